From an optimization exercise on the open Yosys and OpenROAD flow, aimed at small area; shortcuts taken in it are not production practice. RTL that was checked went through simulation tests only; none was proved equivalent to the original. Runs are listed by start time; runs that overlapped did not see each other's results, and the first one shown may already differ from the original design. The series may have gaps, and a smaller design here may also do less where the tests do not look. The RTL of runs 1, 3, 4 and 11 was laid out without a check of its function. Power is estimated from default activity; no workload was simulated.

--- run.sh ---
#!/bin/bash
# synth_recipe.tcl (not shown) runs the flow's synth.tcl, then flattens the netlist and writes it again
# the make line also repeats each setting of config.mk as NAME=value (left out here)
make -C /OpenROAD-flow-scripts/flow DESIGN_CONFIG=/design/flow/config.mk WORK_HOME=/design/flow/orfs CLKGATE_MAP_FILE= SYNTH_SCRIPT=/design/flow/synth_recipe.tcl finish
--- config.mk ---
export PLATFORM = sky130hd
export DESIGN_NAME = audio_sequencer_timing_fsm
export DESIGN_NICKNAME = audio_sequencer_timing_fsm
export VERILOG_FILES = /design/flow/design.v
export SDC_FILE = /design/flow/constraint.sdc
export NUM_CORES = 4
export LEC_CHECK = 0
export CAP_MARGIN = 20
export CORE_MARGIN = 2
export CORE_UTILIZATION = 40
export PLACE_DENSITY = 0.6
export SLEW_MARGIN = 20
--- constraint.sdc ---
create_clock -name core_clock -period 14.0 [get_ports {clk}]
set_input_delay 2.8000 -clock core_clock [delete_from_list [all_inputs] [get_ports {clk}]]
set_output_delay 2.8000 -clock core_clock [all_outputs]
set_load 0.01 [all_outputs]
--- design.v ---
module timing_fsm (
    input  wire        clk,
    input  wire        rst,
    input  wire        advance,
    input  wire [11:0] spt_i,
    input  wire [4:0]  loop_bars_i,
    output reg  [3:0]  bar,
    output reg  [6:0]  tick,
    output wire        tick_start
);
    localparam [6:0] LAST_TICK = 7'd71;
    reg [11:0] cnt;
    assign tick_start = (cnt[11:1] == 11'd0);
    always @(posedge clk) begin
        if (rst) begin
            bar  <= 4'd0;
            tick <= 7'd0;
            cnt  <= 12'd0;
        end else if (advance) begin
            cnt <= tick_start ? spt_i : cnt - 12'd1;
            if (tick_start) begin
                if (tick == LAST_TICK) begin
                    tick <= 7'd0;
                    if ({1'b0, bar} + 5'd1 == loop_bars_i)
                        bar <= 4'd0;
                    else
                        bar <= bar + 4'd1;
                end else begin
                    tick <= tick + 7'd1;
                end
            end
        end
    end
endmodule
module ring_ctrl (
    input  wire       clk,
    input  wire       rst,
    input  wire       start_i,
    input  wire       complete_i,
    input  wire       frame_done,      
    output wire       may_fill,        
    output reg  [1:0] filling,
    output reg  [4:0] frame_idx,
    output reg        stream_start_o,
    output wire [1:0] stream_slot_o
);
    reg       prefill;
    reg       started;
    reg [1:0] playing;
    assign stream_slot_o = playing;
    assign may_fill = prefill || (frame_idx != 5'd0) ||
                      (started && filling != playing);
    always @(posedge clk) begin
        if (rst) begin
            frame_idx <= 5'd0;
            filling   <= 2'd0;
            prefill   <= 1'b1;
        end else if (frame_done) begin
            {filling, frame_idx} <= {filling, frame_idx} + 7'd1;
            if ({filling, frame_idx} == 7'd127)
                prefill <= 1'b0;
        end
    end
    always @(posedge clk) begin
        if (rst) begin
            playing        <= 2'd3;
            started        <= 1'b0;
            stream_start_o <= 1'b0;
        end else begin
            stream_start_o <= 1'b0;
            if (!started) begin
                if (start_i && !prefill) begin
                    started        <= 1'b1;
                    playing        <= playing + 2'd1;
                    stream_start_o <= 1'b1;
                end
            end else if (complete_i) begin
                playing        <= playing + 2'd1;
                stream_start_o <= 1'b1;
            end
        end
    end
endmodule
module voice_bank (
    input  wire        clk,
    input  wire        clr,
    input  wire        trig_en,
    input  wire [7:0]  trig_sym,
    input  wire        step,
    input  wire [11:0] len_h,
    output wire [11:0] pos_h,
    output wire [3:0]  lvl_h
);
    reg [11:0] pos [0:5];
    reg [3:0]  lvl [0:5];
    wire hit = trig_en && (trig_sym >= 8'h31) && (trig_sym <= 8'h39);
    wire [11:0] pos_inc  = pos[0] + 12'd1;
    wire [11:0] pos_next = (pos[0] == 12'd0 || pos_inc == len_h) ? 12'd0 : pos_inc;
    integer i;
    always @(posedge clk) begin
        if (hit) begin
            pos[0] <= 12'd1;
            lvl[0] <= trig_sym[3:0] - 4'd1;
        end else if (clr) begin
            pos[0] <= 12'd0;
            lvl[0] <= 4'd0;
        end else begin
            pos[0] <= pos[5];
            lvl[0] <= lvl[5];
        end
        pos[1] <= step ? pos_next : pos[0];
        lvl[1] <= lvl[0];
        for (i = 2; i < 6; i = i + 1) begin
            pos[i] <= pos[i-1];
            lvl[i] <= lvl[i-1];
        end
    end
    assign pos_h = pos[0];
    assign lvl_h = lvl[0];
endmodule
module emphasis_gain_multiplier (
    input  wire       clk,
    input  wire [3:0] level,
    input  wire [7:0] volume,
    input  wire [5:0] pan,
    input  wire [2:0] k,
    output reg  [2:0] dig_l,
    output reg  [2:0] dig_r
);
    wire [8:0]  gain = {1'b0, level, 3'b000} + {2'b00, level, 2'b00} + {1'b0, volume};
    wire [13:0] c_l  = gain * pan;
    wire [13:0] c_r  = {gain, 5'b00000} - c_l;
    wire [16:0] x_l = {2'b00, c_l, 1'b0};
    wire [16:0] x_r = {2'b00, c_r, 1'b0};
    always @(posedge clk) begin
        dig_l <= x_l[2*k +: 3];
        dig_r <= x_r[2*k +: 3];
    end
endmodule
module mixer_acc (
    input  wire        clk,
    input  wire        first,     
    input  wire        clear,     
    input  wire [2:0]  dig,       
    input  wire [15:0] s,
    output wire [15:0] word
);
    reg [19:0] acc;
    wire one = dig[1] ^ dig[0];
    wire two = (dig[2] & ~dig[1] & ~dig[0]) | (~dig[2] & dig[1] & dig[0]);
    wire neg = dig[2];
    wire [16:0] y  = one ? {s[15], s} : two ? {s, 1'b0} : 17'd0;
    wire [19:0] yx = {{3{y[16]}}, y} ^ {20{neg}};
    wire [19:0] base = first ? (clear ? 20'd0 : {{2{acc[19]}}, acc[19:2]}) : acc;
    always @(posedge clk)
        acc <= base + yx + {19'd0, neg};
    assign word = acc[16:1];
endmodule
module audio_sequencer_timing_fsm (
    input  wire        clk,
    input  wire        rst,             
    input  wire [11:0] spt_i,
    input  wire [4:0]  loop_bars_i,
    input  wire [35:0] pan_i,
    input  wire [47:0] vol_i,
    input  wire [17:0] smp_i,
    input  wire [95:0] len_i,
    input  wire        start_i,
    input  wire        complete_i,
    output wire        stream_start_o,
    output wire [1:0]  stream_slot_o,
    output wire        ring_we_o,
    output wire [1:0]  ring_slot_o,
    output wire [4:0]  ring_frame_o,
    output wire [31:0] ring_wdata_o,
    output wire        song_re_o,
    output wire [3:0]  song_b_o,
    input  wire [2:0]  song_d_i,
    output wire        pat_re_o,
    output wire [2:0]  pat_p_o,
    output wire [2:0]  pat_v_o,
    output wire [6:0]  pat_t_o,
    input  wire [7:0]  pat_d_i,
    output wire        samp_re_o,
    output wire [2:0]  samp_k_o,
    output wire [11:0] samp_i_o,
    input  wire [15:0] samp_d_i
);
    localparam [3:0] R_WRITE = 4'd8,
                     R_WAIT  = 4'd9;
    reg  [2:0] h;         
    reg  [3:0] rc;        
    reg        boot;      
    wire h5      = (h == 3'd5);
    wire idle    = rc[3];
    wire may_fill;
    always @(posedge clk) begin
        if (rst) begin
            h    <= 3'd0;
            rc   <= R_WAIT;
            boot <= 1'b1;
        end else begin
            h <= h5 ? 3'd0 : h + 3'd1;
            if (h5) begin
                boot <= 1'b0;
                if (idle)
                    rc <= may_fill ? 4'd0 : R_WAIT;
                else
                    rc <= rc + 4'd1;
            end
        end
    end
    wire rc0     = (rc == 4'd0);
    wire wr      = (rc == R_WRITE) && (h == 3'd1);
    wire advance = rc0 && h5;
    ring_ctrl u_ring (
        .clk            (clk),
        .rst            (rst),
        .start_i        (start_i),
        .complete_i     (complete_i),
        .frame_done     (wr),
        .may_fill       (may_fill),
        .filling        (ring_slot_o),
        .frame_idx      (ring_frame_o),
        .stream_start_o (stream_start_o),
        .stream_slot_o  (stream_slot_o)
    );
    assign ring_we_o = wr;
    wire [3:0] bar;
    wire [6:0] tick;
    wire       tick_start;
    timing_fsm u_timing (
        .clk         (clk),
        .rst         (rst),
        .advance     (advance),
        .spt_i       (spt_i),
        .loop_bars_i (loop_bars_i),
        .bar         (bar),
        .tick        (tick),
        .tick_start  (tick_start)
    );
    assign song_re_o = 1'b1;
    assign song_b_o  = bar;
    assign pat_re_o  = 1'b1;
    assign pat_p_o   = song_d_i;
    assign pat_t_o   = tick;
    assign pat_v_o   = (h == 3'd4) ? 3'd0 :
                       (h == 3'd5) ? 3'd1 : h + 3'd2;
    wire trig_en = tick_start & ((rc0 & ~h5) | (h5 & idle & may_fill));
    wire [2:0]  k_h   = smp_i[3*h +: 3];
    wire [11:0] len_h = len_i[12*k_h +: 12];
    wire [11:0] pos_h;
    wire [3:0]  lvl_h;
    voice_bank u_voices (
        .clk      (clk),
        .clr      (boot),
        .trig_en  (trig_en),
        .trig_sym (pat_d_i),
        .step     (rc == 4'd7),
        .len_h    (len_h),
        .pos_h    (pos_h),
        .lvl_h    (lvl_h)
    );
    assign samp_re_o = ~boot;
    assign samp_k_o  = k_h;
    assign samp_i_o  = pos_h;
    wire [2:0] dig_l, dig_r;
    emphasis_gain_multiplier u_gain (
        .clk    (clk),
        .level  (lvl_h),
        .volume (vol_i[8*h +: 8]),
        .pan    (pan_i[6*h +: 6]),
        .k      (rc[2:0]),
        .dig_l  (dig_l),
        .dig_r  (dig_r)
    );
    wire first  = (h == 3'd1);      
    wire [15:0] word_l, word_r;
    mixer_acc u_mix_l (
        .clk   (clk),
        .first (first),
        .clear (rc0),
        .dig   (dig_l),
        .s     (samp_d_i),
        .word  (word_l)
    );
    mixer_acc u_mix_r (
        .clk   (clk),
        .first (first),
        .clear (rc0),
        .dig   (dig_r),
        .s     (samp_d_i),
        .word  (word_r)
    );
    assign ring_wdata_o = {word_l, word_r};
endmodule
==> results.json, run 1 <==
{
  "outcome": "timing/DRC/antenna clean",
  "fin_nets": 2336,
  "crit_type": "input port to flip-flop",
  "htreeDepth": 4,
  "ant_nets": 0,
  "ir_drop_v": 0.000160,
  "slew-limit-headroom": 0.298,
  "fmax_ghz": 0.104,
  "clk_latency_ps": 450,
  "critical_path.most_common_cell": "fa_1",
  "synth-seq-cells": 185,
  "yosysWarnings": 8,
  "dr.pass1.iters": 5,
  "hold_viol": 0,
  "areaGrowthSynthToFinish_pct": 26.7,
  "min_period_over_period": 0.685,
  "clock_sinks": 185,
  "gp_congestion": 0.848,
  "worstHoldPathType": "flip-flop to flip-flop",
  "startpoint_type": "input port",
  "muxShareOfSynthArea": 0.0664,
  "start_util": 0.407,
  "cts.clk_slew.worst_paths_ps": 80,
  "synthDistinctLibCells": 81,
  "crit_arrival_ps": 9980,
  "drt_iter0_markers": 684,
  "yosys.area_share.simple": 0.195,
  "synthXorXnorAreaFrac": 0.0625,
  "fin_setup_tns_ps": 0,
  "post-cts-setup-buffers": 0,
  "cpPeakStageDelay_ps": 540,
  "synthAdderAreaFrac": 0.136,
  "layout_min_cycle_time_ps": 9590,
  "port_buffers": 315,
  "die_w_um": 192,
  "postCtsHoldBufs": 0,
  "synth_top_area_frac": 0.262,
  "clock_path_buffers": 2,
  "cts_tree": "done",
  "synth_area_leader_cell": "dfxtp_1",
  "synth_comb_area_leader": "compound AO/OA/AOI/OAI gates",
  "end_kind": "flip-flop",
  "max_cap_viol_count": 0,
  "rsz0062_at_grt": "false",
  "drt_wl_total_mm": 41.1,
  "grt_pass1_vias": 12700,
  "synth-compound-area-share": 0.203,
  "coreArea_um2": 34700,
  "crit_fanout": 5,
  "hpwl_mm": 31.9,
  "vias": 13100,
  "track_usage": 0.222,
  "clk_root_buffer_cell": "clkbuf_16",
  "startpoint": "vol_i[10]",
  "placementRows": 68,
  "avgViaCountPerCell": 5.37,
  "drt-wirelength-per-cell_um": 16.9,
  "grt-ovfl-total": 0,
  "cts_resized": 0,
  "drcViolationCount": 0,
  "p_per_area_nw_per_um2": 216,
  "grt_pass1_wl_mm": 65.5,
  "worstPathRequired_ps": 14390,
  "die_y_um": 192,
  "async_reset_ff_frac": 0,
  "final_cell_mix": "315 x clkdlybuf4s50_1, 244 x nand2_1, 184 x dfxtp_1, 150 x nor2_1, 141 x a21oi_1",
  "fin_total_pwr_mw": 3.88,
  "finClkSkew_ps": 13.3,
  "r2r-start": "h[0]$_SDFF_PP0_",
  "synth-main-ff-cell": "dfxtp_1",
  "dieArea_um2": 36900,
  "ys_top_cells_by_area": "dfxtp_1 26%, ha_1 8.1%, nand2_1 6.5%, a21oi_1 5.0%, fa_1 4.5%",
  "mostFrequentLayoutCell": "clkdlybuf4s50_1",
  "slowest_stage": "fa_1",
  "syn-cell-area_um2": 14100,
  "antenna_cells": 0,
  "hp-start": "u_voices.lvl[4][3]$_DFF_P_",
  "synth_edf_count": 0,
  "grt_max_degree": 74,
  "setup_viol": 0,
  "slew_viol_final": 0,
  "drive_gt1_frac": 0.0540,
  "syn_avg_cell_area_um2": 8.04,
  "worstMarginPinSlew_ps": 1030,
  "cts_buffers": 17,
  "ys_seq_area_frac": 0.262,
  "leakage_nw": 7.40,
  "pin_count": 324,
  "synthCells": 1758,
  "antenna_found_initial": 1
}
## cell families after synthesis
group / after synthesis
xor+xnor: 96
compound gates: 436
simple gates: 604
flops: 185
other cells: 1
fa+ha+maj: 138
buf+inv: 229
mux: 69
## sequential cells by signal (all words and copies together), names as in the netlist, 2 cells and up
| signal | count |
|---|---|
| h | 3 |
| rc | 4 |
| u_gain.dig_l | 3 |
| u_gain.dig_r | 3 |
| u_mix_l.acc | 20 |
| u_mix_r.acc | 20 |
| u_ring.filling | 2 |
| u_ring.frame_idx | 5 |
| u_ring.playing | 2 |
| u_timing.bar | 4 |
| u_timing.cnt | 12 |
| u_timing.tick | 7 |
| u_voices.lvl | 24 |
| u_voices.pos | 72 |
## area by class of cell
| class | instances | area [um2] |
|---|---|---|
| clock buffers | 17 | 425 |
| clock inverters | 15 | 223 |
| fillers | 3272 | 16800 |
| inverters | 85 | 319 |
| multi-input cells | 1345 | 9390 |
| flip-flops and latches | 185 | 3700 |
| well taps | 455 | 569 |
| repair buffers | 333 | 3290 |
## Yosys cell counts, types with 17 or more instances
cell type	number
nand2_1	244
dfxtp_1	185
nor2_1	150
a21oi_1	141
ha_1	91
o21ai_0	91
inv_1	80
clkbuf_1	79
xnor2_1	56
mux2i_1	45
buf_4	38
xor2_1	37
fa_1	32
nor3_1	32
nand3_1	31
a221oi_1	30
nor2b_1	28
nand2b_1	26
and3_1	24
mux4_2	19
a21o_1	18
o22ai_1	17
## through the flow
step / utilization / hold WS (ps) / area [um2] / std cells / setup WS [ps]
global route: 0.516 / 327 / 17900 / 2435 / 3950
finish: 0.516 / 322 / 17900 / 2435 / 4410
detailed placement: 0.498 / 312 / 17300 / 2403 / 3990
CTS: 0.516 / 323 / 17900 / 2435 / 4450
global placement: 0.498 / 310 / 17300 / 2403 / 4110
floorplan: - / 310 / 14100 / 1759 / 5010
## report_power, final
group,total (mW),internal (mW),switching (mW)
Sequential,0.693,0.624,0.0683
Combinational,2.67,1.21,1.45
Clock,0.517,0.277,0.240
## worst paths after layout
check | to | slack [ps] | cells after the start
worst max-delay path | u_gain.dig_r[2]$_DFF_P_ | 4410 | 32
worst min-delay path | u_voices.lvl[5][3]$_DFF_P_ | 320 | 0
worst max register to register | u_gain.dig_r[2]$_DFF_P_ | 6180 | 32
worst min register to register | u_voices.lvl[5][3]$_DFF_P_ | 320 | 0
## worst max-delay path, delay by kind of cell
| kind | cells | cell delay, ps |
|---|---|---|
| and+or+nand+nor | 5 | 710 |
| xor gates and xnor gates | 3 | 670 |
| muxes | 2 | 580 |
| adders and majority gates | 7 | 2710 |
| buffers and inverters | 4 | 720 |
| AOI/OAI and AO/OA | 11 | 1770 |
## layer usage
layer | wire length (um) | vias to the layer above | track usage
li1 | - | 6572 | -
met1 | 18400 | 6133 | 0.284
met2 | 19700 | 345 | 0.383
met3 | 2500 | 31 | 0.0506
met4 | 439 | 2 | 0.0467
met5 | 13 | - | 0
==> run 2, diff against run 1 <==
--- a/design.v
+++ b/design.v
@@ -8,26 +8,35 @@
     output reg  [6:0]  tick,
     output wire        tick_start
 );
-    localparam [6:0] LAST_TICK = 7'd71;
     reg [11:0] cnt;
     assign tick_start = (cnt[11:1] == 11'd0);
+    wire [12:0] bw;
+    wire [11:0] cnt_dec;
+    assign bw[0] = 1'b1;
+    genvar i;
+    generate
+        for (i = 0; i < 12; i = i + 1) begin : g_dec
+            assign cnt_dec[i] = cnt[i] ^ bw[i];
+            assign bw[i+1]    = ~cnt[i] & bw[i];
+        end
+    endgenerate
+    wire [6:0] tick_inc;
+    wire [3:0] bar_inc;
+    rinc #(.W(7)) u_tick (.a(tick), .ci(1'b1), .s(tick_inc));
+    rinc #(.W(4)) u_bar  (.a(bar),  .ci(1'b1), .s(bar_inc));
+    wire last_tick = (tick == 7'd71);
+    wire last_bar  = ({1'b0, bar_inc} == loop_bars_i);
     always @(posedge clk) begin
         if (rst) begin
             bar  <= 4'd0;
             tick <= 7'd0;
             cnt  <= 12'd0;
         end else if (advance) begin
-            cnt <= tick_start ? spt_i : cnt - 12'd1;
+            cnt <= tick_start ? spt_i : cnt_dec;
             if (tick_start) begin
-                if (tick == LAST_TICK) begin
-                    tick <= 7'd0;
-                    if ({1'b0, bar} + 5'd1 == loop_bars_i)
-                        bar <= 4'd0;
-                    else
-                        bar <= bar + 4'd1;
-                end else begin
-                    tick <= tick + 7'd1;
-                end
+                tick <= last_tick ? 7'd0 : tick_inc;
+                if (last_tick)
+                    bar <= last_bar ? 4'd0 : bar_inc;
             end
         end
     end
@@ -48,6 +57,8 @@
     reg       started;
     reg [1:0] playing;
     assign stream_slot_o = playing;
+    wire [6:0] wc_inc;
+    rinc #(.W(7)) u_inc (.a({filling, frame_idx}), .ci(1'b1), .s(wc_inc));
     assign may_fill = prefill || (frame_idx != 5'd0) ||
                       (started && filling != playing);
     always @(posedge clk) begin
@@ -56,7 +67,7 @@
             filling   <= 2'd0;
             prefill   <= 1'b1;
         end else if (frame_done) begin
-            {filling, frame_idx} <= {filling, frame_idx} + 7'd1;
+            {filling, frame_idx} <= wc_inc;
             if ({filling, frame_idx} == 7'd127)
                 prefill <= 1'b0;
         end
@@ -94,7 +105,8 @@
     reg [11:0] pos [0:5];
     reg [3:0]  lvl [0:5];
     wire hit = trig_en && (trig_sym >= 8'h31) && (trig_sym <= 8'h39);
-    wire [11:0] pos_inc  = pos[0] + 12'd1;
+    wire [11:0] pos_inc;
+    rinc #(.W(12)) u_inc (.a(pos[0]), .ci(1'b1), .s(pos_inc));
     wire [11:0] pos_next = (pos[0] == 12'd0 || pos_inc == len_h) ? 12'd0 : pos_inc;
     integer i;
     always @(posedge clk) begin
@@ -127,9 +139,45 @@
     output reg  [2:0] dig_l,
     output reg  [2:0] dig_r
 );
-    wire [8:0]  gain = {1'b0, level, 3'b000} + {2'b00, level, 2'b00} + {1'b0, volume};
-    wire [13:0] c_l  = gain * pan;
-    wire [13:0] c_r  = {gain, 5'b00000} - c_l;
+    reg [6:0] emph;
+    always @(*) begin
+        case (level)
+            4'd0: emph = 7'd0;
+            4'd1: emph = 7'd12;
+            4'd2: emph = 7'd24;
+            4'd3: emph = 7'd36;
+            4'd4: emph = 7'd48;
+            4'd5: emph = 7'd60;
+            4'd6: emph = 7'd72;
+            4'd7: emph = 7'd84;
+            default: emph = 7'd96;
+        endcase
+    end
+    wire [8:0] gain;
+    rca #(.W(8)) u_gain (.a(volume), .b({1'b0, emph}), .ci(1'b0),
+                         .s(gain[7:0]), .co(gain[8]));
+    wire [8:0] pp0 = gain & {9{pan[0]}};
+    wire [8:0] pp1 = gain & {9{pan[1]}};
+    wire [8:0] pp2 = gain & {9{pan[2]}};
+    wire [8:0] pp3 = gain & {9{pan[3]}};
+    wire [8:0] pp4 = gain & {9{pan[4]}};
+    wire [9:0] t1, t2, t3, t4;
+    rca #(.W(9)) u_m1 (.a({1'b0, pp0[8:1]}), .b(pp1), .ci(1'b0), .s(t1[8:0]), .co(t1[9]));
+    rca #(.W(9)) u_m2 (.a(t1[9:1]),          .b(pp2), .ci(1'b0), .s(t2[8:0]), .co(t2[9]));
+    rca #(.W(9)) u_m3 (.a(t2[9:1]),          .b(pp3), .ci(1'b0), .s(t3[8:0]), .co(t3[9]));
+    rca #(.W(9)) u_m4 (.a(t3[9:1]),          .b(pp4), .ci(1'b0), .s(t4[8:0]), .co(t4[9]));
+    wire [13:0] c_l = {t4[9:1] | (gain & {9{pan[5]}}), t4[0], t3[0], t2[0], t1[0], pp0[0]};
+    wire [5:0]  bw;           
+    wire [13:0] c_r;
+    assign bw[0] = 1'b0;
+    genvar i;
+    generate
+        for (i = 0; i < 5; i = i + 1) begin : g_neg
+            assign c_r[i]  = c_l[i] ^ bw[i];
+            assign bw[i+1] = c_l[i] | bw[i];
+        end
+    endgenerate
+    rca #(.W(9)) u_sub (.a(gain), .b(~c_l[13:5]), .ci(~bw[5]), .s(c_r[13:5]), .co());
     wire [16:0] x_l = {2'b00, c_l, 1'b0};
     wire [16:0] x_r = {2'b00, c_r, 1'b0};
     always @(posedge clk) begin
@@ -149,13 +197,51 @@
     wire one = dig[1] ^ dig[0];
     wire two = (dig[2] & ~dig[1] & ~dig[0]) | (~dig[2] & dig[1] & dig[0]);
     wire neg = dig[2];
-    wire [16:0] y  = one ? {s[15], s} : two ? {s, 1'b0} : 17'd0;
+    wire [16:0] sx = {s[15], s};
+    wire [16:0] s2 = {s, 1'b0};
+    wire [16:0] y  = ({17{one}} & sx) | ({17{two}} & s2);
     wire [19:0] yx = {{3{y[16]}}, y} ^ {20{neg}};
-    wire [19:0] base = first ? (clear ? 20'd0 : {{2{acc[19]}}, acc[19:2]}) : acc;
+    wire [19:0] sh = {{2{acc[19]}}, acc[19:2]};
+    wire [19:0] base = ({20{~first}} & acc) | ({20{first & ~clear}} & sh);
+    wire [19:0] sum;
+    rca #(.W(20)) u_add (.a(base), .b(yx), .ci(neg), .s(sum), .co());
     always @(posedge clk)
-        acc <= base + yx + {19'd0, neg};
+        acc <= sum;
     assign word = acc[16:1];
 endmodule
+module rca #(parameter W = 8) (
+    input  wire [W-1:0] a,
+    input  wire [W-1:0] b,
+    input  wire         ci,
+    output wire [W-1:0] s,
+    output wire         co
+);
+    wire [W:0] c;
+    assign c[0] = ci;
+    genvar i;
+    generate
+        for (i = 0; i < W; i = i + 1) begin : g
+            assign s[i]   = a[i] ^ b[i] ^ c[i];
+            assign c[i+1] = (a[i] & b[i]) | (c[i] & (a[i] ^ b[i]));
+        end
+    endgenerate
+    assign co = c[W];
+endmodule
+module rinc #(parameter W = 8) (
+    input  wire [W-1:0] a,
+    input  wire         ci,
+    output wire [W-1:0] s
+);
+    wire [W:0] c;
+    assign c[0] = ci;
+    genvar i;
+    generate
+        for (i = 0; i < W; i = i + 1) begin : g
+            assign s[i]   = a[i] ^ c[i];
+            assign c[i+1] = a[i] & c[i];
+        end
+    endgenerate
+endmodule
 module audio_sequencer_timing_fsm (
     input  wire        clk,
     input  wire        rst,             
@@ -194,19 +280,23 @@
     wire h5      = (h == 3'd5);
     wire idle    = rc[3];
     wire may_fill;
+    wire [2:0] h_inc;
+    wire [3:0] rc_inc;
+    rinc #(.W(3)) u_hinc (.a(h),  .ci(1'b1), .s(h_inc));
+    rinc #(.W(4)) u_rinc (.a(rc), .ci(1'b1), .s(rc_inc));
     always @(posedge clk) begin
         if (rst) begin
             h    <= 3'd0;
             rc   <= R_WAIT;
             boot <= 1'b1;
         end else begin
-            h <= h5 ? 3'd0 : h + 3'd1;
+            h <= h5 ? 3'd0 : h_inc;
             if (h5) begin
                 boot <= 1'b0;
                 if (idle)
                     rc <= may_fill ? 4'd0 : R_WAIT;
                 else
-                    rc <= rc + 4'd1;
+                    rc <= rc_inc;
             end
         end
     end
@@ -245,7 +335,7 @@
     assign pat_p_o   = song_d_i;
     assign pat_t_o   = tick;
     assign pat_v_o   = (h == 3'd4) ? 3'd0 :
-                       (h == 3'd5) ? 3'd1 : h + 3'd2;
+                       (h == 3'd5) ? 3'd1 : {h[2] | h[1], ~h[1], h[0]};
     wire trig_en = tick_start & ((rc0 & ~h5) | (h5 & idle & may_fill));
     wire [2:0]  k_h   = smp_i[3*h +: 3];
     wire [11:0] len_h = len_i[12*k_h +: 12];
==> flow/run.sh (new file) <==
#!/bin/bash
# Standard layout, with the smallest buffer (buf_1) on every port.
set -e
export BUFFER_PORTS_ARGS="-buffer_cell sky130_fd_sc_hd__buf_1"
bash standard.sh > standard.log 2>&1
==> standard.sh (new file) <==
#!/bin/bash
# synth_recipe.tcl (not shown) runs the flow's synth.tcl, then flattens the netlist and writes it again
# the make line also repeats each setting of config.mk as NAME=value (left out here)
make -C /OpenROAD-flow-scripts/flow DESIGN_CONFIG=/design/flow/config.mk WORK_HOME=/design/flow/orfs CLKGATE_MAP_FILE= SYNTH_SCRIPT=/design/flow/synth_recipe.tcl "${@:-finish}"
removed: run.sh
==> run 2 against run 1 <==
Effect of this change:
- count of clock-buffer cells in the layout up 1
- flip-flop and latch count is 4 higher
- clock power is 4.3% lower
- wire length decreased by 23%
- first-iteration DRC count down 25%
- combinational power is 51% lower
- maximum frequency shrank 16%
- power fell by 35%
- die area shrank 14%
- critical endpoint is now u_gain.dig_r[0]$_DFF_P_
- highest routed layer is now met4
==> results.json, run 2 <==
{
  "grt_pass1_wl_mm": 50.5,
  "coreArea_um2": 29700,
  "synth_area_leader_cell": "dfxtp_1",
  "drive_gt1_frac": 0.0522,
  "grt_pass1_vias": 10100,
  "crit_type": "input port to flip-flop",
  "outcome": "timing/DRC/antenna clean",
  "htreeDepth": 4,
  "worstHoldPathType": "flip-flop to flip-flop",
  "start_util": 0.407,
  "fin_nets": 1958,
  "clk_latency_ps": 450,
  "clk_root_buffer_cell": "clkbuf_16",
  "slew-limit-headroom": 0.319,
  "mostFrequentLayoutCell": "buf_1",
  "cpPeakStageDelay_ps": 490,
  "async_reset_ff_frac": 0,
  "yosysMostFrequentCell": "nand2_1",
  "avgViaCountPerCell": 5.20,
  "ir_drop_v": 0.0000906,
  "hpwl_mm": 24.7,
  "synthCells": 1357,
  "synth_common_cells": "200 x nand2_1, 189 x dfxtp_1, 92 x nor2_1",
  "syn-cell-area_um2": 12100,
  "p_per_area_nw_per_um2": 183,
  "postCtsHoldBufs": 0,
  "startpoint_type": "input port",
  "utilization": 0.465,
  "synthDistinctLibCells": 63,
  "areaGrowthSynthToFinish_pct": 14.1,
  "fmax_ghz": 0.0879,
  "ant_nets": 0,
  "crit_fanout": 7,
  "leakage_nw": 5.50,
  "cp_top_family": "adder cells",
  "finClkSkew_ps": 17.7,
  "synth-main-ff-cell": "dfxtp_1",
  "slew_viol_final": 0,
  "synth_top_area_frac": 0.313,
  "ys_top_cells_by_area": "dfxtp_1 31%, fa_1 13%, nand2_1 6.2%, ha_1 5.8%, mux2i_1 4.5%",
  "worstPathRequired_ps": 14320,
  "drcViolationCount": 0,
  "drt_wl_total_mm": 31.6,
  "place_area_um2": 13200,
  "end_kind": "flip-flop",
  "worstMarginPinSlew_ps": 1020,
  "fillers": 2956,
  "synth-seq-cells": 189,
  "cts_buffers": 17,
  "whs_ps": 318,
  "largest_reg_flops": 72,
  "fin_setup_tns_ps": 0,
  "slowest_stage": "fa_1",
  "layoutNonFillerInstCount": 1981,
  "final_cell_mix": "314 x buf_1, 200 x nand2_1, 188 x dfxtp_1, 92 x nor2_1, 81 x a21oi_1",
  "gp_congestion": 0.904,
  "setup_viol": 0,
  "dr.pass1.iters": 5,
  "critical_path.most_common_cell": "fa_1",
  "port_buffers": 315,
  "die_w_um": 178,
  "fin_total_pwr_mw": 2.53,
  "grt-ovfl-total": 0,
  "cts.clk_slew.worst_paths_ps": 80,
  "vias": 10300,
  "dp_slack_ps": 2140,
  "dieArea_um2": 31700,
  "rsz0062_at_grt": "false",
  "design_area_um2": 13800,
  "drt_iter0_markers": 510,
  "cts_resized": 0,
  "drt-wirelength-per-cell_um": 15.9,
  "reg.largest.list": "u_voices.pos x72, u_voices.lvl x24",
  "cts_tree": "done",
  "dp.cells": 1948,
  "min_period_over_period": 0.813,
  "pin_count": 324,
  "hold_viol": 0,
  "die_y_um": 178,
  "crit_buf_inv": 2,
  "yosysWarnings": 10,
  "crit_arrival_ps": 11700,
  "ys_seq_area_frac": 0.313,
  "layout_min_cycle_time_ps": 11380,
  "grt_max_degree": 64,
  "clock_sinks": 189,
  "setup_slack_ps": 2620,
  "syn_avg_cell_area_um2": 8.92,
  "post-cts-setup-buffers": 0,
  "clock_path_buffers": 2,
  "antenna_found_initial": 1,
  "track_usage": 0.203,
  "max_cap_viol_count": 0,
  "placementRows": 63,
  "largest_register": "u_voices.pos",
  "synth_edf_count": 0
}
[run 2: area by class of cell]
cell class / instances / area [um2] / share of cell area
inverters: 78 / 293 / 0.0212
diodes: 1 / 2.50 / 0.000181
well taps: 390 / 488 / 0.0353
multi-input cells: 963 / 7350 / 0.532
repair buffers: 328 / 1280 / 0.0928
clock buffers: 18 / 429 / 0.0311
flip-flops and latches: 189 / 3780 / 0.274
clock inverters: 14 / 183 / 0.0132
[run 2: worst paths after layout]
kind / start / endpoint / slack (ps) / cells past startpoint
worst max register to register: h[1]$_SDFF_PP0_ / u_mix_r.acc[19]$_DFF_P_ / 3730 / 27
worst max-delay path: vol_i[42] / u_gain.dig_r[0]$_DFF_P_ / 2620 / 27
worst min register to register: u_voices.pos[4][1]$_DFF_P_ / u_voices.pos[5][1]$_DFF_P_ / 320 / 0
worst min-delay path: u_voices.pos[4][1]$_DFF_P_ / u_voices.pos[5][1]$_DFF_P_ / 320 / 0
[run 2: layer usage]
metal	GRT usage	up-vias	wire [um]
met3	0.0360	41	1720
met2	0.364	328	16000
met5	0	-	0
li1	-	5072	-
met1	0.243	4854	13000
met4	0.0721	0	777
[run 2: logic make-up (layout without fill, tap and decap cells)]
family	Yosys count	in the layout	synth area share
XOR/XNOR	25	25	0.0181
adder cells (fa/ha/maj)	135	135	0.189
multiplexers	83	83	0.0886
flip-flops	189	189	0.313
AO/OA/AOI/OAI	256	256	0.138
buffers and inverters	206	438	0.0803
other	1	3	0.000310
AND/OR/NAND/NOR	462	462	0.174
[run 2: power breakdown]
part	total, mW	internal (mW)	switching [mW]
logic	1.32	0.571	0.752
clock network	0.495	0.245	0.250
registers	0.708	0.635	0.0727
==> run 3, diff against run 2 <==
--- a/design.v
+++ b/design.v
@@ -10,9 +10,11 @@
 );
     reg [11:0] cnt;
     assign tick_start = (cnt[11:1] == 11'd0);
+    wire load     = advance & tick_start;     
+    wire tick_end = load & (tick == 7'd71);   
     wire [12:0] bw;
     wire [11:0] cnt_dec;
-    assign bw[0] = 1'b1;
+    assign bw[0] = advance & ~tick_start;
     genvar i;
     generate
         for (i = 0; i < 12; i = i + 1) begin : g_dec
@@ -22,22 +24,18 @@
     endgenerate
     wire [6:0] tick_inc;
     wire [3:0] bar_inc;
-    rinc #(.W(7)) u_tick (.a(tick), .ci(1'b1), .s(tick_inc));
-    rinc #(.W(4)) u_bar  (.a(bar),  .ci(1'b1), .s(bar_inc));
-    wire last_tick = (tick == 7'd71);
-    wire last_bar  = ({1'b0, bar_inc} == loop_bars_i);
+    rinc #(.W(7)) u_tick (.a(tick), .ci(load),     .s(tick_inc));
+    rinc #(.W(4)) u_bar  (.a(bar),  .ci(tick_end), .s(bar_inc));
+    wire bar_end = tick_end & ({1'b0, bar_inc} == loop_bars_i);
     always @(posedge clk) begin
         if (rst) begin
             bar  <= 4'd0;
             tick <= 7'd0;
             cnt  <= 12'd0;
-        end else if (advance) begin
-            cnt <= tick_start ? spt_i : cnt_dec;
-            if (tick_start) begin
-                tick <= last_tick ? 7'd0 : tick_inc;
-                if (last_tick)
-                    bar <= last_bar ? 4'd0 : bar_inc;
-            end
+        end else begin
+            cnt  <= load ? spt_i : cnt_dec;
+            tick <= tick_inc & {7{~tick_end}};
+            bar  <= bar_inc & {4{~bar_end}};
         end
     end
 endmodule
@@ -58,7 +56,7 @@
     reg [1:0] playing;
     assign stream_slot_o = playing;
     wire [6:0] wc_inc;
-    rinc #(.W(7)) u_inc (.a({filling, frame_idx}), .ci(1'b1), .s(wc_inc));
+    rinc #(.W(7)) u_inc (.a({filling, frame_idx}), .ci(frame_done), .s(wc_inc));
     assign may_fill = prefill || (frame_idx != 5'd0) ||
                       (started && filling != playing);
     always @(posedge clk) begin
@@ -66,9 +64,9 @@
             frame_idx <= 5'd0;
             filling   <= 2'd0;
             prefill   <= 1'b1;
-        end else if (frame_done) begin
+        end else begin
             {filling, frame_idx} <= wc_inc;
-            if ({filling, frame_idx} == 7'd127)
+            if (frame_done && {filling, frame_idx} == 7'd127)
                 prefill <= 1'b0;
         end
     end
@@ -105,9 +103,11 @@
     reg [11:0] pos [0:5];
     reg [3:0]  lvl [0:5];
     wire hit = trig_en && (trig_sym >= 8'h31) && (trig_sym <= 8'h39);
+    wire        playing = (pos[0] != 12'd0);
     wire [11:0] pos_inc;
-    rinc #(.W(12)) u_inc (.a(pos[0]), .ci(1'b1), .s(pos_inc));
-    wire [11:0] pos_next = (pos[0] == 12'd0 || pos_inc == len_h) ? 12'd0 : pos_inc;
+    rinc #(.W(12)) u_inc (.a(pos[0]), .ci(step & playing), .s(pos_inc));
+    wire        at_end  = step & (pos_inc == len_h);
+    wire [11:0] pos_next = pos_inc & {12{~at_end}};
     integer i;
     always @(posedge clk) begin
         if (hit) begin
@@ -120,7 +120,7 @@
             pos[0] <= pos[5];
             lvl[0] <= lvl[5];
         end
-        pos[1] <= step ? pos_next : pos[0];
+        pos[1] <= pos_next;
         lvl[1] <= lvl[0];
         for (i = 2; i < 6; i = i + 1) begin
             pos[i] <= pos[i-1];
@@ -180,9 +180,22 @@
     rca #(.W(9)) u_sub (.a(gain), .b(~c_l[13:5]), .ci(~bw[5]), .s(c_r[13:5]), .co());
     wire [16:0] x_l = {2'b00, c_l, 1'b0};
     wire [16:0] x_r = {2'b00, c_r, 1'b0};
+    reg [2:0] sel_l, sel_r;
+    always @(*) begin
+        case (k)
+            3'd0: begin sel_l = x_l[2:0];   sel_r = x_r[2:0];   end
+            3'd1: begin sel_l = x_l[4:2];   sel_r = x_r[4:2];   end
+            3'd2: begin sel_l = x_l[6:4];   sel_r = x_r[6:4];   end
+            3'd3: begin sel_l = x_l[8:6];   sel_r = x_r[8:6];   end
+            3'd4: begin sel_l = x_l[10:8];  sel_r = x_r[10:8];  end
+            3'd5: begin sel_l = x_l[12:10]; sel_r = x_r[12:10]; end
+            3'd6: begin sel_l = x_l[14:12]; sel_r = x_r[14:12]; end
+            default: begin sel_l = x_l[16:14]; sel_r = x_r[16:14]; end
+        endcase
+    end
     always @(posedge clk) begin
-        dig_l <= x_l[2*k +: 3];
-        dig_r <= x_r[2*k +: 3];
+        dig_l <= sel_l;
+        dig_r <= sel_r;
     end
 endmodule
 module mixer_acc (
@@ -274,23 +287,21 @@
 );
     localparam [3:0] R_WRITE = 4'd8,
                      R_WAIT  = 4'd9;
-    reg  [2:0] h;         
+    reg  [5:0] hv;        
     reg  [3:0] rc;        
     reg        boot;      
-    wire h5      = (h == 3'd5);
+    wire h5      = hv[5];
     wire idle    = rc[3];
     wire may_fill;
-    wire [2:0] h_inc;
     wire [3:0] rc_inc;
-    rinc #(.W(3)) u_hinc (.a(h),  .ci(1'b1), .s(h_inc));
     rinc #(.W(4)) u_rinc (.a(rc), .ci(1'b1), .s(rc_inc));
     always @(posedge clk) begin
         if (rst) begin
-            h    <= 3'd0;
+            hv   <= 6'b000001;
             rc   <= R_WAIT;
             boot <= 1'b1;
         end else begin
-            h <= h5 ? 3'd0 : h_inc;
+            hv <= {hv[4:0], hv[5]};
             if (h5) begin
                 boot <= 1'b0;
                 if (idle)
@@ -301,7 +312,7 @@
         end
     end
     wire rc0     = (rc == 4'd0);
-    wire wr      = (rc == R_WRITE) && (h == 3'd1);
+    wire wr      = (rc == R_WRITE) && hv[1];
     wire advance = rc0 && h5;
     ring_ctrl u_ring (
         .clk            (clk),
@@ -334,10 +345,22 @@
     assign pat_re_o  = 1'b1;
     assign pat_p_o   = song_d_i;
     assign pat_t_o   = tick;
-    assign pat_v_o   = (h == 3'd4) ? 3'd0 :
-                       (h == 3'd5) ? 3'd1 : {h[2] | h[1], ~h[1], h[0]};
+    assign pat_v_o   = {hv[2] | hv[3], hv[0] | hv[1], hv[1] | hv[3] | hv[5]};
     wire trig_en = tick_start & ((rc0 & ~h5) | (h5 & idle & may_fill));
-    wire [2:0]  k_h   = smp_i[3*h +: 3];
+    reg  [2:0]  k_h;
+    reg  [7:0]  vol_h;
+    reg  [5:0]  pan_h;
+    integer v;
+    always @(*) begin
+        k_h   = 3'd0;
+        vol_h = 8'd0;
+        pan_h = 6'd0;
+        for (v = 0; v < 6; v = v + 1) begin
+            k_h   = k_h   | (smp_i[3*v +: 3] & {3{hv[v]}});
+            vol_h = vol_h | (vol_i[8*v +: 8] & {8{hv[v]}});
+            pan_h = pan_h | (pan_i[6*v +: 6] & {6{hv[v]}});
+        end
+    end
     wire [11:0] len_h = len_i[12*k_h +: 12];
     wire [11:0] pos_h;
     wire [3:0]  lvl_h;
@@ -358,13 +381,13 @@
     emphasis_gain_multiplier u_gain (
         .clk    (clk),
         .level  (lvl_h),
-        .volume (vol_i[8*h +: 8]),
-        .pan    (pan_i[6*h +: 6]),
+        .volume (vol_h),
+        .pan    (pan_h),
         .k      (rc[2:0]),
         .dig_l  (dig_l),
         .dig_r  (dig_r)
     );
-    wire first  = (h == 3'd1);      
+    wire first  = hv[1];      
     wire [15:0] word_l, word_r;
     mixer_acc u_mix_l (
         .clk   (clk),
==> flow/run.sh (replaced) <==
#!/bin/bash
# Standard ORFS layout with two changes:
#  - synthesis maps the logic with an area-oriented ABC script (abc_area.script);
#    everything else in synthesis (registers, flattening, renaming) is the standard flow's own
#  - every port gets the smallest buffer (buf_1)
set -euo pipefail
here=$(pwd)
sed 's|^source \$::env(SCRIPTS_DIR)/synth_preamble.tcl|&\nset abc_args [lreplace $abc_args 1 1 '"$here"'/flow/abc_area.script]|' \
    "$FLOW_HOME/scripts/synth.tcl" > my_synth.tcl
sed "s|source \$::env(SCRIPTS_DIR)/synth.tcl|source $here/my_synth.tcl|" synth_recipe.tcl > my_synth_recipe.tcl
sed "s|SYNTH_SCRIPT=[^ ]*|SYNTH_SCRIPT=$here/my_synth_recipe.tcl|" standard.sh > my_standard.sh
export BUFFER_PORTS_ARGS="-buffer_cell sky130_fd_sc_hd__buf_1"
bash my_standard.sh > standard.log 2>&1
==> flow/abc_area.script (new file) <==
&get -n
&st
&dch -x
&nf -R 1000 -p -F 10 -C 32
&put
topo
==> run 3 against run 2 <==
Effect of this change:
- cell area decreased by 8.5%
- synthesized cell count decreased by 20%
- flip-flop and latch count increased by 3
- critical path depth decreased by 1
- combinational power decreased by 32%
- hold slack improved by 2.2 ps
==> results.json, run 3 <==
{
  "outcome": "timing/DRC/antenna clean",
  "cts_resized": 0,
  "antenna_found_initial": 0,
  "worstPathRequired_ps": 14300,
  "synth_area_leader_cell": "dfxtp_1",
  "drt_iter0_markers": 538,
  "crit_buf_inv": 3,
  "dr.pass1.iters": 8,
  "synth_top_area_frac": 0.364,
  "ys_seq_area_frac": 0.364,
  "crit_end": "u_gain.dig_r[2]$_DFF_P_",
  "clk_root_buffer_cell": "clkbuf_16",
  "path_depth": 26,
  "cts.clk_slew.worst_paths_ps": 80,
  "layoutNonFillerInstCount": 1748,
  "max_cap_viol_count": 0,
  "synth_edf_count": 0,
  "crit_type": "input port to flip-flop",
  "slew-limit-headroom": 0.337,
  "p_clk_frac": 0.239,
  "rsz0062_at_grt": "false",
  "dieArea_um2": 27700,
  "cpPeakStageDelay_ps": 580,
  "r2r-end": "u_gain.dig_r[2]$_DFF_P_",
  "place_area_um2": 12000,
  "syn-cell-area_um2": 10600,
  "whs_ps": 320,
  "post-cts-setup-buffers": 0,
  "worstHoldPathType": "flip-flop to flip-flop",
  "final_cell_mix": "314 x buf_1, 191 x dfxtp_1, 155 x nand2_1, 87 x clkinv_1, 79 x fa_1",
  "crit_fanout": 6,
  "die_y_um": 166,
  "mostFrequentLayoutCell": "buf_1",
  "grt_pass1_vias": 9069,
  "p_comb_frac": 0.426,
  "switchingPower_uw": 814,
  "syn_avg_cell_area_um2": 9.73,
  "startpoint": "vol_i[42]",
  "yosysWarnings": 10,
  "die_w_um": 166,
  "antenna_cells": 0,
  "vias": 9041,
  "placementRows": 59,
  "reg2reg_depth": 26,
  "gp_congestion": 0.861,
  "p_sw_frac": 0.388,
  "yosysMostFrequentCell": "dfxtp_1",
  "pin_count": 324,
  "fillers": 2540,
  "setup_slack_ps": 2850,
  "drcViolationCount": 0,
  "cts_buffers": 17,
  "clock_sinks": 192,
  "cp_top_family": "adder cells",
  "start_util": 0.406,
  "areaGrowthSynthToFinish_pct": 19.7,
  "port_buffers": 315,
  "end_kind": "flip-flop",
  "startpoint_type": "input port",
  "async_reset_ff_frac": 0,
  "postCtsHoldBufs": 0,
  "synth_common_cells": "192 x dfxtp_1, 155 x nand2_1, 87 x clkinv_1",
  "grt_max_degree": 50,
  "p_per_area_nw_per_um2": 166,
  "fmax_ghz": 0.0897,
  "synthDistinctLibCells": 43,
  "clk_latency_ps": 430,
  "slowest_stage": "fa_1",
  "ant_nets": 0,
  "fin_setup_tns_ps": 0,
  "coreArea_um2": 26000,
  "synthCells": 1085,
  "fin_nets": 1784,
  "slew_viol_final": 0,
  "p_int_mw": 1.28,
  "hold_viol": 0,
  "clock_path_buffers": 2,
  "crit_arrival_ps": 11450,
  "grt_pass1_wl_mm": 45.1,
  "finClkSkew_ps": 11.3,
  "dp.cells": 1716,
  "utilization": 0.486,
  "cts_tree": "done",
  "hpwl_mm": 21.6,
  "fin_total_pwr_mw": 2.10,
  "drive_gt1_frac": 0.0368,
  "min_period_over_period": 0.796,
  "largest_reg_flops": 72,
  "synth-seq-cells": 192,
  "htreeDepth": 4,
  "dp_slack_ps": 2390,
  "track_usage": 0.199,
  "critical_path.most_common_cell": "fa_1",
  "synth-main-ff-cell": "dfxtp_1",
  "r2r-start": "hv[5]$_SDFF_PP0_",
  "avgViaCountPerCell": 5.17,
  "leakage_nw": 4.91,
  "largest_register": "u_voices.pos",
  "ys_top_cells_by_area": "dfxtp_1 36%, fa_1 15%, ha_1 7.0%, nand2_1 5.5%, xnor2_1 4.0%",
  "layout_min_cycle_time_ps": 11150,
  "design_area_um2": 12600,
  "ir_drop_v": 0.000102,
  "reg.largest.list": "u_voices.pos x72, u_voices.lvl x24",
  "p_seq_frac": 0.336,
  "drt_wl_total_mm": 27.5,
  "worstMarginPinSlew_ps": 995,
  "grt-ovfl-total": 0,
  "drt-wirelength-per-cell_um": 15.7,
  "setup_viol": 0,
  "rrSetupSlack_ps": 4630
}
[run 3: cell count changes in the layout (fill, tap and decap cells not counted), moves of 28 or more]
cell / previous run / this run
clkinv_1: 1 / 87
nand2b_1: 32 / 4
a222oi_1: 1 / 35
a221oi_1: 43 / 10
nand2_1: 200 / 155
xnor2_1: 13 / 48
mux2i_1: 55 / 7
and2_0: 0 / 40
nand3_1: 52 / 11
nor2_1: 92 / 32
inv_1: 75 / 0
[run 3: final cells by class]
| cell class | count | area (um2) | area share |
|---|---|---|---|
| Clock inverter | 15 | 195 | 0.0154 |
| Clock buffer | 17 | 425 | 0.0337 |
| Multi-Input combinational cell | 770 | 6110 | 0.484 |
| Tap cell | 335 | 419 | 0.0332 |
| Timing Repair Buffer | 332 | 1310 | 0.104 |
| Sequential cell | 192 | 3840 | 0.304 |
| Inverter | 87 | 327 | 0.0258 |
[run 3: cell families (layout without fill, tap and decap cells)]
group                      after synthesis  in the layout  synth area share
and+or+nand+nor                        319            319             0.144
other                                    1              2          0.000355
adders and majority gates              138            138             0.220
muxes                                    7              7           0.00664
buffers and inverters                  124            451            0.0573
DFF                                    192            192             0.364
xor gates and xnor gates                60             60            0.0498
AOI/OAI and AO/OA                      244            244             0.158
[run 3: power groups by stage]
| stage | sequential [mW] | combinational (mW) | clock, mW |
|---|---|---|---|
| after floorplan | 0.711 | 0.704 | 0 |
| after global placement | 0.714 | 0.872 | 0 |
| after detailed placement | 0.717 | 0.904 | 0 |
| after CTS | 0.704 | 0.912 | 0.515 |
| after global routing | 0.714 | 1.06 | 0.536 |
| final | 0.703 | 0.893 | 0.500 |
[run 3: worst min-delay path by stage]
stage                                start                          end  cells after the start
2_1_floorplan   u_voices.lvl[0][1]$_DFF_P_   u_voices.lvl[1][1]$_DFF_P_                      0
3_3_place_gp    u_voices.pos[2][5]$_DFF_P_   u_voices.pos[3][5]$_DFF_P_                      0
3_5_place_dp    u_voices.pos[1][8]$_DFF_P_   u_voices.pos[2][8]$_DFF_P_                      0
4_1_cts        u_voices.pos[2][11]$_DFF_P_  u_voices.pos[3][11]$_DFF_P_                      0
5_1_grt         u_voices.lvl[2][3]$_DFF_P_   u_voices.lvl[3][3]$_DFF_P_                      0
6_report       u_voices.pos[2][11]$_DFF_P_  u_voices.pos[3][11]$_DFF_P_                      0
[run 3: worst reg2reg max path, delay by kind of cell, from the launching register on]
kind            cells  cell delay (ps)
xor+xnor            1              220
compound gates      3              750
buf+inv             3              530
simple gates        3              260
flops               1              400
fa+ha+maj          16             7090
[run 3: routing by layer]
metal  share of wire  track usage  up-vias
met4           0.023       0.0656        0
met3           0.060       0.0342       37
met5               0            0        -
met2            0.49        0.348      333
li1                -            -     4403
met1            0.43        0.251     4268
==> run 4, diff against run 3 <==
--- a/design.v
+++ b/design.v
@@ -72,21 +72,13 @@
     end
     always @(posedge clk) begin
         if (rst) begin
-            playing        <= 2'd3;
+            playing        <= 2'd0;
             started        <= 1'b0;
             stream_start_o <= 1'b0;
         end else begin
-            stream_start_o <= 1'b0;
-            if (!started) begin
-                if (start_i && !prefill) begin
-                    started        <= 1'b1;
-                    playing        <= playing + 2'd1;
-                    stream_start_o <= 1'b1;
-                end
-            end else if (complete_i) begin
-                playing        <= playing + 2'd1;
-                stream_start_o <= 1'b1;
-            end
+            stream_start_o <= started ? complete_i : (start_i & ~prefill);
+            started        <= started | (start_i & ~prefill);
+            playing        <= playing + {1'b0, started & complete_i};
         end
     end
 endmodule
@@ -112,10 +104,10 @@
     always @(posedge clk) begin
         if (hit) begin
             pos[0] <= 12'd1;
-            lvl[0] <= trig_sym[3:0] - 4'd1;
+            lvl[0] <= trig_sym[3:0];
         end else if (clr) begin
             pos[0] <= 12'd0;
-            lvl[0] <= 4'd0;
+            lvl[0] <= 4'd1;
         end else begin
             pos[0] <= pos[5];
             lvl[0] <= lvl[5];
@@ -142,15 +134,15 @@
     reg [6:0] emph;
     always @(*) begin
         case (level)
-            4'd0: emph = 7'd0;
-            4'd1: emph = 7'd12;
-            4'd2: emph = 7'd24;
-            4'd3: emph = 7'd36;
-            4'd4: emph = 7'd48;
-            4'd5: emph = 7'd60;
-            4'd6: emph = 7'd72;
-            4'd7: emph = 7'd84;
-            default: emph = 7'd96;
+            4'd2: emph = 7'd12;
+            4'd3: emph = 7'd24;
+            4'd4: emph = 7'd36;
+            4'd5: emph = 7'd48;
+            4'd6: emph = 7'd60;
+            4'd7: emph = 7'd72;
+            4'd8: emph = 7'd84;
+            4'd9: emph = 7'd96;
+            default: emph = 7'd0;
         endcase
     end
     wire [8:0] gain;
@@ -286,24 +278,23 @@
     input  wire [15:0] samp_d_i
 );
     localparam [3:0] R_WRITE = 4'd8,
-                     R_WAIT  = 4'd9;
+                     R_WAIT  = 4'd9,
+                     R_BOOT  = 4'd11;    
     reg  [5:0] hv;        
     reg  [3:0] rc;        
-    reg        boot;      
     wire h5      = hv[5];
     wire idle    = rc[3];
+    wire boot    = rc[3] & rc[1];
     wire may_fill;
     wire [3:0] rc_inc;
     rinc #(.W(4)) u_rinc (.a(rc), .ci(1'b1), .s(rc_inc));
     always @(posedge clk) begin
         if (rst) begin
             hv   <= 6'b000001;
-            rc   <= R_WAIT;
-            boot <= 1'b1;
+            rc   <= R_BOOT;
         end else begin
             hv <= {hv[4:0], hv[5]};
             if (h5) begin
-                boot <= 1'b0;
                 if (idle)
                     rc <= may_fill ? 4'd0 : R_WAIT;
                 else
@@ -312,7 +303,7 @@
         end
     end
     wire rc0     = (rc == 4'd0);
-    wire wr      = (rc == R_WRITE) && hv[1];
+    wire wr      = rc[3] & ~rc[1] & ~rc[0] & hv[1];
     wire advance = rc0 && h5;
     ring_ctrl u_ring (
         .clk            (clk),
--- a/config.mk
+++ b/config.mk
@@ -8,5 +8,8 @@
 export CAP_MARGIN = 20
 export CORE_MARGIN = 2
 export CORE_UTILIZATION = 40
+export CTS_BUF_LIST = sky130_fd_sc_hd__clkbuf_8
+export CTS_CLUSTER_DIAMETER = 30
+export CTS_CLUSTER_SIZE = 10
 export PLACE_DENSITY = 0.6
 export SLEW_MARGIN = 20
==> run 4 against run 3 <==
Effect of this change:
- hold slack better by 8.1 ps
- wire length is 0.21% higher
- synthesized cell count is 0.28% lower
- flip-flop and latch count stayed put
- critical path type unchanged
- largest power group unchanged
==> results.json, run 4 <==
{
  "synth-main-ff-cell": "dfxtp_1",
  "coreArea_um2": 26000,
  "cts_resized": 0,
  "largest_register": "u_voices.pos",
  "grt_pass1_wl_mm": 45.4,
  "min_period_over_period": 0.790,
  "reg2reg_depth": 27,
  "leakage_nw": 4.79,
  "placementRows": 59,
  "drcViolationCount": 0,
  "slew-limit-headroom": 0.312,
  "clock_path_buffers": 2,
  "rsz0062_at_grt": "false",
  "fin_nets": 1777,
  "synthDistinctLibCells": 44,
  "drive_gt1_frac": 0.0342,
  "cts.clk_slew.worst_paths_ps": 120,
  "startpoint_type": "input port",
  "synthCells": 1082,
  "p_per_area_nw_per_um2": 169,
  "pin_count": 324,
  "syn-cell-area_um2": 10500,
  "worstMarginPinSlew_ps": 1030,
  "outcome": "timing/DRC/antenna clean",
  "clock_sinks": 192,
  "vias": 8974,
  "port_buffers": 315,
  "cts_buffers": 17,
  "antenna_found_initial": 2,
  "htreeDepth": 4,
  "synth_area_leader_cell": "dfxtp_1",
  "dieArea_um2": 27600,
  "start_util": 0.405,
  "reg.largest.list": "u_voices.pos x72, u_voices.lvl x24",
  "async_reset_ff_frac": 0,
  "grt_max_degree": 62,
  "post-cts-setup-buffers": 0,
  "postCtsHoldBufs": 0,
  "cts_tree": "done",
  "synth_common_cells": "192 x dfxtp_1, 159 x nand2_1, 83 x clkinv_1",
  "die_y_um": 166,
  "grt-ovfl-total": 0,
  "setup_viol": 0,
  "fin_setup_tns_ps": 0,
  "max_cap_viol_count": 0,
  "fillers": 2584,
  "whs_ps": 328,
  "die_w_um": 166,
  "gp_congestion": 0.901,
  "crit_fanout": 7,
  "track_usage": 0.201,
  "crit_arrival_ps": 11380,
  "drt-wirelength-per-cell_um": 15.8,
  "hold_viol": 0,
  "syn_avg_cell_area_um2": 9.74,
  "setup_slack_ps": 2940,
  "layout_min_cycle_time_ps": 11060,
  "finClkSkew_ps": 23.0,
  "min_path_cells": 0,
  "yosysWarnings": 10,
  "avgViaCountPerCell": 5.15,
  "fmax_ghz": 0.0905,
  "ant_nets": 0,
  "crit_type": "input port to flip-flop",
  "ys_seq_area_frac": 0.365,
  "dr.pass1.iters": 7,
  "slew_viol_final": 0,
  "synth-seq-cells": 192,
  "largest_reg_flops": 72,
  "dp_slack_ps": 2420,
  "grt_pass1_vias": 8969,
  "areaGrowthSynthToFinish_pct": 17.6,
  "synth_edf_count": 0,
  "final_cell_mix": "314 x buf_1, 191 x dfxtp_1, 159 x nand2_1, 83 x clkinv_1, 79 x fa_1",
  "ys_top_cells_by_area": "dfxtp_1 36%, fa_1 15%, ha_1 7.1%, nand2_1 5.7%, a222oi_1 3.3%",
  "worstPathRequired_ps": 14330,
  "synth_top_area_frac": 0.365,
  "worstHoldPathType": "flip-flop to flip-flop",
  "utilization": 0.477,
  "clk_latency_ps": 460,
  "hpwl_mm": 21.7,
  "fin_total_pwr_mw": 2.10,
  "ir_drop_v": 0.000140,
  "clk_root_buffer_cell": "clkbuf_8",
  "drt_wl_total_mm": 27.5,
  "end_kind": "flip-flop",
  "yosysMostFrequentCell": "dfxtp_1",
  "drt_iter0_markers": 639,
  "mostFrequentLayoutCell": "buf_1"
}
## run 4: cells by family (layout without fill, tap and decap cells)
kind of cell	count (synthesis)	in the layout	share of synthesized area
AO/OA/AOI/OAI	250	250	0.161
XOR/XNOR	56	56	0.0466
adder cells (fa/ha/maj)	139	139	0.221
buffers and inverters	120	442	0.0559
flip-flops	192	192	0.365
multiplexers	7	7	0.00665
other	1	3	0.000356
AND/OR/NAND/NOR	317	317	0.143
## run 4: metal layers
layer  routed length, um  up-vias  global-route usage
met2               13400      278               0.340
met5                  11        -                   0
met3                1650       22              0.0462
met4                 226        2              0.0394
met1               12200     4289               0.266
li1                    -     4383                   -
## run 4: stage by stage
stage | instance area, um2 | std cells
3_3_place_gp | 12000 | 1708
6_report | 12400 | 1741
4_1_cts | 12400 | 1740
3_5_place_dp | 12000 | 1708
5_1_grt | 12400 | 1741
2_1_floorplan | 10500 | 1083
## run 4: critical path: stages
cell and delay [ps]:
buf_1 90, a222oi_1 520, nand2_1 260, and2_0 240, ha_1 180, clkinv_1 60
fa_1 170, clkinv_1 80, fa_1 450, fa_1 460, fa_1 460, fa_1 580
fa_1 430, fa_1 400, fa_1 460, fa_1 470, fa_1 460, fa_1 430
clkinv_1 70, fa_1 390, fa_1 490, nand2_1 100, fa_1 460, fa_1 440
xor2_1 210, o22a_1 160, nand3_1 60
## run 4: layout make-up
type,instances,area [um2],area share
Antenna cell,1,2.50,0.000202
Clock buffer,17,234,0.0189
Clock inverter,15,185,0.0150
Inverter,83,312,0.0252
Multi-Input combinational cell,771,6110,0.494
Sequential cell,192,3840,0.310
Tap cell,335,419,0.0338
Timing Repair Buffer,327,1270,0.103
## run 4: worst paths after layout
path | to | start | slack, ps
setup reg to reg | u_gain.dig_r[2]$_DFF_P_ | hv[5]$_SDFF_PP0_ | 4630
hold reg to reg | u_voices.pos[3][8]$_DFF_P_ | u_voices.pos[2][8]$_DFF_P_ | 330
setup / recovery | u_gain.dig_r[2]$_DFF_P_ | pan_i[24] | 2940
hold / removal | u_voices.pos[3][8]$_DFF_P_ | u_voices.pos[2][8]$_DFF_P_ | 330
## run 4: power by group
group	internal, mW	total, mW	leakage (nW)	switching, mW
clock network	0.139	0.368	0.208	0.229
registers	0.651	0.730	1.57	0.0793
logic	0.444	1.00	3.01	0.557
==> run 5, diff against run 4 <==
--- a/design.v
+++ b/design.v
@@ -131,20 +131,15 @@
     output reg  [2:0] dig_l,
     output reg  [2:0] dig_r
 );
-    reg [6:0] emph;
-    always @(*) begin
-        case (level)
-            4'd2: emph = 7'd12;
-            4'd3: emph = 7'd24;
-            4'd4: emph = 7'd36;
-            4'd5: emph = 7'd48;
-            4'd6: emph = 7'd60;
-            4'd7: emph = 7'd72;
-            4'd8: emph = 7'd84;
-            4'd9: emph = 7'd96;
-            default: emph = 7'd0;
-        endcase
-    end
+    wire [4:0] e3 = (level == 4'd2) ? 5'd3  :
+                    (level == 4'd3) ? 5'd6  :
+                    (level == 4'd4) ? 5'd9  :
+                    (level == 4'd5) ? 5'd12 :
+                    (level == 4'd6) ? 5'd15 :
+                    (level == 4'd7) ? 5'd18 :
+                    (level == 4'd8) ? 5'd21 :
+                    (level == 4'd9) ? 5'd24 : 5'd0;
+    wire [6:0] emph = {e3, 2'b00};
     wire [8:0] gain;
     rca #(.W(8)) u_gain (.a(volume), .b({1'b0, emph}), .ci(1'b0),
                          .s(gain[7:0]), .co(gain[8]));
--- a/config.mk
+++ b/config.mk
@@ -5,11 +5,11 @@
 export SDC_FILE = /design/flow/constraint.sdc
 export NUM_CORES = 4
 export LEC_CHECK = 0
-export CAP_MARGIN = 20
+export CAP_MARGIN = 0
 export CORE_MARGIN = 2
 export CORE_UTILIZATION = 40
 export CTS_BUF_LIST = sky130_fd_sc_hd__clkbuf_8
 export CTS_CLUSTER_DIAMETER = 30
 export CTS_CLUSTER_SIZE = 10
 export PLACE_DENSITY = 0.6
-export SLEW_MARGIN = 20
+export SLEW_MARGIN = 0
==> run 5 against run 4 <==
Effect of this change:
- still clean
- sequential power decreased by 5.6%
- register-to-register slack worse by 40 ps
- non-clock buffer count grew 3
- setup slack lost 120 ps
- hold slack gained 3.2 ps
- wire length is 2.1% lower
- maximum frequency is 1.1% lower
- area after synthesis is 1.5% lower
- via count decreased by 0.13%
- critical path type unchanged
- highest routed layer is now met4
==> results.json, run 5 <==
{
  "drt_wl_total_mm": 26.9,
  "cts_buffers": 17,
  "fin_setup_tns_ps": 0,
  "hold_viol": 0,
  "fin_nets": 1767,
  "largest_reg_flops": 72,
  "avgViaCountPerCell": 5.18,
  "largest_register": "u_voices.pos",
  "end_kind": "flip-flop",
  "ys_top_cells_by_area": "dfxtp_1 36%, fa_1 15%, ha_1 6.6%, nand2_1 5.8%, a21oi_1 3.5%",
  "placementRows": 58,
  "rrSetupSlack_ps": 4590,
  "ant_nets": 0,
  "fillers": 2458,
  "clk_latency_ps": 460,
  "postCtsHoldBufs": 0,
  "final_cell_mix": "314 x buf_1, 186 x dfxtp_1, 159 x nand2_1, 83 x clkinv_1, 79 x fa_1",
  "outcome": "timing/DRC/antenna clean",
  "crit_fanout": 5,
  "synth_top_area_frac": 0.361,
  "ir_drop_v": 0.000119,
  "hold_end": "u_voices.pos[3][6]$_DFF_P_",
  "layoutNonFillerInstCount": 1731,
  "vias": 8962,
  "fmax_ghz": 0.0895,
  "reg2reg_depth": 26,
  "die_w_um": 165,
  "syn_avg_cell_area_um2": 9.66,
  "setup_viol": 0,
  "drt-wirelength-per-cell_um": 15.6,
  "areaGrowthSynthToFinish_pct": 17.6,
  "drive_gt1_frac": 0.0350,
  "reg.largest.list": "u_voices.pos x72, u_voices.lvl x24",
  "layout_min_cycle_time_ps": 11180,
  "synthCells": 1074,
  "synth-seq-cells": 187,
  "yosysWarnings": 10,
  "start_util": 0.410,
  "track_usage": 0.199,
  "clock_sinks": 187,
  "p_per_area_nw_per_um2": 169,
  "cts_resized": 0,
  "crit_type": "input port to flip-flop",
  "pin_count": 324,
  "cts.clk_slew.worst_paths_ps": 100,
  "dp.cells": 1698,
  "rsz0062_at_grt": "false",
  "finClkSkew_ps": 15.5,
  "hpwl_mm": 21.1,
  "synth_area_leader_cell": "dfxtp_1",
  "r2r-start": "hv[3]$_SDFF_PP0_",
  "synth_common_cells": "187 x dfxtp_1, 159 x nand2_1, 83 x clkinv_1",
  "worstMarginPinSlew_ps": 975,
  "grt_pass1_wl_mm": 42.9,
  "grt_pass1_vias": 8689,
  "hp-start": "u_voices.pos[2][6]$_DFF_P_",
  "clock_path_buffers": 2,
  "grt_max_degree": 50,
  "dieArea_um2": 27200,
  "post-cts-setup-buffers": 0,
  "cpPeakStageDelay_ps": 630,
  "leakage_nw": 4.67,
  "synthDistinctLibCells": 42,
  "max_cap_viol_count": 0,
  "utilization": 0.482,
  "coreArea_um2": 25300,
  "r2r-end": "u_gain.dig_r[2]$_DFF_P_",
  "min_period_over_period": 0.798,
  "critical_path.most_common_cell": "fa_1",
  "htreeDepth": 4,
  "slew-limit-headroom": 0.350,
  "cts_tree": "done",
  "slowest_stage": "a222oi_1",
  "slew_viol_final": 0,
  "antenna_found_initial": 0,
  "mostFrequentLayoutCell": "buf_1",
  "min_path_cells": 0,
  "dr.pass1.iters": 10,
  "ys_seq_area_frac": 0.361,
  "grt-ovfl-total": 0,
  "clk_root_buffer_cell": "clkbuf_8",
  "crit_arrival_ps": 11510,
  "startpoint_type": "input port",
  "yosysMostFrequentCell": "dfxtp_1",
  "worstPathRequired_ps": 14330,
  "port_buffers": 315,
  "worstHoldPathType": "flip-flop to flip-flop",
  "drcViolationCount": 0,
  "drt_iter0_markers": 775,
  "async_reset_ff_frac": 0,
  "syn-cell-area_um2": 10400,
  "synth-main-ff-cell": "dfxtp_1",
  "synth_edf_count": 0,
  "die_y_um": 165,
  "gp_congestion": 0.912
}
[run 5: area by class of cell]
type                       instances  area (um2)  share of cell area
antenna                            1        2.50            0.000205
clock buffer                      18         248              0.0203
clock inverter                    14         134              0.0110
inverter                          83         312              0.0255
multi-input combinational        768        6050               0.496
sequential                       187        3740               0.307
tap                              330         413              0.0338
timing repair buffer             330        1300               0.106
[run 5: per-layer routing]
metal	up-vias	global-route usage	routed length (um)	share of wire
met3	42	0.0415	1690	0.063
met2	317	0.345	13300	0.49
met5	-	0	0	0
li1	4378	-	-	-
met1	4225	0.248	11400	0.42
met4	0	0.0648	535	0.020
[run 5: worst max path at each step]
stage | depth (start not counted) | from | end | slack [ps]
2_1_floorplan | 26 | pan_i[30] | u_gain.dig_r[2]$_DFF_P_ | 2930
3_3_place_gp | 27 | pan_i[24] | u_gain.dig_r[2]$_DFF_P_ | 2570
3_5_place_dp | 27 | pan_i[30] | u_gain.dig_r[2]$_DFF_P_ | 2400
4_1_cts | 27 | pan_i[30] | u_gain.dig_r[2]$_DFF_P_ | 2900
5_1_grt | 29 | pan_i[30] | u_gain.dig_r[2]$_DFF_P_ | 2340
6_report | 27 | pan_i[30] | u_gain.dig_r[2]$_DFF_P_ | 2820
[run 5: kinds of logic (layout without fill, tap and decap cells)]
family,count (synthesis),in the layout,synth area share
DFF,187,187,0.361
muxes,7,7,0.00675
AOI/OAI and AO/OA,262,262,0.170
buffers and inverters,120,445,0.0568
xor gates and xnor gates,58,58,0.0490
adders and majority gates,134,134,0.219
other,1,3,0.000361
and+or+nand+nor,305,305,0.138
[run 5: stage by stage]
step	setup WS, ps	hold WS (ps)	power, mW	area [um2]
2_1_floorplan	2930	310	1.51	10400
3_3_place_gp	2570	310	1.70	11800
3_5_place_dp	2400	312	1.73	11800
4_1_cts	2900	333	2.09	12200
5_1_grt	2340	330	2.29	12200
6_report	2820	331	2.06	12200
[run 5: worst max-delay path: cells and delay by family]
| family | cells | cell delay [ps] |
|---|---|---|
| fa+ha+maj | 16 | 6700 |
| compound gates | 2 | 800 |
| simple gates | 4 | 690 |
| buf+inv | 4 | 280 |
| xor+xnor | 1 | 220 |
[run 5: power by group]
group	total, mW	switching [mW]	internal [mW]
Sequential	0.689	0.0528	0.637
Combinational	1.03	0.577	0.451
Clock	0.342	0.207	0.135
==> run 6, diff against run 5 <==
--- a/config.mk
+++ b/config.mk
@@ -5,11 +5,11 @@
 export SDC_FILE = /design/flow/constraint.sdc
 export NUM_CORES = 4
 export LEC_CHECK = 0
-export CAP_MARGIN = 0
+export CAP_MARGIN = 20
 export CORE_MARGIN = 2
 export CORE_UTILIZATION = 40
 export CTS_BUF_LIST = sky130_fd_sc_hd__clkbuf_8
 export CTS_CLUSTER_DIAMETER = 30
 export CTS_CLUSTER_SIZE = 10
 export PLACE_DENSITY = 0.6
-export SLEW_MARGIN = 0
+export SLEW_MARGIN = 20
==> run 6 against run 5 <==
Effect of this change:
- cell area stayed put
- global-route usage stayed put
- register-to-register slack hardly changed
- count of clock-buffer cells in the layout stayed put
- die area stayed put
- non-clock buffer count stayed put
- critical endpoint unchanged
==> results.json, run 6 <==
{
  "outcome": "timing/DRC/antenna clean",
  "grt_pass1_wl_mm": 42.9,
  "postCtsHoldBufs": 0,
  "start_util": 0.410,
  "synthCells": 1074,
  "vias": 8962,
  "yosysMostFrequentCell": "dfxtp_1",
  "synth-main-ff-cell": "dfxtp_1",
  "clk_latency_ps": 460,
  "layout_min_cycle_time_ps": 11180,
  "r2r-start": "hv[3]$_SDFF_PP0_",
  "crit_end": "u_gain.dig_r[2]$_DFF_P_",
  "hpwl_mm": 21.1,
  "dr.pass1.iters": 10,
  "yosysWarnings": 10,
  "fin_nets": 1767,
  "drcViolationCount": 0,
  "cp_top_family": "adder cells",
  "synth_top_area_frac": 0.361,
  "crit_type": "input port to flip-flop",
  "crit_arrival_ps": 11510,
  "htreeDepth": 4,
  "ir_drop_v": 0.000119,
  "dieArea_um2": 27200,
  "largest_reg_flops": 72,
  "leakage_nw": 4.67,
  "drt_iter0_markers": 775,
  "clock_sinks": 187,
  "synth_edf_count": 0,
  "crit_fanout": 5,
  "cpPeakStageDelay_ps": 630,
  "r2r-end": "u_gain.dig_r[2]$_DFF_P_",
  "antenna_found_initial": 0,
  "final_cell_mix": "314 x buf_1, 186 x dfxtp_1, 159 x nand2_1, 83 x clkinv_1, 79 x fa_1",
  "clock_path_buffers": 2,
  "synth_area_leader_cell": "dfxtp_1",
  "fmax_ghz": 0.0895,
  "place_area_um2": 11800,
  "synth-seq-cells": 187,
  "ys_seq_area_frac": 0.361,
  "largest_register": "u_voices.pos",
  "startpoint_type": "input port",
  "rrSetupSlack_ps": 4590,
  "finClkSkew_ps": 15.5,
  "cts_tree": "done",
  "end_kind": "flip-flop",
  "coreArea_um2": 25300,
  "drt-wirelength-per-cell_um": 15.6,
  "post-cts-setup-buffers": 0,
  "setup_viol": 0,
  "grt_pass1_vias": 8689,
  "min_period_over_period": 0.798,
  "cts.clk_slew.worst_paths_ps": 100,
  "async_reset_ff_frac": 0,
  "port_buffers": 315,
  "reg2reg_depth": 26,
  "worstPathRequired_ps": 14330,
  "crit_buf_inv": 4,
  "critical_path.most_common_cell": "fa_1",
  "cts_buffers": 17,
  "grt_max_degree": 50,
  "track_usage": 0.199,
  "clk_root_buffer_cell": "clkbuf_8",
  "drt_wl_total_mm": 26.9,
  "worstHoldPathType": "flip-flop to flip-flop",
  "pin_count": 324,
  "syn-cell-area_um2": 10400,
  "die_y_um": 165,
  "ant_nets": 0,
  "worstMarginPinSlew_ps": 975,
  "reg.largest.list": "u_voices.pos x72, u_voices.lvl x24",
  "synthDistinctLibCells": 42,
  "synth_common_cells": "187 x dfxtp_1, 159 x nand2_1, 83 x clkinv_1",
  "path_depth": 27,
  "startpoint": "pan_i[30]",
  "gp_congestion": 0.912,
  "syn_avg_cell_area_um2": 9.66,
  "design_area_um2": 12200,
  "slew_viol_final": 0,
  "die_w_um": 165,
  "max_cap_viol_count": 0,
  "rsz0062_at_grt": "false",
  "avgViaCountPerCell": 5.18,
  "grt-ovfl-total": 0,
  "slew-limit-headroom": 0.350,
  "drive_gt1_frac": 0.0350,
  "areaGrowthSynthToFinish_pct": 17.6,
  "cts_resized": 0,
  "p_per_area_nw_per_um2": 169,
  "slowest_stage": "a222oi_1",
  "placementRows": 58,
  "ys_top_cells_by_area": "dfxtp_1 36%, fa_1 15%, ha_1 6.6%, nand2_1 5.8%, a21oi_1 3.5%",
  "mostFrequentLayoutCell": "buf_1",
  "hold_viol": 0,
  "fin_setup_tns_ps": 0
}
[run 6: cell families after synthesis]
logic type / synth area share
simple gates: 0.138
compound gates: 0.170
flops: 0.361
fa+ha+maj: 0.219
buf+inv: 0.0568
xor+xnor: 0.0490
mux: 0.00675
other cells: 0.000361
[run 6: cell type report]
cell class | instances | area (um2)
Sequential cell | 187 | 3740
Clock buffer | 18 | 248
Multi-Input combinational cell | 768 | 6050
Antenna cell | 1 | 2.50
Tap cell | 330 | 413
Clock inverter | 14 | 134
Fill cell | 2458 | 13100
Inverter | 83 | 312
Timing Repair Buffer | 330 | 1300
[run 6: worst min path at each step]
stage / from / endpoint / slack (ps) / depth (start not counted)
after floorplan: u_voices.lvl[1][0]$_DFF_P_ / u_voices.lvl[2][0]$_DFF_P_ / 310 / 0
after global placement: u_voices.pos[3][8]$_DFF_P_ / u_voices.pos[4][8]$_DFF_P_ / 310 / 0
after detailed placement: u_voices.lvl[4][0]$_DFF_P_ / u_voices.lvl[5][0]$_DFF_P_ / 310 / 0
after CTS: u_voices.pos[1][4]$_DFF_P_ / u_voices.pos[2][4]$_DFF_P_ / 330 / 0
after global routing: u_voices.pos[2][11]$_DFF_P_ / u_voices.pos[3][11]$_DFF_P_ / 330 / 0
final: u_voices.pos[2][6]$_DFF_P_ / u_voices.pos[3][6]$_DFF_P_ / 330 / 0
[run 6: stage by stage]
| step | hold WS, ps | setup slack (ps) | cells | utilization | total power, mW |
|---|---|---|---|---|---|
| finish | 331 | 2820 | 1731 | 0.482 | 2.06 |
| detailed placement | 312 | 2400 | 1698 | 0.466 | 1.73 |
| CTS | 333 | 2900 | 1730 | 0.482 | 2.09 |
| global placement | 310 | 2570 | 1698 | 0.466 | 1.70 |
| floorplan | 310 | 2930 | 1075 | - | 1.51 |
| global route | 330 | 2340 | 1730 | 0.482 | 2.29 |
[run 6: power by group]
group | internal (mW) | switching, mW | leakage [nW]
Combinational | 0.451 | 0.577 | 2.96
Sequential | 0.637 | 0.0528 | 1.52
Clock | 0.135 | 0.207 | 0.193
[run 6: routing by layer]
| layer | vias to the layer above | wire [um] | part of all wire | track usage |
|---|---|---|---|---|
| li1 | 4378 | - | - | - |
| met1 | 4225 | 11400 | 0.42 | 0.248 |
| met2 | 317 | 13300 | 0.49 | 0.345 |
| met3 | 42 | 1690 | 0.063 | 0.0415 |
| met4 | 0 | 535 | 0.020 | 0.0648 |
| met5 | - | 0 | 0 | 0 |
==> run 7, diff against run 6 <==
==> flow/abc_area.script (replaced) <==
&get -n
&st
&dch -x
&nf -R 1000 -p -F 10 -C 32 -E 50
&put
topo
--- a/config.mk
+++ b/config.mk
@@ -5,11 +5,11 @@
 export SDC_FILE = /design/flow/constraint.sdc
 export NUM_CORES = 4
 export LEC_CHECK = 0
-export CAP_MARGIN = 20
+export CAP_MARGIN = 0
 export CORE_MARGIN = 2
 export CORE_UTILIZATION = 40
 export CTS_BUF_LIST = sky130_fd_sc_hd__clkbuf_8
 export CTS_CLUSTER_DIAMETER = 30
 export CTS_CLUSTER_SIZE = 10
 export PLACE_DENSITY = 0.6
-export SLEW_MARGIN = 20
+export SLEW_MARGIN = 0
==> run 7 against run 6 <==
Effect of this change:
- critical path type unchanged
- sequential power is 2% higher
- die area is 1.3% lower
- final cell count down 4.3%
- largest power group unchanged
- maximum frequency is 4.8% lower
- critical path depth rose by 2
- setup slack lost 560 ps
- first-iteration DRC count fell by 23%
- critical endpoint unchanged
==> results.json, run 7 <==
{
  "yosysWarnings": 10,
  "die_w_um": 164,
  "crit_fanout": 5,
  "slew-limit-headroom": 0.347,
  "outcome": "timing/DRC/antenna clean",
  "synth-seq-cells": 187,
  "placementRows": 58,
  "largest_reg_flops": 72,
  "hp-start": "u_voices.pos[3][6]$_DFF_P_",
  "max_cap_viol_count": 0,
  "synth_common_cells": "187 x dfxtp_1, 110 x nand2_1, 79 x fa_1",
  "clk_latency_ps": 460,
  "cts.clk_slew.worst_paths_ps": 100,
  "cts_buffers": 17,
  "leakage_nw": 4.67,
  "syn_avg_cell_area_um2": 10.3,
  "largest_register": "u_voices.pos",
  "critical_path.most_common_cell": "fa_1",
  "clk_root_buffer_cell": "clkbuf_8",
  "hpwl_mm": 21.2,
  "dr.pass1.iters": 6,
  "grt_pass1_wl_mm": 42.2,
  "ys_top_cells_by_area": "dfxtp_1 37%, fa_1 15%, ha_1 6.7%, xnor2_1 4.4%, nand2_1 4.0%",
  "drive_gt1_frac": 0.0400,
  "cts_resized": 0,
  "startpoint": "pan_i[30]",
  "cpPeakStageDelay_ps": 630,
  "reg.largest.list": "u_voices.pos x72, u_voices.lvl x24",
  "htreeDepth": 4,
  "worstHoldPathType": "flip-flop to flip-flop",
  "startpoint_type": "input port",
  "grt-ovfl-total": 0,
  "pin_count": 324,
  "design_area_um2": 12200,
  "synthDistinctLibCells": 43,
  "clock_sinks": 187,
  "synth_edf_count": 0,
  "slew_viol_final": 0,
  "fin_nets": 1692,
  "grt_max_degree": 50,
  "start_util": 0.407,
  "slowest_stage": "a222oi_1",
  "finClkSkew_ps": 16.9,
  "rsz0062_at_grt": "false",
  "dieArea_um2": 26900,
  "drt-wirelength-per-cell_um": 16.4,
  "worstMarginPinSlew_ps": 980,
  "fmax_ghz": 0.0852,
  "avgViaCountPerCell": 5.28,
  "cts_tree": "done",
  "synth_top_area_frac": 0.366,
  "syn-cell-area_um2": 10200,
  "final_cell_mix": "314 x buf_1, 187 x dfxtp_1, 110 x nand2_1, 79 x fa_1, 71 x a21oi_1",
  "layout_min_cycle_time_ps": 11740,
  "worstPathRequired_ps": 14340,
  "antenna_found_initial": 2,
  "crit_type": "input port to flip-flop",
  "postCtsHoldBufs": 0,
  "crit_arrival_ps": 12070,
  "ant_nets": 0,
  "synth-main-ff-cell": "dfxtp_1",
  "async_reset_ff_frac": 0,
  "vias": 8747,
  "mostFrequentLayoutCell": "buf_1",
  "drt_iter0_markers": 599,
  "setup_viol": 0,
  "r2r-start": "hv[0]$_SDFF_PP1_",
  "grt_pass1_vias": 8240,
  "place_area_um2": 11700,
  "fillers": 2436,
  "fin_setup_tns_ps": 0,
  "min_period_over_period": 0.838,
  "drcViolationCount": 0,
  "yosysMostFrequentCell": "dfxtp_1",
  "synthCells": 994,
  "post-cts-setup-buffers": 0,
  "drt_wl_total_mm": 27.1,
  "p_per_area_nw_per_um2": 175,
  "hold_viol": 0,
  "gp_congestion": 0.885,
  "port_buffers": 315,
  "areaGrowthSynthToFinish_pct": 19.0,
  "ir_drop_v": 0.000112,
  "synth_area_leader_cell": "dfxtp_1",
  "track_usage": 0.200,
  "ys_seq_area_frac": 0.366,
  "end_kind": "flip-flop",
  "die_y_um": 164,
  "clock_path_buffers": 2,
  "coreArea_um2": 25200
}
## run 7: through the flow
| step | std cells | util | hold slack (ps) | setup WS (ps) | power, mW |
|---|---|---|---|---|---|
| final | 1656 | 0.484 | 329 | 2260 | 2.13 |
| after floorplan | 995 | - | 310 | 2460 | 1.53 |
| after detailed placement | 1623 | 0.465 | 312 | 1800 | 1.75 |
| after CTS | 1655 | 0.484 | 330 | 2300 | 2.16 |
| after global routing | 1656 | 0.484 | 326 | 1650 | 2.34 |
| after global placement | 1623 | 0.465 | 310 | 1980 | 1.71 |
## run 7: final timing paths
kind | slack (ps) | to | depth (start not counted)
max | 2260 | u_gain.dig_r[2]$_DFF_P_ | 29
max reg2reg | 3970 | u_gain.dig_r[2]$_DFF_P_ | 29
min | 330 | u_voices.pos[4][6]$_DFF_P_ | 0
min reg2reg | 330 | u_voices.pos[4][6]$_DFF_P_ | 0
## run 7: layout make-up
| type | instances | area (um2) | area share |
|---|---|---|---|
| clock inverters | 15 | 230 | 0.0189 |
| well taps | 330 | 413 | 0.0339 |
| inverters | 55 | 206 | 0.0169 |
| multi-input cells | 716 | 6020 | 0.494 |
| clock buffers | 17 | 234 | 0.0192 |
| repair buffers | 335 | 1330 | 0.109 |
| diodes | 1 | 2.50 | 0.000205 |
| flip-flops and latches | 187 | 3740 | 0.307 |
## run 7: where the power goes
part / switching [mW] / leakage, nW / total [mW] / internal [mW]
Sequential: 0.0654 / 1.52 / 0.702 / 0.637
Clock: 0.219 / 0.235 / 0.407 / 0.189
Combinational: 0.552 / 2.91 / 1.02 / 0.470
Total: 0.836 / 4.67 / 2.13 / 1.30
## run 7: cells by family (layout without fill, tap and decap cells)
| kind of cell | after synthesis | count (layout) | synth area share |
|---|---|---|---|
| AOI/OAI and AO/OA | 261 | 261 | 0.184 |
| xor gates and xnor gates | 64 | 64 | 0.0547 |
| adders and majority gates | 134 | 134 | 0.222 |
| buffers and inverters | 92 | 422 | 0.0473 |
| DFF | 187 | 187 | 0.366 |
| muxes | 12 | 12 | 0.0117 |
| other | 1 | 3 | 0.000366 |
| and+or+nand+nor | 243 | 243 | 0.114 |
## run 7: routing by layer
layer | GRT usage | vias to the layer above | part of all wire
met4 | 0.0726 | 0 | 0.024
met2 | 0.330 | 322 | 0.48
li1 | - | 4206 | -
met5 | 0 | - | 0
met3 | 0.0346 | 35 | 0.060
met1 | 0.264 | 4184 | 0.43
## run 7: critical path: cells and delay by family
family / cells / cell delay [ps]
compound gates: 4 / 1300
fa+ha+maj: 16 / 6690
xor+xnor: 1 / 220
simple gates: 3 / 590
buf+inv: 5 / 440
==> run 8, diff against run 7 <==
--- a/config.mk
+++ b/config.mk
@@ -7,9 +7,9 @@
 export LEC_CHECK = 0
 export CAP_MARGIN = 0
 export CORE_MARGIN = 2
-export CORE_UTILIZATION = 40
+export CORE_UTILIZATION = 60
 export CTS_BUF_LIST = sky130_fd_sc_hd__clkbuf_8
 export CTS_CLUSTER_DIAMETER = 30
 export CTS_CLUSTER_SIZE = 10
-export PLACE_DENSITY = 0.6
+export PLACE_DENSITY = 0.75
 export SLEW_MARGIN = 0
==> run 8 against run 7 <==
Effect of this change:
- still clean
- power shrank 3.1%
- clock power down 15%
- wire length down 4.8%
- flip-flop and latch count did not move
- highest routed layer unchanged
==> results.json, run 8 <==
{
  "mostFrequentLayoutCell": "buf_1",
  "rsz0062_at_grt": "false",
  "critical_path.most_common_cell": "fa_1",
  "finClkSkew_ps": 13.6,
  "synth_area_leader_cell": "dfxtp_1",
  "avgViaCountPerCell": 5.73,
  "min_period_over_period": 0.840,
  "slew_viol_final": 0,
  "reg.largest.list": "u_voices.pos x72, u_voices.lvl x24",
  "outcome": "timing/DRC/antenna clean",
  "synth_common_cells": "187 x dfxtp_1, 110 x nand2_1, 79 x fa_1",
  "crit_type": "input port to flip-flop",
  "clock_sinks": 187,
  "async_reset_ff_frac": 0,
  "startpoint_type": "input port",
  "yosysMostFrequentCell": "dfxtp_1",
  "utilization": 0.715,
  "leakage_nw": 4.58,
  "p_comb_frac": 0.487,
  "crit_arrival_ps": 12130,
  "vias": 8800,
  "fmax_ghz": 0.0850,
  "switchingPower_uw": 830,
  "grt_max_degree": 50,
  "drt-wirelength-per-cell_um": 16.8,
  "hold_viol": 0,
  "cts_tree": "done",
  "grt_pass1_vias": 8168,
  "clk_root_buffer_cell": "clkbuf_8",
  "grt-ovfl-total": 0,
  "cts_resized": 0,
  "hpwl_mm": 20.1,
  "cts.clk_slew.worst_paths_ps": 110,
  "die_w_um": 135,
  "ys_top_cells_by_area": "dfxtp_1 37%, fa_1 15%, ha_1 6.7%, xnor2_1 4.4%, nand2_1 4.0%",
  "placementRows": 47,
  "largest_reg_flops": 72,
  "end_kind": "flip-flop",
  "port_buffers": 315,
  "synth_edf_count": 0,
  "die_y_um": 135,
  "rrSetupSlack_ps": 3870,
  "synth_top_area_frac": 0.366,
  "areaGrowthSynthToFinish_pct": 16.2,
  "worstMarginPinSlew_ps": 1110,
  "coreArea_um2": 16600,
  "worstPathRequired_ps": 14370,
  "dieArea_um2": 18100,
  "fin_nets": 1683,
  "largest_register": "u_voices.pos",
  "ant_nets": 0,
  "max_cap_viol_count": 0,
  "drt_wl_total_mm": 25.8,
  "antenna_cells": 0,
  "p_seq_frac": 0.345,
  "cts_buffers": 17,
  "post-cts-setup-buffers": 0,
  "syn-cell-area_um2": 10200,
  "dr.pass1.iters": 9,
  "cp_top_family": "adder cells",
  "drcViolationCount": 0,
  "cpPeakStageDelay_ps": 690,
  "drive_gt1_frac": 0.0342,
  "p_sw_frac": 0.402,
  "p_clk_frac": 0.168,
  "antenna_found_initial": 0,
  "p_int_mw": 1.24,
  "slowest_stage": "a222oi_1",
  "syn_avg_cell_area_um2": 10.3,
  "setup_viol": 0,
  "synthCells": 994,
  "postCtsHoldBufs": 0,
  "synth-seq-cells": 187,
  "pin_count": 324,
  "htreeDepth": 4,
  "synth-main-ff-cell": "dfxtp_1",
  "crit_fanout": 5,
  "clock_path_buffers": 2,
  "start_util": 0.615,
  "ir_drop_v": 0.000113,
  "synthDistinctLibCells": 43,
  "gp_congestion": 0.910,
  "p_per_area_nw_per_um2": 174,
  "final_cell_mix": "314 x buf_1, 187 x dfxtp_1, 110 x nand2_1, 79 x fa_1, 71 x a21oi_1",
  "fin_setup_tns_ps": 0,
  "grt_pass1_wl_mm": 40.9,
  "slew-limit-headroom": 0.258,
  "crit_buf_inv": 5,
  "track_usage": 0.286,
  "drt_iter0_markers": 813,
  "worstHoldPathType": "flip-flop to flip-flop",
  "ys_seq_area_frac": 0.366,
  "yosysWarnings": 10,
  "clk_latency_ps": 470,
  "layout_min_cycle_time_ps": 11760
}
[run 8: kinds of logic (layout without fill, tap and decap cells)]
group | after synthesis | in the layout | synth area share
adder cells (fa/ha/maj) | 134 | 134 | 0.222
buffers and inverters | 92 | 413 | 0.0473
AO/OA/AOI/OAI | 261 | 261 | 0.184
XOR/XNOR | 64 | 64 | 0.0547
multiplexers | 12 | 12 | 0.0117
other | 1 | 2 | 0.000366
flip-flops | 187 | 187 | 0.366
AND/OR/NAND/NOR | 243 | 243 | 0.114
[run 8: area by class of cell]
| type | instances | area, um2 |
|---|---|---|
| Sequential cell | 187 | 3740 |
| Clock buffer | 17 | 234 |
| Tap cell | 220 | 275 |
| Inverter | 55 | 206 |
| Clock inverter | 15 | 156 |
| Timing Repair Buffer | 326 | 1270 |
| Multi-Input combinational cell | 716 | 6020 |
| Fill cell | 1354 | 4740 |
[run 8: path summary, 6_finish.rpt]
| path | from | end | depth (start not counted) |
|---|---|---|---|
| worst max-delay path | pan_i[30] | u_gain.dig_r[2]$_DFF_P_ | 29 |
| worst min-delay path | u_voices.pos[3][10]$_DFF_P_ | u_voices.pos[4][10]$_DFF_P_ | 0 |
| worst max register to register | hv[5]$_SDFF_PP0_ | u_gain.dig_r[2]$_DFF_P_ | 28 |
| worst min register to register | u_voices.pos[3][10]$_DFF_P_ | u_voices.pos[4][10]$_DFF_P_ | 0 |
[run 8: layer usage]
layer / track usage / part of all wire / vias to the layer above
met2: 0.475 / 0.50 / 386
met3: 0.0574 / 0.072 / 49
li1: - / - / 4188
met1: 0.378 / 0.41 / 4177
met4: 0.0901 / 0.026 / 0
met5: 0 / 0 / -
[run 8: through the flow]
stage          instance area [um2]  hold WS, ps  std cells  setup WS, ps  power (mW)
2_1_floorplan                10200          310        995          2460        1.53
3_3_place_gp                 11500          310       1504          2070        1.70
3_5_place_dp                 11500          312       1504          1800        1.74
4_1_cts                      11900          331       1536          2330        2.09
5_1_grt                      11900          335       1536          1800        2.27
6_report                     11900          331       1536          2240        2.07
[run 8: power groups by stage]
stage / registers (mW) / clock network, mW / logic (mW)
2_1_floorplan: 0.704 / 0 / 0.821
6_report: 0.714 / 0.346 / 1.01
4_1_cts: 0.714 / 0.354 / 1.02
5_1_grt: 0.725 / 0.374 / 1.17
3_5_place_dp: 0.727 / 0 / 1.01
3_3_place_gp: 0.723 / 0 / 0.974
==> run 9, diff against run 8 <==
--- a/config.mk
+++ b/config.mk
@@ -7,9 +7,9 @@
 export LEC_CHECK = 0
 export CAP_MARGIN = 0
 export CORE_MARGIN = 2
-export CORE_UTILIZATION = 60
+export CORE_UTILIZATION = 50
 export CTS_BUF_LIST = sky130_fd_sc_hd__clkbuf_8
 export CTS_CLUSTER_DIAMETER = 30
 export CTS_CLUSTER_SIZE = 10
-export PLACE_DENSITY = 0.75
+export PLACE_DENSITY = 0.7
 export SLEW_MARGIN = 0
==> run 9 against run 8 <==
Effect of this change:
- clock skew grew 8.7 ps
- hold slack lost 3.0 ps
- die area grew 19%
- cell area grew 1.5%
- first-iteration DRC count shrank 29%
- largest power group unchanged
- highest routed layer unchanged
==> results.json, run 9 <==
{
  "outcome": "timing/DRC/antenna clean",
  "synth_top_area_frac": 0.366,
  "ys_top_cells_by_area": "dfxtp_1 37%, fa_1 15%, ha_1 6.7%, xnor2_1 4.4%, nand2_1 4.0%",
  "antenna_found_initial": 1,
  "die_y_um": 147,
  "layout_min_cycle_time_ps": 11970,
  "p_per_area_nw_per_um2": 174,
  "largest_reg_flops": 72,
  "crit_type": "input port to flip-flop",
  "leakage_nw": 4.64,
  "vias": 8774,
  "cpPeakStageDelay_ps": 660,
  "design_area_um2": 12100,
  "mostFrequentLayoutCell": "buf_1",
  "max_cap_viol_count": 0,
  "clock_path_buffers": 2,
  "worstHoldPathType": "flip-flop to flip-flop",
  "post-cts-setup-buffers": 0,
  "fin_nets": 1691,
  "end_kind": "flip-flop",
  "fmax_ghz": 0.0836,
  "min_period_over_period": 0.855,
  "die_w_um": 147,
  "drcViolationCount": 0,
  "drt-wirelength-per-cell_um": 16.8,
  "synth_common_cells": "187 x dfxtp_1, 110 x nand2_1, 79 x fa_1",
  "drt_iter0_markers": 579,
  "drive_gt1_frac": 0.0400,
  "worstMarginPinSlew_ps": 998,
  "slew-limit-headroom": 0.335,
  "setup_viol": 0,
  "yosysMostFrequentCell": "dfxtp_1",
  "ir_drop_v": 0.0000821,
  "synth-seq-cells": 187,
  "yosysWarnings": 10,
  "rsz0062_at_grt": "false",
  "htreeDepth": 4,
  "syn-cell-area_um2": 10200,
  "largest_register": "u_voices.pos",
  "grt_pass1_wl_mm": 42.2,
  "synthDistinctLibCells": 43,
  "dp.cells": 1562,
  "synth_area_leader_cell": "dfxtp_1",
  "placementRows": 52,
  "ant_nets": 0,
  "slew_viol_final": 0,
  "drt_wl_total_mm": 26.7,
  "areaGrowthSynthToFinish_pct": 17.9,
  "hold_viol": 0,
  "crit_fanout": 5,
  "worstPathRequired_ps": 14350,
  "ys_seq_area_frac": 0.366,
  "utilization": 0.599,
  "synth-main-ff-cell": "dfxtp_1",
  "postCtsHoldBufs": 0,
  "cts_resized": 0,
  "place_area_um2": 11600,
  "pin_count": 324,
  "hpwl_mm": 20.8,
  "slowest_stage": "a222oi_1",
  "syn_avg_cell_area_um2": 10.3,
  "finClkSkew_ps": 22.3,
  "grt_pass1_vias": 8574,
  "cts.clk_slew.worst_paths_ps": 110,
  "coreArea_um2": 20200,
  "reg.largest.list": "u_voices.pos x72, u_voices.lvl x24",
  "critical_path.most_common_cell": "fa_1",
  "clk_latency_ps": 480,
  "layoutNonFillerInstCount": 1595,
  "port_buffers": 315,
  "clock_sinks": 187,
  "startpoint_type": "input port",
  "final_cell_mix": "314 x buf_1, 187 x dfxtp_1, 110 x nand2_1, 79 x fa_1, 71 x a21oi_1",
  "async_reset_ff_frac": 0,
  "grt-ovfl-total": 0,
  "synth_edf_count": 0,
  "gp_congestion": 0.897,
  "grt_max_degree": 50,
  "cts_tree": "done",
  "track_usage": 0.246,
  "cts_buffers": 17,
  "start_util": 0.508,
  "fin_setup_tns_ps": 0,
  "clk_root_buffer_cell": "clkbuf_8",
  "dr.pass1.iters": 8,
  "avgViaCountPerCell": 5.50,
  "dieArea_um2": 21600,
  "crit_arrival_ps": 12320,
  "synthCells": 994,
  "fin_total_pwr_mw": 2.10
}
## run 9: metrics by stage
stage,hold WS (ps),worst slack (ps)
5_1_grt,335,1530
3_3_place_gp,310,1880
6_report,328,2030
4_1_cts,330,2130
2_1_floorplan,310,2460
3_5_place_dp,312,1640
## run 9: kinds of logic (layout without fill, tap and decap cells)
logic type               Yosys count  in the layout  share of synthesized area
AO/OA/AOI/OAI                    261            261                      0.184
XOR/XNOR                          64             64                     0.0547
adder cells (fa/ha/maj)          134            134                      0.222
buffers and inverters             92            421                     0.0473
flip-flops                       187            187                      0.366
multiplexers                      12             12                     0.0117
other                              1              3                   0.000366
AND/OR/NAND/NOR                  243            243                      0.114
## run 9: final cells by class
class / count / area (um2)
multi-input cells: 716 / 6020
inverters: 55 / 206
diodes: 1 / 2.50
repair buffers: 334 / 1330
flip-flops and latches: 187 / 3740
fillers: 1852 / 8090
clock buffers: 17 / 234
clock inverters: 15 / 205
well taps: 270 / 338
## run 9: report_power, final
part / switching, mW / internal [mW] / total [mW]
Sequential: 0.0646 / 0.637 / 0.701
Clock: 0.237 / 0.144 / 0.380
Combinational: 0.550 / 0.471 / 1.02
## run 9: worst paths after layout
path | cells after the start | startpoint | endpoint | slack, ps
worst min register to register | 0 | u_voices.pos[3][7]$_DFF_P_ | u_voices.pos[4][7]$_DFF_P_ | 330
worst min-delay path | 0 | u_voices.pos[3][7]$_DFF_P_ | u_voices.pos[4][7]$_DFF_P_ | 330
worst max-delay path | 31 | pan_i[24] | u_gain.dig_r[2]$_DFF_P_ | 2030
worst max register to register | 30 | hv[2]$_SDFF_PP0_ | u_gain.dig_r[2]$_DFF_P_ | 3770
## run 9: per-layer routing
metal,global-route usage,part of all wire
met3,0.0425,0.057
met4,0.0798,0.026
met1,0.314,0.42
met2,0.425,0.50
met5,0,0
## run 9: worst max-delay path, delay by kind of cell
kind	cells	cell delay (ps)
buf+inv	7	630
simple gates	3	600
fa+ha+maj	16	6610
xor+xnor	1	250
compound gates	4	1430
==> run 10, diff against run 9 <==
--- a/config.mk
+++ b/config.mk
@@ -7,9 +7,9 @@
 export LEC_CHECK = 0
 export CAP_MARGIN = 0
 export CORE_MARGIN = 2
-export CORE_UTILIZATION = 50
+export CORE_UTILIZATION = 70
 export CTS_BUF_LIST = sky130_fd_sc_hd__clkbuf_8
 export CTS_CLUSTER_DIAMETER = 30
 export CTS_CLUSTER_SIZE = 10
-export PLACE_DENSITY = 0.7
+export PLACE_DENSITY = 0.85
 export SLEW_MARGIN = 0
==> run 10 against run 9 <==
Effect of this change:
- still clean on timing, DRC and antenna
- area after synthesis did not move
- clock skew up 1.1 ps
- maximum frequency is 0.95% higher
- first-iteration DRC count grew 60%
- register-to-register slack better by 70 ps
- largest cell class unchanged
==> results.json, run 10 <==
{
  "slowest_stage": "a222oi_1",
  "start_util": 0.710,
  "synth_common_cells": "187 x dfxtp_1, 110 x nand2_1, 79 x fa_1",
  "syn-cell-area_um2": 10200,
  "drt-wirelength-per-cell_um": 17.3,
  "p_per_area_nw_per_um2": 178,
  "critical_path.most_common_cell": "fa_1",
  "hold_viol": 0,
  "postCtsHoldBufs": 0,
  "clk_latency_ps": 480,
  "ys_top_cells_by_area": "dfxtp_1 37%, fa_1 15%, ha_1 6.7%, xnor2_1 4.4%, nand2_1 4.0%",
  "max_cap_viol_count": 0,
  "drt_wl_total_mm": 25.9,
  "fin_setup_tns_ps": 0,
  "worstMarginPinSlew_ps": 1060,
  "ys_seq_area_frac": 0.366,
  "coreArea_um2": 14400,
  "p_comb_frac": 0.501,
  "dr.pass1.iters": 9,
  "clock_sinks": 187,
  "drt_iter0_markers": 929,
  "p_sw_frac": 0.405,
  "antenna_cells": 0,
  "crit_type": "input port to flip-flop",
  "setup_viol": 0,
  "die_w_um": 125,
  "post-cts-setup-buffers": 0,
  "largest_reg_flops": 72,
  "hpwl_mm": 19.7,
  "htreeDepth": 4,
  "grt-ovfl-total": 0,
  "cts_tree": "done",
  "syn_avg_cell_area_um2": 10.3,
  "synth-seq-cells": 187,
  "drive_gt1_frac": 0.0342,
  "clk_root_buffer_cell": "clkbuf_8",
  "leakage_nw": 4.58,
  "worstPathRequired_ps": 14350,
  "rsz0062_at_grt": "false",
  "die_y_um": 125,
  "crit_fanout": 5,
  "grt_max_degree": 50,
  "grt_pass1_vias": 8583,
  "ir_drop_v": 0.000106,
  "cts_buffers": 17,
  "yosysMostFrequentCell": "dfxtp_1",
  "end_kind": "flip-flop",
  "port_buffers": 315,
  "synthDistinctLibCells": 43,
  "layout_min_cycle_time_ps": 11850,
  "avgViaCountPerCell": 5.97,
  "antenna_found_initial": 0,
  "crit_buf_inv": 5,
  "p_clk_frac": 0.160,
  "fin_nets": 1684,
  "mostFrequentLayoutCell": "buf_1",
  "final_cell_mix": "314 x buf_1, 187 x dfxtp_1, 110 x nand2_1, 79 x fa_1, 71 x a21oi_1",
  "synth_top_area_frac": 0.366,
  "startpoint_type": "input port",
  "pin_count": 324,
  "utilization": 0.822,
  "reg.largest.list": "u_voices.pos x72, u_voices.lvl x24",
  "crit_arrival_ps": 12200,
  "min_period_over_period": 0.847,
  "areaGrowthSynthToFinish_pct": 15.7,
  "gp_congestion": 0.968,
  "slew-limit-headroom": 0.288,
  "yosysWarnings": 10,
  "grt_pass1_wl_mm": 41.1,
  "ant_nets": 0,
  "outcome": "timing/DRC/antenna clean",
  "cts_resized": 0,
  "dieArea_um2": 15600,
  "track_usage": 0.329,
  "cts.clk_slew.worst_paths_ps": 90,
  "placementRows": 44,
  "synthCells": 994,
  "synth_edf_count": 0,
  "p_seq_frac": 0.339,
  "fmax_ghz": 0.0844,
  "clock_path_buffers": 2,
  "slew_viol_final": 0,
  "drcViolationCount": 0,
  "synth_area_leader_cell": "dfxtp_1",
  "cp_top_family": "adder cells",
  "async_reset_ff_frac": 0,
  "p_int_mw": 1.26,
  "vias": 8961,
  "finClkSkew_ps": 23.4,
  "largest_register": "u_voices.pos",
  "switchingPower_uw": 855,
  "synth-main-ff-cell": "dfxtp_1",
  "worstHoldPathType": "flip-flop to flip-flop",
  "cpPeakStageDelay_ps": 640
}
[run 10: power groups by stage]
stage	Sequential [mW]	Clock (mW)	Combinational, mW
final	0.717	0.338	1.06
after global routing	0.727	0.363	1.20
after CTS	0.715	0.341	1.06
after detailed placement	0.727	0	1.05
after global placement	0.724	0	0.965
after floorplan	0.704	0	0.821
[run 10: per-stage QoR]
stage | area (um2) | total power [mW] | worst slack, ps | std cells | hold WS [ps]
finish | 11900 | 2.11 | 2150 | 1501 | 330
global route | 11900 | 2.29 | 1740 | 1501 | 324
CTS | 11900 | 2.11 | 2260 | 1501 | 326
detailed placement | 11500 | 1.78 | 1820 | 1469 | 312
global placement | 11500 | 1.69 | 2110 | 1469 | 310
floorplan | 10200 | 1.53 | 2460 | 995 | 310
[run 10: area by class of cell]
type / instances / area, um2
Multi-Input combinational cell: 716 / 6020
Clock buffer: 18 / 248
Clock inverter: 14 / 131
Fill cell: 916 / 2570
Tap cell: 184 / 230
Inverter: 55 / 206
Timing Repair Buffer: 327 / 1270
Sequential cell: 187 / 3740
[run 10: path summary, 6_finish.rpt]
path | cells past startpoint | slack [ps] | from | to
worst max-delay path | 29 | 2150 | pan_i[24] | u_gain.dig_r[2]$_DFF_P_
worst min-delay path | 0 | 330 | u_voices.lvl[1][0]$_DFF_P_ | u_voices.lvl[2][0]$_DFF_P_
worst max register to register | 28 | 3840 | hv[5]$_SDFF_PP0_ | u_gain.dig_r[2]$_DFF_P_
worst min register to register | 0 | 330 | u_voices.lvl[1][0]$_DFF_P_ | u_voices.lvl[2][0]$_DFF_P_
[run 10: cell families (layout without fill, tap and decap cells)]
family	count (synthesis)	in the layout	share of synthesized area
muxes	12	12	0.0117
buffers and inverters	92	414	0.0473
and+or+nand+nor	243	243	0.114
xor gates and xnor gates	64	64	0.0547
AOI/OAI and AO/OA	261	261	0.184
DFF	187	187	0.366
adders and majority gates	134	134	0.222
other	1	2	0.000366
[run 10: per-layer routing]
metal	vias up	wire (um)	GRT usage	share of wire
met2	472	13000	0.566	0.50
met1	4228	10100	0.408	0.39
met3	64	1990	0.0710	0.077
li1	4197	-	-	-
met4	0	868	0.127	0.033
met5	-	0	0	0
[run 10: worst reg2reg max path: cells and delay by family (launching register included)]
kind                     cells  cell delay, ps
AO/OA/AOI/OAI                4            1500
buffers and inverters        4             380
adder cells (fa/ha/maj)     16            6750
XOR/XNOR                     1             210
flip-flops                   1             640
AND/OR/NAND/NOR              3             570
==> run 11, diff against run 10 <==
--- a/design.v
+++ b/design.v
@@ -347,7 +347,13 @@
             pan_h = pan_h | (pan_i[6*v +: 6] & {6{hv[v]}});
         end
     end
-    wire [11:0] len_h = len_i[12*k_h +: 12];
+    reg  [11:0] len_h;
+    integer t;
+    always @(*) begin
+        len_h = 12'd0;
+        for (t = 0; t < 8; t = t + 1)
+            len_h = len_h | (len_i[12*t +: 12] & {12{k_h == t}});
+    end
     wire [11:0] pos_h;
     wire [3:0]  lvl_h;
     voice_bank u_voices (
==> run 11 against run 10 <==
Effect of this change:
- highest routed layer unchanged
- critical endpoint unchanged
- global-route usage up 3.4 points
- cell area down 1.2%
- sequential power down 2%
- largest power group unchanged
- still clean
==> results.json, run 11 <==
{
  "outcome": "timing/DRC/antenna clean",
  "crit_fanout": 6,
  "syn_avg_cell_area_um2": 10.5,
  "crit_type": "input port to flip-flop",
  "dieArea_um2": 15300,
  "clock_path_buffers": 2,
  "yosysMostFrequentCell": "dfxtp_1",
  "cp_top_family": "adder cells",
  "crit_buf_inv": 3,
  "placementRows": 43,
  "drcViolationCount": 0,
  "die_y_um": 124,
  "grt_pass1_wl_mm": 42.5,
  "die_w_um": 124,
  "worstMarginPinSlew_ps": 1150,
  "coreArea_um2": 13900,
  "fin_nets": 1647,
  "crit_arrival_ps": 11600,
  "finClkSkew_ps": 15.9,
  "cts.clk_slew.worst_paths_ps": 110,
  "p_int_mw": 1.27,
  "ys_top_cells_by_area": "dfxtp_1 37%, fa_1 16%, ha_1 6.9%, a222oi_1 4.3%, xnor2_1 3.8%",
  "fillers": 835,
  "worstHoldPathType": "flip-flop to flip-flop",
  "fin_setup_tns_ps": 0,
  "htreeDepth": 4,
  "start_util": 0.721,
  "clk_latency_ps": 470,
  "reg.largest.list": "u_voices.pos x72, u_voices.lvl x24",
  "largest_register": "u_voices.pos",
  "antenna_found_initial": 0,
  "startpoint_type": "input port",
  "post-cts-setup-buffers": 0,
  "drive_gt1_frac": 0.0375,
  "synth_edf_count": 0,
  "ir_drop_v": 0.000121,
  "synth_area_leader_cell": "dfxtp_1",
  "rsz0062_at_grt": "false",
  "track_usage": 0.363,
  "ant_nets": 0,
  "yosysWarnings": 10,
  "p_comb_frac": 0.497,
  "cts_resized": 0,
  "p_sw_frac": 0.403,
  "cts_tree": "done",
  "largest_reg_flops": 72,
  "avgViaCountPerCell": 6.13,
  "postCtsHoldBufs": 0,
  "hold_viol": 0,
  "fmax_ghz": 0.0887,
  "areaGrowthSynthToFinish_pct": 16.6,
  "switchingPower_uw": 859,
  "slew_viol_final": 0,
  "grt_max_degree": 46,
  "synthCells": 955,
  "worstPathRequired_ps": 14330,
  "pin_count": 324,
  "synth-main-ff-cell": "dfxtp_1",
  "layout_min_cycle_time_ps": 11270,
  "vias": 8945,
  "antenna_cells": 0,
  "setup_viol": 0,
  "clock_sinks": 187,
  "grt-ovfl-total": 0,
  "ys_seq_area_frac": 0.373,
  "syn-cell-area_um2": 10000,
  "slew-limit-headroom": 0.232,
  "synth_top_area_frac": 0.373,
  "critical_path.most_common_cell": "fa_1",
  "cpPeakStageDelay_ps": 600,
  "p_clk_frac": 0.174,
  "p_per_area_nw_per_um2": 182,
  "min_period_over_period": 0.805,
  "grt_pass1_vias": 8729,
  "drt_iter0_markers": 879,
  "whs_ps": 325,
  "synthDistinctLibCells": 42,
  "clk_root_buffer_cell": "clkbuf_8",
  "mostFrequentLayoutCell": "buf_1",
  "drt-wirelength-per-cell_um": 18.7,
  "final_cell_mix": "314 x buf_1, 187 x dfxtp_1, 94 x nand2_1, 79 x fa_1, 55 x ha_1",
  "drt_wl_total_mm": 27.3,
  "slowest_stage": "a222oi_1",
  "async_reset_ff_frac": 0,
  "p_seq_frac": 0.329,
  "port_buffers": 315,
  "end_kind": "flip-flop",
  "leakage_nw": 4.59,
  "hpwl_mm": 20.8,
  "cts_buffers": 17,
  "synth_common_cells": "187 x dfxtp_1, 94 x nand2_1, 79 x fa_1",
  "dr.pass1.iters": 7,
  "gp_congestion": 0.920,
  "max_cap_viol_count": 0,
  "synth-seq-cells": 187
}
run 11: cell count changes after synthesis, moves of 11 or more:
| cell | previous run | this run |
|---|---|---|
| nand2_1 | 110 | 94 |
| nand4_1 | 3 | 17 |
| a21oi_1 | 71 | 34 |
| mux2i_1 | 12 | 1 |
| a32oi_1 | 13 | 2 |
run 11: layer usage:
metal / vias up / part of all wire / track usage / routed length [um]
li1: 4067 / - / - / -
met1: 4286 / 0.38 / 0.457 / 10400
met4: 0 / 0.044 / 0.178 / 1200
met5: - / 0 / 0 / 0
met2: 512 / 0.50 / 0.609 / 13500
met3: 80 / 0.077 / 0.0609 / 2110
run 11: metrics by stage:
stage / std cells / instance area [um2] / util / power [mW] / setup slack (ps)
3_3_place_gp: 1428 / 11300 / 0.810 / 1.67 / 2520
5_1_grt: 1460 / 11700 / 0.840 / 2.31 / 2320
6_report: 1460 / 11700 / 0.840 / 2.13 / 2730
2_1_floorplan: 956 / 10000 / - / 1.51 / 2750
4_1_cts: 1460 / 11700 / 0.840 / 2.13 / 2810
3_5_place_dp: 1428 / 11300 / 0.810 / 1.75 / 2310
run 11: kinds of logic after synthesis:
| logic type | after synthesis | share of synthesized area |
|---|---|---|
| compound gates | 217 | 0.166 |
| fa+ha+maj | 134 | 0.226 |
| mux | 1 | 0.000997 |
| xor+xnor | 65 | 0.0567 |
| simple gates | 259 | 0.129 |
| buf+inv | 91 | 0.0478 |
| flops | 187 | 0.373 |
| other cells | 1 | 0.000373 |
run 11: final timing paths:
check | from | cells after the start | to | slack (ps)
max reg2reg | hv[4]$_SDFF_PP0_ | 24 | u_gain.dig_r[2]$_DFF_P_ | 4550
min | u_voices.pos[2][9]$_DFF_P_ | 0 | u_voices.pos[3][9]$_DFF_P_ | 330
max | pan_i[18] | 25 | u_gain.dig_r[2]$_DFF_P_ | 2730
min reg2reg | u_voices.pos[2][9]$_DFF_P_ | 0 | u_voices.pos[3][9]$_DFF_P_ | 330
run 11: cell type report:
type / instances / area, um2 / area share
well taps: 180 / 225 / 0.0192
clock buffers: 18 / 248 / 0.0212
repair buffers: 329 / 1290 / 0.110
inverters: 54 / 203 / 0.0173
flip-flops and latches: 187 / 3740 / 0.320
clock inverters: 14 / 174 / 0.0149
multi-input cells: 678 / 5820 / 0.498
run 11: power by group through the flow:
stage | logic [mW] | clock network (mW) | registers, mW
CTS | 1.05 | 0.372 | 0.701
global route | 1.21 | 0.393 | 0.713
floorplan | 0.804 | 0 | 0.704
global placement | 0.964 | 0 | 0.709
finish | 1.06 | 0.370 | 0.701
detailed placement | 1.03 | 0 | 0.713
run 11: worst reg2reg max path: stages (launching register included):
cell and delay (ps):
dfxtp_1 590, a222oi_1 620, nand2_1 300, and2_0 250
ha_1 170, clkinv_1 60, fa_1 160, clkinv_1 80
fa_1 460, fa_1 580, fa_1 430, fa_1 410
fa_1 470, fa_1 520, fa_1 420, fa_1 460
fa_1 460, fa_1 460, fa_1 460, fa_1 470
fa_1 480, a21o_1 190, fa_1 430, xnor2_1 260
o2111ai_1 130
==> run 12, diff against run 11 <==
--- a/design.v
+++ b/design.v
@@ -55,6 +55,8 @@
     reg       started;
     reg [1:0] playing;
     assign stream_slot_o = playing;
+    wire [1:0] playing_inc;
+    rinc #(.W(2)) u_pinc (.a(playing), .ci(started & complete_i), .s(playing_inc));
     wire [6:0] wc_inc;
     rinc #(.W(7)) u_inc (.a({filling, frame_idx}), .ci(frame_done), .s(wc_inc));
     assign may_fill = prefill || (frame_idx != 5'd0) ||
@@ -78,7 +80,7 @@
         end else begin
             stream_start_o <= started ? complete_i : (start_i & ~prefill);
             started        <= started | (start_i & ~prefill);
-            playing        <= playing + {1'b0, started & complete_i};
+            playing        <= playing_inc;
         end
     end
 endmodule
@@ -94,7 +96,8 @@
 );
     reg [11:0] pos [0:5];
     reg [3:0]  lvl [0:5];
-    wire hit = trig_en && (trig_sym >= 8'h31) && (trig_sym <= 8'h39);
+    wire hit = trig_en && (trig_sym[7:4] == 4'h3) && (trig_sym[3:0] != 4'h0) &&
+               (~trig_sym[3] | ~(trig_sym[2] | trig_sym[1]));
     wire        playing = (pos[0] != 12'd0);
     wire [11:0] pos_inc;
     rinc #(.W(12)) u_inc (.a(pos[0]), .ci(step & playing), .s(pos_inc));
==> run 12 against run 11 <==
Effect of this change:
- wire length increased by 6.7%
- maximum frequency decreased by 3.2%
- cell area decreased by 0.53%
- sequential share of layout area increased by 0.17 points
- synthesized cell count increased by 0.10%
- still clean
- combinational power about the same
- hold slack improved by 2.6 ps
- power decreased by 0.23%
- area after synthesis about the same
- sequential power decreased by 1%
- final cell count decreased by 0.14%
==> results.json, run 12 <==
{
  "yosysMostFrequentCell": "dfxtp_1",
  "worstPathRequired_ps": 14350,
  "ir_drop_v": 0.0000953,
  "fin_total_pwr_mw": 2.12,
  "fin_nets": 1644,
  "drt_iter0_markers": 1053,
  "ys_seq_area_frac": 0.373,
  "die_w_um": 124,
  "finClkSkew_ps": 18.6,
  "avgViaCountPerCell": 6.16,
  "ys_top_cells_by_area": "dfxtp_1 37%, fa_1 16%, ha_1 6.9%, a222oi_1 4.3%, nand2_1 3.7%",
  "synthCells": 956,
  "crit_fanout": 7,
  "post-cts-setup-buffers": 0,
  "min_period_over_period": 0.832,
  "htreeDepth": 4,
  "rsz0062_at_grt": "false",
  "grt_max_degree": 46,
  "hpwl_mm": 22.9,
  "antenna_found_initial": 3,
  "synth-seq-cells": 187,
  "synth_area_leader_cell": "dfxtp_1",
  "startpoint_type": "input port",
  "port_buffers": 315,
  "areaGrowthSynthToFinish_pct": 16.0,
  "worstHoldPathType": "flip-flop to flip-flop",
  "end_kind": "flip-flop",
  "final_cell_mix": "314 x buf_1, 187 x dfxtp_1, 99 x nand2_1, 79 x fa_1, 55 x ha_1",
  "slew_viol_final": 0,
  "pin_count": 324,
  "fillers": 860,
  "utilization": 0.836,
  "worstMarginPinSlew_ps": 1110,
  "cts.clk_slew.worst_paths_ps": 110,
  "crit_arrival_ps": 11990,
  "p_per_area_nw_per_um2": 182,
  "cts_buffers": 17,
  "grt_pass1_wl_mm": 44.3,
  "placementRows": 43,
  "clock_path_buffers": 2,
  "die_y_um": 124,
  "drt-wirelength-per-cell_um": 20.0,
  "synthDistinctLibCells": 39,
  "fin_setup_tns_ps": 0,
  "syn_avg_cell_area_um2": 10.5,
  "synth_edf_count": 0,
  "outcome": "timing/DRC/antenna clean",
  "async_reset_ff_frac": 0,
  "clk_latency_ps": 480,
  "setup_viol": 0,
  "hold_viol": 0,
  "vias": 8983,
  "fmax_ghz": 0.0859,
  "coreArea_um2": 13900,
  "syn-cell-area_um2": 10000,
  "layout_min_cycle_time_ps": 11650,
  "largest_register": "u_voices.pos",
  "clock_sinks": 187,
  "track_usage": 0.386,
  "dr.pass1.iters": 9,
  "clk_root_buffer_cell": "clkbuf_8",
  "synth_common_cells": "187 x dfxtp_1, 99 x nand2_1, 79 x fa_1",
  "yosysWarnings": 10,
  "cts_resized": 0,
  "start_util": 0.720,
  "grt-ovfl-total": 0,
  "rrSetupSlack_ps": 3940,
  "ant_nets": 0,
  "synth-main-ff-cell": "dfxtp_1",
  "synth_top_area_frac": 0.373,
  "cts_tree": "done",
  "max_cap_viol_count": 0,
  "postCtsHoldBufs": 0,
  "largest_reg_flops": 72,
  "slew-limit-headroom": 0.259,
  "mostFrequentLayoutCell": "buf_1",
  "dieArea_um2": 15300,
  "drive_gt1_frac": 0.0329,
  "setup_slack_ps": 2350,
  "gp_congestion": 0.987,
  "drt_wl_total_mm": 29.1,
  "reg.largest.list": "u_voices.pos x72, u_voices.lvl x24",
  "drcViolationCount": 0,
  "crit_type": "input port to flip-flop",
  "leakage_nw": 4.51,
  "grt_pass1_vias": 8833,
  "dp_slack_ps": 1980
}
## run 12: cell types whose count changed in the layout (fill, tap and decap cells not counted), sizes merged, moves of 4 or more
cell	previous run	this run
a21oi	34	24
and2	32	49
buf	328	324
nand2	94	99
nand3	11	15
nor2b	29	17
## run 12: critical path, stage by stage
cell	delay, ps
buf_1	90
a222oi_1	600
nand2_1	310
and2_0	230
ha_1	190
clkinv_1	60
fa_1	170
clkinv_1	90
fa_1	480
fa_1	480
fa_1	590
fa_1	440
fa_1	410
fa_1	470
fa_1	460
fa_1	470
fa_1	470
fa_1	430
clkinv_1	80
fa_1	410
fa_1	450
fa_1	480
a21boi_0	330
fa_1	460
nand3_1	100
nand4_1	100
a221oi_1	210
o21ai_0	130
## run 12: routing by layer
metal	wire length, um	vias up	part of all wire	GRT usage
li1	-	4046	-	-
met1	10700	4295	0.37	0.455
met2	14300	549	0.49	0.669
met3	2720	91	0.093	0.0865
met4	1310	2	0.045	0.183
met5	10	-	0.00034	0
## run 12: cell families (layout without fill, tap and decap cells)
family                   Yosys count  after routing  share of synthesized area
flip-flops                       187            187                      0.373
adder cells (fa/ha/maj)          134            134                      0.226
AND/OR/NAND/NOR                  274            274                      0.137
XOR/XNOR                          65             65                     0.0567
AO/OA/AOI/OAI                    208            208                      0.161
other                              1              4                   0.000374
buffers and inverters             87            406                     0.0464
## run 12: path summary, 6_finish.rpt
check                                                   to                  startpoint  depth (start not counted)
worst min-delay path            u_voices.pos[2][6]$_DFF_P_  u_voices.pos[1][6]$_DFF_P_                          0
worst max register to register     u_gain.dig_r[1]$_DFF_P_            hv[5]$_SDFF_PP0_                         27
worst min register to register  u_voices.pos[2][6]$_DFF_P_  u_voices.pos[1][6]$_DFF_P_                          0
worst max-delay path               u_gain.dig_r[1]$_DFF_P_                   pan_i[31]                         28
## run 12: power by group
part | switching (mW) | total [mW] | internal, mW
Sequential | 0.0568 | 0.694 | 0.637
Combinational | 0.599 | 1.08 | 0.477
Clock | 0.207 | 0.355 | 0.148
## run 12: per-stage QoR
step	hold slack, ps	instances	cell area [um2]
detailed placement	312	1425	11200
finish	328	1458	11600
global placement	310	1425	11200
floorplan	310	957	10000
CTS	332	1456	11600
global route	337	1458	11600
## run 12: layout make-up
type                       instances  area (um2)  area share
multi-input combinational        683        5830       0.501
sequential                       187        3740       0.322
timing repair buffer             325        1260       0.108
clock buffer                      17         234      0.0201
tap                              180         225      0.0193
inverter                          50         188      0.0161
clock inverter                    14         155      0.0133
antenna                            2        5.00    0.000430
==> run 13, diff against run 12 <==
--- a/flow/run.sh
+++ b/flow/run.sh
@@ -3,6 +3,8 @@
 #  - synthesis maps the logic with an area-oriented ABC script (abc_area.script);
 #    everything else in synthesis (registers, flattening, renaming) is the standard flow's own
 #  - every port gets the smallest buffer (buf_1)
+#  - clock tree synthesis adds no dummy loads (same arguments as ORFS's cts.tcl
+#    builds from config.mk, plus -dont_use_dummy_load)
 set -euo pipefail
 here=$(pwd)
 sed 's|^source \$::env(SCRIPTS_DIR)/synth_preamble.tcl|&\nset abc_args [lreplace $abc_args 1 1 '"$here"'/flow/abc_area.script]|' \
@@ -10,4 +12,5 @@
 sed "s|source \$::env(SCRIPTS_DIR)/synth.tcl|source $here/my_synth.tcl|" synth_recipe.tcl > my_synth_recipe.tcl
 sed "s|SYNTH_SCRIPT=[^ ]*|SYNTH_SCRIPT=$here/my_synth_recipe.tcl|" standard.sh > my_standard.sh
 export BUFFER_PORTS_ARGS="-buffer_cell sky130_fd_sc_hd__buf_1"
+export CTS_ARGS="-sink_clustering_enable -repair_clock_nets -sink_clustering_size 10 -sink_clustering_max_diameter 30 -buf_list sky130_fd_sc_hd__clkbuf_8 -dont_use_dummy_load"
 bash my_standard.sh > standard.log 2>&1
==> run 13 against run 12 <==
Effect of this change:
- sequential share of layout area increased by 0.44 points
- clock skew rose by 18 ps
- critical path depth stayed put
- maximum frequency down 0.11%
- synthesized cell count is the same
- critical endpoint unchanged
- largest cell class unchanged
==> results.json, run 13 <==
{
  "postCtsHoldBufs": 0,
  "dp_slack_ps": 1980,
  "p_sw_frac": 0.401,
  "avgViaCountPerCell": 6.19,
  "max_cap_viol_count": 0,
  "dr.pass1.iters": 9,
  "die_y_um": 124,
  "reg2reg_depth": 27,
  "synth_area_leader_cell": "dfxtp_1",
  "drive_gt1_frac": 0.0230,
  "syn-cell-area_um2": 10000,
  "vias": 8925,
  "slowest_stage": "a222oi_1",
  "end_kind": "flip-flop",
  "hp-start": "u_voices.lvl[1][2]$_DFF_P_",
  "crit_fanout": 7,
  "ys_seq_area_frac": 0.373,
  "critical_path.most_common_cell": "fa_1",
  "p_int_mw": 1.23,
  "yosysMostFrequentCell": "dfxtp_1",
  "min_period_over_period": 0.833,
  "synth-seq-cells": 187,
  "setup_slack_ps": 2340,
  "gp_congestion": 0.987,
  "p_comb_frac": 0.531,
  "r2r-end": "u_gain.dig_r[1]$_DFF_P_",
  "yosysWarnings": 10,
  "min_path_cells": 0,
  "clock_path_buffers": 2,
  "coreArea_um2": 13900,
  "antenna_found_initial": 1,
  "cpPeakStageDelay_ps": 590,
  "worstPathRequired_ps": 14310,
  "grt-ovfl-total": 0,
  "track_usage": 0.382,
  "reg.largest.list": "u_voices.pos x72, u_voices.lvl x24",
  "p_per_area_nw_per_um2": 178,
  "mostFrequentLayoutCell": "buf_1",
  "leakage_nw": 4.43,
  "synth-main-ff-cell": "dfxtp_1",
  "grt_pass1_wl_mm": 44.0,
  "fillers": 923,
  "fin_total_pwr_mw": 2.05,
  "areaGrowthSynthToFinish_pct": 14.4,
  "r2r-start": "hv[5]$_SDFF_PP0_",
  "layout_min_cycle_time_ps": 11660,
  "outcome": "timing/DRC/antenna clean",
  "fmax_ghz": 0.0858,
  "cts_tree": "done",
  "worstHoldPathType": "flip-flop to flip-flop",
  "ant_nets": 0,
  "start_util": 0.720,
  "synth_common_cells": "187 x dfxtp_1, 99 x nand2_1, 79 x fa_1",
  "drt_wl_total_mm": 28.9,
  "p_clk_frac": 0.131,
  "worstMarginPinSlew_ps": 1100,
  "slew-limit-headroom": 0.269,
  "largest_reg_flops": 72,
  "ys_top_cells_by_area": "dfxtp_1 37%, fa_1 16%, ha_1 6.9%, a222oi_1 4.3%, nand2_1 3.7%",
  "pin_count": 324,
  "async_reset_ff_frac": 0,
  "die_w_um": 124,
  "synthDistinctLibCells": 39,
  "ir_drop_v": 0.0000994,
  "cts_resized": 0,
  "port_buffers": 315,
  "post-cts-setup-buffers": 0,
  "setup_viol": 0,
  "placementRows": 43,
  "fin_nets": 1644,
  "cts_buffers": 17,
  "crit_arrival_ps": 11970,
  "largest_register": "u_voices.pos",
  "crit_type": "input port to flip-flop",
  "clk_root_buffer_cell": "clkbuf_8",
  "clock_sinks": 187,
  "grt_max_degree": 46,
  "drt-wirelength-per-cell_um": 20.1,
  "synth_top_area_frac": 0.373,
  "grt_pass1_vias": 8810,
  "drcViolationCount": 0,
  "rsz0062_at_grt": "false",
  "synth_edf_count": 0,
  "startpoint_type": "input port",
  "syn_avg_cell_area_um2": 10.5,
  "p_seq_frac": 0.339,
  "cts.clk_slew.worst_paths_ps": 100,
  "hpwl_mm": 22.9,
  "synthCells": 956,
  "hold_end": "u_voices.lvl[2][2]$_DFF_P_",
  "hold_viol": 0,
  "final_cell_mix": "314 x buf_1, 187 x dfxtp_1, 99 x nand2_1, 79 x fa_1, 55 x ha_1",
  "slew_viol_final": 0,
  "rrSetupSlack_ps": 3970,
  "finClkSkew_ps": 36.1,
  "drt_iter0_markers": 972,
  "htreeDepth": 4,
  "switchingPower_uw": 822,
  "utilization": 0.824,
  "fin_setup_tns_ps": 0,
  "clk_latency_ps": 460,
  "dieArea_um2": 15300
}
## run 13: critical path: cells and delay by family
kind | cells | cell delay [ps]
AO/OA/AOI/OAI | 4 | 1250
adder cells (fa/ha/maj) | 16 | 6860
buffers and inverters | 4 | 320
AND/OR/NAND/NOR | 4 | 740
## run 13: through the flow
stage          instances  cell area, um2  hold slack, ps
3_3_place_gp        1425           11200             310
5_1_grt             1443           11500             318
6_report            1443           11500             310
4_1_cts             1442           11500             315
3_5_place_dp        1425           11200             312
2_1_floorplan        957           10000             310
## run 13: worst max-delay path by stage
stage	from	end
after floorplan	vol_i[42]	u_gain.dig_r[1]$_DFF_P_
after global placement	pan_i[31]	u_gain.dig_r[1]$_DFF_P_
after detailed placement	pan_i[31]	u_gain.dig_r[1]$_DFF_P_
after CTS	pan_i[31]	u_gain.dig_r[1]$_DFF_P_
after global routing	pan_i[31]	u_gain.dig_r[1]$_DFF_P_
final	pan_i[31]	u_gain.dig_r[1]$_DFF_P_
## run 13: kinds of logic (layout without fill, tap and decap cells)
| logic type | Yosys count | after routing | share of synthesized area |
|---|---|---|---|
| flip-flops | 187 | 187 | 0.373 |
| XOR/XNOR | 65 | 65 | 0.0567 |
| adder cells (fa/ha/maj) | 134 | 134 | 0.226 |
| other | 1 | 3 | 0.000374 |
| AND/OR/NAND/NOR | 274 | 274 | 0.137 |
| AO/OA/AOI/OAI | 208 | 208 | 0.161 |
| buffers and inverters | 87 | 392 | 0.0464 |
## run 13: power by group through the flow
stage / logic (mW) / clock network [mW] / registers [mW]
after floorplan: 0.805 / 0 / 0.704
after global placement: 0.976 / 0 / 0.701
after detailed placement: 1.04 / 0 / 0.705
after CTS: 1.07 / 0.269 / 0.693
after global routing: 1.21 / 0.288 / 0.701
final: 1.09 / 0.267 / 0.694
## run 13: per-layer routing
metal,GRT usage,wire length (um),part of all wire,vias to the layer above
li1,-,-,-,4032
met1,0.442,10500,0.36,4250
met2,0.654,14100,0.49,535
met3,0.101,2900,0.10,108
met4,0.195,1380,0.048,0
met5,0,0,0,-
## run 13: layout make-up
type / instances / area [um2] / share of cell area
well taps: 180 / 225 / 0.0196
multi-input cells: 683 / 5830 / 0.508
inverters: 50 / 188 / 0.0163
repair buffers: 325 / 1260 / 0.110
diodes: 1 / 2.50 / 0.000218
clock buffers: 17 / 234 / 0.0204
flip-flops and latches: 187 / 3740 / 0.326
==> run 14, diff against run 13 <==
--- a/design.v
+++ b/design.v
@@ -105,16 +105,9 @@
     wire [11:0] pos_next = pos_inc & {12{~at_end}};
     integer i;
     always @(posedge clk) begin
-        if (hit) begin
-            pos[0] <= 12'd1;
-            lvl[0] <= trig_sym[3:0];
-        end else if (clr) begin
-            pos[0] <= 12'd0;
-            lvl[0] <= 4'd1;
-        end else begin
-            pos[0] <= pos[5];
-            lvl[0] <= lvl[5];
-        end
+        pos[0] <= (pos[5] & {12{~(hit | clr)}}) | {11'd0, hit};
+        lvl[0] <= (lvl[5] & {4{~(hit | clr)}}) | (trig_sym[3:0] & {4{hit}}) |
+                  {3'd0, clr & ~hit};
         pos[1] <= pos_next;
         lvl[1] <= lvl[0];
         for (i = 2; i < 6; i = i + 1) begin
--- a/flow/run.sh
+++ b/flow/run.sh
@@ -1,5 +1,5 @@
 #!/bin/bash
-# Standard ORFS layout with two changes:
+# Standard ORFS layout with three changes:
 #  - synthesis maps the logic with an area-oriented ABC script (abc_area.script);
 #    everything else in synthesis (registers, flattening, renaming) is the standard flow's own
 #  - every port gets the smallest buffer (buf_1)
==> run 14 against run 13 <==
Effect of this change:
- largest power group unchanged
- register-to-register slack improved by 270 ps
- cell area decreased by 0.15%
- still clean
- synthesized cell count increased by 0.10%
- sequential share of layout area about the same
- final cell count unchanged
- global-route usage decreased by 2.7 points
- wire length decreased by 9.6%
==> results.json, run 14 <==
{
  "slowest_stage": "fa_1",
  "drcViolationCount": 0,
  "fin_nets": 1644,
  "crit_buf_inv": 4,
  "cpPeakStageDelay_ps": 580,
  "rsz0062_at_grt": "false",
  "reg2reg_depth": 28,
  "crit_arrival_ps": 11850,
  "clk_latency_ps": 460,
  "post-cts-setup-buffers": 0,
  "leakage_nw": 4.43,
  "die_y_um": 124,
  "clock_sinks": 187,
  "vias": 8733,
  "syn-cell-area_um2": 10000,
  "track_usage": 0.355,
  "min_period_over_period": 0.823,
  "start_util": 0.720,
  "synth_comb_area_leader": "adder cells",
  "yosysMostFrequentCell": "dfxtp_1",
  "placementRows": 43,
  "cts_tree": "done",
  "utilization": 0.823,
  "cts.clk_slew.worst_paths_ps": 90,
  "place_area_um2": 11200,
  "reg.largest.list": "u_voices.pos x72, u_voices.lvl x24",
  "fillers": 895,
  "drt-wirelength-per-cell_um": 18.1,
  "antenna_found_initial": 0,
  "startpoint": "pan_i[30]",
  "synthXorXnorAreaFrac": 0.0568,
  "synthAdderAreaFrac": 0.226,
  "hold_viol": 0,
  "worstPathRequired_ps": 14320,
  "setup_viol": 0,
  "clock_path_buffers": 2,
  "mostFrequentLayoutCell": "buf_1",
  "drt_iter0_markers": 974,
  "cp_top_family": "adder cells",
  "dr.pass1.iters": 8,
  "synth_top_area_frac": 0.373,
  "coreArea_um2": 13900,
  "r2r-start": "hv[5]$_SDFF_PP0_",
  "startpoint_type": "input port",
  "worstHoldPathType": "flip-flop to flip-flop",
  "port_buffers": 315,
  "largest_reg_flops": 72,
  "ant_nets": 0,
  "syn_avg_cell_area_um2": 10.5,
  "crit_fanout": 7,
  "max_cap_viol_count": 0,
  "avgViaCountPerCell": 6.05,
  "ys_seq_area_frac": 0.373,
  "finClkSkew_ps": 31.7,
  "htreeDepth": 4,
  "end_kind": "flip-flop",
  "die_w_um": 124,
  "slew_viol_final": 0,
  "cts_resized": 0,
  "fin_setup_tns_ps": 0,
  "synthCells": 957,
  "dieArea_um2": 15300,
  "grt-ovfl-total": 0,
  "synth_common_cells": "187 x dfxtp_1, 100 x nand2_1, 79 x fa_1",
  "drt_wl_total_mm": 26.2,
  "synth-seq-cells": 187,
  "cts_buffers": 17,
  "crit_end": "u_gain.dig_r[1]$_DFF_P_",
  "path_depth": 28,
  "clk_root_buffer_cell": "clkbuf_8",
  "critical_path.most_common_cell": "fa_1",
  "grt_max_degree": 38,
  "largest_register": "u_voices.pos",
  "layout_min_cycle_time_ps": 11530,
  "yosysWarnings": 10,
  "postCtsHoldBufs": 0,
  "r2r-end": "u_gain.dig_r[1]$_DFF_P_",
  "ir_drop_v": 0.000110,
  "synth-compound-area-share": 0.161,
  "async_reset_ff_frac": 0,
  "design_area_um2": 11500,
  "outcome": "timing/DRC/antenna clean",
  "fmax_ghz": 0.0868,
  "areaGrowthSynthToFinish_pct": 14.4,
  "slew-limit-headroom": 0.265,
  "fin_total_pwr_mw": 2.01,
  "pin_count": 324,
  "muxShareOfSynthArea": 0,
  "final_cell_mix": "315 x buf_1, 187 x dfxtp_1, 100 x nand2_1, 79 x fa_1, 59 x and2_0",
  "crit_type": "input port to flip-flop",
  "yosys.area_share.simple": 0.136,
  "grt_pass1_vias": 8890,
  "p_per_area_nw_per_um2": 175,
  "regArea_um2": 3740,
  "synthDistinctLibCells": 37,
  "drive_gt1_frac": 0.0214,
  "synth_area_leader_cell": "dfxtp_1",
  "grt_pass1_wl_mm": 41.5,
  "hpwl_mm": 20.6,
  "ys_top_cells_by_area": "dfxtp_1 37%, fa_1 16%, ha_1 6.9%, a222oi_1 4.3%, nand2_1 3.7%",
  "synth-main-ff-cell": "dfxtp_1",
  "gp_congestion": 0.952,
  "synth_edf_count": 0,
  "multi_input_area_um2": 5830,
  "worstMarginPinSlew_ps": 1100,
  "rrSetupSlack_ps": 4240
}
==> run 14: cell type report <==
class / count / share of cell area
Antenna cell: 1 / 0.000218
Clock buffer: 17 / 0.0204
Inverter: 50 / 0.0164
Multi-Input combinational cell: 684 / 0.508
Sequential cell: 187 / 0.326
Tap cell: 180 / 0.0196
Timing Repair Buffer: 324 / 0.109
==> run 14: cell families (layout without fill, tap and decap cells) <==
group | count (synthesis) | in the layout
and+or+nand+nor | 275 | 275
xor gates and xnor gates | 65 | 65
DFF | 187 | 187
buffers and inverters | 87 | 391
AOI/OAI and AO/OA | 208 | 208
adders and majority gates | 134 | 134
other | 1 | 3
==> run 14: metrics by stage <==
step           std cells  worst slack, ps  hold WS (ps)
6_report            1443             2470           311
5_1_grt             1442             2040           308
4_1_cts             1442             2560           313
3_5_place_dp        1425             2080           312
3_3_place_gp        1425             2370           310
2_1_floorplan        958             2720           310
==> run 14: power breakdown <==
group          switching (mW)  internal (mW)
Combinational           0.553          0.471
Sequential             0.0782          0.637
Clock                   0.160          0.107
Total                   0.791           1.22
==> run 14: how the worst min path moves through the flow <==
stage	end	start	depth (start not counted)
2_1_floorplan	u_voices.lvl[2][0]$_DFF_P_	u_voices.lvl[1][0]$_DFF_P_	0
3_3_place_gp	u_voices.lvl[3][1]$_DFF_P_	u_voices.lvl[2][1]$_DFF_P_	0
3_5_place_dp	u_voices.pos[2][2]$_DFF_P_	u_voices.pos[1][2]$_DFF_P_	0
4_1_cts	u_voices.lvl[2][0]$_DFF_P_	u_voices.lvl[1][0]$_DFF_P_	0
5_1_grt	u_voices.lvl[4][2]$_DFF_P_	u_voices.lvl[3][2]$_DFF_P_	0
6_report	u_voices.lvl[4][2]$_DFF_P_	u_voices.lvl[3][2]$_DFF_P_	0
==> run 14: per-layer routing <==
| layer | vias to the layer above | track usage | part of all wire |
|---|---|---|---|
| met1 | 4121 | 0.404 | 0.37 |
| met5 | - | 0 | 0 |
| met2 | 478 | 0.623 | 0.50 |
| met3 | 107 | 0.0755 | 0.079 |
| met4 | 0 | 0.192 | 0.054 |
| li1 | 4027 | - | - |
==> run 15, diff against run 14 <==
--- a/flow/run.sh
+++ b/flow/run.sh
@@ -12,5 +12,5 @@
 sed "s|source \$::env(SCRIPTS_DIR)/synth.tcl|source $here/my_synth.tcl|" synth_recipe.tcl > my_synth_recipe.tcl
 sed "s|SYNTH_SCRIPT=[^ ]*|SYNTH_SCRIPT=$here/my_synth_recipe.tcl|" standard.sh > my_standard.sh
 export BUFFER_PORTS_ARGS="-buffer_cell sky130_fd_sc_hd__buf_1"
-export CTS_ARGS="-sink_clustering_enable -repair_clock_nets -sink_clustering_size 10 -sink_clustering_max_diameter 30 -buf_list sky130_fd_sc_hd__clkbuf_8 -dont_use_dummy_load"
+export CTS_ARGS="-sink_clustering_enable -repair_clock_nets -sink_clustering_size 20 -sink_clustering_max_diameter 50 -buf_list sky130_fd_sc_hd__clkbuf_16 -dont_use_dummy_load"
 bash my_standard.sh > standard.log 2>&1
==> run 15 against run 14 <==
Effect of this change:
- highest routed layer unchanged
- cell area is 1.7% higher
- maximum frequency fell by 0.16%
- critical path type unchanged
- non-clock buffer count unchanged
==> results.json, run 15 <==
{
  "r2r-start": "hv[5]$_SDFF_PP0_",
  "track_usage": 0.363,
  "slew-limit-headroom": 0.282,
  "grt_pass1_vias": 8951,
  "crit_arrival_ps": 11840,
  "grt-ovfl-total": 0,
  "avgViaCountPerCell": 6.03,
  "ant_nets": 0,
  "drcViolationCount": 0,
  "reg2reg_depth": 28,
  "syn_avg_cell_area_um2": 10.5,
  "post-cts-setup-buffers": 0,
  "min_period_over_period": 0.825,
  "cts.clk_slew.worst_paths_ps": 50,
  "largest_reg_flops": 72,
  "clock_sinks": 187,
  "cts_buffers": 17,
  "final_cell_mix": "315 x buf_1, 187 x dfxtp_1, 100 x nand2_1, 79 x fa_1, 59 x and2_0",
  "switchingPower_uw": 810,
  "async_reset_ff_frac": 0,
  "fmax_ghz": 0.0866,
  "startpoint_type": "input port",
  "p_per_area_nw_per_um2": 183,
  "setup_viol": 0,
  "p_clk_frac": 0.181,
  "htreeDepth": 4,
  "clk_latency_ps": 440,
  "reg.largest.list": "u_voices.pos x72, u_voices.lvl x24",
  "yosysMostFrequentCell": "dfxtp_1",
  "drt_iter0_markers": 771,
  "synthCells": 957,
  "largest_register": "u_voices.pos",
  "crit_fanout": 7,
  "layout_min_cycle_time_ps": 11540,
  "synth-main-ff-cell": "dfxtp_1",
  "drt-wirelength-per-cell_um": 18.6,
  "rsz0062_at_grt": "false",
  "fillers": 846,
  "antenna_found_initial": 0,
  "ir_drop_v": 0.000149,
  "pin_count": 324,
  "worstHoldPathType": "flip-flop to flip-flop",
  "min_path_cells": 0,
  "max_cap_viol_count": 0,
  "drive_gt1_frac": 0.0214,
  "gp_congestion": 0.952,
  "grt_max_degree": 38,
  "utilization": 0.837,
  "crit_type": "input port to flip-flop",
  "r2r-end": "u_gain.dig_r[1]$_DFF_P_",
  "p_sw_frac": 0.380,
  "worstPathRequired_ps": 14290,
  "slew_viol_final": 0,
  "areaGrowthSynthToFinish_pct": 16.3,
  "p_seq_frac": 0.337,
  "critical_path.most_common_cell": "fa_1",
  "postCtsHoldBufs": 0,
  "synth_edf_count": 0,
  "cpPeakStageDelay_ps": 580,
  "syn-cell-area_um2": 10000,
  "drt_wl_total_mm": 26.8,
  "hp-start": "u_voices.lvl[4][1]$_DFF_P_",
  "mostFrequentLayoutCell": "buf_1",
  "finClkSkew_ps": 21.4,
  "rrSetupSlack_ps": 4250,
  "leakage_nw": 4.52,
  "clk_root_buffer_cell": "clkbuf_16",
  "slowest_stage": "fa_1",
  "synth_top_area_frac": 0.373,
  "port_buffers": 315,
  "whs_ps": 320,
  "synth_common_cells": "187 x dfxtp_1, 100 x nand2_1, 79 x fa_1",
  "hold_end": "u_voices.lvl[5][1]$_DFF_P_",
  "synth_area_leader_cell": "dfxtp_1",
  "fin_nets": 1644,
  "outcome": "timing/DRC/antenna clean",
  "coreArea_um2": 13900,
  "clock_path_buffers": 2,
  "worstMarginPinSlew_ps": 1080,
  "regArea_um2": 3740,
  "start_util": 0.720,
  "p_int_mw": 1.32,
  "synth-seq-cells": 187,
  "hpwl_mm": 20.6,
  "placementRows": 43,
  "dieArea_um2": 15300,
  "die_y_um": 124,
  "vias": 8696,
  "p_comb_frac": 0.482,
  "ys_top_cells_by_area": "dfxtp_1 37%, fa_1 16%, ha_1 6.9%, a222oi_1 4.3%, nand2_1 3.7%",
  "end_kind": "flip-flop",
  "synthDistinctLibCells": 37,
  "cts_resized": 0,
  "ys_seq_area_frac": 0.373,
  "dr.pass1.iters": 10,
  "cts_tree": "done",
  "multi_input_area_um2": 5830,
  "die_w_um": 124,
  "grt_pass1_wl_mm": 42.2,
  "yosysWarnings": 10,
  "hold_viol": 0,
  "fin_setup_tns_ps": 0
}
## run 15: cell types whose count changed in the layout (fill, tap and decap cells not counted)
cell,change
clkbuf_16,+17
clkbuf_8,-17
## run 15: metrics by stage
| stage | power, mW | setup WS, ps | std cells | cell area [um2] |
|---|---|---|---|---|
| floorplan | 1.51 | 2720 | 958 | 10000 |
| global placement | 1.67 | 2370 | 1425 | 11200 |
| detailed placement | 1.74 | 2080 | 1425 | 11200 |
| CTS | 2.13 | 2520 | 1442 | 11700 |
| global route | 2.31 | 2010 | 1442 | 11700 |
| finish | 2.13 | 2460 | 1443 | 11700 |
## run 15: power groups by stage
stage          registers (mW)  clock network (mW)  logic [mW]
2_1_floorplan           0.705                   0       0.805
3_3_place_gp            0.722                   0       0.949
6_report                0.718               0.386        1.03
3_5_place_dp            0.726                   0        1.02
4_1_cts                 0.716               0.390        1.03
5_1_grt                 0.729               0.409        1.17
## run 15: kinds of logic after synthesis
kind of cell	share of synthesized area
AO/OA/AOI/OAI	0.161
XOR/XNOR	0.0568
adder cells (fa/ha/maj)	0.226
other	0.000374
AND/OR/NAND/NOR	0.136
buffers and inverters	0.0464
flip-flops	0.373
## run 15: worst max-delay path by stage
stage	cells past startpoint	endpoint	from	slack, ps
2_1_floorplan	25	u_gain.dig_r[1]$_DFF_P_	vol_i[42]	2720
3_3_place_gp	28	u_gain.dig_r[1]$_DFF_P_	pan_i[24]	2370
3_5_place_dp	28	u_gain.dig_r[1]$_DFF_P_	pan_i[24]	2080
4_1_cts	28	u_gain.dig_r[1]$_DFF_P_	pan_i[30]	2520
5_1_grt	28	u_gain.dig_r[1]$_DFF_P_	pan_i[30]	2010
6_report	28	u_gain.dig_r[1]$_DFF_P_	pan_i[30]	2460
## run 15: area by class of cell
class	instances	area share
inverter	50	0.0161
antenna	1	0.000215
clock buffer	17	0.0365
multi-input combinational	684	0.500
sequential	187	0.321
tap	180	0.0193
timing repair buffer	324	0.107
## run 15: per-layer routing
layer,routed length [um],GRT usage
met5,0,0
met4,1310,0.190
met3,2140,0.0897
met2,13700,0.644
met1,9670,0.402
## run 15: worst max-delay path, delay by kind of cell
family,cells,cell delay (ps)
AND/OR/NAND/NOR,4,730
adder cells (fa/ha/maj),16,6830
AO/OA/AOI/OAI,4,1170
buffers and inverters,4,300
==> run 16, diff against run 15 <==
--- a/design.v
+++ b/design.v
@@ -139,28 +139,31 @@
     wire [8:0] gain;
     rca #(.W(8)) u_gain (.a(volume), .b({1'b0, emph}), .ci(1'b0),
                          .s(gain[7:0]), .co(gain[8]));
-    wire [8:0] pp0 = gain & {9{pan[0]}};
-    wire [8:0] pp1 = gain & {9{pan[1]}};
-    wire [8:0] pp2 = gain & {9{pan[2]}};
-    wire [8:0] pp3 = gain & {9{pan[3]}};
-    wire [8:0] pp4 = gain & {9{pan[4]}};
-    wire [9:0] t1, t2, t3, t4;
+    wire       swap = pan[5] | (pan[4] & (pan[3:0] != 4'd0));
+    wire [4:0] m;      
+    rinc #(.W(5)) u_neg (.a(pan[4:0] ^ {5{swap}}), .ci(swap), .s(m));
+    wire [8:0] pp0 = gain & {9{m[0]}};
+    wire [8:0] pp1 = gain & {9{m[1]}};
+    wire [8:0] pp2 = gain & {9{m[2]}};
+    wire [8:0] pp3 = gain & {9{m[3]}};
+    wire [9:0] t1, t2, t3;
     rca #(.W(9)) u_m1 (.a({1'b0, pp0[8:1]}), .b(pp1), .ci(1'b0), .s(t1[8:0]), .co(t1[9]));
     rca #(.W(9)) u_m2 (.a(t1[9:1]),          .b(pp2), .ci(1'b0), .s(t2[8:0]), .co(t2[9]));
     rca #(.W(9)) u_m3 (.a(t2[9:1]),          .b(pp3), .ci(1'b0), .s(t3[8:0]), .co(t3[9]));
-    rca #(.W(9)) u_m4 (.a(t3[9:1]),          .b(pp4), .ci(1'b0), .s(t4[8:0]), .co(t4[9]));
-    wire [13:0] c_l = {t4[9:1] | (gain & {9{pan[5]}}), t4[0], t3[0], t2[0], t1[0], pp0[0]};
+    wire [13:0] c_s = {1'b0, t3[9:1] | (gain & {9{m[4]}}), t3[0], t2[0], t1[0], pp0[0]};
     wire [5:0]  bw;           
-    wire [13:0] c_r;
+    wire [13:0] c_b;
     assign bw[0] = 1'b0;
     genvar i;
     generate
         for (i = 0; i < 5; i = i + 1) begin : g_neg
-            assign c_r[i]  = c_l[i] ^ bw[i];
-            assign bw[i+1] = c_l[i] | bw[i];
+            assign c_b[i]  = c_s[i] ^ bw[i];
+            assign bw[i+1] = c_s[i] | bw[i];
         end
     endgenerate
-    rca #(.W(9)) u_sub (.a(gain), .b(~c_l[13:5]), .ci(~bw[5]), .s(c_r[13:5]), .co());
+    rca #(.W(9)) u_sub (.a(gain), .b(~c_s[13:5]), .ci(~bw[5]), .s(c_b[13:5]), .co());
+    wire [13:0] c_l = c_s;
+    wire [13:0] c_r = c_b;
     wire [16:0] x_l = {2'b00, c_l, 1'b0};
     wire [16:0] x_r = {2'b00, c_r, 1'b0};
     reg [2:0] sel_l, sel_r;
@@ -177,8 +180,8 @@
         endcase
     end
     always @(posedge clk) begin
-        dig_l <= sel_l;
-        dig_r <= sel_r;
+        dig_l <= swap ? sel_r : sel_l;
+        dig_r <= swap ? sel_l : sel_r;
     end
 endmodule
 module mixer_acc (
--- a/flow/run.sh
+++ b/flow/run.sh
@@ -12,5 +12,5 @@
 sed "s|source \$::env(SCRIPTS_DIR)/synth.tcl|source $here/my_synth.tcl|" synth_recipe.tcl > my_synth_recipe.tcl
 sed "s|SYNTH_SCRIPT=[^ ]*|SYNTH_SCRIPT=$here/my_synth_recipe.tcl|" standard.sh > my_standard.sh
 export BUFFER_PORTS_ARGS="-buffer_cell sky130_fd_sc_hd__buf_1"
-export CTS_ARGS="-sink_clustering_enable -repair_clock_nets -sink_clustering_size 20 -sink_clustering_max_diameter 50 -buf_list sky130_fd_sc_hd__clkbuf_16 -dont_use_dummy_load"
+export CTS_ARGS="-sink_clustering_enable -repair_clock_nets -sink_clustering_size 10 -sink_clustering_max_diameter 30 -buf_list sky130_fd_sc_hd__clkbuf_8 -dont_use_dummy_load"
 bash my_standard.sh > standard.log 2>&1
==> run 16 against run 15 <==
Effect of this change:
- still clean on timing, DRC and antenna
- power increased by 0.40%
- combinational power increased by 13%
- clock skew increased by 24 ps
- sequential share of layout area increased by 0.69 points
- final cell count decreased by 0.90%
- die area decreased by 0.77%
- non-clock buffer count increased by 3
- count of clock-buffer cells in the layout unchanged
- critical endpoint is now u_gain.dig_r[2]$_DFF_P_
- largest cell class unchanged
==> results.json, run 16 <==
{
  "postCtsHoldBufs": 0,
  "min_period_over_period": 0.911,
  "min_path_cells": 0,
  "setup_viol": 0,
  "pin_count": 324,
  "synth_top_area_frac": 0.376,
  "placementRows": 43,
  "drt-wirelength-per-cell_um": 18.3,
  "clk_root_buffer_cell": "clkbuf_8",
  "muxShareOfSynthArea": 0.00755,
  "synth-seq-cells": 187,
  "yosysMostFrequentCell": "dfxtp_1",
  "track_usage": 0.349,
  "fin_nets": 1624,
  "synthXorXnorAreaFrac": 0.0607,
  "synth_common_cells": "187 x dfxtp_1, 82 x nand2_1, 71 x fa_1",
  "yosysWarnings": 10,
  "drive_gt1_frac": 0.0248,
  "hpwl_mm": 20.8,
  "slew-limit-headroom": 0.333,
  "layoutNonFillerInstCount": 1430,
  "syn-cell-area_um2": 9950,
  "synthDistinctLibCells": 43,
  "place_area_um2": 11200,
  "ys_seq_area_frac": 0.376,
  "port_buffers": 315,
  "design_area_um2": 11400,
  "startpoint_type": "input port",
  "fmax_ghz": 0.0784,
  "clk_latency_ps": 460,
  "grt_max_degree": 46,
  "hold_viol": 0,
  "ys_top_cells_by_area": "dfxtp_1 38%, fa_1 14%, ha_1 7.2%, xnor2_1 4.8%, a222oi_1 4.3%",
  "grt_pass1_vias": 8633,
  "drt_wl_total_mm": 26.1,
  "cts_buffers": 17,
  "yosys.area_share.simple": 0.125,
  "htreeDepth": 4,
  "dr.pass1.iters": 10,
  "layout_min_cycle_time_ps": 12760,
  "end_kind": "flip-flop",
  "drcViolationCount": 0,
  "vias": 8682,
  "final_cell_mix": "314 x buf_1, 187 x dfxtp_1, 82 x nand2_1, 71 x fa_1, 57 x ha_1",
  "cts.clk_slew.worst_paths_ps": 90,
  "cts_tree": "done",
  "worstMarginPinSlew_ps": 999,
  "critical_path.most_common_cell": "fa_1",
  "max_cap_viol_count": 0,
  "post-cts-setup-buffers": 0,
  "reg.largest.list": "u_voices.pos x72, u_voices.lvl x24",
  "antenna_found_initial": 1,
  "finClkSkew_ps": 45.4,
  "fin_setup_tns_ps": 0,
  "dp.cells": 1411,
  "die_y_um": 123,
  "worstHoldPathType": "flip-flop to flip-flop",
  "largest_reg_flops": 72,
  "dieArea_um2": 15200,
  "outcome": "timing/DRC/antenna clean",
  "areaGrowthSynthToFinish_pct": 14.7,
  "grt_pass1_wl_mm": 40.6,
  "clock_sinks": 187,
  "crit_fanout": 11,
  "drt_iter0_markers": 1049,
  "synth_area_leader_cell": "dfxtp_1",
  "crit_arrival_ps": 13060,
  "synth_edf_count": 0,
  "ant_nets": 0,
  "crit_type": "input port to flip-flop",
  "start_util": 0.717,
  "cpPeakStageDelay_ps": 630,
  "synthCells": 940,
  "reg2reg_depth": 32,
  "synth_comb_area_leader": "adder cells",
  "rsz0062_at_grt": "false",
  "gp_congestion": 0.939,
  "synthAdderAreaFrac": 0.215,
  "async_reset_ff_frac": 0,
  "grt-ovfl-total": 0,
  "fin_total_pwr_mw": 2.14,
  "avgViaCountPerCell": 6.07,
  "largest_register": "u_voices.pos",
  "synth-main-ff-cell": "dfxtp_1",
  "synth-compound-area-share": 0.168,
  "coreArea_um2": 13900,
  "slew_viol_final": 0,
  "worstPathRequired_ps": 14300,
  "ir_drop_v": 0.000106,
  "clock_path_buffers": 2,
  "leakage_nw": 4.41,
  "die_w_um": 123,
  "slowest_stage": "or4_1",
  "cts_resized": 0,
  "mostFrequentLayoutCell": "buf_1",
  "p_per_area_nw_per_um2": 187,
  "syn_avg_cell_area_um2": 10.6
}
[run 16: per-stage QoR]
step	worst slack [ps]	util	hold slack (ps)
after floorplan	1150	-	310
after global placement	1070	0.805	310
after detailed placement	784	0.805	312
after CTS	1250	0.822	322
after global routing	692	0.822	323
final	1240	0.822	319
[run 16: path summary, 6_finish.rpt]
kind         slack, ps                  startpoint                         end
max reg2reg       2900            hv[1]$_SDFF_PP0_     u_gain.dig_r[2]$_DFF_P_
min                320  u_voices.pos[4][5]$_DFF_P_  u_voices.pos[5][5]$_DFF_P_
min reg2reg        320  u_voices.pos[4][5]$_DFF_P_  u_voices.pos[5][5]$_DFF_P_
max               1240                   pan_i[12]     u_gain.dig_r[2]$_DFF_P_
[run 16: power breakdown]
part | total [mW] | internal [mW] | switching, mW
registers | 0.715 | 0.639 | 0.0755
clock network | 0.261 | 0.107 | 0.154
logic | 1.16 | 0.535 | 0.628
total | 2.14 | 1.28 | 0.858
[run 16: layout make-up]
| class | instances | area [um2] |
|---|---|---|
| Timing Repair Buffer | 327 | 1270 |
| Clock buffer | 17 | 234 |
| Multi-Input combinational cell | 664 | 5730 |
| Tap cell | 180 | 225 |
| Sequential cell | 187 | 3740 |
| Fill cell | 908 | 2470 |
| Inverter | 53 | 199 |
| Antenna cell | 2 | 5.00 |
[run 16: worst max-delay path, delay by kind of cell]
kind / cells / cell delay, ps
buffers and inverters: 5 / 630
muxes: 1 / 130
xor gates and xnor gates: 2 / 310
and+or+nand+nor: 3 / 1200
adders and majority gates: 16 / 6850
AOI/OAI and AO/OA: 5 / 1150
[run 16: cells by family (layout without fill, tap and decap cells)]
logic type / after synthesis / count (layout)
other: 1 / 4
adder cells (fa/ha/maj): 128 / 128
flip-flops: 187 / 187
multiplexers: 7 / 7
AO/OA/AOI/OAI: 211 / 211
XOR/XNOR: 69 / 69
buffers and inverters: 90 / 397
AND/OR/NAND/NOR: 247 / 247
[run 16: routing by layer]
metal / GRT usage / share of wire / wire, um
met1: 0.390 / 0.37 / 9690
met2: 0.615 / 0.50 / 13100
met3: 0.0669 / 0.070 / 1830
met4: 0.206 / 0.056 / 1470
met5: 0 / 0 / 0

## static timing again, ports no longer ideal
No port has a modelled driver above. Below, the same layouts with a new extraction and two added sets of constraints. Step 1, drivers: a clkbuf_16 drives clk and a buf_2 each remaining input, both assumed. Step 2 times the ports against the registers' clock, not the clock port: input delays grow and output delays shrink by t, the midpoint of the rising clock arrivals with the driver on. a / b / c = ideal ports / drivers / drivers and shift; a / b = the first two.
| run | t, ns | slack for setup (ns) | latest minus earliest clock arrival (ns) | cell pins on the clock port's net |
|---|---|---|---|---|
| run 1 | 0.488 | 4.413 / 4.430 / 3.942 | 0.017 / 0.018 | 1 |
| run 2 | 0.495 | 2.618 / 2.653 / 2.158 | 0.017 / 0.018 | 1 |
| run 3 | 0.472 | 2.850 / 2.875 / 2.403 | 0.014 / 0.013 | 1 |
| run 4 | 0.489 | 2.945 / 2.955 / 2.466 | 0.024 / 0.024 | 1 |
| run 5 | 0.496 | 2.823 / 2.842 / 2.346 | 0.017 / 0.017 | 1 |
| run 6 | 0.496 | 2.823 / 2.842 / 2.346 | 0.017 / 0.017 | 1 |
| run 7 | 0.494 | 2.264 / 2.289 / 1.794 | 0.016 / 0.017 | 1 |
| run 8 | 0.511 | 2.241 / 2.265 / 1.754 | 0.014 / 0.014 | 1 |
| run 9 | 0.512 | 2.034 / 2.058 / 1.547 | 0.022 / 0.023 | 1 |
| run 10 | 0.511 | 2.147 / 2.163 / 1.652 | 0.024 / 0.024 | 1 |
| run 11 | 0.499 | 2.727 / 2.749 / 2.250 | 0.016 / 0.016 | 1 |
| run 12 | 0.510 | 2.352 / 2.368 / 1.859 | 0.019 / 0.019 | 1 |
| run 13 | 0.487 | 2.339 / 2.355 / 1.868 | 0.038 / 0.037 | 1 |
| run 14 | 0.489 | 2.474 / 2.491 / 2.002 | 0.032 / 0.032 | 1 |
| run 15 | 0.472 | 2.455 / 2.479 / 2.007 | 0.021 / 0.021 | 1 |
| run 16 | 0.476 | 1.244 / 1.256 / 0.781 | 0.046 / 0.047 | 1 |
After both steps setup and hold are still met in every run listed. For run 10, which loses most, drivers alone change the setup slack by +0.016 ns; drivers and shift together by -0.495 ns.
